Source: an optimization exercise on an open RTL-to-GDS flow (aim: small area, a short achievable clock period and few clock cycles). Production flows keep margins and buffers that such runs may drop.
RTL that was checked went through simulation tests only; none was proved equivalent to the original.
Runs are listed by start time; runs that overlapped did not see each other's results, and the first one shown may already differ from the original design.
Not every run is shown, and edits may drop behaviour that the tests do not exercise.
For runs 2, 4, 6, 8, 11, 13, 17 and 18, only the layout was checked, not whether the RTL still works.
Power and IR drop assume default switching activity.

## config.mk

```make
export PLATFORM = sky130hd
export DESIGN_NAME = mix_core
export DESIGN_NICKNAME = mix_core
export VERILOG_FILES = /design/flow/design.v
export SDC_FILE = /design/flow/constraint.sdc
export NUM_CORES = 4
export LEC_CHECK = 0
export CAP_MARGIN = 20
export CORE_MARGIN = 2
export CORE_UTILIZATION = 40
export PLACE_DENSITY = 0.6
export SLEW_MARGIN = 20
```

## constraint.sdc

```tcl
create_clock -name core_clock -period 10.0 [get_ports {clk}]
set_input_delay 2.0000 -clock core_clock [delete_from_list [all_inputs] [get_ports {clk}]]
set_output_delay 2.0000 -clock core_clock [all_outputs]
set_load 0.01 [all_outputs]
```

## design.v

```verilog
module mix_core (
    input  wire        clk,
    input  wire        rst,
    output reg         mem_req,
    output reg         mem_we,
    output reg  [11:0] mem_addr,
    output reg  [30:0] mem_wdata,
    input  wire        mem_ack,
    input  wire [30:0] mem_rdata,
    output wire        halted,
    output reg  [2:0]  fault_kind,
    output reg  [13:0] fault_operand,
    output reg  [11:0] pc,
    output reg         ov,
    output reg  [30:0] rA,
    output reg  [30:0] rX,
    output reg  [12:0] rI1,
    output reg  [12:0] rI2,
    output reg  [12:0] rI3,
    output reg  [12:0] rI4,
    output reg  [12:0] rI5,
    output reg  [12:0] rI6
);
    localparam [2:0] F_NONE      = 3'd0;
    localparam [2:0] F_INDEX     = 3'd1;   
    localparam [2:0] F_INDEXSPEC = 3'd2;   
    localparam [2:0] F_ARG       = 3'd3;   
    localparam [2:0] F_OPCODE    = 3'd4;   
    localparam [2:0] S_FETCH  = 3'd0;
    localparam [2:0] S_DECODE = 3'd1;
    localparam [2:0] S_READ   = 3'd2;
    localparam [2:0] S_EXEC   = 3'd3;
    localparam [2:0] S_WRITE  = 3'd4;
    localparam [2:0] S_HALT   = 3'd5;
    localparam [11:0] MEM_SIZE = 12'd4000;
    reg [2:0]  state;
    reg [30:0] ir;        
    reg [30:0] mdr;       
    reg [13:0] ea;        
    assign halted = (state == S_HALT);
    wire       ins_sign = ir[30];
    wire [11:0] ins_addr = ir[29:18];
    wire [5:0] ins_i    = ir[17:12];
    wire [5:0] ins_f    = ir[11:6];
    wire [5:0] ins_c    = ir[5:0];
    wire [2:0] fl       = ins_f[5:3];
    wire [2:0] fr       = ins_f[2:0];
    wire field_ok = (fr <= 3'd5) && (fl <= fr);
    wire op_add   = (ins_c == 6'd1);
    wire op_sub   = (ins_c == 6'd2);
    wire op_arith = op_add || op_sub;
    wire op_load  = (ins_c >= 6'd8)  && (ins_c <= 6'd15);
    wire op_loadn = (ins_c >= 6'd16) && (ins_c <= 6'd23);
    wire op_store = (ins_c >= 6'd24) && (ins_c <= 6'd33);
    wire op_known = op_arith || op_load || op_loadn || op_store;
    wire [2:0] reg_sel = ins_c[2:0];
    wire store_j = (ins_c == 6'd32);
    wire store_z = (ins_c == 6'd33);
    wire store_half = op_store && !store_z &&
                      (store_j || (reg_sel >= 3'd1 && reg_sel <= 3'd6));
    wire [2:0] f_start = (fl == 3'd0) ? 3'd1 : fl;
    wire [2:0] f_bytes = (fl == 3'd0 && fr == 3'd0) ? 3'd0 : (fr - f_start + 3'd1);
    reg [12:0] idx_val;
    always @(*) begin
        case (ins_i[2:0])
            3'd1: idx_val = rI1;
            3'd2: idx_val = rI2;
            3'd3: idx_val = rI3;
            3'd4: idx_val = rI4;
            3'd5: idx_val = rI5;
            3'd6: idx_val = rI6;
            default: idx_val = 13'd0;
        endcase
    end
    wire [13:0] addr_tc = ins_sign ? -{2'b00, ins_addr} : {2'b00, ins_addr};
    wire [13:0] idx_tc  = idx_val[12] ? -{2'b00, idx_val[11:0]} : {2'b00, idx_val[11:0]};
    wire [13:0] ea_next = addr_tc + ((ins_i == 6'd0) ? 14'd0 : idx_tc);
    wire ea_bad = ea_next[13] || (ea_next[12:0] >= {1'b0, MEM_SIZE});
    function [29:0] low_mask;
        input [2:0] k;
        case (k)
            3'd0: low_mask = 30'h0;
            3'd1: low_mask = 30'h0000003F;
            3'd2: low_mask = 30'h00000FFF;
            3'd3: low_mask = 30'h0003FFFF;
            3'd4: low_mask = 30'h00FFFFFF;
            default: low_mask = 30'h3FFFFFFF;
        endcase
    endfunction
    function [29:0] field_mag;
        input [29:0] mag;
        input [2:0]  r;
        input [2:0]  k;
        reg   [29:0] shifted;
        begin
            shifted   = mag >> (6 * (5 - r));
            field_mag = shifted & low_mask(k);
        end
    endfunction
    wire [29:0] mem_field = field_mag(mdr[29:0], fr, f_bytes);
    wire        mem_fsign = (fl == 3'd0) ? mdr[30] : 1'b0;
    wire [29:0] a_field   = field_mag(rA[29:0], fr, f_bytes);
    wire        a_fsign   = (fl == 3'd0) ? rA[30] : 1'b0;
    wire        load_sign = op_loadn ? (mem_fsign ^ (fl == 3'd0)) : mem_fsign;
    wire [30:0] load_word = {load_sign, mem_field};
    wire [12:0] load_half = {load_sign, mem_field[11:0]};
    wire        b_sign = mem_fsign ^ op_sub;
    reg  [30:0] sum_mag;
    reg         sum_sign;
    always @(*) begin
        if (a_fsign == b_sign) begin
            sum_mag  = {1'b0, a_field} + {1'b0, mem_field};
            sum_sign = a_fsign;
        end else if (a_field >= mem_field) begin
            sum_mag  = {1'b0, a_field} - {1'b0, mem_field};
            sum_sign = a_fsign;
        end else begin
            sum_mag  = {1'b0, mem_field} - {1'b0, a_field};
            sum_sign = b_sign;
        end
        if (sum_mag == 31'd0)
            sum_sign = 1'b0;
    end
    wire        sum_ovf  = sum_mag[30];
    wire [30:0] sum_word = {sum_sign, sum_mag[29:0]};
    reg [30:0] store_src;
    always @(*) begin
        if (store_z || store_j)
            store_src = 31'd0;
        else case (reg_sel)
            3'd0: store_src = rA;
            3'd1: store_src = {rI1[12], 18'd0, rI1[11:0]};
            3'd2: store_src = {rI2[12], 18'd0, rI2[11:0]};
            3'd3: store_src = {rI3[12], 18'd0, rI3[11:0]};
            3'd4: store_src = {rI4[12], 18'd0, rI4[11:0]};
            3'd5: store_src = {rI5[12], 18'd0, rI5[11:0]};
            3'd6: store_src = {rI6[12], 18'd0, rI6[11:0]};
            default: store_src = rX;
        endcase
    end
    wire [29:0] store_mask    = low_mask(f_bytes) << (6 * (5 - fr));
    wire [29:0] store_shifted = store_src[29:0] << (6 * (5 - fr));
    wire [29:0] store_mag     = (mdr[29:0] & ~store_mask) | (store_shifted & store_mask);
    wire        store_sign    = (fl == 3'd0) ? store_src[30] : mdr[30];
    wire [30:0] store_word    = {store_sign, store_mag};
    always @(posedge clk) begin
        if (rst) begin
            state         <= S_FETCH;
            pc            <= 12'd0;
            ov            <= 1'b0;
            rA            <= 31'd0;
            rX            <= 31'd0;
            rI1           <= 13'd0;
            rI2           <= 13'd0;
            rI3           <= 13'd0;
            rI4           <= 13'd0;
            rI5           <= 13'd0;
            rI6           <= 13'd0;
            fault_kind    <= F_NONE;
            fault_operand <= 14'd0;
            mem_req       <= 1'b0;
            mem_we        <= 1'b0;
            mem_addr      <= 12'd0;
            mem_wdata     <= 31'd0;
            ir            <= 31'd0;
            mdr           <= 31'd0;
            ea            <= 14'd0;
        end else begin
            case (state)
                S_FETCH: begin
                    if (!mem_req) begin
                        if (pc >= MEM_SIZE) begin
                            fault_kind    <= F_INDEX;
                            fault_operand <= {2'b00, pc};
                            state         <= S_HALT;
                        end else begin
                            mem_req  <= 1'b1;
                            mem_we   <= 1'b0;
                            mem_addr <= pc;
                        end
                    end else if (mem_ack) begin
                        mem_req <= 1'b0;
                        ir      <= mem_rdata;
                        state   <= S_DECODE;
                    end
                end
                S_DECODE: begin
                    ea <= ea_next;
                    if (ins_i > 6'd6) begin
                        fault_kind    <= F_INDEXSPEC;
                        fault_operand <= {8'd0, ins_i};
                        state         <= S_HALT;
                    end else if (!field_ok) begin
                        fault_kind    <= F_ARG;
                        fault_operand <= {8'd0, ins_f};
                        state         <= S_HALT;
                    end else begin
                        pc <= pc + 12'd1;
                        if (!op_known) begin
                            fault_kind    <= F_OPCODE;
                            fault_operand <= {8'd0, ins_c};
                            state         <= S_HALT;
                        end else if (store_half && f_bytes > 3'd2) begin
                            fault_kind    <= F_ARG;
                            fault_operand <= {11'd0, f_bytes};
                            state         <= S_HALT;
                        end else if (ea_bad) begin
                            fault_kind    <= F_INDEX;
                            fault_operand <= ea_next;
                            state         <= S_HALT;
                        end else begin
                            state <= S_READ;
                        end
                    end
                end
                S_READ: begin
                    if (!mem_req) begin
                        mem_req  <= 1'b1;
                        mem_we   <= 1'b0;
                        mem_addr <= ea[11:0];
                    end else if (mem_ack) begin
                        mem_req <= 1'b0;
                        mdr     <= mem_rdata;
                        state   <= S_EXEC;
                    end
                end
                S_EXEC: begin
                    state <= S_FETCH;
                    if (op_load || op_loadn) begin
                        case (reg_sel)
                            3'd0: rA  <= load_word;
                            3'd1: rI1 <= load_half;
                            3'd2: rI2 <= load_half;
                            3'd3: rI3 <= load_half;
                            3'd4: rI4 <= load_half;
                            3'd5: rI5 <= load_half;
                            3'd6: rI6 <= load_half;
                            default: rX <= load_word;
                        endcase
                    end else if (op_arith) begin
                        rA <= sum_word;
                        if (sum_ovf)
                            ov <= 1'b1;
                    end else begin
                        mem_wdata <= store_word;
                        state     <= S_WRITE;
                    end
                end
                S_WRITE: begin
                    if (!mem_req) begin
                        mem_req  <= 1'b1;
                        mem_we   <= 1'b1;
                        mem_addr <= ea[11:0];
                    end else if (mem_ack) begin
                        mem_req <= 1'b0;
                        mem_we  <= 1'b0;
                        state   <= S_FETCH;
                    end
                end
                default: begin
                    state <= S_HALT;
                end
            endcase
        end
    end
endmodule
```

## run.sh

```bash
#!/bin/bash
# synth_recipe.tcl (not shown) runs the flow's synth.tcl, then flattens the netlist and writes it again
# the make line also repeats each setting of config.mk as NAME=value (left out here)
make -C /OpenROAD-flow-scripts/flow DESIGN_CONFIG=/design/flow/config.mk WORK_HOME=/design/flow/orfs CLKGATE_MAP_FILE= SYNTH_SCRIPT=/design/flow/synth_recipe.tcl finish
```

==> flow_summary.toml, run 1 <==
[floorplanning]
die-area_sq_um = 61400
die_h_um = 248
pin_count = 250
start_util = 0.403
core_sq_um = 58900
die_x_um = 248
rows = 89

[critical_path]
crit_start = "ir[6]"
cp_max_fo = 59
path_class = "flip-flop to flip-flop"
endpoint = "rA[30]"
critPathCaptureType = "flip-flop"
r2r-end = "rA[30]"
worstSetupStartpointType = "flip-flop"
rr_worst_depth = 22
cp.arrival_ns = 8.95
crit_required_ns = 10.42
r2r_slack_ns = 1.47
r2r_start = "ir[6]"

[route]
vias = 26600
drt_drc_violations_left = 0
first_iter_violations = 3330
wl_per_cell_um = 27.1
first_pass_iters = 7
wl_um = 114000
via_per_inst = 6.33
detail-route-antenna-nets = 0

[global_route]
antenna_found_initial = 3
grt_pass1_wl_um = 165000
grt_pass1_vias = 24500
grt_max_degree = 163
gr-total-overflow = 0
grtUsageTotal = 0.360

[status]
outcome = "complete, no violations"

[logic_synthesis]
synth_nets = 3458
synth_ff_type = "dfxtp_1"
yosys_warnings = 1
synth-edff-count = 0
ys_ff_latch = 292
ys_seq_area_frac = 0.246
synth_cell_types = 103
syn_area_sq_um = 23800
synth_async_sr_flop_share = 0
syn_inst = 3301
synth_area_per_cell_sq_um = 7.20

[power_and_ir_drop]
p_sw_uw = 1240
p_int_uw = 2330
powerDensity_nw_per_um2 = 127
clockPowerShare = 0.393
leakagePower_uw = 0.0102
ir_worst_vdd_v = 0.000138
power_frac_comb = 0.265
p_sw_frac = 0.348
power_frac_seq = 0.342

[cells_and_area]
fin_nets = 3555
drive_gt1_frac = 0.0739
syn2layout_area_growth_pct = 18.0
layout.cells.non_filler = 4199
design_area_sq_um = 28000

[timing]
slew_headroom = 0.222
tns_ns = 0
setup_viol = 0
clock_skew_ns = 0.0305
post-route-min-period_ns = 8.53
finalCritPeriodShare = 0.853
worst_hold_slack_ns = 0.455
fmax_ghz = 0.117
final_max_slew_viol_count = 0
worst_pin_slew_ns = 1.16
finalHoldViolations = 0
rsz0062_at_grt = "false"

[placed_design]
portBuffers = 249
postPlaceCellArea_sq_um = 26800
hpwl_um = 86700
globalplace.congestion = 1.00
dpl.cell_count = 4134

[run]
maxCapViolCount = 0

[clock_network]
htreeDepth = 2
post_cts_buffers = 0
cts_resized = 0
hold_buffers = 0
clkTransAtPathRegs_ns = 0.06
numCtsBuffers = 35
max-clock-path-buffers = 3
clock-root-buffer = "clkbuf_16"
clk_latency_ns = 0.57
cts_tree = "done"
cts.sinks = 292

[min_path]
whs_path_depth = 2
hold_path_class = "flip-flop to flip-flop"
registers in the layout, indices dropped and copies added, names as in the netlist:
| signal | flops |
|---|---|
| pc | 12 |
| fault_kind | 3 |
| mem_we | 1 |
| rI5 | 13 |
| mem_addr | 12 |
| rI1 | 13 |
| rX | 31 |
| state | 3 |
| mem_req | 1 |
| mdr | 31 |
| rI4 | 13 |
| mem_wdata | 31 |
| rI2 | 13 |
| fault_operand | 14 |
| rI6 | 13 |
| ov | 1 |
| ea | 12 |
| rA | 31 |
| ir | 31 |
| rI3 | 13 |
stage by stage:
step	util	power, uW	setup slack, ns
3_5_place_dp	0.455	2160	1.67
5_1_grt	0.476	3690	0.988
4_1_cts	0.476	3550	1.64
6_report	0.476	3570	1.47
3_3_place_gp	0.454	2150	1.78
2_1_floorplan	-	1850	2.79
metal layers:
layer,track usage,wire [um]
met1,0.502,48600
met2,0.550,49700
met3,0.0622,10700
met4,0.144,4830
met5,0,18
critical path: stages (launching register included):
cell and delay (ns):
dfxtp_4 0.68, clkinv_1 0.26, buf_4 0.31, ha_1 0.27, xnor2_1 0.36, xnor2_2 0.16
buf_4 0.56, nand2_1 0.24, nor3_1 0.48, nor3b_1 0.57, nand2_1 0.29, ha_1 0.51
nand4_1 0.29, nor4_1 0.48, a31oi_1 0.20, o31a_1 0.31, nand2_2 0.73, a21oi_1 0.19
a211o_1 0.35, a21boi_0 0.48, nand4_1 0.16, nor4bb_1 0.34, a31oi_1 0.14
logic make-up (layout without fill, tap and decap cells):
logic type	Yosys count	after routing	synth area share
simple gates	1310	1310	0.242
compound gates	981	981	0.264
buf+inv	351	475	0.0605
flops	292	292	0.246
mux	165	165	0.0904
fa+ha+maj	123	123	0.0660
xor+xnor	79	79	0.0306
other cells	0	1	0
cell usage after synthesis, drive strengths merged (31+ instances only):
| cell type | number | share of area |
|---|---|---|
| a21oi | 393 | 0.084 |
| mux4 | 36 | 0.034 |
| ha | 119 | 0.063 |
| nor2 | 374 | 0.059 |
| inv | 107 | 0.017 |
| a31oi | 31 | 0.0082 |
| mux2 | 38 | 0.018 |
| nor3 | 67 | 0.015 |
| o21ai | 149 | 0.031 |
| mux2i | 91 | 0.038 |
| a21o | 32 | 0.010 |
| o211ai | 55 | 0.017 |
| a211oi | 82 | 0.026 |
| nand2 | 589 | 0.093 |
| nand3 | 62 | 0.013 |
| dfxtp | 292 | 0.25 |
| nand2b | 54 | 0.015 |
| xnor2 | 55 | 0.021 |
| buf | 69 | 0.016 |
| clkbuf | 174 | 0.027 |
| nor2b | 35 | 0.0094 |
area by class of cell:
class	instances	area, sq um
fill	5932	30900
sequential	292	5850
antenna	1	2.50
clock inverter	16	253
tap	773	967
timing repair buffer	303	2920
clock buffer	48	995
inverter	108	405
multi-input combinational	2658	16700
power by group through the flow:
stage	clock network [uW]	registers, uW	logic [uW]
detailed placement	0	1240	913
finish	1400	1220	946
global route	1460	1220	1000
global placement	0	1240	909
floorplan	0	1230	615
CTS	1410	1220	916
how the worst min path moves through the flow:
stage	slack [ns]	start	endpoint
6_report	0.46	mem_wdata[28]	mem_wdata[28]
2_1_floorplan	0.44	ea[0]	ea[0]
3_5_place_dp	0.45	mem_wdata[28]	mem_wdata[28]
4_1_cts	0.46	mem_wdata[28]	mem_wdata[28]
5_1_grt	0.48	mem_wdata[15]	mem_wdata[15]
3_3_place_gp	0.45	mem_wdata[9]	mem_wdata[9]
cells in the final DEF (no fill, tap or decap), types with 32 or more instances in the layout:
cell,count
nand2_1,586
a21oi_1,389
nor2_1,372
dfxtp_1,289
clkdlybuf4s50_1,248
o21ai_0,144
ha_1,117
inv_1,105
mux2i_1,91
a211oi_1,80
nand3_1,62
nor3_1,59
o211ai_1,55
nand2b_1,53
buf_4,53
xnor2_1,51
mux2_2,36
mux4_2,36
clkbuf_16,35
a21o_1,32
nor2b_1,32
Testbench counts, summed over its fixed seeds: cycles 143,466.
==> inputs of run 2 (changes only) <==
==> design.v (replaced) <==
module mix_core (
    input  wire        clk,
    input  wire        rst,
    output reg         mem_req,
    output reg         mem_we,
    output reg  [11:0] mem_addr,
    output reg  [30:0] mem_wdata,
    input  wire        mem_ack,
    input  wire [30:0] mem_rdata,
    output wire        halted,
    output reg  [2:0]  fault_kind,
    output reg  [13:0] fault_operand,
    output reg  [11:0] pc,
    output reg         ov,
    output reg  [30:0] rA,
    output reg  [30:0] rX,
    output reg  [12:0] rI1,
    output reg  [12:0] rI2,
    output reg  [12:0] rI3,
    output reg  [12:0] rI4,
    output reg  [12:0] rI5,
    output reg  [12:0] rI6
);
    localparam [2:0] F_INDEX     = 3'd1;
    localparam [2:0] F_INDEXSPEC = 3'd2;
    localparam [2:0] F_ARG       = 3'd3;
    localparam [2:0] F_OPCODE    = 3'd4;
    localparam [2:0] P_F0   = 3'd0;   
    localparam [2:0] P_FD   = 3'd1;   
    localparam [2:0] P_R    = 3'd2;   
    localparam [2:0] P_W    = 3'd3;   
    localparam [2:0] P_NF1  = 3'd4;   
    localparam [2:0] P_NF2  = 3'd5;   
    localparam [2:0] P_HALT = 3'd6;
    reg [2:0]  ph;
    reg        halt_q;
    assign halted = halt_q;
    reg [30:0] nb;         
    reg        nb_pcf;     
    reg [5:0]  cur_c;      
    reg [5:0]  cur_f;      
    reg        ex1;        
    reg        ex2;        
    reg        add_c;      
    reg        add_es;     
    wire        n_sign = nb[30];
    wire [11:0] n_addr = nb[29:18];
    wire [5:0]  n_i    = nb[17:12];
    wire [5:0]  n_f    = nb[11:6];
    wire [5:0]  n_c    = nb[5:0];
    wire [2:0]  n_l    = n_f[5:3];
    wire [2:0]  n_r    = n_f[2:0];
    wire n_bad_i = (n_i > 6'd6);
    wire n_bad_f = !((n_r <= 3'd5) && (n_l <= n_r));
    wire n_known = (n_c == 6'd1) || (n_c == 6'd2) || ((n_c >= 6'd8) && (n_c <= 6'd33));
    wire n_half  = ((n_c >= 6'd25) && (n_c <= 6'd30)) || (n_c == 6'd32);
    wire [2:0] n_s = (n_l == 3'd0) ? 3'd1 : n_l;
    wire [2:0] n_k = (n_l == 3'd0 && n_r == 3'd0) ? 3'd0 : (n_r - n_s + 3'd1);
    wire n_bad_k = n_half && (n_k > 3'd2);
    reg [12:0] idx_val;
    always @(*) begin
        case (n_i[2:0])
            3'd1: idx_val = rI1;
            3'd2: idx_val = rI2;
            3'd3: idx_val = rI3;
            3'd4: idx_val = rI4;
            3'd5: idx_val = rI5;
            3'd6: idx_val = rI6;
            default: idx_val = 13'd0;
        endcase
    end
    wire [13:0] addr_tc = n_sign ? -{2'b00, n_addr} : {2'b00, n_addr};
    wire [13:0] idx_tc  = idx_val[12] ? -{2'b00, idx_val[11:0]} : {2'b00, idx_val[11:0]};
    wire [13:0] ea      = addr_tc + idx_tc;
    wire        ea_bad  = ea[13] || (ea[12:0] >= 13'd4000);
    wire early_fault = nb_pcf || n_bad_i || n_bad_f;
    wire any_fault   = early_fault || !n_known || n_bad_k || ea_bad;
    reg [2:0]  d_kind;
    reg [13:0] d_operand;
    always @(*) begin
        if (nb_pcf) begin
            d_kind = F_INDEX;     d_operand = {2'b00, pc};
        end else if (n_bad_i) begin
            d_kind = F_INDEXSPEC; d_operand = {8'd0, n_i};
        end else if (n_bad_f) begin
            d_kind = F_ARG;       d_operand = {8'd0, n_f};
        end else if (!n_known) begin
            d_kind = F_OPCODE;    d_operand = {8'd0, n_c};
        end else if (n_bad_k) begin
            d_kind = F_ARG;       d_operand = {11'd0, n_k};
        end else begin
            d_kind = F_INDEX;     d_operand = ea;
        end
    end
    wire [2:0] c_l = cur_f[5:3];
    wire [2:0] c_r = cur_f[2:0];
    wire       c_l0 = (c_l == 3'd0);
    wire       c_add  = (cur_c == 6'd1);
    wire       c_sub  = (cur_c == 6'd2);
    wire       c_arith = !cur_c[5] && !cur_c[4] && !cur_c[3];
    wire       c_load  = (cur_c[5:3] == 3'd1) || (cur_c[5:3] == 3'd2);
    wire       c_loadn = (cur_c[5:3] == 3'd2);
    wire       c_store = cur_c[5] || (cur_c[4] && cur_c[3]);
    wire       c_stzero = cur_c[5];    
    wire [2:0] c_reg  = cur_c[2:0];
    wire [29:0] fm;
    genvar gi;
    generate
        for (gi = 1; gi <= 5; gi = gi + 1) begin : g_fm
            assign fm[(5 - gi) * 6 +: 6] = {6{(gi >= c_l) && (gi <= c_r)}};
        end
    endgenerate
    function [30:0] shr;
        input [30:0] x;
        input [2:0]  r;
        case (r)
            3'd5: shr = x;
            3'd4: shr = {6'd0,  x[30:6]};
            3'd3: shr = {12'd0, x[30:12]};
            3'd2: shr = {18'd0, x[30:18]};
            3'd1: shr = {24'd0, x[30:24]};
            default: shr = {30'd0, x[30]};
        endcase
    endfunction
    function [29:0] shl;
        input [29:0] x;
        input [2:0]  r;
        case (r)
            3'd5: shl = x;
            3'd4: shl = {x[23:0], 6'd0};
            3'd3: shl = {x[17:0], 12'd0};
            3'd2: shl = {x[11:0], 18'd0};
            3'd1: shl = {x[5:0],  24'd0};
            default: shl = 30'd0;
        endcase
    endfunction
    reg [30:0] st_src;
    always @(*) begin
        if (c_stzero)
            st_src = 31'd0;
        else case (c_reg)
            3'd0: st_src = rA;
            3'd1: st_src = {rI1[12], 18'd0, rI1[11:0]};
            3'd2: st_src = {rI2[12], 18'd0, rI2[11:0]};
            3'd3: st_src = {rI3[12], 18'd0, rI3[11:0]};
            3'd4: st_src = {rI4[12], 18'd0, rI4[11:0]};
            3'd5: st_src = {rI5[12], 18'd0, rI5[11:0]};
            3'd6: st_src = {rI6[12], 18'd0, rI6[11:0]};
            default: st_src = rX;
        endcase
    end
    wire [29:0] st_mask = c_store ? fm : 30'd0;
    wire [29:0] st_sh   = shl(st_src[29:0], c_r) & st_mask;
    wire        st_sgn  = c_store && c_l0;
    wire [30:0] rd_merged = {st_sgn ? st_src[30] : mem_rdata[30],
                             (mem_rdata[29:0] & ~st_mask) | st_sh};
    wire        sa     = c_l0 && rA[30];
    wire        sb     = (c_l0 && mem_wdata[30]) ^ c_sub;
    wire        es     = sa ^ sb;
    wire [30:0] op_a   = {1'b0, rA[29:0] & fm};
    wire [30:0] op_b   = {1'b0, mem_wdata[29:0] & fm};
    wire [31:0] s1     = {1'b0, op_a} + {1'b0, es ? ~op_b : op_b} + {31'd0, es};
    wire [30:0] mag_in = (add_es && !add_c) ? -mem_wdata : mem_wdata;
    wire        mag_sgn = (add_es && !add_c) ? !rA[30] : rA[30];
    wire [30:0] res_pre = ex2 ? mag_in : {1'b0, mem_wdata[29:0] & fm};
    wire [30:0] res     = shr(res_pre, c_r);
    wire        res_zero = (res == 31'd0);
    wire        ld_sgn  = (c_l0 && mem_wdata[30]) ^ (c_loadn && c_l0);
    wire        ad_sgn  = c_l0 ? (mag_sgn && !res_zero) : (add_es && !add_c && !res_zero);
    wire [30:0] ld_word = {ld_sgn, res[29:0]};
    wire [12:0] ld_half = {ld_sgn, res[11:0]};
    wire [11:0] pc_inc   = pc + 12'd1;
    wire        no_fetch = (pc >= 12'd3999);
    wire decode = ((ph == P_FD) && mem_ack) || (ph == P_NF2);
    always @(posedge clk) begin
        if (rst) begin
            ph      <= P_F0;
            halt_q  <= 1'b0;
            mem_req <= 1'b1;
            mem_we  <= 1'b0;
            mem_addr <= 12'd0;
            pc      <= 12'd0;
            nb_pcf  <= 1'b0;
            ex1     <= 1'b0;
            ex2     <= 1'b0;
            ov      <= 1'b0;
            rA      <= 31'd0;
            rX      <= 31'd0;
            rI1     <= 13'd0;
            rI2     <= 13'd0;
            rI3     <= 13'd0;
            rI4     <= 13'd0;
            rI5     <= 13'd0;
            rI6     <= 13'd0;
        end else begin
            ex1 <= 1'b0;
            ex2 <= 1'b0;
            if (ex1) begin
                if (c_load) begin
                    case (c_reg)
                        3'd0: rA  <= ld_word;
                        3'd1: rI1 <= ld_half;
                        3'd2: rI2 <= ld_half;
                        3'd3: rI3 <= ld_half;
                        3'd4: rI4 <= ld_half;
                        3'd5: rI5 <= ld_half;
                        3'd6: rI6 <= ld_half;
                        default: rX <= ld_word;
                    endcase
                end else begin
                    mem_wdata <= s1[30:0];
                    add_c     <= s1[31];
                    add_es    <= es;
                    ex2       <= 1'b1;
                end
            end
            if (ex2) begin
                rA <= {ad_sgn, res[29:0]};
                if (res[30])
                    ov <= 1'b1;
            end
            case (ph)
                P_F0: begin
                    if (mem_ack) begin
                        nb       <= mem_rdata;
                        mem_addr <= pc_inc;
                        ph       <= P_FD;
                    end
                end
                P_R: begin
                    if (mem_ack) begin
                        mem_wdata <= rd_merged;
                        if (c_store) begin
                            mem_we <= 1'b1;
                            ph     <= P_W;
                        end else begin
                            ex1 <= 1'b1;
                            if (no_fetch || nb_pcf) begin
                                mem_req <= 1'b0;
                                ph      <= P_NF1;
                            end else begin
                                mem_addr <= pc_inc;
                                ph       <= P_FD;
                            end
                        end
                    end
                end
                P_W: begin
                    if (mem_ack) begin
                        mem_we <= 1'b0;
                        if (mem_addr == pc)
                            nb <= mem_wdata;
                        if (no_fetch || nb_pcf) begin
                            mem_req <= 1'b0;
                            ph      <= P_NF1;
                        end else begin
                            mem_addr <= pc_inc;
                            ph       <= P_FD;
                        end
                    end
                end
                P_NF1: ph <= P_NF2;
                default: ;
            endcase
            if (decode) begin
                fault_kind    <= d_kind;
                fault_operand <= d_operand;
                cur_c         <= n_c;
                cur_f         <= n_f;
                if (ph == P_FD)
                    nb <= mem_rdata;
                else
                    nb_pcf <= 1'b1;
                if (!early_fault)
                    pc <= pc_inc;
                if (any_fault) begin
                    mem_req <= 1'b0;
                    halt_q  <= 1'b1;
                    ph      <= P_HALT;
                end else begin
                    mem_req  <= 1'b1;
                    mem_addr <= ea[11:0];
                    ph       <= P_R;
                end
            end
        end
    end
endmodule
==> run 2 against run 1 <==
Still clean on timing, DRC and antenna. Hold slack improved by 0.034 ns. Flip-flop and latch count down 25. Critical path depth down 4. Synthesized area decreased by 21%. Clock-buffer cell count shrank 2. Final cell count decreased by 26%. Die area down 21%. Highest routed layer is now met4.
==> flow_summary.toml, run 2 <==
[clock_network]
cts_resized = 0
cts.sinks = 267
cts_tree = "done"
post_cts_buffers = 0
clock-root-buffer = "clkbuf_16"
htreeDepth = 1
hold_buffers = 0
numCtsBuffers = 31
max-clock-path-buffers = 3
clkTransAtPathRegs_ns = 0.06
clk_latency_ns = 0.61

[placed_design]
pre_cts_slack_ns = 3.77
hpwl_um = 58700
dpl.cell_count = 3063
portBuffers = 249
globalplace.congestion = 0.970

[status]
outcome = "complete, no violations"

[critical_path]
cp.arrival_ns = 6.89
r2r_slack_ns = 3.66
worstSetupStartpointType = "flip-flop"
path_class = "flip-flop to flip-flop"
crit_required_ns = 10.55
cp_max_fo = 34
critPathCaptureType = "flip-flop"

[logic_synthesis]
ys_seq_area_frac = 0.335
synth-edff-count = 93
synth_ff_type = "dfxtp_1"
syn_area_sq_um = 18700
synth_area_per_cell_sq_um = 8.01
synth_async_sr_flop_share = 0
yosys_warnings = 1
ys_ff_latch = 267
synth_common_cells = "nor2_1, nand2_1, dfxtp_1"
yosysTopAreaCellShare = 0.186
synth_nets = 2423
synth_cell_types = 82
yosysTopAreaCell = "dfxtp_1"
synth.most_common_cell = "nor2_1"
synth.top_cells.by_area = "dfxtp_1, edfxtp_1, nor2_1, nand2_1, mux2i_1"
syn_inst = 2335

[timing]
tns_ns = 0
finalHoldViolations = 0
worst_pin_slew_ns = 1.21
fin_ws_ns = 3.66
setup_viol = 0
rsz0062_at_grt = "false"
post-route-min-period_ns = 6.34
clock_skew_ns = 0.0277
finalCritPeriodShare = 0.634
final_max_slew_viol_count = 0
slew_headroom = 0.169
fmax_ghz = 0.158

[route]
wl_per_cell_um = 25.2
first_iter_violations = 2550
drt_drc_violations_left = 0
via_per_inst = 6.19
first_pass_iters = 7
wl_um = 78700
vias = 19300
detail-route-antenna-nets = 0

[global_route]
grt_max_degree = 89
gr-total-overflow = 0
grtUsageTotal = 0.313
grt_pass1_vias = 17700
antenna_found_initial = 2
grt_pass1_wl_um = 115000

[cells_and_area]
final_common_cell = "nor2_1"
syn2layout_area_growth_pct = 22.1
final_cell_mix = "nor2_1, nand2_1, clkdlybuf4s50_1"
regArea_sq_um = 6280
multi_input_area_sq_um = 11700
fin_nets = 2578
final_util = 0.493
layout.cells.non_filler = 3121
nFillCells = 4528
diodes = 0
drive_gt1_frac = 0.0708

[power_and_ir_drop]
ir_worst_vdd_v = 0.000104
power_uw = 3130
powerDensity_nw_per_um2 = 137
leakagePower_uw = 0.00794

[floorplanning]
die_h_um = 220
die_x_um = 220
start_util = 0.404
pin_count = 250
core_sq_um = 46400
rows = 79
die-area_sq_um = 48500

[min_path]
hold_path_class = "flip-flop to flip-flop"

[run]
maxCapViolCount = 0
[run 2: logic make-up (layout without fill, tap and decap cells)]
logic type | after synthesis | after routing | share of synthesized area
buffers and inverters | 221 | 400 | 0.0456
multiplexers | 126 | 126 | 0.0734
AO/OA/AOI/OAI | 722 | 722 | 0.256
AND/OR/NAND/NOR | 825 | 825 | 0.197
XOR/XNOR | 120 | 120 | 0.0562
flip-flops | 267 | 267 | 0.335
adder cells (fa/ha/maj) | 54 | 54 | 0.0369
[run 2: cell type report]
| class | count | area share |
|---|---|---|
| clock inverters | 11 | 0.00570 |
| clock buffers | 46 | 0.0423 |
| well taps | 607 | 0.0332 |
| multi-input cells | 1847 | 0.510 |
| repair buffers | 303 | 0.127 |
| flip-flops and latches | 267 | 0.275 |
| inverters | 40 | 0.00657 |
[run 2: final timing paths]
| kind | endpoint | cells after the start | startpoint |
|---|---|---|---|
| worst max-delay path | mem_addr[11] | 18 | nb[12] |
| worst min-delay path | rX[25] | 2 | rX[25] |
| worst max register to register | mem_addr[11] | 18 | nb[12] |
| worst min register to register | rX[25] | 2 | rX[25] |
[run 2: power breakdown]
| group | total [uW] | internal (uW) | switching (uW) |
|---|---|---|---|
| combinational | 659 | 245 | 414 |
| sequential | 1260 | 1170 | 83.4 |
| clock | 1210 | 722 | 492 |
| total | 3130 | 2140 | 990 |
[run 2: per-layer routing]
layer / vias up / global-route usage / share of wire
li1: 8874 / - / -
met1: 9286 / 0.444 / 0.43
met2: 999 / 0.475 / 0.43
met3: 164 / 0.0617 / 0.098
met4: 0 / 0.104 / 0.036
met5: - / 0 / 0
[run 2: through the flow]
step / instance area (sq um) / hold WS, ns
after floorplan: 18700 / 0.493
after global placement: 21700 / 0.477
after detailed placement: 21700 / 0.474
after CTS: 22800 / 0.486
after global routing: 22800 / 0.516
final: 22800 / 0.489
[run 2: worst max-delay path, stage by stage, from the launching register on]
cell and delay, ns:
edfxtp_1 0.32, buf_4 0.36, mux2_2 0.38, a221oi_1 0.67, ha_1 0.36, nor2_1 0.10
a21oi_1 0.08, fa_1 0.45, a21o_1 0.20, a21oi_1 0.23, o21bai_1 0.11, a2111oi_0 0.64
o311ai_0 0.33, o31ai_1 0.31, xor2_1 0.23, o31ai_1 0.16, nor4_4 0.83, mux2_2 0.42
nor2_1 0.08
==> inputs of run 3 (changes only) <==
--- a/design.v
+++ b/design.v
@@ -38,10 +38,13 @@
     reg [30:0] nb;         
     reg        nb_pcf;     
+    reg [13:0] idx_q;      
     reg [5:0]  cur_c;      
-    reg [5:0]  cur_f;      
+    reg [2:0]  cur_r;      
+    reg        cur_l0;     
+    reg [4:0]  cur_fm;     
     reg        ex1;        
     reg        ex2;        
-    reg        add_c;      
     reg        add_es;     
+    reg        add_s;      
     wire        n_sign = nb[30];
     wire [11:0] n_addr = nb[29:18];
@@ -58,19 +61,12 @@
     wire [2:0] n_k = (n_l == 3'd0 && n_r == 3'd0) ? 3'd0 : (n_r - n_s + 3'd1);
     wire n_bad_k = n_half && (n_k > 3'd2);
-    reg [12:0] idx_val;
-    always @(*) begin
-        case (n_i[2:0])
-            3'd1: idx_val = rI1;
-            3'd2: idx_val = rI2;
-            3'd3: idx_val = rI3;
-            3'd4: idx_val = rI4;
-            3'd5: idx_val = rI5;
-            3'd6: idx_val = rI6;
-            default: idx_val = 13'd0;
-        endcase
-    end
-    wire [13:0] addr_tc = n_sign ? -{2'b00, n_addr} : {2'b00, n_addr};
-    wire [13:0] idx_tc  = idx_val[12] ? -{2'b00, idx_val[11:0]} : {2'b00, idx_val[11:0]};
-    wire [13:0] ea      = addr_tc + idx_tc;
+    wire [4:0] n_fm;
+    genvar gi;
+    generate
+        for (gi = 1; gi <= 5; gi = gi + 1) begin : g_nfm
+            assign n_fm[5 - gi] = (gi >= n_l) && (gi <= n_r);
+        end
+    endgenerate
+    wire [13:0] ea      = idx_q + ({2'b00, n_addr} ^ {14{n_sign}}) + {13'd0, n_sign};
     wire        ea_bad  = ea[13] || (ea[12:0] >= 13'd4000);
     wire early_fault = nb_pcf || n_bad_i || n_bad_f;
@@ -93,10 +89,5 @@
         end
     end
-    wire [2:0] c_l = cur_f[5:3];
-    wire [2:0] c_r = cur_f[2:0];
-    wire       c_l0 = (c_l == 3'd0);
-    wire       c_add  = (cur_c == 6'd1);
-    wire       c_sub  = (cur_c == 6'd2);
-    wire       c_arith = !cur_c[5] && !cur_c[4] && !cur_c[3];
+    wire       c_sub   = (cur_c[1:0] == 2'd2);
     wire       c_load  = (cur_c[5:3] == 3'd1) || (cur_c[5:3] == 3'd2);
     wire       c_loadn = (cur_c[5:3] == 3'd2);
@@ -104,11 +95,6 @@
     wire       c_stzero = cur_c[5];    
     wire [2:0] c_reg  = cur_c[2:0];
-    wire [29:0] fm;
-    genvar gi;
-    generate
-        for (gi = 1; gi <= 5; gi = gi + 1) begin : g_fm
-            assign fm[(5 - gi) * 6 +: 6] = {6{(gi >= c_l) && (gi <= c_r)}};
-        end
-    endgenerate
+    wire [29:0] fm = {{6{cur_fm[4]}}, {6{cur_fm[3]}}, {6{cur_fm[2]}},
+                      {6{cur_fm[1]}}, {6{cur_fm[0]}}};
     function [30:0] shr;
         input [30:0] x;
@@ -150,28 +136,51 @@
         endcase
     end
-    wire [29:0] st_mask = c_store ? fm : 30'd0;
-    wire [29:0] st_sh   = shl(st_src[29:0], c_r) & st_mask;
-    wire        st_sgn  = c_store && c_l0;
-    wire [30:0] rd_merged = {st_sgn ? st_src[30] : mem_rdata[30],
-                             (mem_rdata[29:0] & ~st_mask) | st_sh};
-    wire        sa     = c_l0 && rA[30];
-    wire        sb     = (c_l0 && mem_wdata[30]) ^ c_sub;
-    wire        es     = sa ^ sb;
+    wire [29:0] rd_keep = c_store ? ~fm : fm;
+    wire [29:0] st_sh   = c_store ? (shl(st_src[29:0], cur_r) & fm) : 30'd0;
+    wire        st_sgn  = c_store && cur_l0;
+    wire [30:0] rd_word = {st_sgn ? st_src[30] : mem_rdata[30],
+                           (mem_rdata[29:0] & rd_keep) | st_sh};
+    wire        rd_es   = (cur_l0 && (rA[30] ^ mem_rdata[30])) ^ c_sub;
+    wire        sa     = cur_l0 && rA[30];
     wire [30:0] op_a   = {1'b0, rA[29:0] & fm};
-    wire [30:0] op_b   = {1'b0, mem_wdata[29:0] & fm};
-    wire [31:0] s1     = {1'b0, op_a} + {1'b0, es ? ~op_b : op_b} + {31'd0, es};
-    wire [30:0] mag_in = (add_es && !add_c) ? -mem_wdata : mem_wdata;
-    wire        mag_sgn = (add_es && !add_c) ? !rA[30] : rA[30];
-    wire [30:0] res_pre = ex2 ? mag_in : {1'b0, mem_wdata[29:0] & fm};
-    wire [30:0] res     = shr(res_pre, c_r);
+    wire [30:0] op_b   = {1'b0, mem_wdata[29:0]} ^ {31{add_es}};
+    wire [31:0] y0     = {1'b0, op_a} + {1'b0, op_b};
+    wire [30:0] p      = op_a ^ op_b;
+    wire [31:0] allp;
+    assign allp[0] = 1'b1;
+    generate
+        for (gi = 1; gi <= 31; gi = gi + 1) begin : g_allp
+            assign allp[gi] = allp[gi - 1] & p[gi - 1];
+        end
+    endgenerate
+    wire [30:0] y1     = p ^ ((y0[30:0] ^ p) | allp[30:0]);
+    wire        ge     = y0[31] | allp[31];           
+    wire [30:0] mag    = !add_es ? y0[30:0] : (ge ? y1 : ~y0[30:0]);
+    wire        mag_s  = sa ^ (add_es && !ge);
+    wire [30:0] res      = shr({ex2 && mem_wdata[30], mem_wdata[29:0]}, cur_r);
     wire        res_zero = (res == 31'd0);
-    wire        ld_sgn  = (c_l0 && mem_wdata[30]) ^ (c_loadn && c_l0);
-    wire        ad_sgn  = c_l0 ? (mag_sgn && !res_zero) : (add_es && !add_c && !res_zero);
-    wire [30:0] ld_word = {ld_sgn, res[29:0]};
-    wire [12:0] ld_half = {ld_sgn, res[11:0]};
+    wire        ld_sgn   = cur_l0 && (mem_wdata[30] ^ c_loadn);
+    wire [30:0] ld_word  = {ld_sgn, res[29:0]};
+    wire [12:0] ld_half  = {ld_sgn, res[11:0]};
+    reg [12:0] idx_sm;
+    always @(*) begin
+        if (ex1 && c_load && (c_reg == n_i[2:0]) && (n_i[2:0] != 3'd0))
+            idx_sm = ld_half;
+        else case (n_i[2:0])
+            3'd1: idx_sm = rI1;
+            3'd2: idx_sm = rI2;
+            3'd3: idx_sm = rI3;
+            3'd4: idx_sm = rI4;
+            3'd5: idx_sm = rI5;
+            3'd6: idx_sm = rI6;
+            default: idx_sm = 13'd0;
+        endcase
+    end
+    wire [13:0] idx_tc = idx_sm[12] ? -{2'b00, idx_sm[11:0]} : {2'b00, idx_sm[11:0]};
     wire [11:0] pc_inc   = pc + 12'd1;
     wire        no_fetch = (pc >= 12'd3999);
     wire decode = ((ph == P_FD) && mem_ack) || (ph == P_NF2);
     always @(posedge clk) begin
+        idx_q <= idx_tc;
         if (rst) begin
             ph      <= P_F0;
@@ -209,12 +218,11 @@
                     endcase
                 end else begin
-                    mem_wdata <= s1[30:0];
-                    add_c     <= s1[31];
-                    add_es    <= es;
+                    mem_wdata <= mag;
+                    add_s     <= mag_s;
                     ex2       <= 1'b1;
                 end
             end
             if (ex2) begin
-                rA <= {ad_sgn, res[29:0]};
+                rA <= {add_s && !res_zero, res[29:0]};
                 if (res[30])
                     ov <= 1'b1;
@@ -230,5 +238,6 @@
                 P_R: begin
                     if (mem_ack) begin
-                        mem_wdata <= rd_merged;
+                        mem_wdata <= rd_word;
+                        add_es    <= rd_es;
                         if (c_store) begin
                             mem_we <= 1'b1;
@@ -267,5 +276,8 @@
                 fault_operand <= d_operand;
                 cur_c         <= n_c;
-                cur_f         <= n_f;
+                cur_r         <= n_r;
+                cur_l0        <= (n_l == 3'd0);
+                cur_fm        <= n_fm;
+                mem_addr      <= ea[11:0];
                 if (ph == P_FD)
                     nb <= mem_rdata;
@@ -280,5 +292,4 @@
                 end else begin
                     mem_req  <= 1'b1;
-                    mem_addr <= ea[11:0];
                     ph       <= P_R;
                 end
==> run 3 against run 2 <==
Non-clock buffer count up 4. Global-route usage up 2.1 points. Sequential share of layout area up 0.49 points. Combinational power up 150%. Still clean.
==> flow_summary.toml, run 3 <==
[status]
outcome = "complete, no violations"

[clock_network]
clock-root-buffer = "clkbuf_16"
numCtsBuffers = 34
cts_tree = "done"
cts.sinks = 284
cts_resized = 0
htreeDepth = 2
clk_latency_ns = 0.55
max-clock-path-buffers = 3
hold_buffers = 0
clkTransAtPathRegs_ns = 0.06
post_cts_buffers = 0

[route]
wl_met3_um = 8500
m1WireLength_um = 37800
first_pass_iters = 10
detail-route-antenna-nets = 0
first_iter_violations = 2934
via_per_inst = 6.31
drt_drc_violations_left = 0
top_layer = "met5"
wl_um = 87400
wl_per_cell_um = 26.9
vias = 20500
met2_length_um = 38400

[logic_synthesis]
synth_nets = 2516
syn_inst = 2430
ys_seq_area_frac = 0.335
synth_async_sr_flop_share = 0
yosysTopAreaCell = "dfxtp_1"
synth_ff_type = "dfxtp_1"
synth_area_per_cell_sq_um = 8.16
yosys_warnings = 1
syn_area_sq_um = 19800
synth_cell_types = 98
synth-edff-count = 96
synth.most_common_cell = "nor2_1"
ys_ff_latch = 284
synth.top_cells.by_area = "dfxtp_1, edfxtp_1, nor2_1, a21oi_1, nand2_1"
yosysTopAreaCellShare = 0.190
synth_common_cells = "nor2_1, nand2_1, a21oi_1"

[floorplanning]
rows = 81
core_sq_um = 49000
die_h_um = 227
pin_count = 250
die_x_um = 227
start_util = 0.405
die-area_sq_um = 51300

[cells_and_area]
syn2layout_area_growth_pct = 19.9
design_area_sq_um = 23800
fin_nets = 2645
final_common_cell = "nor2_1"
drive_gt1_frac = 0.0728
final_util = 0.486
final_cell_mix = "nor2_1, clkdlybuf4s50_1, nand2_1"
nFillCells = 4717

[critical_path]
path_class = "flip-flop to flip-flop"
cp.arrival_ns = 4.84
critPathCaptureType = "flip-flop"
crit_required_ns = 10.30
cp_max_fo = 64
worstSetupStartpointType = "flip-flop"

[global_route]
grt_pass1_vias = 18900
grt_pass1_wl_um = 128000
grtUsageTotal = 0.334
gr-total-overflow = 0
antenna_found_initial = 4
grt_max_degree = 77

[timing]
setup_viol = 0
fmax_ghz = 0.220
final_max_slew_viol_count = 0
rsz0062_at_grt = "false"
post-route-min-period_ns = 4.54
finalCritPeriodShare = 0.454
worst_pin_slew_ns = 1.08
clock_skew_ns = 0.0150
tns_ns = 0
finalHoldViolations = 0
slew_headroom = 0.277
fin_ws_ns = 5.46

[run]
maxCapViolCount = 0

[power_and_ir_drop]
powerDensity_nw_per_um2 = 181
power_uw = 4310
ir_worst_vdd_v = 0.0000985
leakagePower_uw = 0.00853

[placed_design]
postPlaceCellArea_sq_um = 22700
globalplace.congestion = 0.942
hpwl_um = 64700
pre_cts_slack_ns = 5.26
portBuffers = 249

[min_path]
hold_path_class = "flip-flop to flip-flop"
run 3: path summary, 6_finish.rpt:
kind / start / to / slack [ns] / cells after the start
setup / recovery: add_es / mem_wdata[28] / 5.46 / 14
hold / removal: rX[27] / rX[27] / 0.49 / 2
setup reg to reg: add_es / mem_wdata[28] / 5.46 / 14
hold reg to reg: rX[27] / rX[27] / 0.49 / 2
run 3: kinds of logic (layout without fill, tap and decap cells):
kind of cell	Yosys count	in the layout	share of synthesized area
AND/OR/NAND/NOR	805	805	0.183
AO/OA/AOI/OAI	786	786	0.271
flip-flops	284	284	0.335
buffers and inverters	259	411	0.0542
XOR/XNOR	131	131	0.0583
multiplexers	113	113	0.0639
adder cells (fa/ha/maj)	52	52	0.0336
other	0	1	0
run 3: per-stage QoR:
stage	hold WS [ns]	cells
after floorplan	0.424	2430
after global placement	0.474	3186
after detailed placement	0.470	3186
after CTS	0.487	3245
after global routing	0.504	3247
final	0.487	3247
run 3: area by class of cell:
type	count	area, sq um	area share
timing repair buffer	307	2940	0.124
sequential	284	6650	0.280
inverter	45	169	0.00711
clock inverter	13	68.8	0.00289
antenna	1	2.50	0.000105
multi-input combinational	1887	12200	0.512
tap	664	831	0.0349
clock buffer	46	947	0.0398
run 3: metal layers:
metal  vias up  global-route usage
met5         -                   0
met4         2               0.106
met3       157              0.0649
met2      1158               0.511
met1     10000               0.473
li1       9165                   -
run 3: critical path, stage by stage (launching register included):
cell and delay [ns]:
edfxtp_1 0.32, buf_4 0.71, xor2_1 0.22, ha_1 0.22
inv_1 0.07, fa_1 0.45, nor2b_1 0.17, o31a_1 0.32
o2111ai_1 0.30, a41oi_1 0.55, o211ai_2 0.24, nand3_1 0.13
o221ai_1 0.13, a211o_1 0.33, o311a_1 0.12
run 3: report_power, final:
part           total (uW)  switching [uW]  internal, uW
sequential           1520             176          1340
clock                1170             511           664
combinational        1620            1030           589
total                4310            1720          2590
Testbench counts for the RTL of run 3, summed over its fixed seeds: cycles 74,140.
==> inputs of run 4 (changes only) <==
--- a/design.v
+++ b/design.v
@@ -97,45 +97,38 @@
     wire [29:0] fm = {{6{cur_fm[4]}}, {6{cur_fm[3]}}, {6{cur_fm[2]}},
                       {6{cur_fm[1]}}, {6{cur_fm[0]}}};
-    function [30:0] shr;
-        input [30:0] x;
-        input [2:0]  r;
-        case (r)
-            3'd5: shr = x;
-            3'd4: shr = {6'd0,  x[30:6]};
-            3'd3: shr = {12'd0, x[30:12]};
-            3'd2: shr = {18'd0, x[30:18]};
-            3'd1: shr = {24'd0, x[30:24]};
-            default: shr = {30'd0, x[30]};
+    function [29:0] rotr;
+        input [29:0] x;
+        input [2:0]  n;
+        case (n)
+            3'd1: rotr = {x[5:0],  x[29:6]};
+            3'd2: rotr = {x[11:0], x[29:12]};
+            3'd3: rotr = {x[17:0], x[29:18]};
+            3'd4: rotr = {x[23:0], x[29:24]};
+            default: rotr = x;
         endcase
     endfunction
-    function [29:0] shl;
-        input [29:0] x;
-        input [2:0]  r;
-        case (r)
-            3'd5: shl = x;
-            3'd4: shl = {x[23:0], 6'd0};
-            3'd3: shl = {x[17:0], 12'd0};
-            3'd2: shl = {x[11:0], 18'd0};
-            3'd1: shl = {x[5:0],  24'd0};
-            default: shl = 30'd0;
-        endcase
-    endfunction
-    reg [30:0] st_src;
+    wire in_r = (ph == P_R);
+    wire [2:0] rsel = in_r ? c_reg : n_i[2:0];
+    reg [12:0] rlo;    
     always @(*) begin
-        if (c_stzero)
-            st_src = 31'd0;
-        else case (c_reg)
-            3'd0: st_src = rA;
-            3'd1: st_src = {rI1[12], 18'd0, rI1[11:0]};
-            3'd2: st_src = {rI2[12], 18'd0, rI2[11:0]};
-            3'd3: st_src = {rI3[12], 18'd0, rI3[11:0]};
-            3'd4: st_src = {rI4[12], 18'd0, rI4[11:0]};
-            3'd5: st_src = {rI5[12], 18'd0, rI5[11:0]};
-            3'd6: st_src = {rI6[12], 18'd0, rI6[11:0]};
-            default: st_src = rX;
+        case (rsel)
+            3'd0: rlo = {rA[30], rA[11:0]};
+            3'd1: rlo = rI1;
+            3'd2: rlo = rI2;
+            3'd3: rlo = rI3;
+            3'd4: rlo = rI4;
+            3'd5: rlo = rI5;
+            3'd6: rlo = rI6;
+            default: rlo = {rX[30], rX[11:0]};
         endcase
     end
+    wire        st_full = (c_reg == 3'd0) || (c_reg == 3'd7);
+    wire [17:0] st_hi   = !st_full ? 18'd0 : (c_reg[0] ? rX[29:12] : rA[29:12]);
+    wire [30:0] st_src  = c_stzero ? 31'd0 : {rlo[12], st_hi, rlo[11:0]};
+    wire [2:0]  r_st   = (cur_r == 3'd5) ? 3'd0 : cur_r;
+    wire [2:0]  r_ld   = (cur_r == 3'd0) ? 3'd0 : (3'd5 - cur_r);
+    wire [29:0] rot    = rotr(in_r ? st_src[29:0] : mem_wdata[29:0], in_r ? r_st : r_ld);
     wire [29:0] rd_keep = c_store ? ~fm : fm;
-    wire [29:0] st_sh   = c_store ? (shl(st_src[29:0], cur_r) & fm) : 30'd0;
+    wire [29:0] st_sh   = c_store ? (rot & fm) : 30'd0;
     wire        st_sgn  = c_store && cur_l0;
     wire [30:0] rd_word = {st_sgn ? st_src[30] : mem_rdata[30],
@@ -158,23 +151,14 @@
     wire [30:0] mag    = !add_es ? y0[30:0] : (ge ? y1 : ~y0[30:0]);
     wire        mag_s  = sa ^ (add_es && !ge);
-    wire [30:0] res      = shr({ex2 && mem_wdata[30], mem_wdata[29:0]}, cur_r);
+    wire        cbit = ex2 && mem_wdata[30];
+    wire [29:0] cv   = {5'd0, cbit && (cur_r == 3'd4), 5'd0, cbit && (cur_r == 3'd3),
+                        5'd0, cbit && (cur_r == 3'd2), 5'd0, cbit && (cur_r == 3'd1), 6'd0};
+    wire [30:0] res      = {cbit && (cur_r == 3'd5), rot | cv};
     wire        res_zero = (res == 31'd0);
     wire        ld_sgn   = cur_l0 && (mem_wdata[30] ^ c_loadn);
     wire [30:0] ld_word  = {ld_sgn, res[29:0]};
     wire [12:0] ld_half  = {ld_sgn, res[11:0]};
-    reg [12:0] idx_sm;
-    always @(*) begin
-        if (ex1 && c_load && (c_reg == n_i[2:0]) && (n_i[2:0] != 3'd0))
-            idx_sm = ld_half;
-        else case (n_i[2:0])
-            3'd1: idx_sm = rI1;
-            3'd2: idx_sm = rI2;
-            3'd3: idx_sm = rI3;
-            3'd4: idx_sm = rI4;
-            3'd5: idx_sm = rI5;
-            3'd6: idx_sm = rI6;
-            default: idx_sm = 13'd0;
-        endcase
-    end
+    wire [12:0] idx_sm = (n_i[2:0] == 3'd0) ? 13'd0 :
+                         (ex1 && c_load && (c_reg == n_i[2:0])) ? ld_half : rlo;
     wire [13:0] idx_tc = idx_sm[12] ? -{2'b00, idx_sm[11:0]} : {2'b00, idx_sm[11:0]};
     wire [11:0] pc_inc   = pc + 12'd1;
--- a/config.mk
+++ b/config.mk
@@ -10,3 +10,5 @@
 export CORE_UTILIZATION = 40
 export PLACE_DENSITY = 0.6
+export SETUP_SLACK_MARGIN = 5
 export SLEW_MARGIN = 20
+export TNS_END_PERCENT = 100
==> run 4 against run 3 <==
Synthesized area increased by 1.8%. Sequential power down 7%. Fmax is 7.0% lower. Global-route usage increased by 3.2 points. Die area increased by 1.8%. Routed wire length grew 14%. First-iteration DRC count shrank 13%. Critical path depth shrank 2. Core utilization up 0.40 points. Sequential share of layout area is 0.78 points lower. Hold slack lost 0.039 ns. Via count is 8.3% higher. Highest routed layer unchanged.
==> flow_summary.toml, run 4 <==
[critical_path]
rr_worst_depth = 12
path_cells = "or3b_4 > buf_6 > mux2i_1 > buf_4 > o211a_2 > buf_4 > nand2_1 > o221a_2 > or3_4 > o21ai_2 > a31oi_1 > xnor2_1"
worstSetupStartpointType = "flip-flop"
crit_top_cell = "buf_4"
cpPeakStageDelay_ns = 0.61
cp_max_fo = 55
crit_slowest_cell = "dfxtp_2"
crit_required_ns = 10.42
cp.depth = 12
path_class = "flip-flop to flip-flop"
critPathCaptureType = "flip-flop"
cp_num_buf_inv = 3
crit_family = "compound AO/OA/AOI/OAI gates"
cp.arrival_ns = 5.31

[logic_synthesis]
synth.most_common_cell = "nand2_1"
synth.top_cells.by_area = "dfxtp_1, edfxtp_1, nand2_1, a21oi_1, nor2_1"
synth_nets = 2710
synth_area_per_cell_sq_um = 7.69
synth-edff-count = 96
syn_inst = 2623
synth_common_cells = "nand2_1, a21oi_1, nor2_1"
ys_seq_area_frac = 0.329
yosysTopAreaCell = "dfxtp_1"
synth_async_sr_flop_share = 0
synth_cell_types = 90
syn_area_sq_um = 20200
yosysTopAreaCellShare = 0.187
synth_ff_type = "dfxtp_1"
ys_ff_latch = 284
yosys_warnings = 1

[cells_and_area]
layout.cells.non_filler = 3453
final_common_cell = "nand2_1"
drive_gt1_frac = 0.0709
syn2layout_area_growth_pct = 21.3
final_cell_mix = "nand2_1, a21oi_1, clkdlybuf4s50_1"
fin_nets = 2840

[route]
detail-route-antenna-nets = 0
first_iter_violations = 2553
drt_drc_violations_left = 0
vias = 22200
wl_um = 99900
first_pass_iters = 9
wl_per_cell_um = 28.9
via_per_inst = 6.42

[clock_network]
cts.sinks = 284
max-clock-path-buffers = 3
htreeDepth = 2
hold_buffers = 0
cts_tree = "done"
numCtsBuffers = 36
clock-root-buffer = "clkbuf_16"
clk_latency_ns = 0.56
clkTransAtPathRegs_ns = 0.06

[power_and_ir_drop]
p_sw_frac = 0.372
p_sw_uw = 1490
powerDensity_nw_per_um2 = 164
leakagePower_uw = 0.00877
p_int_uw = 2510
ir_worst_vdd_v = 0.000103
power_frac_seq = 0.351
power_frac_comb = 0.304
clockPowerShare = 0.345

[min_path]
whs_path_depth = 2
hold_path_class = "flip-flop to flip-flop"

[floorplanning]
die_x_um = 229
die-area_sq_um = 52300
pin_count = 250
start_util = 0.404
rows = 82
core_sq_um = 50000
die_h_um = 229

[global_route]
grtUsageTotal = 0.366
gr-total-overflow = 0
grt_pass1_vias = 20600
antenna_found_initial = 10
grt_pass1_wl_um = 143000
grt_max_degree = 116

[timing]
tns_ns = 0
worst_pin_slew_ns = 1.12
finalCritPeriodShare = 0.488
clock_skew_ns = 0.0159
fmax_ghz = 0.205
slew_headroom = 0.256
finalHoldViolations = 0
post-route-min-period_ns = 4.88
setup_viol = 0
rsz0062_at_grt = "false"
final_max_slew_viol_count = 0

[placed_design]
hpwl_um = 73600
portBuffers = 249
globalplace.congestion = 1.04
dpl.cell_count = 3384

[run]
maxCapViolCount = 0

[status]
outcome = "complete, no violations"
run 4: layout make-up:
cell class	count	area (sq um)
diodes	4	10.0
clock buffers	46	1010
clock inverters	16	208
fillers	4972	25500
inverters	46	173
multi-input cells	2084	12700
flip-flops and latches	284	6650
well taps	672	841
repair buffers	301	2910
run 4: routing by layer:
metal / up-vias / routed length (um) / global-route usage
met3: 265 / 9390 / 0.0642
met2: 1307 / 43400 / 0.560
met1: 10800 / 41600 / 0.498
met5: - / 63 / 0
met4: 10 / 5390 / 0.178
li1: 9794 / - / -
run 4: power by group through the flow:
stage	registers (uW)	clock network, uW	logic, uW
final	1410	1380	1220
after CTS	1400	1390	1180
after detailed placement	1420	0	1170
after global routing	1410	1430	1290
after floorplan	1350	0	769
after global placement	1420	0	1160
run 4: stage by stage:
| stage | hold slack, ns | cell area, sq um | setup slack [ns] | utilization | total power [uW] |
|---|---|---|---|---|---|
| 6_report | 0.448 | 24500 | 5.12 | 0.490 | 4000 |
| 5_1_grt | 0.469 | 24500 | 5.01 | 0.489 | 4140 |
| 4_1_cts | 0.450 | 24400 | 5.02 | 0.488 | 3970 |
| 3_5_place_dp | 0.441 | 23100 | 4.48 | 0.463 | 2590 |
| 3_3_place_gp | 0.435 | 23100 | 4.64 | 0.463 | 2590 |
| 2_1_floorplan | 0.470 | 20200 | 5.12 | - | 2120 |
run 4: worst paths after layout:
check	to	from	slack (ns)
setup / recovery	idx_q[9]	ph[0]	5.12
hold / removal	ov	ov	0.45
setup reg to reg	idx_q[9]	ph[0]	5.12
hold reg to reg	ov	ov	0.45
run 4: cells by family (layout without fill, tap and decap cells):
logic type / count (synthesis) / count (layout) / synth area share
and+or+nand+nor: 958 / 959 / 0.212
AOI/OAI and AO/OA: 863 / 863 / 0.277
DFF: 284 / 284 / 0.329
buffers and inverters: 256 / 409 / 0.0505
xor gates and xnor gates: 126 / 126 / 0.0547
muxes: 83 / 83 / 0.0428
adders and majority gates: 53 / 53 / 0.0336
other: 0 / 4 / 0
run 4: repair_timing:
action / 4_1_cts / 5_1_grt
gates resized for setup: 9 / 12
setup buffers: 0 / 1
cloned: 0 / 1
setup endpoints to repair: 20 / 36
pin swaps: 0 / 2
run 4: tightest hold or removal path: stages, from the launching register on:
cell,delay [ns]
dfxtp_1,0.31
inv_1,0.05
a21oi_1,0.05
==> inputs of run 5 (changes only) <==
==> design.v: back to that of run 3 <==
==> flow/run.sh (new file) <==
#!/bin/bash
set -euo pipefail
cd "$(dirname "$0")/.."
MARGIN=$(cat flow/margin.txt 2>/dev/null || echo 5)
bash standard.sh \
  "BUFFER_PORTS_ARGS=-buffer_cell sky130_fd_sc_hd__buf_1" \
  "SETUP_SLACK_MARGIN=${MARGIN}" \
  finish > standard_make.log 2>&1
==> flow/margin.txt (new file) <==
7
==> standard.sh (new file) <==
#!/bin/bash
# synth_recipe.tcl (not shown) runs the flow's synth.tcl, then flattens the netlist and writes it again
# the make line also repeats each setting of config.mk as NAME=value (left out here)
make -C /OpenROAD-flow-scripts/flow DESIGN_CONFIG=/design/flow/config.mk WORK_HOME=/design/flow/orfs CLKGATE_MAP_FILE= SYNTH_SCRIPT=/design/flow/synth_recipe.tcl "${@:-finish}"
--- a/config.mk
+++ b/config.mk
@@ -10,5 +10,4 @@
 export CORE_UTILIZATION = 40
 export PLACE_DENSITY = 0.6
-export SETUP_SLACK_MARGIN = 5
 export SLEW_MARGIN = 20
 export TNS_END_PERCENT = 100
removed: run.sh
==> run 5 against run 4 <==
Total power rose by 25%. Synthesized area fell by 1.8%. Fmax rose by 39%. Critical path type unchanged. Final cell count rose by 4.8%. Combinational power rose by 86%. Routed wire length fell by 5.9%. Flip-flop and latch count did not move. Critical path depth rose by 4. Register-to-register slack improved by 1.4 ns. Critical endpoint is now mem_wdata[6].
==> flow_summary.toml, run 5 <==
[status]
outcome = "complete, no violations"

[logic_synthesis]
synth_comb_area_leader = "compound AO/OA/AOI/OAI gates"
synth_xor_area_frac = 0.0583
ys_ff_latch = 284
synth_area_per_cell_sq_um = 8.16
synthAdderAreaFrac = 0.0336
synth.top_cells.by_area = "dfxtp_1, edfxtp_1, nor2_1, a21oi_1, nand2_1"
yosysTopAreaCellShare = 0.190
ys_seq_area_frac = 0.335
syn_inst = 2430
synth_cell_types = 98
synthSimpleGateAreaFrac = 0.183
synth_async_sr_flop_share = 0
yosysTopAreaCell = "dfxtp_1"
synth_ff_type = "dfxtp_1"
synth-compound-area-share = 0.271
synth.most_common_cell = "nor2_1"
synth_mux_area_frac = 0.0639
yosys_warnings = 1
synth_nets = 2516
syn_area_sq_um = 19800
synth_common_cells = "nor2_1, nand2_1, a21oi_1"
synth-edff-count = 96

[floorplanning]
die-area_sq_um = 51300
die_x_um = 227
pin_count = 250
rows = 81
die_h_um = 227
start_util = 0.405
core_sq_um = 49000

[critical_path]
cp_num_buf_inv = 5
cp_max_fo = 8
path_class = "flip-flop to flip-flop"
worstSetupStartpointType = "flip-flop"
cp.arrival_ns = 3.81
path_cells = "buf_6 > buf_16 > xor2_2 > ha_1 > buf_4 > nand3_4 > o211ai_4 > a211o_4 > and3_4 > o21ai_4 > buf_12 > buf_4 > a21oi_1 > o31a_1 > xor2_1 > a21oi_1"
crit_slowest_cell = "edfxtp_1"
crit_family = "compound AO/OA/AOI/OAI gates"
critPathCaptureType = "flip-flop"
crit_required_ns = 10.29
cpPeakStageDelay_ns = 0.44

[clock_network]
clk_latency_ns = 0.57
clkTransAtPathRegs_ns = 0.06
clock-root-buffer = "clkbuf_16"
htreeDepth = 2
cts_tree = "done"
numCtsBuffers = 35
max-clock-path-buffers = 3
cts.sinks = 284

[cells_and_area]
regArea_sq_um = 7080
nFillCells = 4125
syn2layout_area_growth_pct = 47.3
drive_gt1_frac = 0.400
final_cell_mix = "buf_4, nor2_1, nand2_1"
final_common_cell = "buf_4"
design_area_sq_um = 29200
multi_input_area_sq_um = 13900
fin_nets = 3018
final_util = 0.597

[route]
detail-route-antenna-nets = 0
via_per_inst = 6.34
vias = 23000
first_pass_iters = 7
wl_um = 94000
first_iter_violations = 3160
drt_drc_violations_left = 0
wl_per_cell_um = 26.0

[timing]
finalCritPeriodShare = 0.352
setup_viol = 0
slew_headroom = 0.346
worst_pin_slew_ns = 0.973
fmax_ghz = 0.284
clock_skew_ns = 0.0302
tns_ns = 0
final_max_slew_viol_count = 0
rsz0062_at_grt = "true"
finalHoldViolations = 0
post-route-min-period_ns = 3.52

[global_route]
grt_pass1_vias = 20900
gr-total-overflow = 0
grt_max_degree = 78
antenna_found_initial = 8
grtUsageTotal = 0.347
grt_pass1_wl_um = 134000

[power_and_ir_drop]
leakagePower_uw = 0.0114
ir_worst_vdd_v = 0.000125
powerDensity_nw_per_um2 = 172

[placed_design]
hpwl_um = 61300
portBuffers = 249
postPlaceCellArea_sq_um = 21500
globalplace.congestion = 1.03

[min_path]
hold_path_class = "flip-flop to flip-flop"

[run]
maxCapViolCount = 0
[run 5: through the flow]
step / total power (uW) / hold slack [ns] / instances / setup slack, ns
2_1_floorplan: 2640 / 0.424 / 2430 / 6.49
4_1_cts: 4660 / 0.488 / 3525 / 6.52
6_report: 5020 / 0.486 / 3620 / 6.48
3_3_place_gp: 3070 / 0.459 / 3173 / 5.67
5_1_grt: 5190 / 0.497 / 3620 / 6.42
3_5_place_dp: 3090 / 0.477 / 3173 / 5.58
[run 5: final timing paths]
kind                                   from      endpoint  slack, ns  cells past startpoint
worst max-delay path                 add_es  mem_wdata[6]       6.48                     16
worst min-delay path            mem_addr[6]   mem_addr[6]       0.49                      2
worst max register to register       add_es  mem_wdata[6]       6.48                     16
worst min register to register  mem_addr[6]   mem_addr[6]       0.49                      2
[run 5: cell families after synthesis]
logic type | after synthesis
compound gates | 786
xor+xnor | 131
fa+ha+maj | 52
buf+inv | 259
flops | 284
mux | 113
simple gates | 805
[run 5: cell type report]
class / count / area share
clock inverter: 10 / 0.00398
inverter: 45 / 0.00638
sequential: 284 / 0.243
timing repair buffer: 674 / 0.208
antenna: 1 / 0.0000857
multi-input combinational: 1892 / 0.477
tap: 664 / 0.0284
clock buffer: 50 / 0.0337
[run 5: report_power, final]
| group | switching [uW] | total, uW | internal [uW] |
|---|---|---|---|
| clock network | 536 | 1280 | 739 |
| logic | 1310 | 2270 | 964 |
| registers | 151 | 1470 | 1320 |
| total | 2000 | 5020 | 3020 |
[run 5: routing by layer]
metal	GRT usage	up-vias	wire [um]
met5	0	-	67
li1	-	9931	-
met2	0.520	1617	40400
met1	0.455	11000	36400
met4	0.200	10	6400
met3	0.0827	404	10800
[run 5: timing repair]
action | CTS | global route
pin swaps | 65 | 74
endpoints found under the setup margin | 500 | 407
hold buffers | 0 | 0
setup buffers | 284 | 91
gates resized for setup | 770 | 249
cloned | 8 | 2
[run 5: worst min-delay path, stage by stage (launching register included)]
cell and delay (ns):
dfxtp_2 0.34, nand2_1 0.06, a21oi_1 0.05
Testbench counts for the RTL of run 5, summed over its fixed seeds: cycles 74,140.
==> inputs of run 6 (changes only) <==
--- a/design.v
+++ b/design.v
@@ -44,6 +44,8 @@
     reg [4:0]  cur_fm;     
     reg        ex1;        
+    reg        exn;        
     reg        ex2;        
     reg        add_es;     
+    reg [2:0]  add_r;      
     reg        add_s;      
     wire        n_sign = nb[30];
@@ -97,45 +99,40 @@
     wire [29:0] fm = {{6{cur_fm[4]}}, {6{cur_fm[3]}}, {6{cur_fm[2]}},
                       {6{cur_fm[1]}}, {6{cur_fm[0]}}};
-    function [30:0] shr;
-        input [30:0] x;
-        input [2:0]  r;
-        case (r)
-            3'd5: shr = x;
-            3'd4: shr = {6'd0,  x[30:6]};
-            3'd3: shr = {12'd0, x[30:12]};
-            3'd2: shr = {18'd0, x[30:18]};
-            3'd1: shr = {24'd0, x[30:24]};
-            default: shr = {30'd0, x[30]};
+    function [29:0] rotr;
+        input [29:0] x;
+        input [2:0]  n;
+        case (n)
+            3'd1: rotr = {x[5:0],  x[29:6]};
+            3'd2: rotr = {x[11:0], x[29:12]};
+            3'd3: rotr = {x[17:0], x[29:18]};
+            3'd4: rotr = {x[23:0], x[29:24]};
+            default: rotr = x;
         endcase
     endfunction
-    function [29:0] shl;
-        input [29:0] x;
-        input [2:0]  r;
-        case (r)
-            3'd5: shl = x;
-            3'd4: shl = {x[23:0], 6'd0};
-            3'd3: shl = {x[17:0], 12'd0};
-            3'd2: shl = {x[11:0], 18'd0};
-            3'd1: shl = {x[5:0],  24'd0};
-            default: shl = 30'd0;
-        endcase
-    endfunction
-    reg [30:0] st_src;
+    wire in_r = (ph == P_R);
+    wire [2:0] rsel = in_r ? c_reg : n_i[2:0];
+    reg [12:0] rlo;    
     always @(*) begin
-        if (c_stzero)
-            st_src = 31'd0;
-        else case (c_reg)
-            3'd0: st_src = rA;
-            3'd1: st_src = {rI1[12], 18'd0, rI1[11:0]};
-            3'd2: st_src = {rI2[12], 18'd0, rI2[11:0]};
-            3'd3: st_src = {rI3[12], 18'd0, rI3[11:0]};
-            3'd4: st_src = {rI4[12], 18'd0, rI4[11:0]};
-            3'd5: st_src = {rI5[12], 18'd0, rI5[11:0]};
-            3'd6: st_src = {rI6[12], 18'd0, rI6[11:0]};
-            default: st_src = rX;
+        case (rsel)
+            3'd0: rlo = {rA[30], rA[11:0]};
+            3'd1: rlo = rI1;
+            3'd2: rlo = rI2;
+            3'd3: rlo = rI3;
+            3'd4: rlo = rI4;
+            3'd5: rlo = rI5;
+            3'd6: rlo = rI6;
+            default: rlo = {rX[30], rX[11:0]};
         endcase
     end
+    wire        st_full = (c_reg == 3'd0) || (c_reg == 3'd7);
+    wire [17:0] st_hi   = !st_full ? 18'd0 : (c_reg[0] ? rX[29:12] : rA[29:12]);
+    wire [30:0] st_src  = c_stzero ? 31'd0 : {rlo[12], st_hi, rlo[11:0]};
+    wire [2:0]  r_st   = (cur_r == 3'd5) ? 3'd0 : cur_r;
+    wire [2:0]  x_r    = ex2 ? add_r : cur_r;
+    wire [2:0]  r_ld   = (x_r == 3'd0) ? 3'd0 : (3'd5 - x_r);
+    wire        rot_st = in_r && !ex2;
+    wire [29:0] rot    = rotr(rot_st ? st_src[29:0] : mem_wdata[29:0], rot_st ? r_st : r_ld);
     wire [29:0] rd_keep = c_store ? ~fm : fm;
-    wire [29:0] st_sh   = c_store ? (shl(st_src[29:0], cur_r) & fm) : 30'd0;
+    wire [29:0] st_sh   = c_store ? (rot & fm) : 30'd0;
     wire        st_sgn  = c_store && cur_l0;
     wire [30:0] rd_word = {st_sgn ? st_src[30] : mem_rdata[30],
@@ -143,38 +140,19 @@
     wire        rd_es   = (cur_l0 && (rA[30] ^ mem_rdata[30])) ^ c_sub;
     wire        sa     = cur_l0 && rA[30];
-    wire [30:0] op_a   = {1'b0, rA[29:0] & fm};
-    wire [30:0] op_b   = {1'b0, mem_wdata[29:0]} ^ {31{add_es}};
-    wire [31:0] y0     = {1'b0, op_a} + {1'b0, op_b};
-    wire [30:0] p      = op_a ^ op_b;
-    wire [31:0] allp;
-    assign allp[0] = 1'b1;
-    generate
-        for (gi = 1; gi <= 31; gi = gi + 1) begin : g_allp
-            assign allp[gi] = allp[gi - 1] & p[gi - 1];
-        end
-    endgenerate
-    wire [30:0] y1     = p ^ ((y0[30:0] ^ p) | allp[30:0]);
-    wire        ge     = y0[31] | allp[31];           
-    wire [30:0] mag    = !add_es ? y0[30:0] : (ge ? y1 : ~y0[30:0]);
-    wire        mag_s  = sa ^ (add_es && !ge);
-    wire [30:0] res      = shr({ex2 && mem_wdata[30], mem_wdata[29:0]}, cur_r);
+    wire        inv    = !ex1 || add_es;
+    wire [30:0] op_a   = {1'b0, rA[29:0] & fm & {30{ex1}}};
+    wire [30:0] op_b   = {ex1 ? 1'b0 : mem_wdata[30], mem_wdata[29:0]} ^ {31{inv}};
+    wire [31:0] sum    = {1'b0, op_a} + {1'b0, op_b} + {31'd0, inv};
+    wire        neg    = add_es && !sum[31];          
+    wire        cbit = ex2 && mem_wdata[30];
+    wire [29:0] cv   = {5'd0, cbit && (add_r == 3'd4), 5'd0, cbit && (add_r == 3'd3),
+                        5'd0, cbit && (add_r == 3'd2), 5'd0, cbit && (add_r == 3'd1), 6'd0};
+    wire [30:0] res      = {cbit && (add_r == 3'd5), rot | cv};
     wire        res_zero = (res == 31'd0);
     wire        ld_sgn   = cur_l0 && (mem_wdata[30] ^ c_loadn);
     wire [30:0] ld_word  = {ld_sgn, res[29:0]};
     wire [12:0] ld_half  = {ld_sgn, res[11:0]};
-    reg [12:0] idx_sm;
-    always @(*) begin
-        if (ex1 && c_load && (c_reg == n_i[2:0]) && (n_i[2:0] != 3'd0))
-            idx_sm = ld_half;
-        else case (n_i[2:0])
-            3'd1: idx_sm = rI1;
-            3'd2: idx_sm = rI2;
-            3'd3: idx_sm = rI3;
-            3'd4: idx_sm = rI4;
-            3'd5: idx_sm = rI5;
-            3'd6: idx_sm = rI6;
-            default: idx_sm = 13'd0;
-        endcase
-    end
+    wire [12:0] idx_sm = (n_i[2:0] == 3'd0) ? 13'd0 :
+                         (ex1 && c_load && (c_reg == n_i[2:0])) ? ld_half : rlo;
     wire [13:0] idx_tc = idx_sm[12] ? -{2'b00, idx_sm[11:0]} : {2'b00, idx_sm[11:0]};
     wire [11:0] pc_inc   = pc + 12'd1;
@@ -192,4 +170,5 @@
             nb_pcf  <= 1'b0;
             ex1     <= 1'b0;
+            exn     <= 1'b0;
             ex2     <= 1'b0;
             ov      <= 1'b0;
@@ -204,4 +183,5 @@
         end else begin
             ex1 <= 1'b0;
+            exn <= 1'b0;
             ex2 <= 1'b0;
             if (ex1) begin
@@ -218,8 +198,14 @@
                     endcase
                 end else begin
-                    mem_wdata <= mag;
-                    add_s     <= mag_s;
-                    ex2       <= 1'b1;
-                end
+                    mem_wdata <= sum[30:0];
+                    add_s     <= sa ^ neg;
+                    add_r     <= cur_r;
+                    exn       <= neg;
+                    ex2       <= !neg;
+                end
+            end
+            if (exn) begin
+                mem_wdata <= sum[30:0];
+                ex2       <= 1'b1;
             end
             if (ex2) begin
@@ -270,4 +256,5 @@
                 end
                 P_NF1: ph <= P_NF2;
+                P_HALT: halt_q <= 1'b1;
                 default: ;
             endcase
@@ -288,5 +275,5 @@
                 if (any_fault) begin
                     mem_req <= 1'b0;
-                    halt_q  <= 1'b1;
+                    halt_q  <= !exn;
                     ph      <= P_HALT;
                 end else begin
==> run 6 against run 5 <==
Clock skew is 0.012 ns lower. Final area grew 15%. Non-clock buffer count is 187 higher. Total power fell by 14%. Clock-buffer cell count is 1 higher. Sequential share of layout area shrank 2.7 points.
==> flow_summary.toml, run 6 <==
[status]
outcome = "complete, no violations"

[critical_path]
crit_start = "ph[2]"
cp_max_fo = 5
r2r-end = "rA[30]"
crit_required_ns = 10.44
cp.depth = 14
r2r_slack_ns = 6.31
worstSetupStartpointType = "flip-flop"
rr_worst_depth = 14
r2r_start = "ph[2]"
crit_top_cell = "buf_12"
path_cells = "or3b_4 > buf_12 > nor4b_4 > or3_4 > buf_12 > buf_4 > nor3_4 > buf_6 > a22oi_2 > o21ai_1 > o32a_1 > or4_1 > nor4_1 > a31oi_1"
path_class = "flip-flop to flip-flop"
cpPeakStageDelay_ns = 0.55
crit_family = "simple AND/OR/NAND/NOR gates"
cp.arrival_ns = 4.13
endpoint = "rA[30]"
cp_num_buf_inv = 4
crit_slowest_cell = "or4_1"
critPathCaptureType = "flip-flop"

[global_route]
use_met2 = 0.629
top_usage_layer = "met2"
grt_max_degree = 142
grt_pass1_wl_um = 155000
grt_pass1_vias = 22900
met3_usage = 0.100
use_met1 = 0.535
antenna_found_initial = 4
gr-total-overflow = 0
grtUsageTotal = 0.409

[logic_synthesis]
syn_area_sq_um = 19900
synth.top_cells.by_area = "dfxtp_1, edfxtp_1, nand2_1, a21oi_1, nor2_1"
synth_cell_types = 98
ys_ff_latch = 288
synth_area_per_cell_sq_um = 7.90
synth_nets = 2603
yosysTopAreaCellShare = 0.190
yosysTopAreaCell = "dfxtp_1"
synth_async_sr_flop_share = 0
syn_inst = 2518
synth_common_cells = "nand2_1, nor2_1, a21oi_1"
ys_seq_area_frac = 0.340
synth-edff-count = 99
synth.most_common_cell = "nand2_1"
synth_ff_type = "dfxtp_1"
yosys_warnings = 1

[cells_and_area]
drive_gt1_frac = 0.493
final_util = 0.682
syn2layout_area_growth_pct = 68.2
fin_nets = 3310
final_cell_mix = "buf_4, nand2_1, buf_6"
final_common_cell = "buf_4"

[placed_design]
portBuffers = 249
pre_cts_slack_ns = 4.99
hpwl_um = 68500
globalplace.congestion = 1.01

[timing]
rsz0062_at_grt = "true"
finalCritPeriodShare = 0.369
fin_ws_ns = 6.31
clock_skew_ns = 0.0184
tns_ns = 0
worst_pin_slew_ns = 1.03
setup_viol = 0
final_max_slew_viol_count = 0
finalHoldViolations = 0
fmax_ghz = 0.271
slew_headroom = 0.313
post-route-min-period_ns = 3.69

[clock_network]
clock-root-buffer = "clkbuf_16"
cts.sinks = 288
hold_buffers = 0
max-clock-path-buffers = 3
numCtsBuffers = 36
clkTransAtPathRegs_ns = 0.06
cts_tree = "done"
htreeDepth = 2
clk_latency_ns = 0.58

[route]
wl_per_cell_um = 28.9
vias = 25400
drt_drc_violations_left = 0
first_iter_violations = 3331
detail-route-antenna-nets = 0
via_per_inst = 6.48
first_pass_iters = 8
wl_um = 113000

[run]
maxCapViolCount = 0

[power_and_ir_drop]
ir_worst_vdd_v = 0.000107
powerDensity_nw_per_um2 = 129
leakagePower_uw = 0.0132

[floorplanning]
die-area_sq_um = 51500
start_util = 0.406
die_x_um = 227
core_sq_um = 49100
rows = 81
pin_count = 250
die_h_um = 227

[min_path]
hold_path_class = "flip-flop to flip-flop"
run 6: changes by cell type after synthesis, sizes merged, moves of 14 or more:
| cell | change |
|---|---|
| nand3b | +14 |
| xor2 | -37 |
| nand2 | +154 |
| a31oi | +15 |
| a211o | -14 |
| a221oi | -22 |
| nor2 | -33 |
| xnor2 | +30 |
| a21oi | +42 |
| and3 | +17 |
| buf | -17 |
| and2 | -19 |
run 6: per-layer routing:
metal / wire (um) / vias to the layer above
met3: 14200 / 531
met5: 88 / -
met2: 49000 / 1920
li1: - / 10600
met1: 42200 / 12300
met4: 7860 / 4
run 6: worst min path at each step:
stage / slack, ns / depth (start not counted) / end / startpoint
global placement: 0.47 / 2 / rX[13] / rX[13]
detailed placement: 0.47 / 1 / mem_req / mem_req
CTS: 0.49 / 1 / mem_req / mem_req
floorplan: 0.46 / 2 / ex2 / exn
global route: 0.52 / 1 / mem_req / mem_req
finish: 0.50 / 1 / mem_req / mem_req
run 6: worst reg2reg max path, cell delays in order, from the launching register on:
cell and delay, ns:
dfxtp_4 0.36, or3b_4 0.45, buf_12 0.17, nor4b_4 0.25, or3_4 0.29, buf_12 0.16
buf_4 0.13, nor3_4 0.06, buf_6 0.14, a22oi_2 0.15, o21ai_1 0.10, o32a_1 0.40
or4_1 0.55, nor4_1 0.24, a31oi_1 0.11
run 6: layout make-up:
cell class	count	area (sq um)
Clock buffer	51	1070
Tap cell	664	831
Sequential cell	288	7230
Timing Repair Buffer	861	8240
Clock inverter	13	209
Inverter	36	148
Multi-Input combinational cell	2002	15700
Antenna cell	2	5.00
Fill cell	3681	15600
run 6: stage by stage:
step	cell area (sq um)	total power [uW]	hold WS [ns]	cells
after floorplan	20700	2000	0.459	2518
after global placement	21800	2280	0.467	3283
after detailed placement	21900	2300	0.474	3285
after CTS	30800	4080	0.494	3789
after global routing	33500	4420	0.516	3915
final	33500	4330	0.497	3917
run 6: power breakdown:
part | switching (uW) | leakage, uW | internal [uW]
registers | 80.2 | 0.00258 | 1250
clock network | 570 | 0.000631 | 879
logic | 880 | 0.00999 | 670
total | 1530 | 0.0132 | 2800
run 6: kinds of logic (layout without fill, tap and decap cells):
family                     after synthesis  after routing  synth area share
muxes                                   83             83            0.0431
buffers and inverters                  230            961            0.0477
and+or+nand+nor                        952            954             0.218
DFF                                    288            288             0.340
adders and majority gates               51             51            0.0328
xor gates and xnor gates               124            124            0.0546
other                                    0              2                 0
AOI/OAI and AO/OA                      790            790             0.264
run 6: repair_timing:
item | 4_1_cts | 5_1_grt
gates resized for setup | 1068 | 392
pin swaps | 189 | 196
setup buffers | 420 | 124
setup endpoints to repair | 545 | 498
gates cloned | 20 | 2
==> inputs of run 7 (changes only) <==
==> design.v: back to that of run 3 <==
==> flow/margin.txt (replaced) <==
6
==> run 7 against run 6 <==
Core utilization down 22 points. Setup slack worse by 0.24 ns. Clock power down 12%. Clock skew up 0.012 ns. Sequential power up 14%. Total power up 0.57%. Fmax down 6.1%. First-iteration DRC count down 22%. Clock-buffer cell count down 1. Final area down 33%. Hold slack worse by 0.012 ns. Largest power group unchanged.
==> flow_summary.toml, run 7 <==
[status]
outcome = "complete, no violations"

[logic_synthesis]
synth_common_cells = "nor2_1, nand2_1, a21oi_1"
yosys_warnings = 1
syn_area_sq_um = 19800
synth_nets = 2516
synth-edff-count = 96
synth_async_sr_flop_share = 0
synth_cell_types = 98
ys_ff_latch = 284
ys_seq_area_frac = 0.335
syn_inst = 2430
synth.top_cells.by_area = "dfxtp_1, edfxtp_1, nor2_1, a21oi_1, nand2_1"
synth_area_per_cell_sq_um = 8.16
yosysTopAreaCellShare = 0.190
synth_ff_type = "dfxtp_1"
synth.most_common_cell = "nor2_1"
yosysTopAreaCell = "dfxtp_1"

[cells_and_area]
syn2layout_area_growth_pct = 13.7
regArea_sq_um = 6650
drive_gt1_frac = 0.0854
multi_input_area_sq_um = 12200
layout.cells.non_filler = 3265
final_cell_mix = "nor2_1, buf_1, nand2_1"
fin_nets = 2659
nFillCells = 4848
final_common_cell = "nor2_1"

[min_path]
hold_start = "rX[28]"
hold_path_class = "flip-flop to flip-flop"

[clock_network]
cts.sinks = 284
cts_tree = "done"
htreeDepth = 2
clock-root-buffer = "clkbuf_16"
hold_buffers = 0
numCtsBuffers = 35
max-clock-path-buffers = 3
clk_latency_ns = 0.57
clkTransAtPathRegs_ns = 0.07

[global_route]
grt_pass1_wl_um = 123000
gr-total-overflow = 0
grt_max_degree = 90
grt_pass1_vias = 18600
antenna_found_initial = 3
grtUsageTotal = 0.321

[critical_path]
r2r_start = "mem_wdata[18]"
worstSetupStartpointType = "flip-flop"
path_class = "flip-flop to flip-flop"
crit_start = "mem_wdata[18]"
critPathCaptureType = "flip-flop"
crit_required_ns = 10.28
cp_max_fo = 21
cp.arrival_ns = 4.21

[timing]
rsz0062_at_grt = "false"
final_max_slew_viol_count = 0
fmax_ghz = 0.254
finalCritPeriodShare = 0.393
finalHoldViolations = 0
tns_ns = 0
post-route-min-period_ns = 3.93
worst_pin_slew_ns = 1.15
setup_viol = 0
clock_skew_ns = 0.0305
slew_headroom = 0.231

[route]
via_per_inst = 6.26
first_iter_violations = 2614
drt_drc_violations_left = 0
wl_per_cell_um = 26.2
detail-route-antenna-nets = 0
first_pass_iters = 6
vias = 20400
wl_um = 85500

[power_and_ir_drop]
powerDensity_nw_per_um2 = 193
leakagePower_uw = 0.00810
ir_worst_vdd_v = 0.000122

[floorplanning]
die_h_um = 227
start_util = 0.405
core_sq_um = 49000
die-area_sq_um = 51300
pin_count = 250
die_x_um = 227
rows = 81

[placed_design]
dpl.cell_count = 3174
globalplace.congestion = 1.02
hpwl_um = 62400
portBuffers = 249

[run]
maxCapViolCount = 0
==> run 7: layout make-up <==
cell class / count / share of cell area
antenna: 1 / 0.000111
clock buffer: 50 / 0.0459
clock inverter: 14 / 0.00455
inverter: 45 / 0.00750
multi-input combinational: 1887 / 0.542
sequential: 284 / 0.295
tap: 664 / 0.0369
timing repair buffer: 320 / 0.0681
==> run 7: cell families (layout without fill, tap and decap cells) <==
group | after synthesis | in the layout | synth area share
AND/OR/NAND/NOR | 805 | 805 | 0.183
AO/OA/AOI/OAI | 786 | 786 | 0.271
flip-flops | 284 | 284 | 0.335
buffers and inverters | 259 | 429 | 0.0542
XOR/XNOR | 131 | 131 | 0.0583
multiplexers | 113 | 113 | 0.0639
adder cells (fa/ha/maj) | 52 | 52 | 0.0336
other | 0 | 1 | 0
==> run 7: worst max-delay path: stages, from the launching register on <==
cell and delay [ns]:
edfxtp_1 0.65, xor2_1 0.26, ha_1 0.43, a21oi_1 0.26, o21ai_0 0.23, a21o_1 0.28
a2111oi_4 0.48, a21o_4 0.38, mux2i_1 0.31, xnor2_1 0.16, a211o_1 0.14, o21ai_1 0.05
==> run 7: timing repair <==
item / CTS / global route
setup buffers: 7 / 17
cloned: 0 / 2
hold endpoints to repair: 0 / 0
pin swaps: 2 / 1
gates resized for setup: 5 / 8
setup endpoints to repair: 27 / 23
==> run 7: path summary, 6_finish.rpt <==
path,endpoint,slack [ns],cells past startpoint
max,mem_wdata[3],6.07,11
min,rX[28],0.49,2
max reg2reg,mem_wdata[3],6.07,11
min reg2reg,rX[28],0.49,2
==> run 7: power by group <==
group	leakage [uW]	internal (uW)	switching [uW]
Sequential	0.00244	1340	181
Combinational	0.00510	538	1010
Clock	0.000562	729	549
Total	0.00810	2610	1740
==> run 7: routing by layer <==
layer | global-route usage | vias to the layer above | wire, um
met5 | 0 | - | 24
met3 | 0.0693 | 187 | 8900
met2 | 0.486 | 1132 | 37700
li1 | - | 9213 | -
met4 | 0.129 | 4 | 3470
met1 | 0.442 | 9897 | 35400
==> run 7: through the flow <==
step	worst slack (ns)	hold WS, ns	power [uW]	util	cell area [sq um]
finish	6.07	0.485	4350	0.460	22500
global route	6.01	0.503	4540	0.460	22500
CTS	6.01	0.482	4310	0.456	22300
detailed placement	5.44	0.474	3030	0.431	21100
global placement	5.50	0.457	3010	0.431	21100
floorplan	6.03	0.424	2550	-	19800
Testbench counts for the RTL of run 7, summed over its fixed seeds: cycles 74,140.
==> inputs of run 8 (changes only) <==
==> design.v: back to that of run 6 <==
--- a/config.mk
+++ b/config.mk
@@ -6,4 +6,5 @@
 export NUM_CORES = 4
 export LEC_CHECK = 0
+export ABC_AREA = 1
 export CAP_MARGIN = 20
 export CORE_MARGIN = 2
==> run 8 against run 7 <==
Final cell count grew 7.7%. Largest cell class unchanged. Routed wire length is 6.3% lower. Largest power group is now clock. Still clean. Die area shrank 3.6%.
==> flow_summary.toml, run 8 <==
[status]
outcome = "complete, no violations"

[power_and_ir_drop]
p_int_uw = 2330
ir_worst_vdd_v = 0.000106
power_frac_seq = 0.380
clockPowerShare = 0.395
power_frac_comb = 0.225
p_sw_frac = 0.342
leakagePower_uw = 0.00914
power_uw = 3540
p_sw_uw = 1210
powerDensity_nw_per_um2 = 162

[route]
detail-route-antenna-nets = 0
wl_met3_um = 7680
via_per_inst = 5.83
vias = 20500
first_pass_iters = 6
met2_length_um = 33800
wl_per_cell_um = 22.8
wl_um = 80100
top_layer = "met4"
m1WireLength_um = 35400
drt_drc_violations_left = 0
first_iter_violations = 2903

[timing]
final_max_slew_viol_count = 0
setup_viol = 0
fmax_ghz = 0.258
rsz0062_at_grt = "false"
finalHoldViolations = 0
post-route-min-period_ns = 3.88
slew_headroom = 0.345
finalCritPeriodShare = 0.388
clock_skew_ns = 0.0227
worst_pin_slew_ns = 0.980
tns_ns = 0

[clock_network]
hold_buffers = 0
numCtsBuffers = 36
cts_tree = "done"
cts.sinks = 288
max-clock-path-buffers = 3
clock-root-buffer = "clkbuf_16"
htreeDepth = 2
clkTransAtPathRegs_ns = 0.06
clk_latency_ns = 0.58

[critical_path]
r2r-end = "rA[30]"
crit_family = "simple AND/OR/NAND/NOR gates"
crit_required_ns = 10.46
cpPeakStageDelay_ns = 0.58
cp_num_buf_inv = 2
cp_max_fo = 44
path_cells = "inv_4 > nor2_4 > nand3_1 > nand2_8 > inv_4 > nand4_1 > nand2_1 > nor2_1 > nand2_1 > nand3_1 > nand2_1 > nand2_1 > nand3_1 > nor2_1 > nand2_1 > nor2_1 > nand3_1 > o21bai_1 > a21oi_1"
crit_start = "ph[1]"
critPathCaptureType = "flip-flop"
r2r_slack_ns = 6.12
worstSetupStartpointType = "flip-flop"
r2r_start = "ph[1]"
rr_worst_depth = 19
crit_top_cell = "nand2_1"
endpoint = "rA[30]"
cp.depth = 19
crit_slowest_cell = "nor2_1"
path_class = "flip-flop to flip-flop"
cp.arrival_ns = 4.34

[logic_synthesis]
synth_mux_area_frac = 0.00105
synth-compound-area-share = 0.219
ys_seq_area_frac = 0.354
synth_area_per_cell_sq_um = 7.08
syn_inst = 2698
synth_ff_type = "dfxtp_1"
synth_nets = 2783
yosysTopAreaCell = "dfxtp_1"
synth_xor_area_frac = 0.0454
yosysTopAreaCellShare = 0.198
synth-edff-count = 99
synth.top_cells.by_area = "dfxtp_1, edfxtp_1, nand2_1, o21ai_0, a21oi_1"
synth_cell_types = 58
yosys_warnings = 1
synth_comb_area_leader = "simple AND/OR/NAND/NOR gates"
synth.most_common_cell = "nand2_1"
ys_ff_latch = 288
synthAdderAreaFrac = 0.0342
synthSimpleGateAreaFrac = 0.251
synth_async_sr_flop_share = 0
synth_common_cells = "nand2_1, o21ai_0, inv_1"
syn_area_sq_um = 19100

[min_path]
hold_path_class = "flip-flop to flip-flop"

[cells_and_area]
nFillCells = 5006
drive_gt1_frac = 0.0713
fin_nets = 2960
layout.cells.non_filler = 3517
final_cell_mix = "nand2_1, o21ai_0, inv_1"
syn2layout_area_growth_pct = 14.2
diodes = 0
final_common_cell = "nand2_1"

[global_route]
grt_pass1_vias = 18400
gr-total-overflow = 0
grt_pass1_wl_um = 116000
antenna_found_initial = 0
grtUsageTotal = 0.308
grt_max_degree = 141

[floorplanning]
start_util = 0.402
pin_count = 250
die_x_um = 222
die-area_sq_um = 49500
rows = 80
die_h_um = 222
core_sq_um = 47400

[run]
maxCapViolCount = 0

[placed_design]
globalplace.congestion = 0.966
portBuffers = 249
dpl.cell_count = 3438
hpwl_um = 59400
[run 8: cell families after synthesis]
logic type	after synthesis
AOI/OAI and AO/OA	755
xor gates and xnor gates	99
adders and majority gates	51
buffers and inverters	438
DFF	288
muxes	2
and+or+nand+nor	1065
[run 8: what timing repair did]
action,in CTS,in global routing
gates resized for setup,20,24
pin swaps,1,2
endpoints found under the hold margin,0,0
setup endpoints to repair,84,43
cloned,1,2
setup buffers,4,7
[run 8: worst min-delay path by stage]
stage,startpoint,endpoint,slack (ns),cells past startpoint
after CTS,ov,ov,0.48,2
after floorplan,nb[4],cur_c[4],0.45,0
after detailed placement,ov,ov,0.47,2
after global placement,ov,ov,0.46,2
final,ov,ov,0.47,2
after global routing,nb[4],cur_c[4],0.52,0
[run 8: power by group through the flow]
stage               Clock, uW  Sequential [uW]  Combinational (uW)
floorplan                   0             1330                 528
global placement            0             1370                 745
detailed placement          0             1370                 755
CTS                      1410             1340                 762
global route             1450             1350                 860
finish                   1400             1340                 794
[run 8: layer usage]
metal | GRT usage | vias up
met5 | 0 | -
met4 | 0.121 | 0
met3 | 0.0450 | 168
met2 | 0.455 | 1105
met1 | 0.451 | 9687
li1 | - | 9557
[run 8: area by class of cell]
cell class                      count  area, sq um  share of cell area
Clock buffer                       49         1000              0.0459
Clock inverter                     16          240              0.0110
Sequential cell                   288         6760               0.310
Tap cell                          615          769              0.0353
Multi-Input combinational cell   1975        10700               0.490
Inverter                          292         1130              0.0520
Timing Repair Buffer              282         1220              0.0558
[run 8: stage by stage]
stage,hold slack (ns),setup slack [ns],util,cell area (sq um)
after floorplan,0.451,6.04,-,19100
after global placement,0.461,4.69,0.427,20300
after detailed placement,0.468,4.53,0.427,20300
after CTS,0.478,6.00,0.456,21600
after global routing,0.521,6.01,0.460,21800
final,0.474,6.12,0.460,21800
[run 8: worst register-to-register path: cells and delay by family, from the launching register on]
| family | cells | cell delay (ns) |
|---|---|---|
| buffers and inverters | 2 | 0.35 |
| and+or+nand+nor | 15 | 2.71 |
| DFF | 1 | 0.44 |
| AOI/OAI and AO/OA | 2 | 0.28 |
==> inputs of run 9 (changes only) <==
--- a/design.v
+++ b/design.v
@@ -46,6 +46,6 @@
     reg        exn;        
     reg        ex2;        
+    reg [2:0]  ex_r;       
     reg        add_es;     
-    reg [2:0]  add_r;      
     reg        add_s;      
     wire        n_sign = nb[30];
@@ -99,40 +99,45 @@
     wire [29:0] fm = {{6{cur_fm[4]}}, {6{cur_fm[3]}}, {6{cur_fm[2]}},
                       {6{cur_fm[1]}}, {6{cur_fm[0]}}};
-    function [29:0] rotr;
-        input [29:0] x;
-        input [2:0]  n;
-        case (n)
-            3'd1: rotr = {x[5:0],  x[29:6]};
-            3'd2: rotr = {x[11:0], x[29:12]};
-            3'd3: rotr = {x[17:0], x[29:18]};
-            3'd4: rotr = {x[23:0], x[29:24]};
-            default: rotr = x;
+    function [30:0] shr;
+        input [30:0] x;
+        input [2:0]  r;
+        case (r)
+            3'd5: shr = x;
+            3'd4: shr = {6'd0,  x[30:6]};
+            3'd3: shr = {12'd0, x[30:12]};
+            3'd2: shr = {18'd0, x[30:18]};
+            3'd1: shr = {24'd0, x[30:24]};
+            default: shr = {30'd0, x[30]};
         endcase
     endfunction
-    wire in_r = (ph == P_R);
-    wire [2:0] rsel = in_r ? c_reg : n_i[2:0];
-    reg [12:0] rlo;    
+    function [29:0] shl;
+        input [29:0] x;
+        input [2:0]  r;
+        case (r)
+            3'd5: shl = x;
+            3'd4: shl = {x[23:0], 6'd0};
+            3'd3: shl = {x[17:0], 12'd0};
+            3'd2: shl = {x[11:0], 18'd0};
+            3'd1: shl = {x[5:0],  24'd0};
+            default: shl = 30'd0;
+        endcase
+    endfunction
+    reg [30:0] st_src;
     always @(*) begin
-        case (rsel)
-            3'd0: rlo = {rA[30], rA[11:0]};
-            3'd1: rlo = rI1;
-            3'd2: rlo = rI2;
-            3'd3: rlo = rI3;
-            3'd4: rlo = rI4;
-            3'd5: rlo = rI5;
-            3'd6: rlo = rI6;
-            default: rlo = {rX[30], rX[11:0]};
+        if (c_stzero)
+            st_src = 31'd0;
+        else case (c_reg)
+            3'd0: st_src = rA;
+            3'd1: st_src = {rI1[12], 18'd0, rI1[11:0]};
+            3'd2: st_src = {rI2[12], 18'd0, rI2[11:0]};
+            3'd3: st_src = {rI3[12], 18'd0, rI3[11:0]};
+            3'd4: st_src = {rI4[12], 18'd0, rI4[11:0]};
+            3'd5: st_src = {rI5[12], 18'd0, rI5[11:0]};
+            3'd6: st_src = {rI6[12], 18'd0, rI6[11:0]};
+            default: st_src = rX;
         endcase
     end
-    wire        st_full = (c_reg == 3'd0) || (c_reg == 3'd7);
-    wire [17:0] st_hi   = !st_full ? 18'd0 : (c_reg[0] ? rX[29:12] : rA[29:12]);
-    wire [30:0] st_src  = c_stzero ? 31'd0 : {rlo[12], st_hi, rlo[11:0]};
-    wire [2:0]  r_st   = (cur_r == 3'd5) ? 3'd0 : cur_r;
-    wire [2:0]  x_r    = ex2 ? add_r : cur_r;
-    wire [2:0]  r_ld   = (x_r == 3'd0) ? 3'd0 : (3'd5 - x_r);
-    wire        rot_st = in_r && !ex2;
-    wire [29:0] rot    = rotr(rot_st ? st_src[29:0] : mem_wdata[29:0], rot_st ? r_st : r_ld);
     wire [29:0] rd_keep = c_store ? ~fm : fm;
-    wire [29:0] st_sh   = c_store ? (rot & fm) : 30'd0;
+    wire [29:0] st_sh   = c_store ? (shl(st_src[29:0], cur_r) & fm) : 30'd0;
     wire        st_sgn  = c_store && cur_l0;
     wire [30:0] rd_word = {st_sgn ? st_src[30] : mem_rdata[30],
@@ -141,18 +146,28 @@
     wire        sa     = cur_l0 && rA[30];
     wire        inv    = !ex1 || add_es;
-    wire [30:0] op_a   = {1'b0, rA[29:0] & fm & {30{ex1}}};
+    wire [29:0] fm_a   = ex1 ? fm : 30'd0;
+    wire [30:0] op_a   = {1'b0, rA[29:0] & fm_a};
     wire [30:0] op_b   = {ex1 ? 1'b0 : mem_wdata[30], mem_wdata[29:0]} ^ {31{inv}};
     wire [31:0] sum    = {1'b0, op_a} + {1'b0, op_b} + {31'd0, inv};
     wire        neg    = add_es && !sum[31];          
-    wire        cbit = ex2 && mem_wdata[30];
-    wire [29:0] cv   = {5'd0, cbit && (add_r == 3'd4), 5'd0, cbit && (add_r == 3'd3),
-                        5'd0, cbit && (add_r == 3'd2), 5'd0, cbit && (add_r == 3'd1), 6'd0};
-    wire [30:0] res      = {cbit && (add_r == 3'd5), rot | cv};
+    wire [30:0] res      = shr({ex2 && mem_wdata[30], mem_wdata[29:0]}, ex_r);
     wire        res_zero = (res == 31'd0);
     wire        ld_sgn   = cur_l0 && (mem_wdata[30] ^ c_loadn);
     wire [30:0] ld_word  = {ld_sgn, res[29:0]};
     wire [12:0] ld_half  = {ld_sgn, res[11:0]};
-    wire [12:0] idx_sm = (n_i[2:0] == 3'd0) ? 13'd0 :
-                         (ex1 && c_load && (c_reg == n_i[2:0])) ? ld_half : rlo;
+    reg [12:0] idx_sm;
+    always @(*) begin
+        if (ex1 && c_load && (c_reg == n_i[2:0]) && (n_i[2:0] != 3'd0))
+            idx_sm = ld_half;
+        else case (n_i[2:0])
+            3'd1: idx_sm = rI1;
+            3'd2: idx_sm = rI2;
+            3'd3: idx_sm = rI3;
+            3'd4: idx_sm = rI4;
+            3'd5: idx_sm = rI5;
+            3'd6: idx_sm = rI6;
+            default: idx_sm = 13'd0;
+        endcase
+    end
     wire [13:0] idx_tc = idx_sm[12] ? -{2'b00, idx_sm[11:0]} : {2'b00, idx_sm[11:0]};
     wire [11:0] pc_inc   = pc + 12'd1;
@@ -200,5 +215,4 @@
                     mem_wdata <= sum[30:0];
                     add_s     <= sa ^ neg;
-                    add_r     <= cur_r;
                     exn       <= neg;
                     ex2       <= !neg;
@@ -226,4 +240,5 @@
                         mem_wdata <= rd_word;
                         add_es    <= rd_es;
+                        ex_r      <= cur_r;
                         if (c_store) begin
                             mem_we <= 1'b1;
==> run 9 against run 8 <==
Largest power group is now sequential cells. Core utilization is essentially flat. Total power shrank 10%. Critical path depth shrank 2. Highest routed layer unchanged. Still clean on timing, DRC and antenna. Clock-buffer cell count grew 2. Hold slack gained 0.0080 ns. Register-to-register slack gained 0.14 ns. Largest cell class unchanged. Clock skew grew 0.0023 ns.
==> flow_summary.toml, run 9 <==
[status]
outcome = "complete, no violations"

[power_and_ir_drop]
ir_worst_vdd_v = 0.000104
power_uw = 3170
powerDensity_nw_per_um2 = 141
leakagePower_uw = 0.00999

[logic_synthesis]
synth-edff-count = 99
synth_nets = 3155
yosys_warnings = 1
synth_ff_type = "dfxtp_1"
synth_area_per_cell_sq_um = 6.45
synthAdderAreaFrac = 0.0330
yosysTopAreaCell = "dfxtp_1"
synth_common_cells = "nand2_1, inv_1, o21ai_0"
synth.most_common_cell = "nand2_1"
synth-compound-area-share = 0.195
synth_cell_types = 53
syn_inst = 3070
synth_comb_area_leader = "simple AND/OR/NAND/NOR gates"
synth.top_cells.by_area = "dfxtp_1, nand2_1, edfxtp_1, o21ai_0, a21oi_1"
synth_mux_area_frac = 0
ys_ff_latch = 288
syn_area_sq_um = 19800
ys_seq_area_frac = 0.341
synth_xor_area_frac = 0.0332
synthSimpleGateAreaFrac = 0.298
yosysTopAreaCellShare = 0.191
synth_async_sr_flop_share = 0

[floorplanning]
rows = 81
core_sq_um = 49000
pin_count = 250
die_h_um = 227
die-area_sq_um = 51300
start_util = 0.405
die_x_um = 227

[timing]
worst_hold_slack_ns = 0.482
finalCritPeriodShare = 0.374
rsz0062_at_grt = "false"
setup_viol = 0
post-route-min-period_ns = 3.74
slew_headroom = 0.278
clock_skew_ns = 0.0250
tns_ns = 0
worst_pin_slew_ns = 1.08
final_max_slew_viol_count = 0
fmax_ghz = 0.267
finalHoldViolations = 0

[global_route]
gr-total-overflow = 0
grt_max_degree = 138
grtUsageTotal = 0.353
grt_pass1_wl_um = 133000
antenna_found_initial = 1
grt_pass1_vias = 20400

[route]
detail-route-antenna-nets = 0
vias = 22300
first_pass_iters = 6
wl_um = 92400
drt_drc_violations_left = 0
via_per_inst = 5.64
first_iter_violations = 2292
wl_per_cell_um = 23.4

[placed_design]
hpwl_um = 71400
portBuffers = 249
globalplace.congestion = 1.01
dpl.cell_count = 3887

[cells_and_area]
layout.cells.non_filler = 3957
final_cell_mix = "nand2_1, inv_1, o21ai_0"
syn2layout_area_growth_pct = 13.5
fin_nets = 3351
final_common_cell = "nand2_1"
drive_gt1_frac = 0.0462

[clock_network]
numCtsBuffers = 35
cts.sinks = 288
htreeDepth = 2
clk_latency_ns = 0.58
max-clock-path-buffers = 3
cts_tree = "done"
clkTransAtPathRegs_ns = 0.06
hold_buffers = 0
clock-root-buffer = "clkbuf_16"

[min_path]
hold_path_class = "flip-flop to flip-flop"

[critical_path]
worstSetupStartpointType = "flip-flop"
cp.arrival_ns = 4.03
r2r_slack_ns = 6.26
crit_required_ns = 10.29
path_class = "flip-flop to flip-flop"
critPathCaptureType = "flip-flop"
cp_max_fo = 31

[run]
maxCapViolCount = 0
run 9: cell count changes after synthesis, moves of 25 or more:
cell	change
nor2_1	+35
o211ai_1	-27
o22ai_1	-25
nand3_1	+57
o21ai_0	-25
nand4_1	-29
a21oi_1	+40
nand2_1	+343
inv_1	+84
run 9: final timing paths:
check	from	end	cells past startpoint
setup reg to reg	ex1	mem_wdata[30]	17
setup / recovery	ex1	mem_wdata[30]	17
hold / removal	rX[22]	rX[22]	2
hold reg to reg	rX[22]	rX[22]	2
run 9: what timing repair did:
| action | 4_1_cts | 5_1_grt |
|---|---|---|
| cloned | 1 | 0 |
| pin swaps | 0 | 0 |
| setup endpoints to repair | 33 | 21 |
| gates resized for setup | 2 | 3 |
| setup buffers | 0 | 5 |
run 9: kinds of logic after synthesis:
| family | Yosys count |
|---|---|
| adder cells (fa/ha/maj) | 51 |
| XOR/XNOR | 75 |
| AO/OA/AOI/OAI | 715 |
| flip-flops | 288 |
| buffers and inverters | 511 |
| AND/OR/NAND/NOR | 1430 |
run 9: per-stage QoR:
stage | util | cell area (sq um) | setup WS [ns]
2_1_floorplan | - | 19800 | 6.07
3_3_place_gp | 0.435 | 21300 | 5.31
3_5_place_dp | 0.435 | 21300 | 5.22
4_1_cts | 0.458 | 22400 | 6.10
5_1_grt | 0.459 | 22500 | 6.04
6_report | 0.459 | 22500 | 6.26
run 9: cell type report:
cell class / count / area [sq um]
tap: 664 / 831
fill: 5244 / 26500
multi-input combinational: 2272 / 11100
clock inverter: 12 / 110
inverter: 386 / 1460
timing repair buffer: 283 / 1190
clock buffer: 51 / 1030
sequential: 288 / 6760
antenna: 1 / 2.50
run 9: power by group:
| part | switching (uW) | leakage (uW) | internal (uW) |
|---|---|---|---|
| logic | 381 | 0.00695 | 157 |
| registers | 86.0 | 0.00248 | 1260 |
| clock network | 555 | 0.000559 | 723 |
run 9: critical path, stage by stage, from the launching register on:
cell	delay [ns]
dfxtp_2	0.48
inv_2	0.06
or2_1	0.21
buf_4	0.29
xor2_1	0.24
fa_1	0.42
inv_1	0.07
nand2_1	0.06
a21oi_1	0.30
nand2_1	0.10
nand2_1	0.13
nand3_1	0.11
nand2_1	0.21
nand3_1	0.13
nand3_1	0.11
nand3_1	0.24
nand2_1	0.16
o21ai_0	0.12
run 9: metal layers:
| layer | part of all wire | vias up | track usage |
|---|---|---|---|
| met3 | 0.081 | 173 | 0.0560 |
| met4 | 0.052 | 0 | 0.169 |
| li1 | - | 10500 | - |
| met2 | 0.44 | 1055 | 0.554 |
| met5 | 0 | - | 0 |
| met1 | 0.42 | 10600 | 0.474 |
Testbench counts for the RTL of run 9, summed over its fixed seeds: cycles 74,146.
==> inputs of run 10 (changes only) <==
==> flow/margin.txt (replaced) <==
6.5
--- a/config.mk
+++ b/config.mk
@@ -10,4 +10,6 @@
 export CORE_MARGIN = 2
 export CORE_UTILIZATION = 40
+export CTS_BUF_LIST = sky130_fd_sc_hd__clkbuf_8
+export CTS_CLUSTER_SIZE = 24
 export PLACE_DENSITY = 0.6
 export SLEW_MARGIN = 20
==> run 10 against run 9 <==
Still clean on timing, DRC and antenna. Final cell count increased by 1.4%. Sequential share of layout area down 0.17 points. Global-route usage shrank 0.11 points. Total power down 2.9%. Synthesized area stayed put. Via count increased by 1.3%. Clock power shrank 9%. Flip-flop and latch count stayed put. Setup slack better by 0.21 ns. Clock skew rose by 0.035 ns. Register-to-register slack improved by 0.29 ns. Die area stayed put. Largest cell class unchanged. Highest routed layer unchanged.
==> flow_summary.toml, run 10 <==
[logic_synthesis]
ys_seq_area_frac = 0.341
synth_cell_types = 53
syn_inst = 3070
yosysTopAreaCellShare = 0.191
yosysTopAreaCell = "dfxtp_1"
synth_ff_type = "dfxtp_1"
synth_nets = 3155
synth_async_sr_flop_share = 0
yosys_warnings = 1
synth.top_cells.by_area = "dfxtp_1, nand2_1, edfxtp_1, o21ai_0, a21oi_1"
synth.most_common_cell = "nand2_1"
syn_area_sq_um = 19800
synth-edff-count = 99
ys_ff_latch = 288
synth_area_per_cell_sq_um = 6.45
synth_common_cells = "nand2_1, inv_1, o21ai_0"

[cells_and_area]
final_cell_mix = "nand2_1, inv_1, o21ai_0"
final_common_cell = "nand2_1"
layout.cells.non_filler = 4014
syn2layout_area_growth_pct = 14.2
nFillCells = 5219
fin_nets = 3389
drive_gt1_frac = 0.0604

[clock_network]
numCtsBuffers = 52
htreeDepth = 2
cts.sinks = 288
cts_tree = "done"
clk_latency_ns = 0.68
clkTransAtPathRegs_ns = 0.06
clock-root-buffer = "clkbuf_8"
max-clock-path-buffers = 3

[route]
detail-route-antenna-nets = 0
drt_drc_violations_left = 0
wl_per_cell_um = 22.9
first_pass_iters = 6
vias = 22600
first_iter_violations = 2906
via_per_inst = 5.63
wl_um = 91900

[global_route]
grt_max_degree = 126
grt_pass1_wl_um = 133000
antenna_found_initial = 2
grt_pass1_vias = 20700
met3_usage = 0.0609
grtUsageTotal = 0.352
use_met2 = 0.536
gr-total-overflow = 0
top_usage_layer = "met2"
use_met1 = 0.470

[timing]
post-route-min-period_ns = 3.54
rsz0062_at_grt = "true"
final_max_slew_viol_count = 0
fmax_ghz = 0.283
setup_viol = 0
slew_headroom = 0.240
worst_pin_slew_ns = 1.14
clock_skew_ns = 0.0603
finalHoldViolations = 0
finalCritPeriodShare = 0.354
tns_ns = 0

[status]
outcome = "complete, no violations"

[critical_path]
crit_family = "flip-flops"
crit_slowest_cell = "edfxtp_1"
worstSetupStartpointType = "flip-flop"
cp.depth = 1
crit_required_ns = 8.00
path_cells = "buf_1"
r2r_slack_ns = 6.55
rr_worst_depth = 13
cp_max_fo = 7
critPathCaptureType = "output port"
path_class = "flip-flop to output port"
cp_num_buf_inv = 1
cpPeakStageDelay_ns = 0.70
cp.arrival_ns = 1.54

[floorplanning]
die-area_sq_um = 51300
die_h_um = 227
die_x_um = 227
pin_count = 250
start_util = 0.405
core_sq_um = 49000
rows = 81

[power_and_ir_drop]
ir_worst_vdd_v = 0.0000912
leakagePower_uw = 0.0102
powerDensity_nw_per_um2 = 136

[placed_design]
dpl.cell_count = 3884
globalplace.congestion = 1.08
portBuffers = 249
hpwl_um = 70100

[run]
maxCapViolCount = 0

[min_path]
hold_path_class = "flip-flop to flip-flop"
whs_path_depth = 2
## run 10: cell counts after synthesis
Identical to the previous run, type by type.
## run 10: layout make-up
type / count / area, sq um / area share
Tap cell: 664 / 831 / 0.0367
Antenna cell: 3 / 7.51 / 0.000332
Sequential cell: 288 / 6760 / 0.299
Timing Repair Buffer: 304 / 1370 / 0.0605
Clock buffer: 59 / 812 / 0.0359
Clock inverter: 38 / 248 / 0.0109
Multi-Input combinational cell: 2272 / 11100 / 0.492
Inverter: 386 / 1460 / 0.0645
## run 10: final timing paths
check                 from       endpoint
max          mem_wdata[25]  mem_wdata[25]
min                 rX[23]         rX[23]
max reg2reg       cur_c[0]   mem_wdata[9]
min reg2reg         rX[23]         rX[23]
## run 10: metal layers
layer,part of all wire,routed length [um]
met5,0,0
met2,0.43,39600
met4,0.060,5530
met3,0.10,9260
met1,0.41,37500
## run 10: where the power goes
part	leakage, uW	total, uW	internal, uW	switching, uW
Clock	0.000627	1170	619	550
Sequential	0.00248	1330	1260	63.4
Combinational	0.00707	578	168	410
Total	0.0102	3080	2050	1020
## run 10: metrics by stage
step	setup WS (ns)	instance area [sq um]	power [uW]	hold WS, ns	utilization
6_report	6.46	22600	3080	0.491	0.462
5_1_grt	6.49	22600	3190	0.514	0.462
4_1_cts	6.50	22500	3060	0.492	0.460
3_5_place_dp	5.41	21300	1890	0.484	0.434
3_3_place_gp	5.51	21300	1880	0.461	0.434
2_1_floorplan	6.51	19800	1690	0.455	-
## run 10: timing repair
item,in CTS,in global routing
gates resized for setup,9,17
hold buffers,0,0
gates cloned,1,0
pin swaps,1,2
setup buffers,18,11
setup endpoints to repair,221,170
## run 10: logic make-up after synthesis
group,Yosys count,share of synthesized area
flops,288,0.341
xor+xnor,75,0.0332
compound gates,715,0.195
buf+inv,511,0.101
fa+ha+maj,51,0.0330
simple gates,1430,0.298
==> inputs of run 11 (changes only) <==
--- a/design.v
+++ b/design.v
@@ -92,4 +92,5 @@
     end
     wire       c_sub   = (cur_c[1:0] == 2'd2);
+    wire       c_arith = (cur_c[5:3] == 3'd0);
     wire       c_load  = (cur_c[5:3] == 3'd1) || (cur_c[5:3] == 3'd2);
     wire       c_loadn = (cur_c[5:3] == 3'd2);
@@ -141,12 +142,12 @@
     wire [29:0] st_sh   = c_store ? (shl(st_src[29:0], cur_r) & fm) : 30'd0;
     wire        st_sgn  = c_store && cur_l0;
-    wire [30:0] rd_word = {st_sgn ? st_src[30] : mem_rdata[30],
+    wire [30:0] rd_word = {st_sgn ? st_src[30] : (mem_rdata[30] && !c_arith),
                            (mem_rdata[29:0] & rd_keep) | st_sh};
     wire        rd_es   = (cur_l0 && (rA[30] ^ mem_rdata[30])) ^ c_sub;
     wire        sa     = cur_l0 && rA[30];
-    wire        inv    = !ex1 || add_es;
+    wire        inv    = add_es;                      
     wire [29:0] fm_a   = ex1 ? fm : 30'd0;
     wire [30:0] op_a   = {1'b0, rA[29:0] & fm_a};
-    wire [30:0] op_b   = {ex1 ? 1'b0 : mem_wdata[30], mem_wdata[29:0]} ^ {31{inv}};
+    wire [30:0] op_b   = mem_wdata ^ {31{inv}};
     wire [31:0] sum    = {1'b0, op_a} + {1'b0, op_b} + {31'd0, inv};
     wire        neg    = add_es && !sum[31];          
@@ -173,4 +174,37 @@
     wire [11:0] pc_inc   = pc + 12'd1;
     wire        no_fetch = (pc >= 12'd3999);
+    reg rst_q;
+    always @(posedge clk) begin
+        rst_q <= rst;
+        if (rst_q) begin
+            ov  <= 1'b0;
+            rA  <= 31'd0;
+            rX  <= 31'd0;
+            rI1 <= 13'd0;
+            rI2 <= 13'd0;
+            rI3 <= 13'd0;
+            rI4 <= 13'd0;
+            rI5 <= 13'd0;
+            rI6 <= 13'd0;
+        end else begin
+            if (ex1 && c_load) begin
+                case (c_reg)
+                    3'd0: rA  <= ld_word;
+                    3'd1: rI1 <= ld_half;
+                    3'd2: rI2 <= ld_half;
+                    3'd3: rI3 <= ld_half;
+                    3'd4: rI4 <= ld_half;
+                    3'd5: rI5 <= ld_half;
+                    3'd6: rI6 <= ld_half;
+                    default: rX <= ld_word;
+                endcase
+            end
+            if (ex2) begin
+                rA <= {add_s && !res_zero, res[29:0]};
+                if (res[30])
+                    ov <= 1'b1;
+            end
+        end
+    end
     wire decode = ((ph == P_FD) && mem_ack) || (ph == P_NF2);
     always @(posedge clk) begin
@@ -187,13 +221,4 @@
             exn     <= 1'b0;
             ex2     <= 1'b0;
-            ov      <= 1'b0;
-            rA      <= 31'd0;
-            rX      <= 31'd0;
-            rI1     <= 13'd0;
-            rI2     <= 13'd0;
-            rI3     <= 13'd0;
-            rI4     <= 13'd0;
-            rI5     <= 13'd0;
-            rI6     <= 13'd0;
         end else begin
             ex1 <= 1'b0;
@@ -201,16 +226,5 @@
             ex2 <= 1'b0;
             if (ex1) begin
-                if (c_load) begin
-                    case (c_reg)
-                        3'd0: rA  <= ld_word;
-                        3'd1: rI1 <= ld_half;
-                        3'd2: rI2 <= ld_half;
-                        3'd3: rI3 <= ld_half;
-                        3'd4: rI4 <= ld_half;
-                        3'd5: rI5 <= ld_half;
-                        3'd6: rI6 <= ld_half;
-                        default: rX <= ld_word;
-                    endcase
-                end else begin
+                if (!c_load) begin
                     mem_wdata <= sum[30:0];
                     add_s     <= sa ^ neg;
@@ -223,9 +237,4 @@
                 ex2       <= 1'b1;
             end
-            if (ex2) begin
-                rA <= {add_s && !res_zero, res[29:0]};
-                if (res[30])
-                    ov <= 1'b1;
-            end
             case (ph)
                 P_F0: begin
--- a/config.mk
+++ b/config.mk
@@ -10,6 +10,4 @@
 export CORE_MARGIN = 2
 export CORE_UTILIZATION = 40
-export CTS_BUF_LIST = sky130_fd_sc_hd__clkbuf_8
-export CTS_CLUSTER_SIZE = 24
 export PLACE_DENSITY = 0.6
 export SLEW_MARGIN = 20
==> run 11 against run 10 <==
Total power up 7.2%. Register-to-register slack gained 0.05 ns. Fmax is 0.12% higher. Flip-flop and latch count rose by 1. Global-route usage fell by 1.1 points. Synthesized area rose by 0.84%. Hold slack lost 0.012 ns. Die area grew 0.83%. Critical path type unchanged. Largest cell class unchanged. Highest routed layer unchanged.
==> flow_summary.toml, run 11 <==
[logic_synthesis]
yosys_warnings = 1
synth-compound-area-share = 0.185
synthAdderAreaFrac = 0.0331
synth_nets = 3164
synth_area_per_cell_sq_um = 6.49
syn_inst = 3079
ys_seq_area_frac = 0.339
ys_ff_latch = 289
synth_comb_area_leader = "simple AND/OR/NAND/NOR gates"
synth_common_cells = "nand2_1, inv_1, nor2_1"
synth.top_cells.by_area = "dfxtp_1, nand2_1, edfxtp_1, o21ai_0, a21oi_1"
synth_mux_area_frac = 0
syn_area_sq_um = 20000
yosysTopAreaCell = "dfxtp_1"
yosysTopAreaCellShare = 0.190
synth.most_common_cell = "nand2_1"
synth_xor_area_frac = 0.0359
synthSimpleGateAreaFrac = 0.309
synth_ff_type = "dfxtp_1"
synth_cell_types = 56
synth_async_sr_flop_share = 0
synth-edff-count = 99

[cells_and_area]
design_area_sq_um = 22700
drive_gt1_frac = 0.0514
nFillCells = 5233
diodes = 0
final_common_cell = "nand2_1"
fin_nets = 3364
regArea_sq_um = 6780
final_cell_mix = "nand2_1, inv_1, nor2_1"
final_util = 0.462
syn2layout_area_growth_pct = 13.6
multi_input_area_sq_um = 11300

[power_and_ir_drop]
power_uw = 3300
power_frac_comb = 0.192
p_sw_frac = 0.326
leakagePower_uw = 0.00994
power_frac_seq = 0.414
clockPowerShare = 0.394
powerDensity_nw_per_um2 = 145
p_int_uw = 2220
ir_worst_vdd_v = 0.000104
p_sw_uw = 1080

[timing]
rsz0062_at_grt = "false"
final_max_slew_viol_count = 0
fin_ws_ns = 6.47
tns_ns = 0
fmax_ghz = 0.283
clock_skew_ns = 0.0237
slew_headroom = 0.263
post-route-min-period_ns = 3.53
finalCritPeriodShare = 0.353
worst_pin_slew_ns = 1.11
setup_viol = 0
finalHoldViolations = 0

[route]
first_iter_violations = 2353
first_pass_iters = 7
vias = 22200
via_per_inst = 5.60
detail-route-antenna-nets = 0
drt_drc_violations_left = 0
wl_per_cell_um = 22.6
wl_um = 89800

[floorplanning]
rows = 81
start_util = 0.406
die-area_sq_um = 51800
die_x_um = 227
pin_count = 250
core_sq_um = 49200
die_h_um = 227

[clock_network]
clkTransAtPathRegs_ns = 0.06
cts.sinks = 289
hold_buffers = 0
clock-root-buffer = "clkbuf_16"
clk_latency_ns = 0.56
htreeDepth = 2
cts_tree = "done"
numCtsBuffers = 36
max-clock-path-buffers = 3

[placed_design]
globalplace.congestion = 1.06
portBuffers = 249
postPlaceCellArea_sq_um = 21400
hpwl_um = 69800
pre_cts_slack_ns = 5.71

[global_route]
met3_usage = 0.0459
antenna_found_initial = 0
grt_pass1_wl_um = 130000
grt_max_degree = 84
grt_pass1_vias = 20600
use_met1 = 0.457
top_usage_layer = "met2"
grtUsageTotal = 0.341
use_met2 = 0.542
gr-total-overflow = 0

[min_path]
hold_path_class = "flip-flop to flip-flop"

[critical_path]
crit_required_ns = 8.00
path_cells = "buf_1"
critPathCaptureType = "output port"
cp_num_buf_inv = 1
crit_slowest_cell = "edfxtp_1"
worstSetupStartpointType = "flip-flop"
path_class = "flip-flop to output port"
crit_family = "flip-flops"
cp.arrival_ns = 1.53
cpPeakStageDelay_ns = 0.77
cp_max_fo = 7

[status]
outcome = "complete, no violations"

[run]
maxCapViolCount = 0
run 11: layout make-up:
type,instances,area share
clock buffers,50,0.0461
repair buffers,283,0.0526
flip-flops and latches,289,0.299
multi-input cells,2299,0.498
inverters,369,0.0621
repair inverters,1,0.000331
clock inverters,16,0.00546
well taps,664,0.0366
run 11: what timing repair did:
item / 4_1_cts / 5_1_grt
pin swaps: 0 / 1
resized for setup: 4 / 10
gates cloned: 1 / 0
setup buffers: 5 / 2
endpoints found under the setup margin: 34 / 33
run 11: per-layer routing:
metal	routed length, um	share of wire
met1	38200	0.43
met2	40400	0.45
met3	6760	0.075
met4	4460	0.050
met5	0	0
run 11: cell families after synthesis:
| group | count (synthesis) |
|---|---|
| adders and majority gates | 51 |
| xor gates and xnor gates | 82 |
| and+or+nand+nor | 1478 |
| DFF | 289 |
| buffers and inverters | 491 |
| AOI/OAI and AO/OA | 688 |
run 11: path summary, 6_finish.rpt:
path	from	to	slack [ns]	cells past startpoint
worst max register to register	cur_c[1]	mem_wdata[9]	6.60	12
worst min register to register	rX[23]	rX[23]	0.48	2
worst min-delay path	rX[23]	rX[23]	0.48	2
worst max-delay path	mem_wdata[21]	mem_wdata[21]	6.47	1
run 11: metrics by stage:
stage,hold slack [ns],instances
after floorplan,0.466,3079
after global placement,0.463,3897
after detailed placement,0.470,3897
after CTS,0.478,3969
after global routing,0.498,3971
final,0.479,3971
run 11: power by group through the flow:
stage	sequential, uW	combinational, uW	clock, uW
2_1_floorplan	1350	425	0
3_3_place_gp	1390	606	0
3_5_place_dp	1390	614	0
4_1_cts	1360	623	1310
5_1_grt	1370	701	1360
6_report	1370	633	1300
==> inputs of run 12 (changes only) <==
==> design.v: back to that of run 9 <==
==> run 12 against run 11 <==
Synthesized area down 0.83%. Total power shrank 2.9%. Sequential share of layout area is essentially flat. Critical endpoint is now mem_wdata[27]. Largest cell class unchanged. Largest power group unchanged.
==> flow_summary.toml, run 12 <==
[logic_synthesis]
synth_common_cells = "nand2_1, inv_1, o21ai_0"
synth.most_common_cell = "nand2_1"
synth_ff_type = "dfxtp_1"
ys_ff_latch = 288
syn_area_sq_um = 19800
syn_inst = 3070
synth_mux_area_frac = 0
synthAdderAreaFrac = 0.0330
synth_area_per_cell_sq_um = 6.45
synth_cell_types = 53
synth_comb_area_leader = "simple AND/OR/NAND/NOR gates"
synth_xor_area_frac = 0.0332
synth-edff-count = 99
ys_seq_area_frac = 0.341
synth.top_cells.by_area = "dfxtp_1, nand2_1, edfxtp_1, o21ai_0, a21oi_1"
synth-compound-area-share = 0.195
yosys_warnings = 1
synthSimpleGateAreaFrac = 0.298
synth_nets = 3155
synth_async_sr_flop_share = 0
yosysTopAreaCellShare = 0.191
yosysTopAreaCell = "dfxtp_1"

[cells_and_area]
drive_gt1_frac = 0.0503
diodes = 0
final_cell_mix = "nand2_1, inv_1, o21ai_0"
syn2layout_area_growth_pct = 14.1
final_common_cell = "nand2_1"
fin_nets = 3359

[global_route]
grt_max_degree = 126
grtUsageTotal = 0.348
grt_pass1_vias = 20500
grt_pass1_wl_um = 132000
gr-total-overflow = 0
antenna_found_initial = 1

[clock_network]
numCtsBuffers = 36
cts.sinks = 288
cts_tree = "done"
clk_latency_ns = 0.55
clkTransAtPathRegs_ns = 0.07
max-clock-path-buffers = 3
htreeDepth = 2
clock-root-buffer = "clkbuf_16"

[placed_design]
portBuffers = 249
hpwl_um = 70100
globalplace.congestion = 1.08

[timing]
post-route-min-period_ns = 3.53
fmax_ghz = 0.283
final_max_slew_viol_count = 0
worst_pin_slew_ns = 1.14
finalCritPeriodShare = 0.353
clock_skew_ns = 0.0209
setup_viol = 0
rsz0062_at_grt = "true"
tns_ns = 0
slew_headroom = 0.241
finalHoldViolations = 0

[status]
outcome = "complete, no violations"

[power_and_ir_drop]
power_uw = 3200
leakagePower_uw = 0.0100
powerDensity_nw_per_um2 = 142
ir_worst_vdd_v = 0.0000927

[critical_path]
critPathCaptureType = "output port"
crit_slowest_cell = "edfxtp_1"
cp.arrival_ns = 1.53
crit_family = "flip-flops"
cp.depth = 1
crit_required_ns = 8.00
cp_max_fo = 8
r2r_start = "ex1"
path_class = "flip-flop to output port"
rr_worst_depth = 17
path_cells = "buf_1"
r2r-end = "mem_wdata[30]"
r2r_slack_ns = 6.55
cp_num_buf_inv = 1
cpPeakStageDelay_ns = 0.77
worstSetupStartpointType = "flip-flop"

[floorplanning]
start_util = 0.405
rows = 81
die-area_sq_um = 51300
die_x_um = 227
pin_count = 250
core_sq_um = 49000
die_h_um = 227

[route]
vias = 22400
detail-route-antenna-nets = 0
wl_um = 90800
first_pass_iters = 6
first_iter_violations = 2672
drt_drc_violations_left = 0
via_per_inst = 5.64
wl_per_cell_um = 22.9

[run]
maxCapViolCount = 0

[min_path]
hold_start = "rX[23]"
min_to = "rX[23]"
hold_path_class = "flip-flop to flip-flop"
whs_path_depth = 2
run 12: cell count changes after synthesis, moves of 5 or more:
cell and change:
a21boi_0 +6, a21oi_1 +13, a31oi_1 +5, buf_2 +8, inv_1 +11, nand2_1 +29, nand3_1 +7, nor2_1 -59
nor2_4 -5, nor3_1 -7, o21ai_0 +6, o21bai_1 +6, o22ai_1 -7, xor2_1 -5
run 12: what timing repair did:
action / CTS / global route
gates cloned: 1 / 0
endpoints found under the setup margin: 205 / 142
resized for setup: 10 / 13
pin swaps: 2 / 1
hold buffers: 0 / 0
setup buffers: 2 / 13
run 12: power breakdown:
part	switching, uW	internal, uW	leakage [uW]	total (uW)
registers	78.2	1260	0.00248	1340
clock network	536	771	0.000564	1310
logic	389	162	0.00700	551
total	1000	2200	0.0100	3200
run 12: kinds of logic (layout without fill, tap and decap cells):
kind of cell / Yosys count / in the layout
compound gates: 715 / 715
xor+xnor: 75 / 75
fa+ha+maj: 51 / 51
buf+inv: 511 / 740
flops: 288 / 288
simple gates: 1430 / 1431
run 12: routing by layer:
| layer | part of all wire | vias to the layer above | track usage |
|---|---|---|---|
| li1 | - | 10500 | - |
| met5 | 0.00014 | - | 0 |
| met4 | 0.059 | 2 | 0.188 |
| met3 | 0.091 | 196 | 0.0618 |
| met2 | 0.44 | 1193 | 0.536 |
| met1 | 0.41 | 10500 | 0.464 |
run 12: how the worst max path moves through the flow:
stage                  start       endpoint  slack (ns)
4_1_cts        mem_wdata[20]  mem_wdata[20]        6.51
2_1_floorplan        mem_ack       cur_c[0]        6.51
6_report       mem_wdata[27]  mem_wdata[27]        6.47
3_3_place_gp             rst         rA[30]        5.51
3_5_place_dp             rst         rA[26]        5.41
5_1_grt                  ex1  mem_wdata[30]        6.46
run 12: final cells by class:
cell class / instances / area [sq um]
clock buffer: 51 / 1030
clock inverter: 13 / 130
fill: 5217 / 26300
inverter: 386 / 1460
multi-input combinational: 2272 / 11100
sequential: 288 / 6760
tap: 664 / 831
timing repair buffer: 290 / 1270
run 12: metrics by stage:
| stage | area (sq um) | hold slack [ns] | std cells | worst slack (ns) | util |
|---|---|---|---|---|---|
| floorplan | 19800 | 0.455 | 3070 | 6.51 | - |
| detailed placement | 21300 | 0.484 | 3884 | 5.41 | 0.434 |
| global placement | 21300 | 0.461 | 3884 | 5.51 | 0.434 |
| finish | 22600 | 0.492 | 3964 | 6.47 | 0.462 |
| global route | 22600 | 0.514 | 3964 | 6.46 | 0.462 |
| CTS | 22500 | 0.492 | 3951 | 6.51 | 0.459 |
Testbench counts for the RTL of run 12, summed over its fixed seeds: cycles 74,146.
==> inputs of run 13 (changes only) <==
==> design.v: back to that of run 11 <==
--- a/config.mk
+++ b/config.mk
@@ -9,6 +9,6 @@
 export CAP_MARGIN = 20
 export CORE_MARGIN = 2
-export CORE_UTILIZATION = 40
-export PLACE_DENSITY = 0.6
+export CORE_UTILIZATION = 60
+export PLACE_DENSITY = 0.75
 export SLEW_MARGIN = 20
 export TNS_END_PERCENT = 100
==> run 13 against run 12 <==
Critical endpoint is now mem_wdata[9]. Still clean on timing, DRC and antenna. Routed wire length shrank 9.7%. Global-route usage is 10 points higher. Fmax grew 1.1%. Combinational power rose by 15%. Synthesized cell count grew 0.29%. Flip-flop and latch count up 1. Setup slack gained 0.040 ns. First-iteration DRC count up 31%. Critical path type is now flip-flop to flip-flop. Critical path depth increased by 11.
==> flow_summary.toml, run 13 <==
[cells_and_area]
regArea_sq_um = 6780
syn2layout_area_growth_pct = 11.5
design_area_sq_um = 22300
drive_gt1_frac = 0.0494
final_common_cell = "nand2_1"
nFillCells = 2962
multi_input_area_sq_um = 11300
final_util = 0.681
final_cell_mix = "nand2_1, inv_1, nor2_1"
fin_nets = 3364

[logic_synthesis]
ys_seq_area_frac = 0.339
synth_async_sr_flop_share = 0
synth_common_cells = "nand2_1, inv_1, nor2_1"
synth.most_common_cell = "nand2_1"
synth_ff_type = "dfxtp_1"
yosysTopAreaCellShare = 0.190
synth_area_per_cell_sq_um = 6.49
synth_cell_types = 56
ys_ff_latch = 289
syn_inst = 3079
synth_nets = 3164
synth.top_cells.by_area = "dfxtp_1, nand2_1, edfxtp_1, o21ai_0, a21oi_1"
yosysTopAreaCell = "dfxtp_1"
yosys_warnings = 1
synth-edff-count = 99
syn_area_sq_um = 20000

[timing]
post-route-min-period_ns = 3.49
worst_hold_slack_ns = 0.484
finalCritPeriodShare = 0.349
slew_headroom = 0.275
rsz0062_at_grt = "false"
worst_pin_slew_ns = 1.09
finalHoldViolations = 0
tns_ns = 0
final_max_slew_viol_count = 0
fmax_ghz = 0.286
clock_skew_ns = 0.0137
setup_viol = 0

[route]
vias = 23300
wl_um = 82000
via_per_inst = 6.23
wl_per_cell_um = 21.9
first_iter_violations = 3491
drt_drc_violations_left = 0
detail-route-antenna-nets = 0
first_pass_iters = 6

[critical_path]
path_class = "flip-flop to flip-flop"
cp_max_fo = 10
crit_required_ns = 10.35
critPathCaptureType = "flip-flop"
crit_slowest_cell = "edfxtp_1"
cpPeakStageDelay_ns = 0.48
crit_top_cell = "nand2_1"
cp.arrival_ns = 3.84
worstSetupStartpointType = "flip-flop"
path_cells = "inv_1 > nand3_1 > clkinvlp_4 > nand2_1 > o21ai_0 > nor2_1 > nand4_1 > nand2_1 > o21ai_0 > a21o_1 > nand2_1 > inv_1"

[placed_design]
hpwl_um = 61500
portBuffers = 249
postPlaceCellArea_sq_um = 21100
globalplace.congestion = 1.11

[clock_network]
hold_buffers = 0
clk_latency_ns = 0.59
numCtsBuffers = 30
clock-root-buffer = "clkbuf_16"
cts.sinks = 289
max-clock-path-buffers = 3
clkTransAtPathRegs_ns = 0.07
htreeDepth = 1
cts_tree = "done"

[floorplanning]
rows = 66
core_sq_um = 32700
die_h_um = 186
die_x_um = 186
pin_count = 250
die-area_sq_um = 34800
start_util = 0.611

[global_route]
grt_max_degree = 122
grt_pass1_vias = 21000
antenna_found_initial = 5
grtUsageTotal = 0.450
grt_pass1_wl_um = 122000
gr-total-overflow = 0

[run]
maxCapViolCount = 0

[power_and_ir_drop]
ir_worst_vdd_v = 0.000141
leakagePower_uw = 0.00988
powerDensity_nw_per_um2 = 142
power_uw = 3160

[status]
outcome = "complete, no violations"

[min_path]
hold_path_class = "flip-flop to flip-flop"
-- run 13: per-stage QoR --
stage,std cells,setup slack [ns]
floorplan,3079,6.66
global placement,3675,5.96
detailed placement,3675,5.71
global route,3748,6.50
CTS,3730,6.47
finish,3748,6.51
-- run 13: timing repair --
item,4_1_cts,5_1_grt
setup buffers,0,13
pin swaps,0,1
cloned,0,1
gates resized for setup,2,10
endpoints found under the setup margin,13,49
-- run 13: cell families (layout without fill, tap and decap cells) --
logic type               count (synthesis)  in the layout  share of synthesized area
AO/OA/AOI/OAI                          688            688                      0.185
XOR/XNOR                                82             82                     0.0359
adder cells (fa/ha/maj)                 51             51                     0.0331
buffers and inverters                  491            714                     0.0974
flip-flops                             289            289                      0.339
other                                    0              4                          0
AND/OR/NAND/NOR                       1478           1478                      0.309
-- run 13: final cells by class --
class                           count  area share
Multi-Input combinational cell   2299       0.507
Sequential cell                   289       0.304
Inverter                          369      0.0631
Timing Repair Buffer              289      0.0554
Clock buffer                       39      0.0371
Tap cell                          442      0.0248
Clock inverter                     16     0.00764
Antenna cell                        4    0.000449
Timing Repair inverter              1    0.000337
-- run 13: final timing paths --
path / slack [ns] / cells past startpoint / to / from
hold reg to reg: 0.48 / 2 / rX[25] / rX[25]
setup reg to reg: 6.51 / 12 / mem_wdata[9] / cur_c[1]
setup / recovery: 6.51 / 12 / mem_wdata[9] / cur_c[1]
hold / removal: 0.48 / 2 / rX[25] / rX[25]
-- run 13: critical path: cells and delay by family, from the launching register on --
kind	cells	cell delay [ns]
buf+inv	3	0.57
flops	1	0.48
simple gates	6	1.52
compound gates	3	0.68
-- run 13: report_power, final --
| group | internal, uW | leakage, uW | switching [uW] |
|---|---|---|---|
| logic | 185 | 0.00690 | 450 |
| registers | 1280 | 0.00250 | 87.4 |
| clock network | 660 | 0.000482 | 498 |
| total | 2120 | 0.00988 | 1040 |
-- run 13: layer usage --
layer | global-route usage | vias up | part of all wire
met3 | 0.0995 | 424 | 0.13
li1 | - | 10500 | -
met5 | 0 | - | 0
met1 | 0.573 | 10600 | 0.36
met2 | 0.674 | 1785 | 0.42
met4 | 0.328 | 0 | 0.087
==> inputs of run 14 (changes only) <==
--- a/design.v
+++ b/design.v
@@ -70,5 +70,8 @@
         end
     endgenerate
-    wire [13:0] ea      = idx_q + ({2'b00, n_addr} ^ {14{n_sign}}) + {13'd0, n_sign};
+    wire [14:0] ea_c;
+    mix_bk_add #(.W(14), .L(4)) u_ea (
+        .a(idx_q), .b({2'b00, n_addr} ^ {14{n_sign}}), .ci(n_sign), .s(ea_c));
+    wire [13:0] ea      = ea_c[13:0];
     wire        ea_bad  = ea[13] || (ea[12:0] >= 13'd4000);
     wire early_fault = nb_pcf || n_bad_i || n_bad_f;
@@ -150,5 +153,6 @@
     wire [30:0] op_a   = {1'b0, rA[29:0] & fm_a};
     wire [30:0] op_b   = mem_wdata ^ {31{inv}};
-    wire [31:0] sum    = {1'b0, op_a} + {1'b0, op_b} + {31'd0, inv};
+    wire [31:0] sum;
+    mix_bk_add #(.W(31), .L(5)) u_sum (.a(op_a), .b(op_b), .ci(inv), .s(sum));
     wire        neg    = add_es && !sum[31];          
     wire [30:0] res      = shr({ex2 && mem_wdata[30], mem_wdata[29:0]}, ex_r);
@@ -171,6 +175,11 @@
         endcase
     end
-    wire [13:0] idx_tc = idx_sm[12] ? -{2'b00, idx_sm[11:0]} : {2'b00, idx_sm[11:0]};
-    wire [11:0] pc_inc   = pc + 12'd1;
+    wire [14:0] idx_c;
+    mix_bk_add #(.W(14), .L(4)) u_idx (
+        .a({2'b00, idx_sm[11:0]} ^ {14{idx_sm[12]}}), .b(14'd0), .ci(idx_sm[12]), .s(idx_c));
+    wire [13:0] idx_tc = idx_c[13:0];
+    wire [12:0] pc_c;
+    mix_bk_add #(.W(12), .L(4)) u_pc (.a(pc), .b(12'd0), .ci(1'b1), .s(pc_c));
+    wire [11:0] pc_inc   = pc_c[11:0];
     wire        no_fetch = (pc >= 12'd3999);
     reg rst_q;
@@ -309,2 +318,43 @@
     end
 endmodule
+module mix_bk_add #(parameter W = 31, parameter L = 5) (
+    input  wire [W-1:0] a,
+    input  wire [W-1:0] b,
+    input  wire         ci,
+    output wire [W:0]   s
+);
+    localparam N = 1 << L;           
+    wire [N-1:0] x = {{(N-W-1){1'b0}}, a, ci};
+    wire [N-1:0] y = {{(N-W-1){1'b0}}, b, ci};
+    wire [N-1:0] G [0:2*L-1];
+    wire [N-1:0] P [0:2*L-1];
+    assign G[0] = x & y;
+    assign P[0] = x ^ y;
+    genvar l, i;
+    generate
+        for (l = 0; l < L; l = l + 1) begin : up
+            for (i = 0; i < N; i = i + 1) begin : bit_
+                if (((i + 1) % (2 << l)) == 0) begin : op
+                    assign G[l+1][i] = G[l][i] | (P[l][i] & G[l][i - (1 << l)]);
+                    assign P[l+1][i] = P[l][i] & P[l][i - (1 << l)];
+                end else begin : pass
+                    assign G[l+1][i] = G[l][i];
+                    assign P[l+1][i] = P[l][i];
+                end
+            end
+        end
+        for (l = L - 2; l >= 0; l = l - 1) begin : dn
+            for (i = 0; i < N; i = i + 1) begin : bit_
+                if (((i + 1) % (2 << l)) == (1 << l) && i >= (2 << l)) begin : op
+                    assign G[2*L-1-l][i] = G[2*L-2-l][i] | (P[2*L-2-l][i] & G[2*L-2-l][i - (1 << l)]);
+                    assign P[2*L-1-l][i] = P[2*L-2-l][i] & P[2*L-2-l][i - (1 << l)];
+                end else begin : pass
+                    assign G[2*L-1-l][i] = G[2*L-2-l][i];
+                    assign P[2*L-1-l][i] = P[2*L-2-l][i];
+                end
+            end
+        end
+    endgenerate
+    wire [N-1:0] c = G[2*L-1];
+    assign s = {c[W], P[0][W:1] ^ c[W-1:0]};
+endmodule
--- a/config.mk
+++ b/config.mk
@@ -6,9 +6,8 @@
 export NUM_CORES = 4
 export LEC_CHECK = 0
-export ABC_AREA = 1
 export CAP_MARGIN = 20
 export CORE_MARGIN = 2
-export CORE_UTILIZATION = 60
-export PLACE_DENSITY = 0.75
+export CORE_UTILIZATION = 40
+export PLACE_DENSITY = 0.6
 export SLEW_MARGIN = 20
 export TNS_END_PERCENT = 100
==> run 14 against run 13 <==
Core utilization fell by 20 points. Global-route usage fell by 14 points. Hold slack got worse by 0.011 ns. Combinational power rose by 25%. Highest routed layer unchanged. Synthesized area fell by 5.9%. Critical path depth rose by 4. Clock skew rose by 0.016 ns. Register-to-register slack got worse by 0.27 ns. Setup slack got worse by 0.27 ns. Sequential power barely moved. Synthesized cell count fell by 26%.
==> flow_summary.toml, run 14 <==
[clock_network]
clk_latency_ns = 0.57
clock-root-buffer = "clkbuf_16"
cts_tree = "done"
hold_buffers = 0
numCtsBuffers = 35
cts.sinks = 289
clkTransAtPathRegs_ns = 0.06
max-clock-path-buffers = 3
htreeDepth = 2

[timing]
fmax_ghz = 0.266
setup_viol = 0
slew_headroom = 0.153
final_max_slew_viol_count = 0
worst_pin_slew_ns = 1.26
fin_ws_ns = 6.23
finalHoldViolations = 0
post-route-min-period_ns = 3.77
finalCritPeriodShare = 0.377
rsz0062_at_grt = "true"
clock_skew_ns = 0.0300
tns_ns = 0

[critical_path]
crit_required_ns = 10.29
critPathCaptureType = "flip-flop"
cp.arrival_ns = 4.06
path_class = "flip-flop to flip-flop"
worstSetupStartpointType = "flip-flop"
cp_max_fo = 7

[global_route]
grt_pass1_vias = 17800
grt_pass1_wl_um = 117000
grtUsageTotal = 0.314
grt_max_degree = 73
gr-total-overflow = 0
antenna_found_initial = 2

[logic_synthesis]
synth_cell_types = 85
syn_area_sq_um = 18800
ys_ff_latch = 289
synth.top_cells.by_area = "dfxtp_1, edfxtp_1, nor2_1, a21oi_1, nand2_1"
synth_nets = 2379
synth_area_per_cell_sq_um = 8.30
synth_async_sr_flop_share = 0
yosys_warnings = 4
synth.most_common_cell = "nor2_1"
synth-edff-count = 99
synth_common_cells = "nor2_1, nand2_1, a21oi_1"
synth_ff_type = "dfxtp_1"
yosysTopAreaCell = "dfxtp_1"
syn_inst = 2265
ys_seq_area_frac = 0.360
yosysTopAreaCellShare = 0.202

[power_and_ir_drop]
leakagePower_uw = 0.00813
powerDensity_nw_per_um2 = 158
ir_worst_vdd_v = 0.000123

[route]
vias = 19400
via_per_inst = 6.22
wl_um = 80200
detail-route-antenna-nets = 0
drt_drc_violations_left = 0
first_iter_violations = 2346
wl_per_cell_um = 25.8
first_pass_iters = 6

[floorplanning]
die_h_um = 221
rows = 79
core_sq_um = 46500
start_util = 0.405
die_x_um = 221
pin_count = 250
die-area_sq_um = 48800

[placed_design]
hpwl_um = 56900
globalplace.congestion = 1.00
portBuffers = 249
pre_cts_slack_ns = 5.71

[cells_and_area]
nFillCells = 4529
final_cell_mix = "nor2_1, buf_1, nand2_1"
fin_nets = 2592
final_common_cell = "nor2_1"
final_util = 0.481
syn2layout_area_growth_pct = 18.7
drive_gt1_frac = 0.125

[status]
outcome = "complete, no violations"

[min_path]
hold_path_class = "flip-flop to flip-flop"

[run]
maxCapViolCount = 0
-- run 14: changes by cell type after synthesis, sizes merged, moves of 32 or more --
cell / before / now
a211oi: 12 / 86
a21oi: 264 / 218
a221oi: 1 / 33
a22oi: 2 / 68
and3: 1 / 38
clkbuf: 78 / 155
inv: 365 / 56
mux2: 0 / 36
nand2: 862 / 232
nand3: 171 / 42
nand4: 54 / 11
nor2: 337 / 301
o21ai: 308 / 122
-- run 14: final timing paths --
check	from	end	slack, ns	depth (start not counted)
setup / recovery	add_es	mem_wdata[30]	6.23	16
hold / removal	ov	ov	0.47	2
setup reg to reg	add_es	mem_wdata[30]	6.23	16
hold reg to reg	ov	ov	0.47	2
-- run 14: metal layers --
| metal | global-route usage | vias to the layer above | share of wire |
|---|---|---|---|
| met5 | 0 | - | 0 |
| met2 | 0.470 | 1182 | 0.44 |
| met3 | 0.0720 | 230 | 0.11 |
| met1 | 0.423 | 9298 | 0.40 |
| met4 | 0.158 | 0 | 0.051 |
| li1 | - | 8653 | - |
-- run 14: cells by family after synthesis --
kind of cell | count (synthesis) | synth area share
AND/OR/NAND/NOR | 752 | 0.178
flip-flops | 289 | 0.360
XOR/XNOR | 119 | 0.0554
adder cells (fa/ha/maj) | 81 | 0.0621
AO/OA/AOI/OAI | 709 | 0.250
buffers and inverters | 247 | 0.0518
multiplexers | 68 | 0.0421
-- run 14: area by class of cell --
class                           count  area, sq um  share of cell area
Sequential cell                   289         6780               0.304
Inverter                           58          225              0.0101
Multi-Input combinational cell   1730        11500               0.513
Clock inverter                     16          205             0.00919
Antenna cell                        2         5.00            0.000224
Timing Repair Buffer              364         1890              0.0845
Clock buffer                       46         1000              0.0448
Tap cell                          607          759              0.0340
-- run 14: repair_timing --
item                       CTS  global route
setup endpoints to repair   80            67
gates cloned                 2             1
pin swaps                   18            26
setup buffers               55            18
resized for setup           42            47
-- run 14: report_power, final --
| part | internal, uW | switching [uW] | leakage (uW) |
|---|---|---|---|
| registers | 1290 | 91.5 | 0.00248 |
| clock network | 813 | 549 | 0.000598 |
| logic | 309 | 486 | 0.00505 |
-- run 14: per-stage QoR --
| step | instances | hold slack (ns) | instance area (sq um) | power [uW] |
|---|---|---|---|---|
| final | 3112 | 0.473 | 22300 | 3530 |
| after global routing | 3110 | 0.507 | 22300 | 3650 |
| after floorplan | 2265 | 0.480 | 18900 | 1850 |
| after CTS | 3091 | 0.479 | 22000 | 3470 |
| after detailed placement | 2972 | 0.463 | 20200 | 2080 |
| after global placement | 2972 | 0.454 | 20200 | 2070 |
-- run 14: worst max-delay path: stages, from the launching register on --
cell and delay (ns):
edfxtp_1 0.45, buf_6 0.18, buf_16 0.14, xor2_2 0.14, ha_1 0.35, a21oi_2 0.17, o21ai_2 0.11, a221oi_2 0.27
o31a_1 0.31, o31a_1 0.31, nor2_2 0.09, o41ai_2 0.25, fa_2 0.26, xor2_1 0.14, nor2_1 0.06, xnor2_1 0.16
a21oi_1 0.08
Testbench counts for the RTL of run 14, summed over its fixed seeds: cycles 74,146.
==> inputs of run 15 (changes only) <==
--- a/config.mk
+++ b/config.mk
@@ -6,4 +6,5 @@
 export NUM_CORES = 4
 export LEC_CHECK = 0
+export ABC_AREA = 1
 export CAP_MARGIN = 20
 export CORE_MARGIN = 2
==> run 15 against run 14 <==
Fmax is 8.1% higher. Final cell count is 15% higher. Combinational power is 36% lower. First-iteration DRC count is 13% higher. Clock power is 3% lower. Hold slack worse by 0.0078 ns. Synthesized cell count is 20% higher. Sequential share of layout area is 0.053 points higher. Total power is 11% lower. Final area is 0.25% lower. Register-to-register slack better by 0.36 ns. Critical path type is now flip-flop to output port. Critical endpoint is now mem_wdata[17]. Largest power group unchanged.
==> flow_summary.toml, run 15 <==
[status]
outcome = "complete, no violations"

[route]
detail-route-antenna-nets = 0
drt_drc_violations_left = 0
first_pass_iters = 6
wl_um = 84200
via_per_inst = 5.76
vias = 20700
wl_per_cell_um = 23.4
first_iter_violations = 2645

[placed_design]
portBuffers = 249
hpwl_um = 63200
postPlaceCellArea_sq_um = 20500
globalplace.congestion = 1.00

[power_and_ir_drop]
clockPowerShare = 0.418
power_frac_seq = 0.421
powerDensity_nw_per_um2 = 142
power_uw = 3150
leakagePower_uw = 0.00932
power_frac_comb = 0.161
p_sw_frac = 0.303
p_int_uw = 2200
p_sw_uw = 956
ir_worst_vdd_v = 0.0000896

[logic_synthesis]
synth_async_sr_flop_share = 0
synth_nets = 2839
synth-edff-count = 99
yosys_warnings = 4
synth.most_common_cell = "nand2_1"
ys_seq_area_frac = 0.354
synth_cell_types = 61
synth_common_cells = "nand2_1, o21ai_0, inv_1"
yosysTopAreaCellShare = 0.198
ys_ff_latch = 289
yosysTopAreaCell = "dfxtp_1"
syn_area_sq_um = 19200
synth_area_per_cell_sq_um = 7.03
synth_ff_type = "dfxtp_1"
synth.top_cells.by_area = "dfxtp_1, edfxtp_1, nand2_1, o21ai_0, a21oi_1"
syn_inst = 2725

[cells_and_area]
fin_nets = 3065
final_common_cell = "nand2_1"
design_area_sq_um = 22300
final_cell_mix = "nand2_1, o21ai_0, inv_1"
final_util = 0.468
drive_gt1_frac = 0.0820
syn2layout_area_growth_pct = 16.2
diodes = 0
nFillCells = 4930

[critical_path]
cp_max_fo = 7
r2r_slack_ns = 6.59
critPathCaptureType = "output port"
r2r_start = "ex_r[1]"
path_class = "flip-flop to output port"
path_cells = "buf_1"
crit_family = "flip-flops"
crit_slowest_cell = "edfxtp_1"
worstSetupStartpointType = "flip-flop"
cp.arrival_ns = 1.48
cpPeakStageDelay_ns = 0.71
rr_worst_depth = 11
crit_required_ns = 8.00
r2r-end = "idx_q[10]"
cp_num_buf_inv = 1

[timing]
finalHoldViolations = 0
worst_pin_slew_ns = 1.09
tns_ns = 0
final_max_slew_viol_count = 0
worst_hold_slack_ns = 0.466
finalCritPeriodShare = 0.348
rsz0062_at_grt = "true"
slew_headroom = 0.276
fmax_ghz = 0.287
setup_viol = 0
clock_skew_ns = 0.0315
post-route-min-period_ns = 3.48

[floorplanning]
rows = 80
die_x_um = 223
die-area_sq_um = 49700
die_h_um = 223
start_util = 0.403
pin_count = 250
core_sq_um = 47500

[global_route]
grtUsageTotal = 0.328
grt_max_degree = 102
gr-total-overflow = 0
grt_pass1_wl_um = 122000
antenna_found_initial = 1
grt_pass1_vias = 18700

[min_path]
whs_path_depth = 2
hold_path_class = "flip-flop to flip-flop"
hold_start = "mem_req"
min_to = "mem_req"

[run]
maxCapViolCount = 0

[clock_network]
cts_tree = "done"
clock-root-buffer = "clkbuf_16"
htreeDepth = 2
max-clock-path-buffers = 3
clk_latency_ns = 0.58
cts.sinks = 289
hold_buffers = 0
clkTransAtPathRegs_ns = 0.06
numCtsBuffers = 35
run 15: cell types whose count changed after synthesis, sizes merged, moves of 61 or more:
| cell | change |
|---|---|
| a211oi | -63 |
| a22oi | -65 |
| clkbuf | -61 |
| inv | +238 |
| nand2 | +423 |
| nand3 | +81 |
| o21ai | +170 |
run 15: what timing repair did:
action,in CTS,in global routing
setup buffers,29,15
resized for setup,13,29
cloned,2,0
setup endpoints to repair,83,77
pin swaps,2,19
endpoints found under the hold margin,0,0
run 15: cell families after synthesis:
| group | count (synthesis) | synth area share |
|---|---|---|
| buffers and inverters | 437 | 0.0917 |
| xor gates and xnor gates | 88 | 0.0402 |
| adders and majority gates | 80 | 0.0605 |
| AOI/OAI and AO/OA | 700 | 0.200 |
| and+or+nand+nor | 1131 | 0.254 |
| DFF | 289 | 0.354 |
run 15: per-layer routing:
metal,global-route usage,share of wire,vias to the layer above
met1,0.464,0.43,9815
met3,0.0558,0.099,177
li1,-,-,9555
met4,0.131,0.041,2
met2,0.497,0.43,1137
met5,0,0.00017,-
run 15: layout make-up:
cell class	count	area, sq um	area share
clock buffer	52	1070	0.0482
clock inverter	10	106	0.00478
inverter	302	1140	0.0513
multi-input combinational	2001	10900	0.487
sequential	289	6780	0.304
tap	615	769	0.0346
timing repair buffer	322	1550	0.0694
run 15: worst register-to-register path, stage by stage (launching register included):
cell	delay [ns]
edfxtp_1	0.78
inv_2	0.10
nand2_1	0.15
o21ai_0	0.16
o21ai_2	0.88
nand2_1	0.13
o41ai_1	0.16
ha_1	0.34
nand3_4	0.13
nor3_1	0.20
ha_1	0.19
xor2_1	0.13
run 15: per-stage QoR:
step	setup slack, ns	std cells
floorplan	6.47	2725
global placement	5.66	3483
detailed placement	5.60	3483
CTS	6.49	3576
global route	6.42	3591
finish	6.52	3591
run 15: worst max-delay path by stage:
stage                        startpoint             to  slack [ns]  cells past startpoint
final                     mem_wdata[17]  mem_wdata[17]        6.52                      1
after global routing             add_es  mem_wdata[29]        6.42                     18
after CTS                      cur_c[5]      idx_q[10]        6.49                     13
after detailed placement        mem_ack       cur_r[0]        5.60                      6
after global placement          mem_ack       cur_r[1]        5.66                      6
after floorplan                 mem_ack       cur_c[0]        6.47                      5
run 15: power groups by stage:
stage / combinational (uW) / clock [uW] / sequential [uW]
after floorplan: 310 / 0 / 1330
after detailed placement: 450 / 0 / 1360
after CTS: 480 / 1330 / 1330
after global routing: 553 / 1370 / 1330
final: 506 / 1320 / 1330
after global placement: 444 / 0 / 1360
==> inputs of run 16 (changes only) <==
--- a/config.mk
+++ b/config.mk
@@ -12,3 +12,3 @@
 export PLACE_DENSITY = 0.6
 export SLEW_MARGIN = 20
-export TNS_END_PERCENT = 100
+export TNS_END_PERCENT = 0
==> run 16 against run 15 <==
Still clean. Flip-flop and latch count did not move. Sequential share of layout area up 0.39 points. Non-clock buffer count down 17. Critical path type is now flip-flop to flip-flop. Critical endpoint is now idx_q[11].
==> flow_summary.toml, run 16 <==
[route]
drt_drc_violations_left = 0
vias = 20500
via_per_inst = 5.74
first_pass_iters = 6
first_iter_violations = 2563
detail-route-antenna-nets = 0
wl_per_cell_um = 23.4
m1WireLength_um = 35000
wl_met3_um = 8950
met2_length_um = 35500
top_layer = "met5"
wl_um = 83700

[clock_network]
hold_buffers = 0
clkTransAtPathRegs_ns = 0.07
max-clock-path-buffers = 3
clock-root-buffer = "clkbuf_16"
cts_tree = "done"
clk_latency_ns = 0.56
numCtsBuffers = 34
cts.sinks = 289
htreeDepth = 2

[cells_and_area]
syn2layout_area_growth_pct = 14.7
drive_gt1_frac = 0.0720
fin_nets = 3048
diodes = 0
design_area_sq_um = 22000
final_util = 0.462
nFillCells = 4851
final_cell_mix = "nand2_1, o21ai_0, inv_1"
final_common_cell = "nand2_1"

[critical_path]
r2r-end = "idx_q[11]"
cpPeakStageDelay_ns = 0.78
crit_top_cell = "nand2_1"
cp_num_buf_inv = 4
cp_max_fo = 16
crit_required_ns = 10.44
cp.arrival_ns = 4.05
crit_slowest_cell = "edfxtp_1"
r2r_start = "ex_r[0]"
path_class = "flip-flop to flip-flop"
worstSetupStartpointType = "flip-flop"
r2r_slack_ns = 6.39
rr_worst_depth = 11
crit_family = "simple AND/OR/NAND/NOR gates"
path_cells = "inv_2 > nor2_2 > nand2_1 > nand4_1 > clkinv_1 > o21ai_1 > inv_1 > ha_1 > inv_1 > nand2_1 > nand2_1"
critPathCaptureType = "flip-flop"

[logic_synthesis]
synth_nets = 2839
yosysTopAreaCellShare = 0.198
yosys_warnings = 4
ys_ff_latch = 289
synthSimpleGateAreaFrac = 0.254
synth.top_cells.by_area = "dfxtp_1, edfxtp_1, nand2_1, o21ai_0, a21oi_1"
synth.most_common_cell = "nand2_1"
synth-edff-count = 99
synth_cell_types = 61
synth_area_per_cell_sq_um = 7.03
syn_area_sq_um = 19200
synth_common_cells = "nand2_1, o21ai_0, inv_1"
ys_seq_area_frac = 0.354
yosysTopAreaCell = "dfxtp_1"
synth-compound-area-share = 0.200
synth_mux_area_frac = 0
synthAdderAreaFrac = 0.0605
synth_comb_area_leader = "simple AND/OR/NAND/NOR gates"
synth_ff_type = "dfxtp_1"
syn_inst = 2725
synth_async_sr_flop_share = 0
synth_xor_area_frac = 0.0402

[placed_design]
hpwl_um = 62600
portBuffers = 249
postPlaceCellArea_sq_um = 20500
globalplace.congestion = 0.986

[timing]
clock_skew_ns = 0.0305
worst_hold_slack_ns = 0.474
finalHoldViolations = 0
fmax_ghz = 0.277
rsz0062_at_grt = "true"
tns_ns = 0
post-route-min-period_ns = 3.61
worst_pin_slew_ns = 1.13
setup_viol = 0
slew_headroom = 0.245
finalCritPeriodShare = 0.361
final_max_slew_viol_count = 0

[min_path]
hold_start = "mem_req"
hold_path_class = "flip-flop to flip-flop"
whs_path_depth = 2
min_to = "mem_req"

[status]
outcome = "complete, no violations"

[global_route]
grt_pass1_wl_um = 121000
grt_pass1_vias = 18700
gr-total-overflow = 0
grtUsageTotal = 0.326
antenna_found_initial = 2
grt_max_degree = 130

[run]
maxCapViolCount = 0

[floorplanning]
die_x_um = 223
die_h_um = 223
start_util = 0.403
core_sq_um = 47500
die-area_sq_um = 49700
pin_count = 250
rows = 80

[power_and_ir_drop]
ir_worst_vdd_v = 0.000101
powerDensity_nw_per_um2 = 141
leakagePower_uw = 0.00920
==> run 16: changes by cell type in the layout (fill, tap and decap cells not counted), moves of 3 or more <==
| cell | previous run | this run |
|---|---|---|
| buf_12 | 4 | 1 |
| buf_4 | 66 | 54 |
| clkbuf_8 | 9 | 6 |
| clkinv_2 | 1 | 5 |
| clkinvlp_4 | 4 | 0 |
| nand2_1 | 630 | 635 |
| nand2_2 | 21 | 18 |
==> run 16: logic make-up after synthesis <==
family / Yosys count
compound gates: 700
fa+ha+maj: 80
xor+xnor: 88
flops: 289
simple gates: 1131
buf+inv: 437
==> run 16: final cells by class <==
type                       instances  area, sq um  share of cell area
clock buffer                      51         1040              0.0472
clock inverter                    10         93.8             0.00427
inverter                         302         1140              0.0518
multi-input combinational       2002        10800               0.491
sequential                       289         6780               0.308
tap                              615          769              0.0350
timing repair buffer             305         1370              0.0624
==> run 16: tightest hold or removal path, delay by kind of cell, from the launching register on <==
kind	cells	cell delay [ns]
flops	1	0.33
simple gates	2	0.11
==> run 16: per-layer routing <==
metal,track usage,vias up
met5,0,-
met4,0.153,2
met3,0.0635,190
met2,0.485,1232
met1,0.454,9598
li1,-,9508
==> run 16: worst max path at each step <==
stage / start / endpoint / slack [ns] / cells after the start
2_1_floorplan: mem_ack / cur_c[0] / 6.44 / 5
6_report: ex_r[0] / idx_q[11] / 6.39 / 11
4_1_cts: mem_wdata[2] / mem_wdata[30] / 6.27 / 17
3_5_place_dp: mem_ack / add_es / 5.42 / 5
5_1_grt: nb[30] / ph[2] / 6.29 / 17
3_3_place_gp: mem_ack / add_es / 5.50 / 5
==> run 16: where the power goes <==
| part | switching (uW) | total (uW) | internal (uW) | leakage (uW) |
|---|---|---|---|---|
| Combinational | 340 | 491 | 152 | 0.00616 |
| Sequential | 68.6 | 1330 | 1260 | 0.00249 |
| Clock | 533 | 1280 | 750 | 0.000560 |
| Total | 941 | 3110 | 2160 | 0.00920 |
==> run 16: stage by stage <==
step	std cells	setup WS, ns	total power, uW
3_3_place_gp	3483	5.50	1810
5_1_grt	3574	6.29	3200
3_5_place_dp	3483	5.42	1810
6_report	3574	6.39	3110
2_1_floorplan	2725	6.44	1640
4_1_cts	3554	6.27	3090
==> run 16: timing repair <==
item,CTS,global route
endpoints found under the setup margin,89,131
pin swaps,2,7
gates resized for setup,2,22
gates cloned,2,1
hold endpoints to repair,0,0
setup buffers,8,19
==> inputs of run 17 (changes only) <==
--- a/design.v
+++ b/design.v
@@ -75,4 +75,7 @@
     wire [13:0] ea      = ea_c[13:0];
     wire        ea_bad  = ea[13] || (ea[12:0] >= 13'd4000);
+    wire n_whole = (n_f == 6'd5) && ((n_c == 6'd24) || (n_c == 6'd31) || (n_c == 6'd33))
+                   && !exn && !ex2;
+    wire [30:0] n_wsrc = n_c[5] ? 31'd0 : (n_c[0] ? rX : rA);
     wire early_fault = nb_pcf || n_bad_i || n_bad_f;
     wire any_fault   = early_fault || !n_known || n_bad_k || ea_bad;
@@ -310,4 +313,9 @@
                     halt_q  <= !exn;
                     ph      <= P_HALT;
+                end else if (n_whole) begin
+                    mem_req   <= 1'b1;
+                    mem_we    <= 1'b1;
+                    mem_wdata <= n_wsrc;
+                    ph        <= P_W;
                 end else begin
                     mem_req  <= 1'b1;
--- a/config.mk
+++ b/config.mk
@@ -12,3 +12,3 @@
 export PLACE_DENSITY = 0.6
 export SLEW_MARGIN = 20
-export TNS_END_PERCENT = 0
+export TNS_END_PERCENT = 100
==> run 17 against run 16 <==
Final area increased by 8.0%. Critical path depth increased by 6. Sequential share of layout area decreased by 2.3 points. Combinational power increased by 62%. Flip-flop and latch count unchanged. Fmax decreased by 5.9%. Total power increased by 12%. Largest power group unchanged.
==> flow_summary.toml, run 17 <==
[global_route]
gr-total-overflow = 0
grtUsageTotal = 0.364
grt_pass1_vias = 20900
grt_max_degree = 125
grt_pass1_wl_um = 141000
antenna_found_initial = 3

[route]
drt_drc_violations_left = 0
wl_um = 98900
via_per_inst = 5.87
first_iter_violations = 3253
vias = 22900
detail-route-antenna-nets = 0
first_pass_iters = 7
wl_per_cell_um = 25.4

[cells_and_area]
final_cell_mix = "nand2_1, o21ai_0, a21oi_1"
syn2layout_area_growth_pct = 18.2
drive_gt1_frac = 0.0958
nFillCells = 5221
regArea_sq_um = 6780
multi_input_area_sq_um = 11900
final_common_cell = "nand2_1"
fin_nets = 3312

[placed_design]
globalplace.congestion = 1.02
portBuffers = 249
hpwl_um = 74400

[timing]
fmax_ghz = 0.261
worst_pin_slew_ns = 1.17
slew_headroom = 0.214
finalHoldViolations = 0
final_max_slew_viol_count = 0
finalCritPeriodShare = 0.383
tns_ns = 0
setup_viol = 0
post-route-min-period_ns = 3.83
rsz0062_at_grt = "true"
clock_skew_ns = 0.0314

[logic_synthesis]
synth_ff_type = "dfxtp_1"
synth_async_sr_flop_share = 0
yosysTopAreaCell = "dfxtp_1"
synth_common_cells = "nand2_1, o21ai_0, a21oi_1"
synth-edff-count = 99
synth_area_per_cell_sq_um = 6.80
syn_area_sq_um = 20100
synth_nets = 3068
ys_ff_latch = 289
syn_inst = 2954
ys_seq_area_frac = 0.337
synth.top_cells.by_area = "dfxtp_1, edfxtp_1, nand2_1, o21ai_0, a21oi_1"
yosysTopAreaCellShare = 0.189
synth_cell_types = 56
synth.most_common_cell = "nand2_1"
yosys_warnings = 4

[critical_path]
cp_num_buf_inv = 4
cp_max_fo = 5
worstSetupStartpointType = "flip-flop"
rr_worst_depth = 17
critPathCaptureType = "flip-flop"
crit_start = "nb[30]"
cp.arrival_ns = 4.11
path_class = "flip-flop to flip-flop"
cpPeakStageDelay_ns = 0.55
cp.depth = 17
r2r_start = "nb[30]"
crit_required_ns = 10.27
path_cells = "buf_6 > xor2_2 > ha_1 > a21oi_1 > a21boi_2 > nand2_2 > a31o_4 > fa_1 > inv_2 > nor3_2 > o21ai_1 > o31ai_2 > nor2_2 > nand4_1 > buf_6 > buf_8 > o21ai_1"
crit_family = "compound AO/OA/AOI/OAI gates"
crit_slowest_cell = "fa_1"

[clock_network]
numCtsBuffers = 35
max-clock-path-buffers = 3
cts_tree = "done"
clock-root-buffer = "clkbuf_16"
htreeDepth = 2
clk_latency_ns = 0.58
clkTransAtPathRegs_ns = 0.06
hold_buffers = 0
cts.sinks = 289

[status]
outcome = "complete, no violations"

[min_path]
whs_path_depth = 2
hold_path_class = "flip-flop to flip-flop"
hold_start = "ov"

[power_and_ir_drop]
leakagePower_uw = 0.00996
power_uw = 3490
ir_worst_vdd_v = 0.000120
powerDensity_nw_per_um2 = 147

[floorplanning]
start_util = 0.403
rows = 82
die-area_sq_um = 52000
die_x_um = 228
core_sq_um = 49900
pin_count = 250
die_h_um = 228

[run]
maxCapViolCount = 0
==> run 17: changes by cell type after synthesis, sizes merged, moves of 13 or more <==
cell    delta
nand3     +53
a21oi     +38
a211oi    -13
o21ai     +47
buf       +14
nand2     +62
==> run 17: layout make-up <==
| type | count | share of cell area |
|---|---|---|
| multi-input cells | 2206 | 0.501 |
| flip-flops and latches | 289 | 0.286 |
| repair buffers | 351 | 0.0772 |
| inverters | 311 | 0.0504 |
| clock buffers | 44 | 0.0404 |
| well taps | 672 | 0.0354 |
| clock inverters | 19 | 0.00896 |
| repair inverters | 4 | 0.00116 |
| diodes | 1 | 0.000105 |
==> run 17: report_power, final <==
| group | internal [uW] | switching, uW |
|---|---|---|
| combinational | 254 | 540 |
| clock | 767 | 557 |
| sequential | 1280 | 91.5 |
| total | 2300 | 1190 |
==> run 17: routing by layer <==
layer / share of wire / up-vias / GRT usage
li1: - / 10400 / -
met1: 0.42 / 10800 / 0.509
met2: 0.42 / 1435 / 0.536
met3: 0.11 / 239 / 0.0846
met4: 0.049 / 0 / 0.156
met5: 0 / - / 0
==> run 17: repair_timing <==
action	CTS	global route
setup buffers	45	18
endpoints found under the setup margin	139	97
pin swaps	29	20
resized for setup	64	52
gates cloned	5	3
==> run 17: through the flow <==
step | instances | worst slack (ns) | utilization | hold WS (ns) | cell area [sq um]
floorplan | 2954 | 6.51 | - | 0.412 | 20100
CTS | 3874 | 6.29 | 0.468 | 0.461 | 23300
detailed placement | 3761 | 5.09 | 0.431 | 0.453 | 21500
global route | 3897 | 6.04 | 0.476 | 0.470 | 23700
global placement | 3761 | 5.18 | 0.431 | 0.445 | 21500
finish | 3897 | 6.17 | 0.476 | 0.453 | 23700
==> run 17: cell families (layout without fill, tap and decap cells) <==
kind of cell / Yosys count / count (layout) / synth area share
flip-flops: 289 / 289 / 0.337
adder cells (fa/ha/maj): 80 / 80 / 0.0577
AND/OR/NAND/NOR: 1274 / 1275 / 0.271
buffers and inverters: 460 / 729 / 0.0925
AO/OA/AOI/OAI: 763 / 763 / 0.203
other: 0 / 1 / 0
XOR/XNOR: 88 / 88 / 0.0384
==> run 17: tightest hold or removal path: cells and delay by family, from the launching register on <==
family | cells | cell delay (ns)
AOI/OAI and AO/OA | 1 | 0.05
buffers and inverters | 1 | 0.05
DFF | 1 | 0.30
==> run 17: path summary, 6_finish.rpt <==
path / to / slack (ns)
worst max register to register: mem_wdata[18] / 6.17
worst min register to register: ov / 0.45
worst min-delay path: ov / 0.45
worst max-delay path: mem_wdata[18] / 6.17
==> inputs of run 18 (changes only) <==
--- a/config.mk
+++ b/config.mk
@@ -10,4 +10,6 @@
 export CORE_MARGIN = 2
 export CORE_UTILIZATION = 40
+export CTS_CLUSTER_DIAMETER = 150
+export CTS_CLUSTER_SIZE = 20
 export PLACE_DENSITY = 0.6
 export SLEW_MARGIN = 20
==> run 18 against run 17 <==
Sequential power barely moved. Sequential share of layout area is 0.68 points higher. Total power down 15%. Non-clock buffer count is 6 lower. Final area down 2.3%. Synthesized area unchanged. Critical path type unchanged. Critical endpoint is now mem_wdata[17]. Highest routed layer is now met5.
==> flow_summary.toml, run 18 <==
[status]
outcome = "complete, no violations"

[logic_synthesis]
synth.most_common_cell = "nand2_1"
syn_inst = 2954
synth-edff-count = 99
synth_cell_types = 56
synth_ff_type = "dfxtp_1"
synth_area_per_cell_sq_um = 6.80
synth_async_sr_flop_share = 0
yosys_warnings = 4
synth_nets = 3068
synth.top_cells.by_area = "dfxtp_1, edfxtp_1, nand2_1, o21ai_0, a21oi_1"
syn_area_sq_um = 20100
synth_common_cells = "nand2_1, o21ai_0, a21oi_1"
ys_ff_latch = 289
yosysTopAreaCell = "dfxtp_1"
ys_seq_area_frac = 0.337
yosysTopAreaCellShare = 0.189

[placed_design]
hpwl_um = 74400
pre_cts_slack_ns = 5.09
globalplace.congestion = 1.02
portBuffers = 249

[critical_path]
rr_worst_depth = 19
critPathCaptureType = "flip-flop"
cp_max_fo = 7
r2r_slack_ns = 6.23
worstSetupStartpointType = "flip-flop"
crit_required_ns = 10.43
r2r_start = "nb[30]"
cp.arrival_ns = 4.20
path_class = "flip-flop to flip-flop"
r2r-end = "mem_wdata[17]"

[cells_and_area]
final_cell_mix = "nand2_1, o21ai_0, a21oi_1"
drive_gt1_frac = 0.0907
final_common_cell = "nand2_1"
nFillCells = 5248
final_util = 0.465
fin_nets = 3291
syn2layout_area_growth_pct = 15.5

[timing]
clock_skew_ns = 0.0468
slew_headroom = 0.205
final_max_slew_viol_count = 0
fmax_ghz = 0.265
setup_viol = 0
rsz0062_at_grt = "true"
worst_pin_slew_ns = 1.18
tns_ns = 0
finalCritPeriodShare = 0.377
post-route-min-period_ns = 3.77
fin_ws_ns = 6.23
finalHoldViolations = 0

[run]
maxCapViolCount = 0

[clock_network]
clkTransAtPathRegs_ns = 0.09
cts_tree = "done"
htreeDepth = 1
clock-root-buffer = "clkbuf_16"
numCtsBuffers = 18
max-clock-path-buffers = 3
cts.sinks = 289
clk_latency_ns = 0.58

[global_route]
grt_max_degree = 125
grt_pass1_wl_um = 141000
grt_pass1_vias = 20700
antenna_found_initial = 3
gr-total-overflow = 0
grtUsageTotal = 0.363

[floorplanning]
core_sq_um = 49900
rows = 82
pin_count = 250
die-area_sq_um = 52000
die_x_um = 228
start_util = 0.403
die_h_um = 228

[min_path]
hold_start = "ov"
hold_path_class = "flip-flop to flip-flop"
whs_path_depth = 2
min_to = "ov"

[power_and_ir_drop]
powerDensity_nw_per_um2 = 128
power_uw = 2980
leakagePower_uw = 0.00969
ir_worst_vdd_v = 0.0000963

[route]
wl_um = 99400
first_iter_violations = 3276
detail-route-antenna-nets = 0
first_pass_iters = 6
wl_per_cell_um = 25.8
via_per_inst = 5.90
vias = 22800
drt_drc_violations_left = 0
-- run 18: cell counts after synthesis --
No cell type changed its count.
-- run 18: layout make-up --
cell class	count	area, sq um	area share
antenna	1	2.50	0.000108
clock buffer	28	509	0.0220
clock inverter	1	16.3	0.000701
inverter	311	1200	0.0516
multi-input combinational	2207	12000	0.516
sequential	289	6780	0.292
tap	672	841	0.0362
timing repair buffer	345	1850	0.0798
timing repair inverter	5	33.8	0.00146
-- run 18: metrics by stage --
stage,area [sq um],std cells,hold slack [ns]
after floorplan,20100,2954,0.412
after global placement,21500,3761,0.445
after detailed placement,21500,3761,0.453
after CTS,22700,3840,0.466
after global routing,23200,3859,0.476
final,23200,3859,0.462
-- run 18: layer usage --
layer	up-vias	track usage	routed length (um)
li1	10300	-	-
met1	10900	0.515	41600
met2	1391	0.536	42400
met3	222	0.0766	11000
met4	2	0.143	4360
met5	-	0	13
-- run 18: timing repair --
item | in CTS | in global routing
hold buffers | 0 | 0
pin swaps | 19 | 29
endpoints found under the hold margin | 0 | 0
setup endpoints to repair | 141 | 95
gates resized for setup | 47 | 95
cloned | 5 | 6
setup buffers | 45 | 11
-- run 18: how the worst max path moves through the flow --
stage | startpoint | end | slack, ns | cells after the start
floorplan | nb[30] | mem_wdata[29] | 6.51 | 17
global placement | nb[30] | mem_wdata[15] | 5.18 | 16
detailed placement | nb[30] | mem_wdata[15] | 5.09 | 15
CTS | nb[30] | mem_we | 6.25 | 19
global route | nb[30] | mem_wdata[7] | 6.09 | 19
finish | nb[30] | mem_wdata[17] | 6.23 | 19
-- run 18: power by group --
part	switching, uW	internal (uW)	leakage (uW)
clock network	450	356	0.000252
logic	543	255	0.00694
registers	92.5	1280	0.00249
total	1090	1890	0.00969
-- run 18: cell families (layout without fill, tap and decap cells) --
| family | count (synthesis) | count (layout) | synth area share |
|---|---|---|---|
| AO/OA/AOI/OAI | 763 | 763 | 0.203 |
| XOR/XNOR | 88 | 88 | 0.0384 |
| adder cells (fa/ha/maj) | 80 | 80 | 0.0577 |
| buffers and inverters | 460 | 690 | 0.0925 |
| flip-flops | 289 | 289 | 0.337 |
| other | 0 | 1 | 0 |
| AND/OR/NAND/NOR | 1274 | 1276 | 0.271 |
-- run 18: critical path, stage by stage (launching register included) --
cell and delay (ns):
edfxtp_1 0.41, buf_6 0.17, buf_8 0.14, xor2_2 0.14
ha_1 0.35, a21o_1 0.18, a31oi_1 0.18, nand2_2 0.11
fa_1 0.55, inv_2 0.05, nor3_2 0.15, o21ai_1 0.09
o31ai_2 0.29, nor2_2 0.12, nand4_1 0.17, buf_6 0.16
buf_8 0.14, clkbuf_16 0.15, nand3_2 0.05, nand2_1 0.05
==> inputs of run 19 (changes only) <==
--- a/design.v
+++ b/design.v
@@ -75,7 +75,4 @@
     wire [13:0] ea      = ea_c[13:0];
     wire        ea_bad  = ea[13] || (ea[12:0] >= 13'd4000);
-    wire n_whole = (n_f == 6'd5) && ((n_c == 6'd24) || (n_c == 6'd31) || (n_c == 6'd33))
-                   && !exn && !ex2;
-    wire [30:0] n_wsrc = n_c[5] ? 31'd0 : (n_c[0] ? rX : rA);
     wire early_fault = nb_pcf || n_bad_i || n_bad_f;
     wire any_fault   = early_fault || !n_known || n_bad_k || ea_bad;
@@ -313,9 +310,4 @@
                     halt_q  <= !exn;
                     ph      <= P_HALT;
-                end else if (n_whole) begin
-                    mem_req   <= 1'b1;
-                    mem_we    <= 1'b1;
-                    mem_wdata <= n_wsrc;
-                    ph        <= P_W;
                 end else begin
                     mem_req  <= 1'b1;
==> run 19 against run 18 <==
Synthesized area shrank 4.6%. First-iteration DRC count shrank 19%. Non-clock buffer count shrank 16.
==> flow_summary.toml, run 19 <==
[clock_network]
numCtsBuffers = 18
cts_tree = "done"
clk_latency_ns = 0.55
htreeDepth = 1
max-clock-path-buffers = 3
clock-root-buffer = "clkbuf_16"
cts.sinks = 289
clkTransAtPathRegs_ns = 0.10

[timing]
setup_viol = 0
finalCritPeriodShare = 0.352
fmax_ghz = 0.284
clock_skew_ns = 0.0327
worst_hold_slack_ns = 0.474
worst_pin_slew_ns = 1.03
final_max_slew_viol_count = 0
post-route-min-period_ns = 3.52
slew_headroom = 0.312
finalHoldViolations = 0
tns_ns = 0
rsz0062_at_grt = "true"

[route]
wl_um = 83800
drt_drc_violations_left = 0
detail-route-antenna-nets = 0
first_pass_iters = 6
wl_per_cell_um = 23.5
first_iter_violations = 2654
vias = 20500
via_per_inst = 5.76

[cells_and_area]
fin_nets = 3055
diodes = 0
multi_input_area_sq_um = 10900
final_cell_mix = "nand2_1, o21ai_0, inv_1"
design_area_sq_um = 21700
drive_gt1_frac = 0.0763
final_common_cell = "nand2_1"
nFillCells = 4994
regArea_sq_um = 6780
syn2layout_area_growth_pct = 13.5

[critical_path]
cp.arrival_ns = 1.52
cpPeakStageDelay_ns = 0.77
path_class = "flip-flop to output port"
crit_required_ns = 8.00
crit_family = "flip-flops"
worstSetupStartpointType = "flip-flop"
crit_slowest_cell = "edfxtp_1"
critPathCaptureType = "output port"
path_cells = "buf_1"
cp_max_fo = 7
cp_num_buf_inv = 1

[status]
outcome = "complete, no violations"

[placed_design]
postPlaceCellArea_sq_um = 20500
hpwl_um = 63200
globalplace.congestion = 1.00
portBuffers = 249

[power_and_ir_drop]
leakagePower_uw = 0.00906
power_uw = 2630
ir_worst_vdd_v = 0.000108
powerDensity_nw_per_um2 = 121

[logic_synthesis]
ys_seq_area_frac = 0.354
yosysTopAreaCell = "dfxtp_1"
yosysTopAreaCellShare = 0.198
synth_common_cells = "nand2_1, o21ai_0, inv_1"
syn_area_sq_um = 19200
synth_ff_type = "dfxtp_1"
synth_nets = 2839
synth_async_sr_flop_share = 0
synth_cell_types = 61
synth.top_cells.by_area = "dfxtp_1, edfxtp_1, nand2_1, o21ai_0, a21oi_1"
synth_area_per_cell_sq_um = 7.03
syn_inst = 2725
synth.most_common_cell = "nand2_1"
ys_ff_latch = 289
synth-edff-count = 99
yosys_warnings = 4

[floorplanning]
die_h_um = 223
start_util = 0.403
die-area_sq_um = 49700
rows = 80
core_sq_um = 47500
die_x_um = 223
pin_count = 250

[min_path]
hold_path_class = "flip-flop to flip-flop"

[global_route]
antenna_found_initial = 1
grt_pass1_vias = 18600
grtUsageTotal = 0.325
grt_pass1_wl_um = 122000
gr-total-overflow = 0
grt_max_degree = 102

[run]
maxCapViolCount = 0
[run 19: stage by stage]
stage	instances	worst slack, ns	util
4_1_cts	3540	6.48	0.450
2_1_floorplan	2725	6.47	-
3_3_place_gp	3483	5.66	0.432
5_1_grt	3564	6.35	0.457
6_report	3564	6.48	0.457
3_5_place_dp	3483	5.60	0.432
[run 19: report_power, final]
part / leakage (uW) / switching, uW / internal (uW)
logic: 0.00632 / 350 / 168
clock network: 0.000250 / 430 / 354
registers: 0.00249 / 65.6 / 1260
total: 0.00906 / 846 / 1780
[run 19: cells by family after synthesis]
family,Yosys count,synth area share
simple gates,1131,0.254
compound gates,700,0.200
buf+inv,437,0.0917
flops,289,0.354
xor+xnor,88,0.0402
fa+ha+maj,80,0.0605
[run 19: path summary, 6_finish.rpt]
path / slack [ns] / cells past startpoint / to / start
worst max-delay path: 6.48 / 1 / mem_wdata[17] / mem_wdata[17]
worst min-delay path: 0.47 / 2 / mem_req / mem_req
worst max register to register: 6.51 / 16 / ph[2] / nb[30]
worst min register to register: 0.47 / 2 / mem_req / mem_req
[run 19: area by class of cell]
cell class,count,share of cell area
repair buffers,329,0.0745
flip-flops and latches,289,0.312
clock buffers,27,0.0233
well taps,615,0.0354
inverters,302,0.0525
clock inverters,1,0.000748
multi-input cells,2001,0.502
[run 19: timing repair]
item                       in CTS  in global routing
hold endpoints to repair        0                  0
hold buffers                    0                  0
pin swaps                       2                 21
setup buffers                  27                 23
setup endpoints to repair      86                 77
resized for setup              15                 40
gates cloned                    2                  1
[run 19: routing by layer]
layer / routed length, um / global-route usage / share of wire
met1: 36300 / 0.468 / 0.43
met2: 36100 / 0.492 / 0.43
met3: 7930 / 0.0483 / 0.095
met4: 3400 / 0.120 / 0.041
met5: 13 / 0 / 0.00016
Testbench counts for the RTL of run 19, summed over its fixed seeds: cycles 74,146.
==> inputs of run 20 (changes only) <==
==> flow/margin.txt (replaced) <==
6.7
==> run 20 against run 19 <==
Via count is 2.7% higher. Synthesized area unchanged. Critical path depth up 18. Non-clock buffer count rose by 47. Register-to-register slack improved by 0.09 ns. Clock power up 0.6%. Synthesized cell count did not move. Sequential power is essentially flat. Largest cell class unchanged.
==> flow_summary.toml, run 20 <==
[route]
drt_drc_violations_left = 0
via_per_inst = 5.83
wl_per_cell_um = 23.8
first_iter_violations = 2892
vias = 21100
detail-route-antenna-nets = 0
wl_um = 86200
first_pass_iters = 6

[critical_path]
crit_required_ns = 10.40
crit_top_cell = "nand2_1"
path_class = "flip-flop to flip-flop"
worstSetupStartpointType = "flip-flop"
crit_family = "adder cells"
path_cells = "buf_4 > bufbuf_16 > xor2_1 > ha_1 > nand2_1 > inv_1 > nand2_1 > nand2_1 > nand4_1 > nand3_2 > inv_1 > nand2_4 > nand2_4 > nand3_4 > a21boi_2 > fa_2 > xnor2_2 > a21oi_2 > a31oi_1"
cp_num_buf_inv = 4
cp.depth = 19
crit_slowest_cell = "edfxtp_1"
cp_max_fo = 16
cp.arrival_ns = 3.80
critPathCaptureType = "flip-flop"
rr_worst_depth = 19
cpPeakStageDelay_ns = 0.45

[min_path]
hold_path_class = "flip-flop to flip-flop"
whs_path_depth = 2

[logic_synthesis]
synth_async_sr_flop_share = 0
synth_area_per_cell_sq_um = 7.03
syn_inst = 2725
yosysTopAreaCellShare = 0.198
ys_ff_latch = 289
syn_area_sq_um = 19200
ys_seq_area_frac = 0.354
synth_nets = 2839
synth_cell_types = 61
synth_common_cells = "nand2_1, o21ai_0, inv_1"
synth-edff-count = 99
synth_ff_type = "dfxtp_1"
yosysTopAreaCell = "dfxtp_1"
yosys_warnings = 4
synth.top_cells.by_area = "dfxtp_1, edfxtp_1, nand2_1, o21ai_0, a21oi_1"
synth.most_common_cell = "nand2_1"

[global_route]
gr-total-overflow = 0
antenna_found_initial = 1
grt_pass1_wl_um = 124000
grtUsageTotal = 0.331
grt_pass1_vias = 19100
grt_max_degree = 130

[run]
maxCapViolCount = 0

[clock_network]
htreeDepth = 1
cts.sinks = 289
clk_latency_ns = 0.57
cts_tree = "done"
numCtsBuffers = 18
clock-root-buffer = "clkbuf_16"
clkTransAtPathRegs_ns = 0.10
max-clock-path-buffers = 3

[placed_design]
portBuffers = 249
postPlaceCellArea_sq_um = 20500
dpl.cell_count = 3483
hpwl_um = 62400
globalplace.congestion = 1.02

[power_and_ir_drop]
power_uw = 2670
powerDensity_nw_per_um2 = 119
leakagePower_uw = 0.00942
ir_worst_vdd_v = 0.0000879

[timing]
slew_headroom = 0.219
rsz0062_at_grt = "true"
post-route-min-period_ns = 3.40
tns_ns = 0
finalHoldViolations = 0
setup_viol = 0
clock_skew_ns = 0.0346
fmax_ghz = 0.294
finalCritPeriodShare = 0.340
final_max_slew_viol_count = 0
worst_pin_slew_ns = 1.16

[floorplanning]
die-area_sq_um = 49700
core_sq_um = 47500
pin_count = 250
die_x_um = 223
die_h_um = 223
rows = 80
start_util = 0.403

[cells_and_area]
drive_gt1_frac = 0.108
diodes = 0
final_cell_mix = "nand2_1, o21ai_0, inv_1"
syn2layout_area_growth_pct = 17.3
layout.cells.non_filler = 3614
design_area_sq_um = 22500
fin_nets = 3104
final_common_cell = "nand2_1"

[status]
outcome = "complete, no violations"
==> run 20: cell types whose count changed in the layout (fill, tap and decap cells not counted), sizes merged <==
cell / change
clkinv: -1
clkinvlp: +6
bufbuf: +1
inv: -2
buf: +46
==> run 20: final cells by class <==
cell class                      count  area, sq um
Tap cell                          615          769
Timing Repair inverter              2         12.5
Clock buffer                       27          494
Clock inverter                      2         27.5
Timing Repair Buffer              376         2060
Fill cell                        4872        25100
Inverter                          302         1170
Sequential cell                   289         6780
Multi-Input combinational cell   2001        11200
==> run 20: worst paths after layout <==
| kind | end | from | slack, ns |
|---|---|---|---|
| max | mem_wdata[30] | add_es | 6.60 |
| min | rX[24] | rX[24] | 0.48 |
| min reg2reg | rX[24] | rX[24] | 0.48 |
| max reg2reg | mem_wdata[30] | add_es | 6.60 |
==> run 20: metal layers <==
| metal | global-route usage | part of all wire |
|---|---|---|
| met5 | 0 | 0.00016 |
| met2 | 0.499 | 0.43 |
| met3 | 0.0605 | 0.11 |
| met4 | 0.147 | 0.053 |
| met1 | 0.462 | 0.41 |
==> run 20: per-stage QoR <==
step,worst slack [ns],hold WS [ns],util
final,6.60,0.482,0.473
after global placement,5.58,0.463,0.432
after global routing,6.45,0.514,0.473
after CTS,6.69,0.484,0.458
after floorplan,6.47,0.419,-
after detailed placement,5.49,0.471,0.432
==> run 20: report_power, final <==
group / switching [uW] / internal [uW]
sequential: 49.9 / 1260
combinational: 385 / 188
clock: 441 / 349
total: 876 / 1800
==> run 20: logic make-up after synthesis <==
group                    after synthesis  synth area share
AND/OR/NAND/NOR                     1131             0.254
flip-flops                           289             0.354
adder cells (fa/ha/maj)               80            0.0605
buffers and inverters                437            0.0917
AO/OA/AOI/OAI                        700             0.200
XOR/XNOR                              88            0.0402
==> run 20: tightest hold or removal path, stage by stage (launching register included) <==
cell	delay (ns)
dfxtp_1	0.32
inv_1	0.07
a21oi_1	0.06
==> run 20: repair_timing <==
action,CTS,global route
cloned,2,3
hold endpoints to repair,0,0
pin swaps,19,50
hold buffers,0,0
gates resized for setup,53,90
endpoints found under the setup margin,180,103
setup buffers,63,34
==> inputs of run 21 (changes only) <==
--- a/design.v
+++ b/design.v
@@ -219,4 +219,31 @@
     always @(posedge clk) begin
         idx_q <= idx_tc;
+        if (ex1 && !c_load) begin
+            mem_wdata <= sum[30:0];
+            add_s     <= sa ^ neg;
+        end
+        if (exn)
+            mem_wdata <= sum[30:0];
+        if (ph == P_F0 && mem_ack)
+            nb <= mem_rdata;
+        if (ph == P_R && mem_ack) begin
+            mem_wdata <= rd_word;
+            add_es    <= rd_es;
+            ex_r      <= cur_r;
+        end
+        if (ph == P_W && mem_ack && mem_addr == pc)
+            nb <= mem_wdata;
+        if (decode) begin
+            fault_kind    <= d_kind;
+            fault_operand <= d_operand;
+            cur_c         <= n_c;
+            cur_r         <= n_r;
+            cur_l0        <= (n_l == 3'd0);
+            cur_fm        <= n_fm;
+            if (ph == P_FD)
+                nb <= mem_rdata;
+        end
+    end
+    always @(posedge clk) begin
         if (rst) begin
             ph      <= P_F0;
@@ -234,20 +261,13 @@
             exn <= 1'b0;
             ex2 <= 1'b0;
-            if (ex1) begin
-                if (!c_load) begin
-                    mem_wdata <= sum[30:0];
-                    add_s     <= sa ^ neg;
-                    exn       <= neg;
-                    ex2       <= !neg;
-                end
-            end
-            if (exn) begin
-                mem_wdata <= sum[30:0];
-                ex2       <= 1'b1;
+            if (ex1 && !c_load) begin
+                exn <= neg;
+                ex2 <= !neg;
             end
+            if (exn)
+                ex2 <= 1'b1;
             case (ph)
                 P_F0: begin
                     if (mem_ack) begin
-                        nb       <= mem_rdata;
                         mem_addr <= pc_inc;
                         ph       <= P_FD;
@@ -256,7 +276,4 @@
                 P_R: begin
                     if (mem_ack) begin
-                        mem_wdata <= rd_word;
-                        add_es    <= rd_es;
-                        ex_r      <= cur_r;
                         if (c_store) begin
                             mem_we <= 1'b1;
@@ -277,6 +294,4 @@
                     if (mem_ack) begin
                         mem_we <= 1'b0;
-                        if (mem_addr == pc)
-                            nb <= mem_wdata;
                         if (no_fetch || nb_pcf) begin
                             mem_req <= 1'b0;
@@ -293,14 +308,6 @@
             endcase
             if (decode) begin
-                fault_kind    <= d_kind;
-                fault_operand <= d_operand;
-                cur_c         <= n_c;
-                cur_r         <= n_r;
-                cur_l0        <= (n_l == 3'd0);
-                cur_fm        <= n_fm;
-                mem_addr      <= ea[11:0];
-                if (ph == P_FD)
-                    nb <= mem_rdata;
-                else
+                mem_addr <= ea[11:0];
+                if (ph != P_FD)
                     nb_pcf <= 1'b1;
                 if (!early_fault)
==> flow/margin.txt (replaced) <==
6.5
--- a/config.mk
+++ b/config.mk
@@ -10,6 +10,4 @@
 export CORE_MARGIN = 2
 export CORE_UTILIZATION = 40
-export CTS_CLUSTER_DIAMETER = 150
-export CTS_CLUSTER_SIZE = 20
 export PLACE_DENSITY = 0.6
 export SLEW_MARGIN = 20
==> run 21 against run 20 <==
Largest cell class unchanged. Die area fell by 5.7%. Sequential power barely moved. Highest routed layer is now met4. Critical path depth fell by 18.
==> flow_summary.toml, run 21 <==
[status]
outcome = "complete, no violations"

[clock_network]
clock-root-buffer = "clkbuf_16"
htreeDepth = 2
clkTransAtPathRegs_ns = 0.06
numCtsBuffers = 35
clk_latency_ns = 0.59
cts.sinks = 289
hold_buffers = 0
max-clock-path-buffers = 3
cts_tree = "done"

[cells_and_area]
drive_gt1_frac = 0.0696
diodes = 0
layout.cells.non_filler = 3380
syn2layout_area_growth_pct = 17.1
final_util = 0.476
fin_nets = 2875
final_cell_mix = "nand2_1, o21ai_0, inv_1"
final_common_cell = "nand2_1"

[timing]
fin_ws_ns = 6.48
fmax_ghz = 0.284
setup_viol = 0
rsz0062_at_grt = "true"
slew_headroom = 0.328
finalCritPeriodShare = 0.352
worst_pin_slew_ns = 1.00
finalHoldViolations = 0
post-route-min-period_ns = 3.52
clock_skew_ns = 0.0331
tns_ns = 0
final_max_slew_viol_count = 0

[global_route]
gr-total-overflow = 0
antenna_found_initial = 0
grt_pass1_wl_um = 115000
grtUsageTotal = 0.330
grt_pass1_vias = 17900
grt_max_degree = 93

[logic_synthesis]
ys_ff_latch = 289
synth-edff-count = 68
syn_area_sq_um = 18000
yosysTopAreaCellShare = 0.245
synth_mux_area_frac = 0
yosysTopAreaCell = "dfxtp_1"
synth_comb_area_leader = "compound AO/OA/AOI/OAI gates"
yosys_warnings = 4
synth-compound-area-share = 0.220
synth_nets = 2649
synth_common_cells = "nand2_1, o21ai_0, inv_1"
synth_ff_type = "dfxtp_1"
synth_area_per_cell_sq_um = 7.12
synth.most_common_cell = "nand2_1"
synth.top_cells.by_area = "dfxtp_1, edfxtp_1, nand2_1, o21ai_0, a21oi_1"
ys_seq_area_frac = 0.358
synth_async_sr_flop_share = 0
synthSimpleGateAreaFrac = 0.215
syn_inst = 2535
synthAdderAreaFrac = 0.0642
synth_xor_area_frac = 0.0432
synth_cell_types = 52

[run]
maxCapViolCount = 0

[route]
wl_per_cell_um = 23.5
vias = 19400
top_layer = "met4"
drt_drc_violations_left = 0
first_pass_iters = 10
m1WireLength_um = 32900
wl_um = 79500
detail-route-antenna-nets = 0
via_per_inst = 5.75
met2_length_um = 34900
wl_met3_um = 7210
first_iter_violations = 2613

[placed_design]
hpwl_um = 59400
pre_cts_slack_ns = 5.37
portBuffers = 249
globalplace.congestion = 0.988
dpl.cell_count = 3278

[critical_path]
crit_start = "mem_wdata[13]"
critPathCaptureType = "output port"
cp_max_fo = 6
cpPeakStageDelay_ns = 0.73
path_class = "flip-flop to output port"
cp_num_buf_inv = 1
crit_family = "flip-flops"
crit_slowest_cell = "edfxtp_1"
path_cells = "buf_1"
crit_required_ns = 8.00
r2r_slack_ns = 6.55
worstSetupStartpointType = "flip-flop"
cp.arrival_ns = 1.52
r2r_start = "cur_c[1]"

[min_path]
hold_start = "rX[19]"
hold_path_class = "flip-flop to flip-flop"

[floorplanning]
core_sq_um = 44400
rows = 77
die_h_um = 216
pin_count = 250
start_util = 0.406
die_x_um = 216
die-area_sq_um = 46800

[power_and_ir_drop]
ir_worst_vdd_v = 0.000110
leakagePower_uw = 0.00879
powerDensity_nw_per_um2 = 162
power_uw = 3410
run 21: power by group:
| group | leakage [uW] | internal [uW] | total [uW] | switching [uW] |
|---|---|---|---|---|
| sequential | 0.00241 | 1270 | 1340 | 76.1 |
| clock | 0.000591 | 815 | 1370 | 559 |
| combinational | 0.00579 | 215 | 698 | 484 |
run 21: final cells by class:
cell class	instances	area, sq um
clock inverters	17	256
inverters	337	1300
clock buffers	47	961
well taps	592	741
fillers	4535	23300
flip-flops and latches	289	6470
repair inverters	3	22.5
multi-input cells	1790	9940
repair buffers	305	1430
run 21: cells by family after synthesis:
group                    Yosys count
AND/OR/NAND/NOR                  899
AO/OA/AOI/OAI                    721
buffers and inverters            457
flip-flops                       289
adder cells (fa/ha/maj)           80
XOR/XNOR                          89
run 21: metal layers:
layer | track usage | vias to the layer above
met4 | 0.170 | 0
li1 | - | 8979
met2 | 0.508 | 1111
met1 | 0.442 | 9136
met5 | 0 | -
met3 | 0.0604 | 202
run 21: tightest hold or removal path: cells and delay by family (launching register included):
kind            cells  cell delay (ns)
flops               1             0.31
buf+inv             1             0.06
compound gates      1             0.05
run 21: worst paths after layout:
check                                endpoint  depth (start not counted)
worst max-delay path            mem_wdata[13]                          1
worst min-delay path                   rX[19]                          2
worst max register to register  mem_wdata[14]                         11
worst min register to register         rX[19]                          2
run 21: what timing repair did:
item / in CTS / in global routing
setup buffers: 2 / 30
gates resized for setup: 14 / 33
pin swaps: 1 / 6
endpoints found under the setup margin: 63 / 118
cloned: 3 / 2
run 21: per-stage QoR:
stage / instance area (sq um) / hold WS, ns
4_1_cts: 20700 / 0.473
5_1_grt: 21100 / 0.487
2_1_floorplan: 18000 / 0.454
3_5_place_dp: 19400 / 0.461
3_3_place_gp: 19400 / 0.461
6_report: 21100 / 0.478
Testbench counts for the RTL of run 21, summed over its fixed seeds: cycles 74,146.
==> inputs of run 22 (changes only) <==
--- a/config.mk
+++ b/config.mk
@@ -10,4 +10,6 @@
 export CORE_MARGIN = 2
 export CORE_UTILIZATION = 40
+export CTS_CLUSTER_DIAMETER = 150
+export CTS_CLUSTER_SIZE = 20
 export PLACE_DENSITY = 0.6
 export SLEW_MARGIN = 20
==> run 22 against run 21 <==
Still clean on timing, DRC and antenna. Clock-buffer cell count decreased by 21. Total power decreased by 17%. Synthesized cell count unchanged. Clock skew decreased by 0.0094 ns. Via count decreased by 0.46%. Fmax increased by 0.23%. Final area decreased by 3.2%. Final cell count decreased by 0.92%. Largest cell class unchanged. Highest routed layer unchanged.
==> flow_summary.toml, run 22 <==
[placed_design]
pre_cts_slack_ns = 5.37
globalplace.congestion = 0.988
portBuffers = 249
postPlaceCellArea_sq_um = 19400
hpwl_um = 59400

[route]
drt_drc_violations_left = 0
vias = 19300
wl_um = 78900
first_pass_iters = 9
wl_per_cell_um = 23.6
first_iter_violations = 2393
via_per_inst = 5.77
detail-route-antenna-nets = 0

[global_route]
antenna_found_initial = 1
grtUsageTotal = 0.325
gr-total-overflow = 0
grt_pass1_wl_um = 114000
grt_pass1_vias = 17700
grt_max_degree = 93

[critical_path]
crit_slowest_cell = "edfxtp_1"
r2r_start = "cur_c[2]"
r2r_slack_ns = 6.61
cp.depth = 1
crit_start = "mem_wdata[14]"
cp.arrival_ns = 1.51
path_class = "flip-flop to output port"
rr_worst_depth = 10
critPathCaptureType = "output port"
cpPeakStageDelay_ns = 0.74
path_cells = "buf_1"
worstSetupStartpointType = "flip-flop"
endpoint = "mem_wdata[14]"
cp_max_fo = 6
crit_required_ns = 8.00
cp_num_buf_inv = 1
crit_family = "flip-flops"
r2r-end = "mem_wdata[13]"

[timing]
setup_viol = 0
clock_skew_ns = 0.0237
fin_ws_ns = 6.49
rsz0062_at_grt = "true"
final_max_slew_viol_count = 0
finalCritPeriodShare = 0.351
tns_ns = 0
worst_pin_slew_ns = 0.988
slew_headroom = 0.338
fmax_ghz = 0.285
post-route-min-period_ns = 3.51
finalHoldViolations = 0
worst_hold_slack_ns = 0.482

[status]
outcome = "complete, no violations"

[clock_network]
clkTransAtPathRegs_ns = 0.10
hold_buffers = 0
numCtsBuffers = 18
cts_tree = "done"
max-clock-path-buffers = 3
clk_latency_ns = 0.55
htreeDepth = 1
cts.sinks = 289
clock-root-buffer = "clkbuf_16"

[logic_synthesis]
syn_inst = 2535
synth-edff-count = 68
synth_ff_type = "dfxtp_1"
synth_nets = 2649
synth.top_cells.by_area = "dfxtp_1, edfxtp_1, nand2_1, o21ai_0, a21oi_1"
synth_mux_area_frac = 0
synth_area_per_cell_sq_um = 7.12
synth_cell_types = 52
synth_xor_area_frac = 0.0432
ys_ff_latch = 289
yosysTopAreaCellShare = 0.245
synth-compound-area-share = 0.220
yosysTopAreaCell = "dfxtp_1"
synthSimpleGateAreaFrac = 0.215
synth.most_common_cell = "nand2_1"
synth_async_sr_flop_share = 0
synth_common_cells = "nand2_1, o21ai_0, inv_1"
yosys_warnings = 4
syn_area_sq_um = 18000
synth_comb_area_leader = "compound AO/OA/AOI/OAI gates"
ys_seq_area_frac = 0.358
synthAdderAreaFrac = 0.0642

[power_and_ir_drop]
ir_worst_vdd_v = 0.000113
powerDensity_nw_per_um2 = 138
leakagePower_uw = 0.00847

[cells_and_area]
drive_gt1_frac = 0.0598
diodes = 0
fin_nets = 2864
final_util = 0.460
final_cell_mix = "nand2_1, o21ai_0, inv_1"
final_common_cell = "nand2_1"
syn2layout_area_growth_pct = 13.3
design_area_sq_um = 20400

[floorplanning]
pin_count = 250
die_x_um = 216
rows = 77
core_sq_um = 44400
die-area_sq_um = 46800
die_h_um = 216
start_util = 0.406

[run]
maxCapViolCount = 0

[min_path]
hold_path_class = "flip-flop to flip-flop"
run 22: timing repair:
action                     CTS  global route
setup endpoints to repair   67            73
resized for setup           14            31
pin swaps                    1             8
setup buffers                2            36
gates cloned                 3             2
run 22: kinds of logic (layout without fill, tap and decap cells):
| logic type | count (synthesis) | count (layout) |
|---|---|---|
| flops | 289 | 289 |
| fa+ha+maj | 80 | 80 |
| xor+xnor | 89 | 89 |
| buf+inv | 457 | 678 |
| compound gates | 721 | 721 |
| simple gates | 899 | 900 |
run 22: worst min-delay path by stage:
stage / endpoint / slack (ns) / start / cells past startpoint
after floorplan: cur_c[1] / 0.45 / nb[1] / 0
after global placement: rX[19] / 0.46 / rX[19] / 2
after detailed placement: rX[19] / 0.46 / rX[19] / 2
after CTS: rX[19] / 0.48 / rX[19] / 2
after global routing: rX[19] / 0.49 / rX[19] / 2
final: rX[19] / 0.48 / rX[19] / 2
run 22: final cells by class:
type                    count  area (sq um)
well taps                 592           741
clock inverters             1          16.3
fillers                  4597         24000
repair inverters            3          22.5
flip-flops and latches    289          6470
repair buffers            311          1460
clock buffers              26           502
multi-input cells        1790          9930
inverters                 337          1300
run 22: report_power, final:
part	switching, uW	internal [uW]	total, uW
Clock	427	353	780
Sequential	75.1	1260	1340
Combinational	484	219	703
run 22: per-layer routing:
layer	part of all wire	up-vias	GRT usage
met5	0	-	0
met4	0.055	0	0.151
met3	0.088	198	0.0546
met2	0.44	1096	0.505
met1	0.42	9113	0.441
li1	-	8932	-
run 22: through the flow:
step	total power (uW)	std cells
floorplan	1790	2535
global placement	2000	3278
detailed placement	2010	3278
CTS	2780	3310
global route	2940	3349
finish	2820	3349
==> inputs of run 23 (changes only) <==
--- a/design.v
+++ b/design.v
@@ -227,14 +227,17 @@
         if (ph == P_F0 && mem_ack)
             nb <= mem_rdata;
-        if (ph == P_R && mem_ack) begin
-            mem_wdata <= rd_word;
+        if (ph == P_R) begin
             add_es    <= rd_es;
             ex_r      <= cur_r;
+            if (mem_ack)
+                mem_wdata <= rd_word;
+        end
+        if (ph == P_FD || ph == P_NF2) begin
+            fault_kind    <= d_kind;
+            fault_operand <= d_operand;
         end
         if (ph == P_W && mem_ack && mem_addr == pc)
             nb <= mem_wdata;
         if (decode) begin
-            fault_kind    <= d_kind;
-            fault_operand <= d_operand;
             cur_c         <= n_c;
             cur_r         <= n_r;
==> run 23 against run 22 <==
Via count up 1.3%. Register-to-register slack improved by 0.08 ns. Global-route usage grew 0.21 points. Synthesized cell count increased by 2.4%. Critical endpoint is now mem_wdata[15]. Core utilization fell by 1.3 points. Sequential share of layout area fell by 1.2 points. Synthesized area is 1.4% higher.
==> flow_summary.toml, run 23 <==
[route]
first_iter_violations = 2716
drt_drc_violations_left = 0
via_per_inst = 5.82
wl_per_cell_um = 23.8
wl_um = 80100
vias = 19600
first_pass_iters = 6
detail-route-antenna-nets = 0

[status]
outcome = "complete, no violations"

[cells_and_area]
final_common_cell = "nand2_1"
drive_gt1_frac = 0.0606
regArea_sq_um = 6160
syn2layout_area_growth_pct = 10.6
diodes = 0
final_cell_mix = "nand2_1, o21ai_0, inv_1"
nFillCells = 4830
layout.cells.non_filler = 3370
fin_nets = 2879
multi_input_area_sq_um = 10400
final_util = 0.447

[clock_network]
clock-root-buffer = "clkbuf_16"
cts.sinks = 289
cts_tree = "done"
clk_latency_ns = 0.56
max-clock-path-buffers = 3
hold_buffers = 0
htreeDepth = 1
clkTransAtPathRegs_ns = 0.10
numCtsBuffers = 18

[timing]
clock_skew_ns = 0.0238
post-route-min-period_ns = 3.50
worst_pin_slew_ns = 1.15
finalHoldViolations = 0
finalCritPeriodShare = 0.350
fmax_ghz = 0.286
worst_hold_slack_ns = 0.465
slew_headroom = 0.231
rsz0062_at_grt = "true"
setup_viol = 0
tns_ns = 0
fin_ws_ns = 6.50
final_max_slew_viol_count = 0

[critical_path]
path_class = "flip-flop to output port"
worstSetupStartpointType = "flip-flop"
crit_family = "flip-flops"
critPathCaptureType = "output port"
cp.arrival_ns = 1.50
cp_num_buf_inv = 1
cp_max_fo = 7
crit_slowest_cell = "dfxtp_1"
crit_required_ns = 8.00
path_cells = "buf_1"
cpPeakStageDelay_ns = 0.72

[power_and_ir_drop]
powerDensity_nw_per_um2 = 183
ir_worst_vdd_v = 0.000158
leakagePower_uw = 0.00836

[logic_synthesis]
yosysTopAreaCellShare = 0.276
ys_ff_latch = 289
ys_seq_area_frac = 0.337
syn_area_sq_um = 18300
synth_area_per_cell_sq_um = 7.05
synth_nets = 2710
synth_ff_type = "dfxtp_1"
synth_async_sr_flop_share = 0
synth.most_common_cell = "nand2_1"
yosys_warnings = 4
yosysTopAreaCell = "dfxtp_1"
synth_cell_types = 61
syn_inst = 2596
synth-edff-count = 37
synth_common_cells = "nand2_1, o21ai_0, inv_1"
synth.top_cells.by_area = "dfxtp_1, nand2_1, o21ai_0, a21oi_1, inv_1"

[global_route]
gr-total-overflow = 0
grt_pass1_vias = 17800
grtUsageTotal = 0.327
antenna_found_initial = 3
grt_pass1_wl_um = 116000
grt_max_degree = 83

[run]
maxCapViolCount = 0

[placed_design]
pre_cts_slack_ns = 4.86
globalplace.congestion = 1.02
dpl.cell_count = 3338
hpwl_um = 61200
portBuffers = 249

[floorplanning]
die_x_um = 218
die-area_sq_um = 47500
pin_count = 250
core_sq_um = 45300
start_util = 0.404
die_h_um = 218
rows = 78

[min_path]
hold_path_class = "flip-flop to flip-flop"
-- run 23: cell count changes in the layout (fill, tap and decap cells not counted), moves of 10 or more --
cell | before | now
dfxtp_1 | 219 | 248
a21oi_1 | 238 | 258
nor2_1 | 195 | 206
clkinvlp_4 | 11 | 0
edfxtp_1 | 68 | 37
nand2_1 | 487 | 464
o21ai_1 | 4 | 15
nor2_4 | 7 | 17
buf_4 | 56 | 22
-- run 23: worst paths after layout --
| kind | start | to | slack (ns) | cells past startpoint |
|---|---|---|---|---|
| min | mem_we | mem_we | 0.46 | 2 |
| min reg2reg | mem_we | mem_we | 0.46 | 2 |
| max reg2reg | add_es | mem_wdata[30] | 6.69 | 18 |
| max | mem_wdata[15] | mem_wdata[15] | 6.50 | 1 |
-- run 23: where the power goes --
part / switching (uW) / internal (uW) / total (uW)
logic: 895 / 411 / 1310
clock network: 439 / 336 / 775
registers: 315 / 1310 / 1620
-- run 23: what timing repair did --
| item | CTS | global route |
|---|---|---|
| endpoints found under the setup margin | 53 | 72 |
| pin swaps | 3 | 3 |
| resized for setup | 11 | 21 |
| setup buffers | 2 | 1 |
| gates cloned | 3 | 1 |
-- run 23: cells by family after synthesis --
| kind of cell | after synthesis | share of synthesized area |
|---|---|---|
| adder cells (fa/ha/maj) | 80 | 0.0633 |
| XOR/XNOR | 84 | 0.0402 |
| flip-flops | 289 | 0.337 |
| AND/OR/NAND/NOR | 915 | 0.227 |
| AO/OA/AOI/OAI | 763 | 0.229 |
| buffers and inverters | 465 | 0.104 |
-- run 23: layout make-up --
type	count	share of cell area
sequential	289	0.305
tap	600	0.0371
multi-input combinational	1846	0.515
timing repair buffer	272	0.0554
inverter	338	0.0635
clock inverter	2	0.00161
clock buffer	23	0.0232
-- run 23: routing by layer --
metal / part of all wire / vias up / global-route usage
met2: 0.42 / 1121 / 0.490
met1: 0.43 / 9286 / 0.465
met3: 0.11 / 159 / 0.0596
met4: 0.042 / 0 / 0.123
met5: 0 / - / 0
li1: - / 9032 / -
-- run 23: through the flow --
stage / instance area [sq um] / power, uW
after global placement: 19500 / 2860
after global routing: 20200 / 3870
after CTS: 20100 / 3650
after floorplan: 18300 / 2310
after detailed placement: 19500 / 2880
final: 20200 / 3700
Testbench counts for the RTL of run 23, summed over its fixed seeds: cycles 74,146.
==> inputs of run 24 (changes only) <==
--- a/design.v
+++ b/design.v
@@ -227,17 +227,14 @@
         if (ph == P_F0 && mem_ack)
             nb <= mem_rdata;
-        if (ph == P_R) begin
+        if (ph == P_R && mem_ack) begin
+            mem_wdata <= rd_word;
             add_es    <= rd_es;
             ex_r      <= cur_r;
-            if (mem_ack)
-                mem_wdata <= rd_word;
-        end
-        if (ph == P_FD || ph == P_NF2) begin
-            fault_kind    <= d_kind;
-            fault_operand <= d_operand;
         end
         if (ph == P_W && mem_ack && mem_addr == pc)
             nb <= mem_wdata;
         if (decode) begin
+            fault_kind    <= d_kind;
+            fault_operand <= d_operand;
             cur_c         <= n_c;
             cur_r         <= n_r;
==> flow/margin.txt (replaced) <==
6.7
==> run 24 against run 23 <==
Flip-flop and latch count is the same. Sequential share of layout area grew 0.27 points. Combinational power shrank 42%. Hold slack gained 0.017 ns. Via count grew 0.20%. Non-clock buffer count grew 86. Global-route usage shrank 0.19 points. Critical path depth is the same. Core utilization grew 2.7 points. Fmax grew 5.0%. Sequential power shrank 17%. Final area grew 4.1%.
==> flow_summary.toml, run 24 <==
[clock_network]
clk_latency_ns = 0.56
clkTransAtPathRegs_ns = 0.09
numCtsBuffers = 18
htreeDepth = 1
cts_tree = "done"
cts.sinks = 289
clock-root-buffer = "clkbuf_16"
max-clock-path-buffers = 3

[power_and_ir_drop]
power_frac_comb = 0.262
powerDensity_nw_per_um2 = 137
clockPowerShare = 0.274
p_int_uw = 1870
p_sw_uw = 1020
power_frac_seq = 0.463
ir_worst_vdd_v = 0.000113
p_sw_frac = 0.353
leakagePower_uw = 0.00875

[logic_synthesis]
synth_mux_area_frac = 0
syn_inst = 2535
yosys_warnings = 4
synth-compound-area-share = 0.220
synthAdderAreaFrac = 0.0642
synth_async_sr_flop_share = 0
synth_cell_types = 52
ys_seq_area_frac = 0.358
syn_area_sq_um = 18000
yosysTopAreaCell = "dfxtp_1"
synth-edff-count = 68
ys_ff_latch = 289
synth_common_cells = "nand2_1, o21ai_0, inv_1"
yosysTopAreaCellShare = 0.245
synth.top_cells.by_area = "dfxtp_1, edfxtp_1, nand2_1, o21ai_0, a21oi_1"
synth_xor_area_frac = 0.0432
synth.most_common_cell = "nand2_1"
synth_nets = 2649
synth_area_per_cell_sq_um = 7.12
synth_comb_area_leader = "compound AO/OA/AOI/OAI gates"
synthSimpleGateAreaFrac = 0.215
synth_ff_type = "dfxtp_1"

[status]
outcome = "complete, no violations"

[critical_path]
crit_family = "flip-flops"
path_class = "flip-flop to output port"
cpPeakStageDelay_ns = 0.58
worstSetupStartpointType = "flip-flop"
path_cells = "buf_1"
cp_num_buf_inv = 1
critPathCaptureType = "output port"
crit_slowest_cell = "edfxtp_1"
cp_max_fo = 4
crit_required_ns = 8.00
cp.arrival_ns = 1.33

[route]
first_iter_violations = 2292
drt_drc_violations_left = 0
vias = 19600
wl_um = 79400
detail-route-antenna-nets = 0
wl_per_cell_um = 23.4
first_pass_iters = 5
via_per_inst = 5.78

[timing]
finalCritPeriodShare = 0.333
fmax_ghz = 0.300
finalHoldViolations = 0
post-route-min-period_ns = 3.33
tns_ns = 0
final_max_slew_viol_count = 0
slew_headroom = 0.326
setup_viol = 0
worst_pin_slew_ns = 1.01
rsz0062_at_grt = "true"
clock_skew_ns = 0.0411

[placed_design]
dpl.cell_count = 3279
hpwl_um = 58700
globalplace.congestion = 1.04
portBuffers = 249

[floorplanning]
pin_count = 250
die_h_um = 216
rows = 77
die_x_um = 216
start_util = 0.406
die-area_sq_um = 46800
core_sq_um = 44400

[cells_and_area]
final_common_cell = "nand2_1"
final_cell_mix = "nand2_1, o21ai_0, inv_1"
nFillCells = 4553
drive_gt1_frac = 0.0881
diodes = 0
layout.cells.non_filler = 3395
syn2layout_area_growth_pct = 16.8
fin_nets = 2910

[global_route]
grt_max_degree = 72
grt_pass1_wl_um = 115000
antenna_found_initial = 1
grt_pass1_vias = 17800
gr-total-overflow = 0
grtUsageTotal = 0.325

[run]
maxCapViolCount = 0

[min_path]
hold_path_class = "flip-flop to flip-flop"
-- run 24: worst reg2reg max path, stage by stage, from the launching register on --
cell and delay (ns):
edfxtp_1 0.45, buf_4 0.19, bufbuf_16 0.31, xor2_1 0.17, ha_1 0.33, a21o_1 0.20
nand3_1 0.08, nand2_2 0.06, nand2_1 0.06, o2111ai_1 0.12, inv_1 0.09, nand2_2 0.07
nand2_1 0.06, nand2_1 0.08, a21boi_2 0.16, fa_2 0.28, xor2_4 0.20, a22oi_1 0.13
-- run 24: final timing paths --
path | from | to | slack (ns) | depth (start not counted)
setup reg to reg | add_es | mem_wdata[30] | 6.70 | 17
hold reg to reg | rX[19] | rX[19] | 0.48 | 2
hold / removal | rX[19] | rX[19] | 0.48 | 2
setup / recovery | mem_wdata[13] | mem_wdata[13] | 6.67 | 1
-- run 24: through the flow --
stage	total power, uW	area (sq um)	hold WS (ns)	utilization	setup WS [ns]
detailed placement	2010	19400	0.467	0.437	5.86
global route	3000	21100	0.504	0.474	6.58
floorplan	1790	18100	0.454	-	6.71
CTS	2790	20400	0.484	0.460	6.68
global placement	2000	19400	0.463	0.437	5.96
finish	2890	21100	0.482	0.474	6.67
-- run 24: cell type report --
cell class	instances	area [sq um]	share of cell area
multi-input cells	1790	10200	0.483
flip-flops and latches	289	6470	0.307
repair buffers	358	1830	0.0870
inverters	337	1310	0.0620
well taps	592	741	0.0352
clock buffers	26	502	0.0238
clock inverters	1	16.3	0.000772
repair inverters	2	15.0	0.000713
-- run 24: routing by layer --
layer  track usage  share of wire  wire (um)
met1         0.447           0.41      32900
met2         0.504           0.44      34800
met3        0.0521          0.098       7780
met4         0.143          0.049       3920
met5             0        0.00016         13
-- run 24: cell families (layout without fill, tap and decap cells) --
| family | count (synthesis) | after routing |
|---|---|---|
| AO/OA/AOI/OAI | 721 | 721 |
| AND/OR/NAND/NOR | 899 | 900 |
| XOR/XNOR | 89 | 89 |
| adder cells (fa/ha/maj) | 80 | 80 |
| flip-flops | 289 | 289 |
| buffers and inverters | 457 | 724 |
-- run 24: what timing repair did --
item | 4_1_cts | 5_1_grt
resized for setup | 27 | 73
cloned | 3 | 1
setup buffers | 48 | 37
hold buffers | 0 | 0
endpoints found under the setup margin | 146 | 129
endpoints found under the hold margin | 0 | 0
pin swaps | 6 | 24
-- run 24: power groups by stage --
stage,combinational (uW),clock (uW),sequential [uW]
finish,758,792,1340
global route,825,831,1340
CTS,671,793,1330
detailed placement,643,0,1360
global placement,633,0,1360
floorplan,453,0,1340
Testbench counts for the RTL of run 24, summed over its fixed seeds: cycles 74,146.
==> inputs of run 25 (changes only) <==
--- a/design.v
+++ b/design.v
@@ -227,14 +227,17 @@
         if (ph == P_F0 && mem_ack)
             nb <= mem_rdata;
-        if (ph == P_R && mem_ack) begin
-            mem_wdata <= rd_word;
+        if (ph == P_R) begin
             add_es    <= rd_es;
             ex_r      <= cur_r;
+            if (mem_ack)
+                mem_wdata <= rd_word;
+        end
+        if (ph == P_FD || ph == P_NF2) begin
+            fault_kind    <= d_kind;
+            fault_operand <= d_operand;
         end
         if (ph == P_W && mem_ack && mem_addr == pc)
             nb <= mem_wdata;
         if (decode) begin
-            fault_kind    <= d_kind;
-            fault_operand <= d_operand;
             cur_c         <= n_c;
             cur_r         <= n_r;
==> run 25 against run 24 <==
Sequential power up 23%. Clock skew shrank 0.010 ns. Non-clock buffer count fell by 55. Die area rose by 1.4%. First-iteration DRC count is 17% higher. Setup slack better by 0.0023 ns. Hold slack worse by 0.040 ns. Synthesized area grew 1.4%. Clock power grew 1%. Total power increased by 34%. Critical endpoint is now mem_wdata[9]. Largest cell class unchanged. Largest power group unchanged. Highest routed layer is now met4.
==> flow_summary.toml, run 25 <==
[status]
outcome = "complete, no violations"

[cells_and_area]
syn2layout_area_growth_pct = 13.7
diodes = 0
drive_gt1_frac = 0.0938
fin_nets = 2911
final_common_cell = "nand2_1"
final_util = 0.459
final_cell_mix = "nand2_1, o21ai_0, inv_1"

[placed_design]
pre_cts_slack_ns = 4.73
portBuffers = 249
globalplace.congestion = 0.994
hpwl_um = 62600

[timing]
worst_pin_slew_ns = 1.19
fin_ws_ns = 6.67
final_max_slew_viol_count = 0
fmax_ghz = 0.300
finalHoldViolations = 0
finalCritPeriodShare = 0.333
tns_ns = 0
rsz0062_at_grt = "true"
slew_headroom = 0.205
clock_skew_ns = 0.0310
setup_viol = 0
post-route-min-period_ns = 3.33

[logic_synthesis]
ys_seq_area_frac = 0.337
yosysTopAreaCell = "dfxtp_1"
synth_nets = 2710
synth.most_common_cell = "nand2_1"
ys_ff_latch = 289
syn_inst = 2596
synth-edff-count = 37
yosys_warnings = 4
synth_common_cells = "nand2_1, o21ai_0, inv_1"
syn_area_sq_um = 18300
synth.top_cells.by_area = "dfxtp_1, nand2_1, o21ai_0, a21oi_1, inv_1"
synth_area_per_cell_sq_um = 7.05
yosysTopAreaCellShare = 0.276
synth_cell_types = 61
synth_async_sr_flop_share = 0
synth_ff_type = "dfxtp_1"

[global_route]
grt_max_degree = 122
antenna_found_initial = 1
grt_pass1_wl_um = 119000
grt_pass1_vias = 18100
gr-total-overflow = 0
grtUsageTotal = 0.335

[critical_path]
rr_worst_depth = 18
worstSetupStartpointType = "flip-flop"
r2r_start = "add_es"
cp_num_buf_inv = 1
crit_family = "flip-flops"
critPathCaptureType = "output port"
cp.arrival_ns = 1.33
r2r_slack_ns = 6.78
path_class = "flip-flop to output port"
path_cells = "buf_1"
crit_required_ns = 8.00
crit_slowest_cell = "dfxtp_2"
cp_max_fo = 6
r2r-end = "mem_wdata[30]"
cpPeakStageDelay_ns = 0.58

[clock_network]
cts_tree = "done"
htreeDepth = 1
clk_latency_ns = 0.56
cts.sinks = 289
clkTransAtPathRegs_ns = 0.10
clock-root-buffer = "clkbuf_16"
max-clock-path-buffers = 3
numCtsBuffers = 18
hold_buffers = 0

[route]
wl_um = 83000
detail-route-antenna-nets = 0
via_per_inst = 5.88
first_iter_violations = 2681
vias = 20000
first_pass_iters = 8
drt_drc_violations_left = 0
wl_per_cell_um = 24.4

[power_and_ir_drop]
powerDensity_nw_per_um2 = 186
leakagePower_uw = 0.00859
ir_worst_vdd_v = 0.000112

[min_path]
hold_start = "nb[2]"
min_to = "cur_c[2]"
whs_path_depth = 0
hold_path_class = "flip-flop to flip-flop"

[floorplanning]
die_h_um = 218
core_sq_um = 45300
die_x_um = 218
die-area_sq_um = 47500
rows = 78
pin_count = 250
start_util = 0.404

[run]
maxCapViolCount = 0
==> run 25: how the worst max path moves through the flow <==
stage,startpoint,slack [ns],depth (start not counted),end
2_1_floorplan,mem_ack,6.73,3,cur_c[0]
3_3_place_gp,mem_ack,4.91,9,mem_addr[11]
3_5_place_dp,mem_ack,4.73,9,mem_addr[9]
4_1_cts,mem_wdata[1],6.67,1,mem_wdata[1]
5_1_grt,add_es,6.64,19,mem_wdata[28]
6_report,mem_wdata[9],6.67,1,mem_wdata[9]
==> run 25: layout make-up <==
cell class | count | area [sq um]
inverter | 338 | 1300
multi-input combinational | 1846 | 10600
timing repair buffer | 303 | 1410
timing repair inverter | 1 | 5.00
tap | 600 | 751
clock buffer | 26 | 502
clock inverter | 1 | 16.3
fill | 4823 | 24500
sequential | 289 | 6210
==> run 25: layer usage <==
| layer | share of wire | wire (um) | global-route usage |
|---|---|---|---|
| met3 | 0.099 | 8210 | 0.0438 |
| met1 | 0.43 | 35900 | 0.483 |
| met4 | 0.043 | 3540 | 0.128 |
| met2 | 0.43 | 35400 | 0.507 |
| met5 | 0 | 0 | 0 |
==> run 25: repair_timing <==
| item | CTS | global route |
|---|---|---|
| setup buffers | 9 | 22 |
| gates cloned | 4 | 2 |
| setup endpoints to repair | 140 | 41 |
| pin swaps | 5 | 28 |
| resized for setup | 58 | 52 |
==> run 25: cells by family after synthesis <==
group	Yosys count	share of synthesized area
AOI/OAI and AO/OA	763	0.229
xor gates and xnor gates	84	0.0402
DFF	289	0.337
and+or+nand+nor	915	0.227
adders and majority gates	80	0.0633
buffers and inverters	465	0.104
==> run 25: power by group <==
part	total (uW)	switching [uW]	leakage [uW]	internal, uW
sequential	1650	325	0.00241	1330
clock	802	449	0.000249	353
combinational	1410	941	0.00593	471
==> run 25: through the flow <==
step	area (sq um)	total power (uW)	std cells	hold WS (ns)
floorplan	18300	2320	2596	0.408
global placement	19500	2880	3340	0.415
detailed placement	19500	2900	3340	0.419
CTS	20300	3720	3380	0.442
global route	20800	4010	3404	0.473
finish	20800	3870	3404	0.441
==> run 25: worst reg2reg max path, stage by stage (launching register included) <==
cell and delay, ns:
edfxtp_1 0.46, buf_12 0.20, xor2_1 0.20, ha_1 0.35, nand2_1 0.08, o21ai_2 0.19, nand2_1 0.09, nand2_2 0.11
nand2_2 0.07, nand2_4 0.12, nand2_1 0.07, nand2_2 0.08, nand2_1 0.07, nand3_2 0.08, a21boi_2 0.07, fa_1 0.41
xnor2_2 0.26, a21oi_1 0.12, a21oi_1 0.13
Testbench counts for the RTL of run 25, summed over its fixed seeds: cycles 74,146.
==> inputs of run 26 (changes only) <==
==> flow/margin.txt (replaced) <==
6.85
==> run 26 against run 25 <==
Critical path depth grew 19. Critical endpoint is now mem_wdata[30]. Sequential power down 5%. Sequential share of layout area shrank 0.61 points. Largest power group is now combinational cells. Final area up 5.4%. Register-to-register slack got worse by 0.04 ns. Clock skew decreased by 0.0048 ns. Final cell count rose by 2.0%.
==> flow_summary.toml, run 26 <==
[critical_path]
cpPeakStageDelay_ns = 0.45
path_class = "flip-flop to flip-flop"
critPathCaptureType = "flip-flop"
cp_max_fo = 8
crit_top_cell = "nand2_2"
path_cells = "buf_6 > clkbuf_16 > xnor2_4 > inv_2 > ha_4 > nand2_2 > o21ai_2 > nand2_1 > nand2_2 > nand2_2 > nand2_4 > nand2_2 > nand2_2 > nand2_2 > nand3_2 > a21boi_2 > fa_2 > xnor2_4 > a21oi_2 > a21oi_1"
crit_slowest_cell = "edfxtp_1"
cp.arrival_ns = 3.68
worstSetupStartpointType = "flip-flop"
cp_num_buf_inv = 3
crit_required_ns = 10.41
crit_family = "simple AND/OR/NAND/NOR gates"

[timing]
tns_ns = 0
clock_skew_ns = 0.0262
finalHoldViolations = 0
final_max_slew_viol_count = 0
post-route-min-period_ns = 3.26
fmax_ghz = 0.307
slew_headroom = 0.254
worst_pin_slew_ns = 1.12
setup_viol = 0
rsz0062_at_grt = "true"
finalCritPeriodShare = 0.326

[route]
met2_length_um = 35400
via_per_inst = 5.80
wl_per_cell_um = 24.2
wl_um = 84000
first_pass_iters = 6
m1WireLength_um = 35700
first_iter_violations = 2636
drt_drc_violations_left = 0
vias = 20200
wl_met3_um = 9040
top_layer = "met5"
detail-route-antenna-nets = 0

[power_and_ir_drop]
power_frac_comb = 0.425
powerDensity_nw_per_um2 = 187
clockPowerShare = 0.194
p_sw_frac = 0.436
power_frac_seq = 0.380
ir_worst_vdd_v = 0.000103
leakagePower_uw = 0.00917
p_int_uw = 2310
p_sw_uw = 1780

[cells_and_area]
syn2layout_area_growth_pct = 19.8
multi_input_area_sq_um = 10900
fin_nets = 2979
final_common_cell = "nand2_1"
drive_gt1_frac = 0.175
regArea_sq_um = 6410
final_cell_mix = "nand2_1, o21ai_0, inv_1"
layout.cells.non_filler = 3473
nFillCells = 4761

[global_route]
grt_max_degree = 129
grtUsageTotal = 0.338
grt_pass1_wl_um = 120000
grt_pass1_vias = 18300
gr-total-overflow = 0
antenna_found_initial = 1

[logic_synthesis]
yosysTopAreaCell = "dfxtp_1"
syn_area_sq_um = 18300
synth.top_cells.by_area = "dfxtp_1, nand2_1, o21ai_0, a21oi_1, inv_1"
synth.most_common_cell = "nand2_1"
yosysTopAreaCellShare = 0.276
synth_async_sr_flop_share = 0
synth_ff_type = "dfxtp_1"
synth_mux_area_frac = 0
synth_cell_types = 61
yosys_warnings = 4
synthAdderAreaFrac = 0.0633
ys_seq_area_frac = 0.337
ys_ff_latch = 289
synth_common_cells = "nand2_1, o21ai_0, inv_1"
syn_inst = 2596
synth_area_per_cell_sq_um = 7.05
synth_xor_area_frac = 0.0402
synth_nets = 2710
synthSimpleGateAreaFrac = 0.227
synth-compound-area-share = 0.229
synth-edff-count = 37
synth_comb_area_leader = "compound AO/OA/AOI/OAI gates"

[floorplanning]
die_h_um = 218
start_util = 0.404
die_x_um = 218
rows = 78
core_sq_um = 45300
die-area_sq_um = 47500
pin_count = 250

[clock_network]
clk_latency_ns = 0.56
clock-root-buffer = "clkbuf_16"
htreeDepth = 1
max-clock-path-buffers = 3
cts.sinks = 289
numCtsBuffers = 18
clkTransAtPathRegs_ns = 0.10
cts_tree = "done"

[run]
maxCapViolCount = 0

[status]
outcome = "complete, no violations"

[placed_design]
dpl.cell_count = 3341
portBuffers = 249
globalplace.congestion = 0.989
hpwl_um = 61700

[min_path]
hold_path_class = "flip-flop to flip-flop"
[run 26: cell types whose count changed in the layout (fill, tap and decap cells not counted), sizes merged]
cell	change
inv	-3
clkbuf	+21
clkinv	+1
clkinvlp	+3
buf	+46
diode	+1
[run 26: cell type report]
type / count / area share
antenna: 1 / 0.000114
clock buffer: 26 / 0.0229
clock inverter: 1 / 0.000742
inverter: 338 / 0.0600
multi-input combinational: 1846 / 0.496
sequential: 289 / 0.292
tap: 600 / 0.0342
timing repair buffer: 370 / 0.0933
timing repair inverter: 2 / 0.000457
[run 26: final timing paths]
path         startpoint             to  slack (ns)  cells past startpoint
max              add_es  mem_wdata[30]        6.74                     20
min               nb[2]       cur_c[2]        0.46                      0
max reg2reg      add_es  mem_wdata[30]        6.74                     20
min reg2reg       nb[2]       cur_c[2]        0.46                      0
[run 26: power by group through the flow]
stage / clock network (uW) / registers [uW] / logic (uW)
5_1_grt: 841 / 1560 / 1850
2_1_floorplan: 0 / 1500 / 821
3_3_place_gp: 0 / 1630 / 1240
3_5_place_dp: 0 / 1630 / 1260
4_1_cts: 802 / 1540 / 1550
6_report: 796 / 1560 / 1740
[run 26: cell families (layout without fill, tap and decap cells)]
kind of cell | Yosys count | after routing
simple gates | 915 | 919
compound gates | 763 | 763
buf+inv | 465 | 737
flops | 289 | 289
xor+xnor | 84 | 84
fa+ha+maj | 80 | 80
other cells | 0 | 1
[run 26: repair_timing]
action | CTS | global route
gates resized for setup | 207 | 140
pin swaps | 20 | 56
setup buffers | 59 | 37
cloned | 5 | 3
hold buffers | 0 | 0
setup endpoints to repair | 218 | 137
[run 26: per-stage QoR]
stage               setup slack (ns)  area (sq um)  hold slack [ns]  utilization  total power, uW
finish                          6.74         21900            0.459        0.484             4090
global route                    6.63         21900            0.471        0.484             4250
CTS                             6.81         21100            0.457        0.466             3900
detailed placement              4.77         19600            0.430        0.432             2890
global placement                4.98         19600            0.415        0.432             2870
floorplan                       6.84         18300            0.408            -             2320
[run 26: worst register-to-register path, stage by stage (launching register included)]
cell	delay [ns]
edfxtp_1	0.45
buf_6	0.16
clkbuf_16	0.19
xnor2_4	0.21
inv_2	0.07
ha_4	0.26
nand2_2	0.04
o21ai_2	0.19
nand2_1	0.09
nand2_2	0.10
nand2_2	0.07
nand2_4	0.13
nand2_2	0.06
nand2_2	0.09
nand2_2	0.05
nand3_2	0.07
a21boi_2	0.08
fa_2	0.43
xnor2_4	0.18
a21oi_2	0.14
a21oi_1	0.06
[run 26: metal layers]
layer	global-route usage	vias up
li1	-	9229
met1	0.481	9602
met2	0.500	1137
met3	0.0662	189
met4	0.133	2
met5	0	-

-- re-timing with driven ports --
No port has a modelled driver above. Below, the same layouts with a new extraction and two added sets of constraints.
Step 1, drivers: a clkbuf_16 drives clk and a buf_2 each remaining input, both assumed.
Step 2 times the ports against the registers' clock, not the clock port: input delays grow and output delays shrink by t, the midpoint of the rising clock arrivals with the driver on.
Three values: no drivers, after step 1, after step 2; two values: the first two.
| run | t (ns) | setup WS [ns] | worst setup path at the end | clock arrival spread, ns |
|---|---|---|---|---|
| run 1 | 0.617 | 1.470 / 1.470 / 1.470 | register to register | 0.034 / 0.034 |
| run 2 | 0.658 | 3.656 / 3.656 / 3.656 | register to register | 0.028 / 0.028 |
| run 3 | 0.607 | 5.459 / 5.459 / 5.213 | input to register | 0.015 / 0.015 |
| run 4 | 0.613 | 5.119 / 5.119 / 4.785 | input to register | 0.017 / 0.018 |
| run 5 | 0.607 | 6.480 / 6.480 / 6.146 | input to register | 0.030 / 0.031 |
| run 6 | 0.631 | 6.310 / 6.310 / 6.160 | input to register | 0.019 / 0.019 |
| run 7 | 0.615 | 6.071 / 6.071 / 5.520 | input to register | 0.030 / 0.031 |
| run 8 | 0.627 | 6.124 / 6.124 / 5.631 | input to register | 0.023 / 0.023 |
| run 9 | 0.625 | 6.260 / 6.260 / 5.721 | input to register | 0.026 / 0.025 |
| run 10 | 0.704 | 6.465 / 6.411 / 5.990 | input to register | 0.062 / 0.062 |
| run 11 | 0.610 | 6.469 / 6.409 / 6.095 | input to register | 0.024 / 0.024 |
| run 12 | 0.603 | 6.467 / 6.403 / 6.043 | input to register | 0.021 / 0.021 |
| run 13 | 0.639 | 6.507 / 6.469 / 6.027 | input to register | 0.014 / 0.013 |
| run 14 | 0.610 | 6.235 / 6.235 / 6.080 | input to register | 0.030 / 0.030 |
| run 15 | 0.624 | 6.518 / 6.455 / 5.989 | input to register | 0.032 / 0.032 |
| run 16 | 0.603 | 6.391 / 6.391 / 5.957 | input to register | 0.030 / 0.031 |
| run 17 | 0.623 | 6.166 / 6.166 / 5.957 | input to register | 0.033 / 0.032 |
| run 18 | 0.621 | 6.228 / 6.228 / 5.971 | input to register | 0.048 / 0.049 |
| run 19 | 0.605 | 6.480 / 6.412 / 6.003 | input to register | 0.034 / 0.034 |
| run 20 | 0.611 | 6.602 / 6.583 / 6.138 | input to register | 0.034 / 0.035 |
| run 21 | 0.629 | 6.481 / 6.426 / 6.074 | input to register | 0.034 / 0.033 |
| run 22 | 0.597 | 6.489 / 6.431 / 6.132 | input to register | 0.024 / 0.023 |
| run 23 | 0.611 | 6.498 / 6.438 / 6.077 | input to register | 0.029 / 0.029 |
| run 24 | 0.590 | 6.666 / 6.612 / 6.241 | input to register | 0.042 / 0.042 |
| run 25 | 0.605 | 6.668 / 6.609 / 6.218 | input to register | 0.032 / 0.031 |
| run 26 | 0.607 | 6.738 / 6.738 / 6.334 | input to register | 0.029 / 0.029 |
After both steps every run listed still meets setup and hold. For run 7, which loses most, drivers alone change the setup slack by 0.000 ns; drivers and shift together by -0.551 ns.
